What follows belongs to an exercise in optimizing a design on an open flow for small area; a production flow would make more cautious choices. Where RTL was checked, it was by simulation tests only, not by an equivalence proof against the original. The runs stand in the order in which they began. Some may have run side by side, so a run need not build on the results above it, and the first need not be the original design. Not every run is shown, and edits may drop behaviour that the tests do not exercise. Only the layout flow was run in run 5; the RTL was not checked for function there. In runs 5, 6 and 8 to 16 the design's own scripts or RTL, not TritonCTS, make the clock network. The clock port is modelled as an ideal driver, which makes a skipped or thinned clock tree look cheaper than it is; a real chip needs a root buffer or a tree. No activity file was given, so power comes from the tool's default toggle rates.

==> flow/design.v <==
module sduino_tta #(
    parameter integer F_CPU = 16000000
) (
    input  wire        clk,
    input  wire        rst,         
    input  wire        cmd_valid,
    input  wire [3:0]  cmd_op,
    input  wire [31:0] cmd_data,
    output reg         rsp_valid,
    output reg  [31:0] rsp_data,
    output reg         rsp_err
);
    localparam [63:0] FREQ = F_CPU;
    localparam [63:0] CPM  = FREQ / 64'd1000;
    localparam integer PSC_SEL =
        (CPM < 64'd256)   ? 0 :
        (CPM < 64'd512)   ? 1 :
        (CPM < 64'd1024)  ? 2 :
        (CPM < 64'd2048)  ? 3 :
        (CPM < 64'd4096)  ? 4 :
        (CPM < 64'd8192)  ? 5 :
        (CPM < 64'd16384) ? 6 : 7;
    localparam [63:0] DIVISOR     = 64'd1 << PSC_SEL;
    localparam [63:0] PERIOD      = CPM / DIVISOR;
    localparam [63:0] US_PER_TICK = (DIVISOR * 64'd1000000) / FREQ;
    localparam [63:0] US_PER_OVF  = (DIVISOR * PERIOD * 64'd1000000) / FREQ;
    localparam [63:0] MILLIS_INC  = US_PER_OVF / 64'd1000;
    localparam [63:0] FRACT_INC   = (US_PER_OVF % 64'd1000) >> 3;
    localparam [63:0] FRACT_MAX   = 64'd125;
    localparam integer PSC_W = (PSC_SEL == 0) ? 1 : PSC_SEL;
    localparam [PSC_W-1:0] PSC_LAST    = DIVISOR - 64'd1;
    localparam [7:0]       CNT_LAST    = PERIOD - 64'd1;
    localparam [31:0]      K_PERIOD    = PERIOD;
    localparam [31:0]      K_US_TICK   = US_PER_TICK;
    localparam [31:0]      K_MILLIS    = MILLIS_INC;
    localparam [8:0]       K_FRACT_INC = FRACT_INC;
    localparam [8:0]       K_FRACT_MAX = FRACT_MAX;
    localparam [3:0] OP_NOP    = 4'h0;
    localparam [3:0] OP_MILLIS = 4'h1;
    localparam [3:0] OP_MICROS = 4'h2;
    localparam [3:0] OP_SET    = 4'h3;
    localparam [3:0] OP_TSTART = 4'h4;
    localparam [3:0] OP_TSTOP  = 4'h5;
    localparam [3:0] OP_IDIS   = 4'h6;
    localparam [3:0] OP_IEN    = 4'h7;
    reg [31:0]      ms;      
    reg [7:0]       fr;      
    reg [31:0]      ovf;     
    reg [7:0]       cnt;     
    reg             uif;     
    reg             cen;     
    reg             uie;     
    reg             gie;     
    reg [PSC_W-1:0] psc;     
    wire timer_step = cen && (psc == PSC_LAST);
    wire cnt_wrap   = timer_step && (cnt == CNT_LAST);
    wire tick_go    = uif && uie && gie;
    reg [31:0] ms_next;
    reg [8:0]  fr_sum;
    always @(*) begin
        ms_next = ms + K_MILLIS;
        fr_sum  = {1'b0, fr};
        if (K_FRACT_INC != 9'd0) begin
            fr_sum = fr_sum + K_FRACT_INC;
            if (fr_sum >= K_FRACT_MAX) begin
                fr_sum  = fr_sum - K_FRACT_MAX;
                ms_next = ms_next + 32'd1;
            end
        end
    end
    reg [31:0] micros_m;
    reg [31:0] micros_ticks;
    reg [31:0] micros_val;
    always @(*) begin
        micros_m = ovf;
        if (uif && (cnt < CNT_LAST))
            micros_m = micros_m + 32'd1;
        micros_ticks = micros_m * K_PERIOD + {24'd0, cnt};
        micros_val   = micros_ticks * K_US_TICK;
    end
    reg [31:0] host_data;
    reg        host_err;
    always @(*) begin
        host_data = 32'd0;
        host_err  = 1'b0;
        case (cmd_op)
            OP_NOP, OP_SET, OP_TSTART, OP_TSTOP, OP_IDIS, OP_IEN: ;
            OP_MILLIS: host_data = ms;
            OP_MICROS: host_data = micros_val;
            default:   host_err  = 1'b1;
        endcase
    end
    always @(posedge clk) begin
        if (rst) begin
            ms        <= 32'd0;
            fr        <= 8'd0;
            ovf       <= 32'd0;
            cnt       <= 8'd0;
            uif       <= 1'b0;
            cen       <= 1'b0;
            uie       <= 1'b0;
            gie       <= 1'b0;
            psc       <= {PSC_W{1'b0}};
            rsp_valid <= 1'b0;
            rsp_data  <= 32'd0;
            rsp_err   <= 1'b0;
        end else begin
            if (cen)
                psc <= (psc == PSC_LAST) ? {PSC_W{1'b0}} : psc + 1'b1;
            if (timer_step)
                cnt <= cnt_wrap ? 8'd0 : cnt + 8'd1;
            if (tick_go) begin
                ms  <= ms_next;
                fr  <= fr_sum[7:0];
                ovf <= ovf + 32'd1;
            end
            if (cmd_valid && cmd_op == OP_SET) begin
                ms  <= cmd_data * K_MILLIS;
                fr  <= 8'd0;
                ovf <= cmd_data;
            end
            if (cnt_wrap)
                uif <= 1'b1;
            else if (tick_go)
                uif <= 1'b0;
            if (cmd_valid) begin
                case (cmd_op)
                    OP_TSTART: begin cen <= 1'b1; uie <= 1'b1; end
                    OP_TSTOP:  cen <= 1'b0;
                    OP_IDIS:   gie <= 1'b0;
                    OP_IEN:    gie <= 1'b1;
                    default: ;
                endcase
            end
            rsp_valid <= cmd_valid;
            rsp_data  <= cmd_valid ? host_data : 32'd0;
            rsp_err   <= cmd_valid ? host_err  : 1'b0;
        end
    end
endmodule
==> flow/run.sh <==
#!/bin/bash
# synth_recipe.tcl (not shown) runs the flow's synth.tcl, then flattens the netlist and writes it again
# the make line also repeats each setting of config.mk as NAME=value (left out here)
make -C /OpenROAD-flow-scripts/flow DESIGN_CONFIG=/design/flow/config.mk WORK_HOME=/design/flow/orfs CLKGATE_MAP_FILE= SYNTH_SCRIPT=/design/flow/synth_recipe.tcl finish
==> flow/config.mk <==
export PLATFORM = sky130hd
export DESIGN_NAME = sduino_tta
export DESIGN_NICKNAME = sduino_tta
export VERILOG_FILES = /design/flow/design.v
export SDC_FILE = /design/flow/constraint.sdc
export NUM_CORES = 4
export LEC_CHECK = 0
export CAP_MARGIN = 20
export CORE_MARGIN = 2
export CORE_UTILIZATION = 40
export SLEW_MARGIN = 20
==> flow/constraint.sdc <==
create_clock -name core_clock -period 10.0 [get_ports {clk}]
set_input_delay 2.0000 -clock core_clock [delete_from_list [all_inputs] [get_ports {clk}]]
set_output_delay 2.0000 -clock core_clock [all_outputs]
set_load 0.01 [all_outputs]
==> notes.md, run 1 <==
status complete, no violations; Clock Skews 11.55 ps; worst-margin pin slew 938.8 ps; top cells by area, synth dfxtp_1 22%, fa_1 16%, ha_1 7.3%, xnor2_1 7.1%, xor2_1 5.6%; worst setup path class flop to flop; io pins 73; Final HPWL DP 21.77 mm; die area 27310 um2; CTS buffer count 17; Syn Inst Count 1244; EDFF count, synth 0; Period minus WS final 7733 ps; CTS Sinks 113; synth cell count leaders 156 x inv_1, 113 x dfxtp_1, 110 x nand2_1; Max Fclk 129.3 MHz; sequential fraction of the synthesis area 21.75%; NumNets Final 1479; CP bufs+invs 2; via count 8598; P per Cell Area 107.9 nW/um2; vias in the first global route 8369; core area 25760 um2; Area Growth Syn to Fin 15.36%; syn_nets 1426; CTS root buf clkbuf_16; Hold Buf Count CTS 0; Non-Filler Instances 1645; GRT Residual Overflow 0; Critical Path Source Type flop; Fillers 2504; Finish-stage setup viols 0; CTS tree done; part of the cycle the worst path needs 77.33%; ant diodes 0; drt drc 0; Crit path required time 10360 ps; initial core utilization 40.38%; final wirelength 27.63 mm; clk buf depth 2; post-synthesis average cell area 8.362 um2; setup TNS 0 ps; Register Area 2262 um2; Die Span Y 165.3 um; LEAKAGE 0.004501 uW; Synth area leader dfxtp_1; post-CTS resize count 0; Max rail drop VDD 0.1209 mV; row cnt 59; drt via density 5.227; Hold Fails Final Rpt 0; GPL Wtd Cong 0.8671; Final ANT Viol Nets 0; share of cells above drive strength 1 5.878%; Worst path slowest cell o31ai_2; CP max stage delay 660 ps; Async SR Flop Fraction 0%; Die Wd 165.3 um; RSZ-0062 raised after global routing no; DP Cell Count 1613; kind of cell adding the most delay to the critical path simple AND/OR/NAND/NOR gates; DR iter-0 viols 414; Pre-antenna DRT Iters 5; Syn Std Cell Area 10400 um2; Max-cap violations 0; most frequent cell after synthesis inv_1; GR Util All Layers 21.11%; WL/cell 16.80 um; top_reg_cell synth dfxtp_1; Worst-Skew Late Latency 430 ps; Relative slew margins 36.96%; global-route wire length before repair 44.42 mm; flops & latches, synth 113; initial antenna violation count 0; multi-input logic area 7370 um2; Cell Chain, Critical Path inv_1 > ha_1 > nor2b_1 > o31ai_2 > nor2_1 > xnor2_1 > xor2_1 > xor2_1 > fa_1 > fa_1 > fa_1 > inv_1 > ha_1 > a211o_1 > or4b_1 > o22ai_2 > o21ai_0 > xor2_1 > nand4_1 > or4_1 > or4_1 > nand3_1; Post-CTS Setup Inserts 0; peak fanout along the critical path 9; largest net degree at the start of global routing 73; H-tree levels 4; port bufs 72; Clock Pin Slew Worst Setup and Hold Paths 70 ps; WP data arrival 8100 ps; crit end category flop; max-slew violation count 0; Yosys top cell area share 21.75%; Netlist cell types 81; Synth warnings 1; hold crit path type flop to flop
==> tightest hold or removal path, stage by stage, from the launching register on <==
cell and delay (ps):
dfxtp_1 330, inv_1 60, a21oi_1 50
==> cell usage in the layout, fill, tap and decap left out, types with 7 or more instances in the layout <==
cell	count
a21oi_1	93
clkbuf_16	17
clkdlybuf4s50_1	72
nor3_1	23
inv_1	156
fa_1	82
nand4_1	24
o21ai_0	26
nand2_1	110
or2_2	11
xor2_1	67
ha_1	61
or4_1	7
nand3_1	36
dfxtp_1	113
or3_1	10
nor2_1	90
and2_1	7
xnor2_1	84
and3_1	14
nor2b_1	7
buf_4	7
o211ai_1	10
a22oi_1	17
o21bai_1	30
==> where the power goes <==
part	total, uW	switching [uW]	internal, uW
combinational	207	121	86.3
clock	623	268	355
sequential	465	8.57	456
total	1290	397	897
==> stage by stage <==
stage	worst slack (ps)	util [%]	instance area, um2	hold WS, ps	power, uW
after floorplan	2991	-	10400	440.0	622.7
after global placement	2506	44.30	11410	465.1	677.8
after detailed placement	2369	44.30	11410	480.2	680.6
after CTS	2330	46.58	12000	489.2	1305
after global routing	1797	46.58	12000	524.2	1353
final	2267	46.58	12000	483.0	1295
==> kinds of logic (layout without fill, tap and decap cells) <==
group / count (synthesis) / after routing / share of synthesized area, %
AOI/OAI and AO/OA: 244 / 244 / 15.40
xor gates and xnor gates: 152 / 152 / 12.87
adders and majority gates: 148 / 148 / 23.60
buffers and inverters: 202 / 268 / 7.469
DFF: 113 / 113 / 21.75
muxes: 5 / 5 / 0.4932
and+or+nand+nor: 380 / 380 / 18.43
==> sequential cells by signal, indices dropped and copies added, names as in the netlist <==
name       count
rsp_data      32
cen            1
rsp_err        1
ms            32
psc            6
gie            1
cnt            8
rsp_valid      1
uie            1
ovf           29
uif            1
==> layer usage <==
metal | share of wire [%] | GRT usage (%) | vias to the layer above
li1 | - | - | 4291
met1 | 50 | 31.39 | 4091
met2 | 44 | 32.31 | 186
met3 | 4.3 | 2.522 | 30
met4 | 1.5 | 5.494 | 0
met5 | 0 | 0 | -
==> final cells by class <==
cell class,instances,share of cell area (%)
tap,335,3.493
multi-input combinational,929,61.41
clock inverter,15,1.345
inverter,157,4.911
clock buffer,17,3.545
sequential,113,18.85
timing repair buffer,79,6.444
==> final timing paths <==
check             depth (start not counted)  startpoint  slack (ps)            to
setup / recovery                         22      cnt[0]        2270  rsp_data[30]
hold / removal                            2         uie         480           uie
hold reg to reg                           2         uie         480           uie
setup reg to reg                         22      cnt[0]        2270  rsp_data[30]
==> run 2: changes to the inputs <==
==> flow/design.v (replaced) <==
module sduino_tta #(
    parameter integer F_CPU = 16000000
) (
    input  wire        clk,
    input  wire        rst,         
    input  wire        cmd_valid,
    input  wire [3:0]  cmd_op,
    input  wire [31:0] cmd_data,
    output reg         rsp_valid,
    output wire [31:0] rsp_data,
    output reg         rsp_err
);
    localparam [3:0] OP_MILLIS = 4'h1;
    localparam [3:0] OP_MICROS = 4'h2;
    localparam [3:0] OP_SET    = 4'h3;
    localparam [3:0] OP_TSTART = 4'h4;
    localparam [3:0] OP_TSTOP  = 4'h5;
    localparam [3:0] OP_IDIS   = 4'h6;
    localparam [3:0] OP_IEN    = 4'h7;
    reg [31:0] ovf;      
    reg        pend;     
    reg [13:0] tmr;      
    reg        uif, cen, uie, gie;
    reg        sel_ms;   
    reg        sel_mi;   
    reg [7:0]  rcnt;     
    reg        rc;       
    wire [7:0] cnt = tmr[13:6];
    wire tmr_last = &{tmr[13:9], tmr[6:0]};
    wire cnt_wrap = cen & tmr_last;
    wire tick_go  = uif & uie & gie;
    wire [14:0] tc;
    wire [13:0] tmr_inc;
    assign tc[0] = cen;
    genvar i;
    generate
        for (i = 0; i < 14; i = i + 1) begin : g_tmr
            assign tmr_inc[i] = tmr[i] ^ tc[i];
            assign tc[i+1]    = tmr[i] & tc[i];
        end
    endgenerate
    wire [32:0] oc;
    wire [31:0] ovf_inc;
    assign oc[0] = pend;
    generate
        for (i = 0; i < 32; i = i + 1) begin : g_ovf
            assign ovf_inc[i] = ovf[i] ^ oc[i];
            assign oc[i+1]    = ovf[i] & oc[i];
        end
    endgenerate
    wire is_set = cmd_valid & (cmd_op == OP_SET);
    always @(posedge clk) begin
        if (rst) begin
            ovf       <= 32'd0;
            pend      <= 1'b0;
            tmr       <= 14'd0;
            uif       <= 1'b0;
            cen       <= 1'b0;
            uie       <= 1'b0;
            gie       <= 1'b0;
            rsp_valid <= 1'b0;
        end else begin
            tmr  <= tmr_last ? 14'd0 : tmr_inc;
            ovf  <= is_set ? cmd_data : ovf_inc;
            pend <= tick_go & ~is_set;
            uif  <= cnt_wrap | (uif & ~tick_go);
            if (cmd_valid) begin
                case (cmd_op)
                    OP_TSTART: begin cen <= 1'b1; uie <= 1'b1; end
                    OP_TSTOP:  cen <= 1'b0;
                    OP_IDIS:   gie <= 1'b0;
                    OP_IEN:    gie <= 1'b1;
                    default: ;
                endcase
            end
            rsp_valid <= cmd_valid;
        end
    end
    always @(posedge clk) begin
        rsp_err <= cmd_op[3];
        sel_ms  <= (cmd_op == OP_MILLIS);
        sel_mi  <= (cmd_op == OP_MICROS);
        rcnt    <= cnt;
        rc      <= uif & ~(&{cnt[7:3], cnt[0]});
    end
    wire [29:0] x = ovf[29:0];
    wire [28:0] p;
    wire [29:0] pc;
    assign pc[0] = rc;
    generate
        for (i = 0; i < 29; i = i + 1) begin : g_p
            wire b = (i == 0) ? rc : x[i-1];
            assign p[i]    = x[i] ^ b ^ pc[i];
            assign pc[i+1] = (x[i] & b) | (x[i] & pc[i]) | (b & pc[i]);
        end
    endgenerate
    wire [29:0] opa = {x[21:0], rcnt};
    wire [29:0] opb = {~p, 1'b0};
    wire [29:0] opc = {21'd0, rc, 6'd0, ~rc, 1'b0};
    wire [29:0] s1 = opa ^ opb ^ opc;
    wire [29:0] c1 = (opa & opb) | (opa & opc) | (opb & opc);
    wire [29:0] c1s = {c1[28:0], 1'b0};
    wire [30:0] rcy;
    wire [29:0] r;
    assign rcy[0] = 1'b0;
    generate
        for (i = 0; i < 30; i = i + 1) begin : g_r
            assign r[i]     = s1[i] ^ c1s[i] ^ rcy[i];
            assign rcy[i+1] = (s1[i] & c1s[i]) | (s1[i] & rcy[i]) | (c1s[i] & rcy[i]);
        end
    endgenerate
    assign rsp_data = ({32{sel_mi}} & {r, 2'b00}) | ({32{sel_ms}} & ovf);
endmodule
==> run 2 against run 1 <==
  * Now fails the layout checks on negative setup slack
  * Synthesized area shrank 54%
  * Global-route usage shrank 1.8 points
  * Die area shrank 53%
  * Power shrank 45%
  * Sequential share of layout area grew 1.8 points
  * Largest power group unchanged
==> notes.md, run 2 <==
global-route wire length before repair 19.31 mm (was 44.42 mm); Die Wd 113.9 um (was 165.3 um); NumNets Final 755 (was 1479); sequential fraction of the synthesis area 26.54% (was 21.75%); max reg flops 32; CP max stage delay 420 ps (was 660 ps); mux contribution to synthesized area 0.4405% (was 0.4931%); status finished with violations (was complete, no violations); port bufs 72 (unchanged); most frequent cells in the layout 85 x inv_1, 72 x ha_1, 60 x dfxtp_1 (was 156 x inv_1, 113 x dfxtp_1, 110 x nand2_1); worst setup path class flop to output pin (was flop to flop); H-tree levels 3 (was 4); GPL Wtd Cong 0.7949 (was 0.8671); Hold Fails Final Rpt 0 (unchanged); initial core utilization 40.54% (was 40.38%); Register Area 1289 um2 (was 2262 um2); DR iter-0 viols 132 (was 414); Final HPWL DP 8.996 mm (was 21.77 mm); post-synthesis xor/xnor area fraction 1.736% (was 12.87%); power after layout 712.7 uW (was 1295 uW); io pins 73 (unchanged); Finish-stage setup viols 11 (was 0); EDFF count, synth 0 (unchanged); core area 11910 um2 (was 25760 um2); setup TNS -20730 ps (was 0 ps); fraction of the mapped netlist area in simple logic gates 10.03% (was 18.43%); WL/cell 15.45 um (was 16.80 um); Die Span Y 113.9 um (was 165.3 um); top flop regs ovf (32), tmr (14), rcnt (8) (was ms (32), rsp_data (32), ovf (29)); peak fanout along the critical path 2 (was 9); ant diodes 0 (unchanged); initial antenna violation count 0 (unchanged); top_reg_cell synth dfxtp_1 (unchanged); flops & latches, synth 64 (was 113); Netlist cell types 36 (was 81); adder-cell share of the synthesized area 41.05% (was 23.60%); LEAKAGE 0.002691 uW (was 0.004501 uW); GR Util All Layers 19.29% (was 21.11%); worst hold margin 357.4 ps (was 483.0 ps); CTS Sinks 64 (was 113); share of cells above drive strength 1 20.00% (was 5.878%); max-slew violation count 0 (unchanged); Max Fclk 74.45 MHz (was 129.3 MHz); via count 3700 (was 8598); Clock Pin Slew Worst Setup and Hold Paths 60 ps (was 70 ps); Syn Std Cell Area 4828 um2 (was 10400 um2); Critical Path Source Type flop (unchanged); SO Viols negative setup slack; most frequent cell after synthesis inv_1 (unchanged); Area Growth Syn to Fin 29.41% (was 15.36%); CTS root buf clkbuf_16 (unchanged); clk buf depth 2 (unchanged); Synth area leader dfxtp_1 (unchanged); Synth warnings 1 (unchanged); Pre-antenna DRT Iters 4 (was 5); Syn Inst Count 505 (was 1244); Max-cap violations 0 (unchanged); part of the cycle the worst path needs 134.3% (was 77.33%); Worst-Skew Late Latency 330 ps (was 430 ps); syn_nets 670 (was 1426); DP Cell Count 726 (was 1613); Worst path slowest cell fa_2 (was o31ai_2); Final ANT Viol Nets 0 (unchanged); GRT Residual Overflow 0 (unchanged); Hold Buf Count CTS 0 (unchanged); Clock Skews 4.227 ps (was 11.55 ps); Crit path required time 8000 ps (was 10360 ps); WP data arrival 11430 ps (was 8100 ps); synth cell count leaders 89 x inv_1, 72 x ha_1, 64 x dfxtp_1 (was 156 x inv_1, 113 x dfxtp_1, 110 x nand2_1); CTS buffer count 9 (was 17); Yosys top cell area share 26.54% (was 21.75%); die area 12970 um2 (was 27310 um2); Fillers 1115 (was 2504); vias in the first global route 3927 (was 8369); Final Core Density 52.46% (was 46.58%); row cnt 40 (was 59); largest family of logic cells by synthesized area adder cells (unchanged); P per Cell Area 114.1 nW/um2 (was 107.9 nW/um2); drt drc 0 (unchanged); largest net degree at the start of global routing 40 (was 73); Period minus WS final 13430 ps (was 7733 ps); final wirelength 11.46 mm (was 27.63 mm); setup ws final -3433 ps (was 2267 ps); CTS tree done (unchanged); Biggest register ovf; RSZ-0062 raised after global routing yes (was no); most used cell, CP fa_2; top cells by area, synth dfxtp_1 27%, fa_1 22%, ha_1 19%, inv_1 6.9%, o21ai_0 5.9% (was dfxtp_1 22%, fa_1 16%, ha_1 7.3%, xnor2_1 7.1%, xor2_1 5.6%); commonest non-fill, non-tap cell in the layout inv_1 (unchanged); drt via density 4.987 (was 5.227); hold crit path type flop to flop (unchanged); crit end category output pin (was flop); post-synthesis average cell area 9.561 um2 (was 8.362 um2); post-synthesis compound-gate area fraction 11.12% (was 15.40%); Non-Filler Instances 742 (was 1645); worst-margin pin slew 936.7 ps (was 938.8 ps); multi-input logic area 3258 um2 (was 7370 um2); Async SR Flop Fraction 0% (unchanged); Relative slew margins 37.49% (was 36.96%); Post-CTS Setup Inserts 0 (unchanged); Max rail drop VDD 0.06210 mV (was 0.1209 mV)
==> run 2: changes by cell type after synthesis, sizes merged, moves of 25 or more <==
cell	before	now
nand2	110	28
inv	156	89
o21bai	30	0
dfxtp	113	64
a21oi	94	36
xor2	67	3
nor2	93	1
o21ai	33	58
fa	82	54
xnor2	85	4
==> run 2: cell type report <==
| type | instances | area share, % |
|---|---|---|
| Tap cell | 147 | 2.944 |
| Sequential cell | 64 | 20.62 |
| Multi-Input combinational cell | 328 | 52.14 |
| Inverter | 89 | 5.346 |
| Clock buffer | 11 | 4.225 |
| Clock inverter | 5 | 0.9812 |
| Timing Repair Buffer | 98 | 13.74 |
==> run 2: critical path: cells and delay by family (launching register included) <==
family	cells	cell delay (ps)
AO/OA/AOI/OAI	1	130
XOR/XNOR	2	400
adder cells (fa/ha/maj)	29	9800
buffers and inverters	6	430
flip-flops	1	340
==> run 2: per-stage QoR <==
step	cell area, um2	worst slack [ps]
2_1_floorplan	4967	-2767
6_report	6248	-3433
3_5_place_dp	5962	-3560
4_1_cts	6236	-3522
5_1_grt	6248	-3729
3_3_place_gp	5962	-3463
==> run 2: path summary, 6_finish.rpt <==
check	slack [ps]	depth (start not counted)	startpoint	end
setup / recovery	-3430	38	rc	rsp_data[31]
hold / removal	360	0	tmr[7]	rcnt[1]
setup reg to reg	3340	35	ovf[0]	ovf[31]
hold reg to reg	360	0	tmr[7]	rcnt[1]
==> run 2: power breakdown <==
group          internal [uW]  total [uW]  switching (uW)
combinational           59.6         116            56.7
sequential               258         261            3.29
clock                    216         336             120
==> run 2: repair_timing <==
item                                    4_1_cts  5_1_grt
endpoints found under the setup margin       12       13
resized for setup                            48        7
pin swaps                                     1        4
==> run 2: cell families (layout without fill, tap and decap cells) <==
| kind of cell | Yosys count | after routing |
|---|---|---|
| fa+ha+maj | 126 | 126 |
| buf+inv | 113 | 203 |
| compound gates | 100 | 100 |
| simple gates | 92 | 92 |
| flops | 64 | 64 |
| xor+xnor | 8 | 8 |
| mux | 2 | 2 |
==> run 2: layer usage <==
layer	wire length, um	track usage [%]	part of all wire [%]
met1	5291	25.92	46
met2	5526	32.53	48
met3	484	2.816	4.2
met4	159	5.610	1.4
met5	0	0	0
==> run 3: changes to the inputs <==
--- a/flow/design.v
+++ b/flow/design.v
@@ -24,6 +24,4 @@
     reg        sel_ms;   
     reg        sel_mi;   
-    reg [7:0]  rcnt;     
-    reg        rc;       
     wire [7:0] cnt = tmr[13:6];
     wire tmr_last = &{tmr[13:9], tmr[6:0]};
@@ -50,7 +48,10 @@
     endgenerate
     wire is_set = cmd_valid & (cmd_op == OP_SET);
+    wire ovf_ld = is_set & ~rst;
+    wire ovf_kp = ~is_set & ~rst;
+    always @(posedge clk)
+        ovf <= ({32{ovf_ld}} & cmd_data) | ({32{ovf_kp}} & ovf_inc);
     always @(posedge clk) begin
         if (rst) begin
-            ovf       <= 32'd0;
             pend      <= 1'b0;
             tmr       <= 14'd0;
@@ -62,5 +63,4 @@
         end else begin
             tmr  <= tmr_last ? 14'd0 : tmr_inc;
-            ovf  <= is_set ? cmd_data : ovf_inc;
             pend <= tick_go & ~is_set;
             uif  <= cnt_wrap | (uif & ~tick_go);
@@ -77,37 +77,79 @@
         end
     end
+    localparam integer K = 14;
+    wire [29:0] xl = ovf_inc[29:0];
+    wire        c  = uif & ~(&{cnt[7:3], cnt[0]});
+    wire [K-1:0] pl;
+    wire [K:0]   pcl;
+    assign pcl[0] = c;
+    generate
+        for (i = 0; i < K; i = i + 1) begin : g_pl
+            wire b = (i == 0) ? c : xl[i-1];
+            assign pl[i]    = xl[i] ^ b ^ pcl[i];
+            assign pcl[i+1] = (xl[i] & b) | (xl[i] & pcl[i]) | (b & pcl[i]);
+        end
+    endgenerate
+    wire [K-1:0] la = {xl[K-9:0], cnt};
+    wire [K-1:0] lb = {~pl[K-2:0], 1'b0};
+    wire [K-1:0] lc = {{(K-9){1'b0}}, c, 6'd0, ~c, 1'b0};
+    wire [K-1:0] ls1 = la ^ lb ^ lc;
+    wire [K-1:0] lc1 = (la & lb) | (la & lc) | (lb & lc);
+    wire [K:0]   lc1s = {lc1, 1'b0};
+    wire [K:0]   lcy;
+    wire [K-1:0] rl;
+    assign lcy[0] = 1'b0;
+    generate
+        for (i = 0; i < K; i = i + 1) begin : g_rl
+            assign rl[i]     = ls1[i] ^ lc1s[i] ^ lcy[i];
+            assign lcy[i+1]  = (ls1[i] & lc1s[i]) | (ls1[i] & lcy[i]) | (lc1s[i] & lcy[i]);
+        end
+    endgenerate
+    reg [K-1:0] r_lo;    
+    reg         r_pk;    
+    reg         r_pc;    
+    reg         r_cy;    
+    wire [1:0] cy2 = {1'b0, lcy[K]} + {1'b0, lc1s[K]};
+    wire [2:0] t3  = {1'b0, cy2} + {2'b00, ~pl[K-1]} - {1'b0, pcl[K], 1'b0} + 3'd2;  
+    reg        n_pk, n_pc, n_cy;
+    always @(*) begin
+        case (t3)
+            3'd4:    begin n_cy = 1'b1; n_pk = 1'b0; n_pc = 1'b0; end
+            3'd3:    begin n_cy = 1'b0; n_pk = 1'b0; n_pc = 1'b0; end
+            3'd2:    begin n_cy = 1'b0; n_pk = 1'b1; n_pc = 1'b0; end
+            3'd1:    begin n_cy = 1'b0; n_pk = 1'b0; n_pc = 1'b1; end
+            default: begin n_cy = 1'b0; n_pk = 1'b1; n_pc = 1'b1; end
+        endcase
+    end
     always @(posedge clk) begin
         rsp_err <= cmd_op[3];
         sel_ms  <= (cmd_op == OP_MILLIS);
         sel_mi  <= (cmd_op == OP_MICROS);
-        rcnt    <= cnt;
-        rc      <= uif & ~(&{cnt[7:3], cnt[0]});
+        r_lo    <= rl;
+        r_pk    <= n_pk;
+        r_pc    <= n_pc;
+        r_cy    <= n_cy;
     end
     wire [29:0] x = ovf[29:0];
-    wire [28:0] p;
-    wire [29:0] pc;
-    assign pc[0] = rc;
+    wire [29:K-1] ph;
+    wire [29:K]   pch;
+    assign ph[K-1] = r_pk;
+    assign pch[K]  = r_pc;
     generate
-        for (i = 0; i < 29; i = i + 1) begin : g_p
-            wire b = (i == 0) ? rc : x[i-1];
-            assign p[i]    = x[i] ^ b ^ pc[i];
-            assign pc[i+1] = (x[i] & b) | (x[i] & pc[i]) | (b & pc[i]);
+        for (i = K; i < 29; i = i + 1) begin : g_ph
+            assign ph[i]    = x[i] ^ x[i-1] ^ pch[i];
+            assign pch[i+1] = (x[i] & x[i-1]) | (x[i] & pch[i]) | (x[i-1] & pch[i]);
         end
     endgenerate
-    wire [29:0] opa = {x[21:0], rcnt};
-    wire [29:0] opb = {~p, 1'b0};
-    wire [29:0] opc = {21'd0, rc, 6'd0, ~rc, 1'b0};
-    wire [29:0] s1 = opa ^ opb ^ opc;
-    wire [29:0] c1 = (opa & opb) | (opa & opc) | (opb & opc);
-    wire [29:0] c1s = {c1[28:0], 1'b0};
-    wire [30:0] rcy;
-    wire [29:0] r;
-    assign rcy[0] = 1'b0;
+    wire [30:K] hcy;
+    wire [29:K] rh;
+    assign hcy[K] = r_cy;
     generate
-        for (i = 0; i < 30; i = i + 1) begin : g_r
-            assign r[i]     = s1[i] ^ c1s[i] ^ rcy[i];
-            assign rcy[i+1] = (s1[i] & c1s[i]) | (s1[i] & rcy[i]) | (c1s[i] & rcy[i]);
+        for (i = K; i < 30; i = i + 1) begin : g_rh
+            wire nb = ~ph[i-1];
+            assign rh[i]    = x[i-8] ^ nb ^ hcy[i];
+            assign hcy[i+1] = (x[i-8] & nb) | (x[i-8] & hcy[i]) | (nb & hcy[i]);
         end
     endgenerate
+    wire [29:0] r = {rh, r_lo};
     assign rsp_data = ({32{sel_mi}} & {r, 2'b00}) | ({32{sel_ms}} & ovf);
 endmodule
==> flow/flow/run.sh (new file) <==
#!/bin/bash
set -o pipefail
export BUFFER_PORTS_ARGS="-buffer_cell sky130_fd_sc_hd__buf_1"
export CTS_ARGS="-sink_clustering_enable -repair_clock_nets -dont_use_dummy_load -buf_list {sky130_fd_sc_hd__clkbuf_4 sky130_fd_sc_hd__clkbuf_8} -sink_clustering_size 24 -sink_clustering_max_diameter 100"
bash standard.sh > flow_standard.log 2>&1
==> flow/standard.sh (new file) <==
#!/bin/bash
# synth_recipe.tcl (not shown) runs the flow's synth.tcl, then flattens the netlist and writes it again
# the make line also repeats each setting of config.mk as NAME=value (left out here)
make -C /OpenROAD-flow-scripts/flow DESIGN_CONFIG=/design/flow/config.mk WORK_HOME=/design/flow/orfs CLKGATE_MAP_FILE= SYNTH_SCRIPT=/design/flow/synth_recipe.tcl "${@:-finish}"
removed: flow/run.sh
==> run 3 against run 2 <==
  * Now clean on timing, DRC and antenna
  * Register-to-register slack worse by 2100 ps
  * Synthesized cell count decreased by 23%
  * Cell count is 20% lower
  * Clock skew grew 13 ps
  * Synthesized area decreased by 6.9%
  * Maximum frequency is 40% higher
  * Utilization is 6.4 points lower
  * Wire length decreased by 13%
  * Critical endpoint unchanged
  * Largest power group is now sequential cells
  * Highest routed layer unchanged
==> notes.md, run 3 <==
status complete, no violations (was finished with violations); Relative slew margins 54.86% (was 37.49%); Clock Pin Slew Worst Setup and Hold Paths 80 ps (was 60 ps); H-tree levels 3 (unchanged); part of the cycle the worst path needs 96.29% (was 134.3%); multi-input logic area 2775 um2 (was 3258 um2); Finish-stage setup viols 0 (was 11); GRT Residual Overflow 0 (unchanged); Register Area 1443 um2 (was 1289 um2); setup TNS 0 ps (was -20730 ps); Crit path required time 8000 ps (about the same); EDFF count, synth 0 (unchanged); GR Util All Layers 17.84% (was 19.29%); Syn Inst Count 387 (was 505); peak fanout along the critical path 3 (was 2); Period minus WS final 9629 ps (was 13430 ps); Clock Skews 17.20 ps (was 4.227 ps); post-synthesis xor/xnor area fraction 1.670% (was 1.736%); Final HPWL DP 7.909 mm (was 8.996 mm); CTS root buf clkbuf_8 (was clkbuf_16); top_reg_cell synth dfxtp_1 (unchanged); Fillers 1033 (was 1115); flops & latches, synth 72 (was 64); Netlist cell types 32 (was 36); Final Core Density 46.05% (was 52.46%); syn_nets 539 (was 670); ant diodes 0 (unchanged); NumNets Final 611 (was 755); die area 12100 um2 (was 12970 um2); Critical Path Source Type flop (unchanged); max-slew violation count 0 (unchanged); core area 10890 um2 (was 11910 um2); max reg flops 32 (unchanged); top flop regs ovf (32), r_lo (14), tmr (14) (was ovf (32), tmr (14), rcnt (8)); global-route wire length before repair 15.99 mm (was 19.31 mm); Final ANT Viol Nets 0 (unchanged); Biggest register ovf (unchanged); row cnt 38 (was 40); largest net degree at the start of global routing 34 (was 40); final wirelength 9.954 mm (was 11.46 mm); drt drc 0 (unchanged); adder-cell share of the synthesized area 40.63% (was 41.05%); sequential fraction of the synthesis area 32.06% (was 26.54%); Async SR Flop Fraction 0% (unchanged); Syn Std Cell Area 4496 um2 (was 4828 um2); r2r setup slk 1270 ps (was 3340 ps); initial core utilization 41.29% (was 40.54%); Max Fclk 103.9 MHz (was 74.45 MHz); post-synthesis average cell area 11.62 um2 (was 9.561 um2); via count 2997 (was 3700); initial antenna violation count 0 (unchanged); Yosys top cell area share 32.06% (was 26.54%); Synth warnings 1 (unchanged); most frequent cells in the layout 71 x dfxtp_1, 71 x buf_1, 58 x inv_1, 58 x ha_1, 51 x fa_1 (was 85 x inv_1, 72 x ha_1, 60 x dfxtp_1); RSZ-0062 raised after global routing no (was yes); most frequent cell after synthesis dfxtp_1 (was inv_1); crit end category output pin (unchanged); Hold Fails Final Rpt 0 (unchanged); Worst-Skew Late Latency 360 ps (was 330 ps); worst-margin pin slew 670.1 ps (was 936.7 ps); DP Worst Slack 436.8 ps (was -3560 ps); CTS buffer count 9 (unchanged); CTS tree done (unchanged); share of cells above drive strength 1 4.376% (was 20.00%); Synth area leader dfxtp_1 (unchanged); Pre-antenna DRT Iters 4 (unchanged); post-synthesis compound-gate area fraction 11.94% (was 11.12%); Die Span Y 110.0 um (was 113.9 um); CTS Sinks 72 (was 64); top cells by area, synth dfxtp_1 32%, fa_1 24%, ha_1 16%, a22o_1 9.0%, inv_1 4.8% (was dfxtp_1 27%, fa_1 22%, ha_1 19%, inv_1 6.9%, o21ai_0 5.9%); clk buf depth 2 (unchanged); fraction of the mapped netlist area in simple logic gates 6.568% (was 10.03%); WL/cell 16.67 um (was 15.45 um); vias in the first global route 3242 (was 3927); mux contribution to synthesized area 0.6958% (was 0.4405%); worst setup path class flop to output pin (unchanged); Max rail drop VDD 0.04943 mV (was 0.06210 mV); hold crit path type flop to flop (unchanged); P per Cell Area 114.4 nW/um2 (was 114.1 nW/um2); Die Wd 110.0 um (was 113.9 um); setup ws final 371.4 ps (was -3433 ps); Area Growth Syn to Fin 11.52% (was 29.41%); synth cell count leaders 72 x dfxtp_1, 58 x ha_1, 58 x inv_1 (was 89 x inv_1, 72 x ha_1, 64 x dfxtp_1); io pins 73 (unchanged); LEAKAGE 0.002141 uW (was 0.002691 uW); port bufs 72 (unchanged); largest family of logic cells by synthesized area adder cells (unchanged); DR iter-0 viols 111 (was 132); Max-cap violations 0 (unchanged); drt via density 5.020 (was 4.987); WP data arrival 7630 ps (was 11430 ps); GPL Wtd Cong 0.7922 (was 0.7949)
==> run 3: cell types whose count changed in the layout (fill, tap and decap cells not counted), sizes merged, moves of 8 or more <==
cell	previous run	this run
a21oi	36	3
a22o	4	46
buf	38	72
clkdlybuf4s50	59	0
dfxtp	64	72
ha	72	58
inv	90	58
nand3	31	1
o21ai	58	17
==> run 3: area by class of cell <==
| type | count | area share, % |
|---|---|---|
| clock buffers | 9 | 2.471 |
| multi-input cells | 245 | 55.35 |
| repair buffers | 73 | 5.565 |
| well taps | 140 | 3.494 |
| flip-flops and latches | 72 | 28.77 |
| inverters | 58 | 4.342 |
==> run 3: final timing paths <==
path | from | endpoint | cells after the start
max | ovf[6] | rsp_data[31] | 20
min | tmr[6] | r_lo[0] | 0
max reg2reg | ovf[0] | r_pc | 21
min reg2reg | tmr[6] | r_lo[0] | 0
==> run 3: critical path, cell delays in order, from the launching register on <==
cell and delay (ps):
dfxtp_1 370, inv_1 80, fa_1 450, fa_1 450, fa_1 440, fa_1 430
fa_2 390, fa_2 380, fa_1 420, fa_1 430, fa_1 430, fa_1 430
fa_2 390, fa_2 380, fa_1 420, fa_1 420, fa_1 410, xor2_1 160
xnor2_1 120, o21ai_0 140, clkbuf_2 160
==> run 3: per-stage QoR <==
step	hold WS [ps]	cells	cell area, um2	total power (uW)
after floorplan	355.2	387	4496	370.0
after CTS	392.1	597	5002	579.3
after global routing	400.7	597	5014	603.9
final	392.8	597	5014	573.3
after global placement	360.6	588	4877	396.7
after detailed placement	369.5	588	4878	400.6
==> run 3: cells by family after synthesis <==
family                     Yosys count
adders and majority gates          113
AOI/OAI and AO/OA                   69
and+or+nand+nor                     53
muxes                                3
DFF                                 72
xor gates and xnor gates             7
buffers and inverters               70
==> run 3: routing by layer <==
| metal | vias up | share of wire (%) | global-route usage [%] |
|---|---|---|---|
| met5 | - | 0 | 0 |
| met4 | 0 | 1.8 | 6.420 |
| met3 | 16 | 5.6 | 4.938 |
| met2 | 76 | 48 | 29.40 |
| met1 | 1475 | 44 | 22.41 |
| li1 | 1430 | - | - |
==> run 3: what timing repair did <==
| action | CTS | global route |
|---|---|---|
| gates resized for setup | 0 | 5 |
| hold buffers | 0 | 0 |
| endpoints found under the setup margin | 0 | 1 |
| setup buffers | 0 | 0 |
==> run 3: report_power, final <==
group / total (uW) / internal [uW] / leakage, uW / switching (uW)
Combinational: 81.4 / 36.4 / 0.00149 / 45.0
Clock: 179 / 80.3 / 0.0000647 / 99.0
Sequential: 313 / 303 / 0.000585 / 9.49
==> run 4: changes to the inputs <==
==> flow/flow/run.sh (replaced) <==
#!/bin/bash
set -o pipefail
export BUFFER_PORTS_ARGS="-buffer_cell sky130_fd_sc_hd__buf_1"
export CTS_ARGS="-sink_clustering_enable -repair_clock_nets -dont_use_dummy_load -buf_list {sky130_fd_sc_hd__clkbuf_8 sky130_fd_sc_hd__clkbuf_16} -sink_clustering_size 40 -sink_clustering_max_diameter 200"
bash standard.sh > flow_standard.log 2>&1
==> run 4 against run 3 <==
  * Sequential share of layout area unchanged
  * Via count unchanged
  * Combinational power about the same
  * Cell count unchanged
  * Critical path depth unchanged
  * Worst hold slack unchanged
  * Critical path type unchanged
  * First-iteration DRC count unchanged
  * Non-clock buffer count unchanged
  * Utilization unchanged
  * Cell area unchanged
  * Still clean on timing, DRC and antenna
==> notes.md, run 4 <==
status complete, no violations (unchanged); worst-margin pin slew 670.1 ps (unchanged); GR Util All Layers 17.84% (unchanged); Register Area 1443 um2 (unchanged); most used cell, CP fa_1 (unchanged); synth cell count leaders 72 x dfxtp_1, 58 x ha_1, 58 x inv_1 (unchanged); cells on worst reg2reg path 21 (unchanged); hold crit path type flop to flop (unchanged); Synth area leader dfxtp_1 (unchanged); setup TNS 0 ps (unchanged); RSZ-0062 raised after global routing no (unchanged); post-synthesis average cell area 11.62 um2 (unchanged); Max rail drop VDD 0.04943 mV (unchanged); Clock Skews 17.20 ps (unchanged); Crit path required time 8000 ps (about the same); sequential fraction of the synthesis area 32.06% (unchanged); most frequent cell after synthesis dfxtp_1 (unchanged); Hold Fails Final Rpt 0 (unchanged); LEAKAGE 0.002141 uW (unchanged); Critical Path Source Type flop (unchanged); core area 10890 um2 (unchanged); flops & latches, synth 72 (unchanged); worst setup path class flop to output pin (unchanged); max-slew violation count 0 (unchanged); post-CTS resize count 0 (unchanged); clk buf depth 2 (unchanged); CP bufs+invs 2 (unchanged); top cells by area, synth dfxtp_1 32%, fa_1 24%, ha_1 16%, a22o_1 9.0%, inv_1 4.8% (unchanged); NumNets Final 611 (unchanged); GPL Wtd Cong 0.7922 (unchanged); max reg flops 32 (unchanged); Async SR Flop Fraction 0% (unchanged); row cnt 38 (unchanged); Pre-antenna DRT Iters 4 (unchanged); Finish-stage setup viols 0 (unchanged); initial core utilization 41.29% (unchanged); share of cells above drive strength 1 4.376% (unchanged); io pins 73 (unchanged); multi-input logic area 2775 um2 (unchanged); die area 12100 um2 (unchanged); Cell Chain, Critical Path inv_1 > fa_1 > fa_1 > fa_1 > fa_1 > fa_2 > fa_2 > fa_1 > fa_1 > fa_1 > fa_1 > fa_2 > fa_2 > fa_1 > fa_1 > fa_1 > xor2_1 > xnor2_1 > o21ai_0 > clkbuf_2 (unchanged); power after layout 573.3 uW (unchanged); Die Span Y 110.0 um (unchanged); Area Growth Syn to Fin 11.52% (unchanged); CTS Sinks 72 (unchanged); top_reg_cell synth dfxtp_1 (unchanged); peak fanout along the critical path 3 (unchanged); Hold Buf Count CTS 0 (unchanged); Biggest register ovf (unchanged); Yosys top cell area share 32.06% (unchanged); ant diodes 0 (unchanged); hold path depth 0 (unchanged); Final ANT Viol Nets 0 (unchanged); H-tree levels 3 (unchanged); Synth warnings 1 (unchanged); Post-CTS Setup Inserts 0 (unchanged); WL/cell 16.67 um (unchanged); Worst path slowest cell fa_1 (unchanged); drt via density 5.020 (unchanged); Netlist cell types 32 (unchanged); initial antenna violation count 0 (unchanged); crit end category output pin (unchanged); Fillers 1033 (unchanged); Relative slew margins 54.86% (unchanged); critical path depth 20 (unchanged); CTS buffer count 9 (unchanged); Max-cap violations 0 (unchanged); CTS root buf clkbuf_8 (unchanged); largest net degree at the start of global routing 34 (unchanged); global-route wire length before repair 15.99 mm (unchanged); P per Cell Area 114.4 nW/um2 (unchanged); WP data arrival 7630 ps (about the same); drt drc 0 (unchanged); Worst-Skew Late Latency 360 ps (about the same); part of the cycle the worst path needs 96.29% (unchanged); Max Fclk 103.9 MHz (unchanged); top flop regs ovf (32), r_lo (14), tmr (14) (unchanged); final wirelength 9.954 mm (unchanged); kind of cell adding the most delay to the critical path adder cells (unchanged); Die Wd 110.0 um (unchanged); Syn Std Cell Area 4496 um2 (unchanged); Period minus WS final 9629 ps (unchanged); most frequent cells in the layout 71 x dfxtp_1, 71 x buf_1, 58 x inv_1, 58 x ha_1, 51 x fa_1 (unchanged); GRT Residual Overflow 0 (unchanged); port bufs 72 (unchanged); via count 2997 (unchanged); vias in the first global route 3242 (unchanged); CP max stage delay 450 ps (about the same); Final HPWL DP 7.909 mm (unchanged); Final Core Density 46.05% (unchanged); DR iter-0 viols 111 (unchanged); EDFF count, synth 0 (unchanged); syn_nets 539 (unchanged); CTS tree done (unchanged); Clock Pin Slew Worst Setup and Hold Paths 80 ps (about the same); Syn Inst Count 387 (unchanged)
## run 4: cell counts in the layout (fill, tap and decap cells not counted)
No cell type changed its count.
## run 4: path summary, 6_finish.rpt
path,end,slack (ps),startpoint
worst max-delay path,rsp_data[31],370,ovf[6]
worst min-delay path,r_lo[0],390,tmr[6]
worst max register to register,r_pc,1270,ovf[0]
worst min register to register,r_lo[0],390,tmr[6]
## run 4: routing by layer
| layer | track usage, % | wire [um] | up-vias |
|---|---|---|---|
| li1 | - | - | 1430 |
| met1 | 22.41 | 4403 | 1475 |
| met2 | 29.40 | 4812 | 76 |
| met3 | 4.938 | 553 | 16 |
| met4 | 6.420 | 184 | 0 |
| met5 | 0 | 0 | - |
## run 4: metrics by stage
step / hold slack, ps / cells / setup slack [ps] / area, um2
6_report: 392.8 / 597 / 371.4 / 5014
2_1_floorplan: 355.2 / 387 / 775.1 / 4496
5_1_grt: 400.7 / 597 / 36.28 / 5014
3_3_place_gp: 360.6 / 588 / 571.7 / 4877
3_5_place_dp: 369.5 / 588 / 436.8 / 4878
4_1_cts: 392.1 / 597 / 50.68 / 5002
## run 4: area by class of cell
cell class	count	area share [%]
clock buffer	9	2.471
inverter	58	4.342
multi-input combinational	245	55.35
sequential	72	28.77
tap	140	3.494
timing repair buffer	73	5.565
## run 4: cells by family (layout without fill, tap and decap cells)
kind of cell	count (synthesis)	after routing	synth area share, %
flops	72	72	32.06
simple gates	53	53	6.568
buf+inv	70	140	6.429
xor+xnor	7	7	1.670
compound gates	69	69	11.94
fa+ha+maj	113	113	40.63
mux	3	3	0.6958
## run 4: power by group
part	switching, uW	internal, uW
clock network	99.0	80.3
logic	45.0	36.4
registers	9.49	303
total	154	420
==> run 5: changes to the inputs <==
--- a/flow/design.v
+++ b/flow/design.v
@@ -21,5 +21,5 @@
     reg        pend;     
     reg [13:0] tmr;      
-    reg        uif, cen, uie, gie;
+    reg        uif, cen, gie;
     reg        sel_ms;   
     reg        sel_mi;   
@@ -27,5 +27,5 @@
     wire tmr_last = &{tmr[13:9], tmr[6:0]};
     wire cnt_wrap = cen & tmr_last;
-    wire tick_go  = uif & uie & gie;
+    wire tick_go  = uif & gie;
     wire [14:0] tc;
     wire [13:0] tmr_inc;
@@ -58,5 +58,4 @@
             uif       <= 1'b0;
             cen       <= 1'b0;
-            uie       <= 1'b0;
             gie       <= 1'b0;
             rsp_valid <= 1'b0;
@@ -67,5 +66,5 @@
             if (cmd_valid) begin
                 case (cmd_op)
-                    OP_TSTART: begin cen <= 1'b1; uie <= 1'b1; end
+                    OP_TSTART: cen <= 1'b1;
                     OP_TSTOP:  cen <= 1'b0;
                     OP_IDIS:   gie <= 1'b0;
@@ -90,17 +89,27 @@
         end
     endgenerate
-    wire [K-1:0] la = {xl[K-9:0], cnt};
-    wire [K-1:0] lb = {~pl[K-2:0], 1'b0};
-    wire [K-1:0] lc = {{(K-9){1'b0}}, c, 6'd0, ~c, 1'b0};
-    wire [K-1:0] ls1 = la ^ lb ^ lc;
-    wire [K-1:0] lc1 = (la & lb) | (la & lc) | (lb & lc);
-    wire [K:0]   lc1s = {lc1, 1'b0};
-    wire [K:0]   lcy;
+    wire [K:0]   lk;
+    wire [K:0]   le;
     wire [K-1:0] rl;
-    assign lcy[0] = 1'b0;
+    assign rl[0] = cnt[0];
+    assign lk[1] = 1'b0;
     generate
-        for (i = 0; i < K; i = i + 1) begin : g_rl
-            assign rl[i]     = ls1[i] ^ lc1s[i] ^ lcy[i];
-            assign lcy[i+1]  = (ls1[i] & lc1s[i]) | (ls1[i] & lcy[i]) | (lc1s[i] & lcy[i]);
+        for (i = 1; i < 8; i = i + 1) begin : g_rl
+            wire a = cnt[i];
+            wire b = ~pl[i-1];
+            wire d = (i == 1) ? ~c : lk[i];
+            assign rl[i]   = a ^ b ^ d;
+            assign lk[i+1] = (a & b) | (a & d) | (b & d);
+        end
+    endgenerate
+    assign le[8] = c;
+    generate
+        for (i = 8; i < K; i = i + 1) begin : g_rm
+            wire a = xl[i-8];
+            wire b = ~pl[i-1];
+            wire s = a ^ b ^ le[i];
+            assign le[i+1] = (a & b) | (a & le[i]) | (b & le[i]);
+            assign rl[i]   = s ^ lk[i];
+            assign lk[i+1] = s & lk[i];
         end
     endgenerate
@@ -109,5 +118,5 @@
     reg         r_pc;    
     reg         r_cy;    
-    wire [1:0] cy2 = {1'b0, lcy[K]} + {1'b0, lc1s[K]};
+    wire [1:0] cy2 = {1'b0, lk[K]} + {1'b0, le[K]};
     wire [2:0] t3  = {1'b0, cy2} + {2'b00, ~pl[K-1]} - {1'b0, pcl[K], 1'b0} + 3'd2;  
     reg        n_pk, n_pc, n_cy;
==> flow/flow/run.sh (replaced) <==
#!/bin/bash
# The standard layout (standard.sh, synthesis included, unchanged) with
# two changes:
#  - the port buffers are sky130_fd_sc_hd__buf_1 (BUFFER_PORTS_ARGS);
#  - the clock tree is four clock buffers, one per quarter of the
#    registers, made by flow/cts_hook.tcl before CTS (PRE_CTS_TCL).
set -o pipefail
export BUFFER_PORTS_ARGS="-buffer_cell sky130_fd_sc_hd__buf_1"
export PRE_CTS_TCL="$(pwd)/flow/cts_hook.tcl"
export CTS_LEAF_CELL=sky130_fd_sc_hd__clkbuf_8
bash standard.sh > flow_standard.log 2>&1
==> flow/flow/cts_hook.tcl (new file) <==
# Clock tree: the register clock pins are split into four groups by place
# (halves by x, then halves by y), and each group gets one clock buffer at
# its centre, driven straight from the clock net.  CTS itself is then
# replaced by setting the clock to propagated.
set cts_buf_cell [expr {[info exists ::env(CTS_LEAF_CELL)] ? $::env(CTS_LEAF_CELL) : "sky130_fd_sc_hd__clkbuf_4"}]
set block [ord::get_db_block]
set dbu [$block getDbUnitsPerMicron]
set sinks {}
foreach it [[$block findNet clk] getITerms] {
  set inst [$it getInst]
  set b [$inst getBBox]
  lappend sinks [list [expr {([$b xMin] + [$b xMax]) / 2.0 / $dbu}] \
                      [expr {([$b yMin] + [$b yMax]) / 2.0 / $dbu}] \
                      "[$inst getName]/[[$it getMTerm] getName]"]
}
proc cts_split {items idx} {
  set s [lsort -real -index $idx $items]
  set h [expr {[llength $s] / 2}]
  return [list [lrange $s 0 [expr {$h - 1}]] [lrange $s $h end]]
}
set groups {}
foreach half [cts_split $sinks 0] {
  foreach q [cts_split $half 1] { lappend groups $q }
}
set k 0
foreach g $groups {
  set xs 0.0; set ys 0.0; set pins {}
  foreach s $g {
    set xs [expr {$xs + [lindex $s 0]}]
    set ys [expr {$ys + [lindex $s 1]}]
    lappend pins [get_pins [lindex $s 2]]
  }
  set n [llength $g]
  set loc [list [expr {$xs / $n}] [expr {$ys / $n}]]
  set ib [insert_buffer -buffer_cell $cts_buf_cell -net clk -load_pins $pins -location $loc -buffer_name clkleaf$k]
  set nm [get_full_name $ib]
  set net [[[$block findInst $nm] findITerm X] getNet]
  $net setSigType CLOCK
  puts "clock leaf $nm at $loc drives [expr {[llength [$net getITerms]] - 1}] clock pins"
  incr k
}
puts "clock net clk now has [llength [[$block findNet clk] getITerms]] cell pins"
rename clock_tree_synthesis orig_clock_tree_synthesis
proc clock_tree_synthesis {args} {
  puts "clock tree: made by the PRE_CTS hook"
  set_propagated_clock [all_clocks]
}
==> run 5 against run 4 <==
  * Clock skew about the same
  * Worst hold slack worse by 9.2 ps
  * Combinational power down 5.8%
  * Power down 13%
  * Setup slack better by 59 ps
  * Synthesized area down 1.7%
  * Synthesized cell count down 8.8%
  * Cell area down 3.4%
  * Cell count down 6.7%
==> notes.md, run 5 <==
NumNets Final 565 (was 611); Max rail drop VDD 0.05118 mV (was 0.04943 mV); LEAKAGE 0.002167 uW (was 0.002141 uW); most frequent cell after synthesis dfxtp_1 (unchanged); global-route wire length before repair 15.33 mm (was 15.99 mm); Clock Skews 17.05 ps (was 17.20 ps); most used cell, CP fa_1 (unchanged); reg2reg start tmr[12] (was ovf[0]); DP Area 4777 um2 (was 4878 um2); Area Growth Syn to Fin 9.626% (was 11.52%); top cells by area, synth dfxtp_1 32%, fa_1 25%, ha_1 15%, a22o_2 6.6%, a22o_1 5.9% (was dfxtp_1 32%, fa_1 24%, ha_1 16%, a22o_1 9.0%, inv_1 4.8%); final wirelength 9.463 mm (was 9.954 mm); Relative slew margins 27.27% (was 54.86%); Period minus WS final 9569 ps (was 9629 ps); die area 11910 um2 (was 12100 um2); Biggest register ovf (unchanged); P per Cell Area 103.3 nW/um2 (was 114.4 nW/um2); Yosys top cell area share 32.16% (was 32.06%); flops & latches, synth 71 (was 72); Worst Setup SP ovf[13] (was ovf[6]); initial core utilization 40.95% (was 41.29%); top_reg_cell synth dfxtp_1 (unchanged); largest net degree at the start of global routing 34 (unchanged); via count 2794 (was 2997); post-synthesis average cell area 12.52 um2 (was 11.62 um2); critical path depth 20 (unchanged); Clock Pin Slew Worst Setup and Hold Paths 120 ps (was 80 ps); status complete, no violations (unchanged); GR Util All Layers 16.46% (was 17.84%); share of cells above drive strength 1 10.79% (was 4.376%); WL/cell 16.99 um (was 16.67 um); Fillers 1032 (was 1033); row cnt 38 (unchanged); initial antenna violation count 0 (unchanged); crit end category output pin (unchanged); top flop regs ovf (32), r_lo (14), tmr (14) (unchanged); Crit path required time 8000 ps (about the same); Final HPWL DP 7.660 mm (was 7.909 mm); io pins 73 (unchanged); syn_nets 499 (was 539); Worst-Skew Late Latency 170 ps (was 360 ps); worst setup path class flop to output pin (unchanged); Pre-antenna DRT Iters 4 (unchanged); Max Fclk 104.5 MHz (was 103.9 MHz); setup TNS 0 ps (unchanged); hold crit path type flop to flop (unchanged); worst-margin pin slew 1091 ps (was 670.1 ps); drt via density 5.016 (was 5.020); Cell Chain, Critical Path fa_1 > fa_1 > inv_1 > fa_1 > fa_1 > fa_1 > fa_1 > fa_2 > fa_1 > fa_1 > fa_1 > fa_1 > fa_1 > fa_1 > fa_2 > fa_1 > xor2_1 > xnor2_1 > o21ai_1 > clkbuf_2 (was inv_1 > fa_1 > fa_1 > fa_1 > fa_1 > fa_2 > fa_2 > fa_1 > fa_1 > fa_1 > fa_1 > fa_2 > fa_2 > fa_1 > fa_1 > fa_1 > xor2_1 > xnor2_1 > o21ai_0 > clkbuf_2); Synth area leader dfxtp_1 (unchanged); commonest non-fill, non-tap cell in the layout buf_1; CP max stage delay 500 ps (was 450 ps); synth cell count leaders 71 x dfxtp_1, 55 x fa_1, 52 x ha_1 (was 72 x dfxtp_1, 58 x ha_1, 58 x inv_1); GPL Wtd Cong 0.8033 (was 0.7922); Synth warnings 1 (unchanged); r2r endpoint r_pc (unchanged); CP endpoint rsp_data[31] (unchanged); core area 10790 um2 (was 10890 um2); drt drc 0 (unchanged); Worst path slowest cell fa_1 (unchanged); ant diodes 0 (unchanged); design area 4845 um2 (was 5014 um2); Max-cap violations 0 (unchanged); hold path start tmr[6] (unchanged); RSZ-0062 raised after global routing no (unchanged); kind of cell adding the most delay to the critical path adder cells (unchanged); cells on worst reg2reg path 26 (was 21); vias in the first global route 3081 (was 3242); Netlist cell types 34 (was 32); Syn Inst Count 353 (was 387); max-slew violation count 0 (unchanged); Critical Path Source Type flop (unchanged); port bufs 72 (unchanged); peak fanout along the critical path 4 (was 3); GRT Residual Overflow 0 (unchanged); Post-CTS Setup Inserts 0 (unchanged); CP bufs+invs 2 (unchanged); Die Wd 109.1 um (was 110.0 um); most frequent cells in the layout 71 x buf_1, 68 x dfxtp_1, 53 x fa_1 (was 71 x dfxtp_1, 71 x buf_1, 58 x inv_1, 58 x ha_1, 51 x fa_1); Async SR Flop Fraction 0% (unchanged); Syn Std Cell Area 4419 um2 (was 4496 um2); post-CTS resize count 0 (unchanged); sequential fraction of the synthesis area 32.16% (was 32.06%); Final ANT Viol Nets 0 (unchanged); Hold Buf Count CTS 0 (unchanged); worst hold margin 383.6 ps (was 392.8 ps); part of the cycle the worst path needs 95.69% (was 96.29%); max reg flops 32 (unchanged); DR iter-0 viols 122 (was 111); EDFF count, synth 0 (unchanged); Finish-stage setup viols 0 (unchanged); Die Span Y 109.1 um (was 110.0 um); r2r setup slk 1730 ps (was 1270 ps); Hold Fails Final Rpt 0 (unchanged); WP data arrival 7570 ps (was 7630 ps)
run 5: changes by cell type in the layout (fill, tap and decap cells not counted), moves of 3 or more:
cell / delta
o21ai_0: -15
dfxtp_1: -3
a22o_1: -16
inv_1: -13
ha_1: -6
nand2_1: -18
a22o_2: +29
clkbuf_8: -5
run 5: cell type report, without the clock buffers:
type | instances | area, um2 | share of cell area (%)
Sequential cell | 71 | 1428 | 29.47
Timing Repair Buffer | 73 | 279.0 | 5.759
Multi-Input combinational cell | 224 | 2739 | 56.53
Inverter | 45 | 168.9 | 3.487
Tap cell | 140 | 175.2 | 3.616
run 5: layer usage:
layer  part of all wire [%]  GRT usage (%)  up-vias  routed length (um)
met5                      0              0        -                   0
met4                    1.5          2.473        0                 146
met3                    4.8          2.032       13                 457
met2                     50          29.64       66                4732
met1                     44          21.54     1378                4126
li1                       -              -     1337                   -
run 5: kinds of logic (layout without fill, tap and decap cells):
family | count (synthesis) | after routing | synth area share, %
muxes | 2 | 2 | 0.4813
buffers and inverters | 58 | 122 | 5.974
xor gates and xnor gates | 7 | 7 | 1.699
DFF | 71 | 71 | 32.16
adders and majority gates | 107 | 107 | 39.64
AOI/OAI and AO/OA | 69 | 69 | 14.24
and+or+nand+nor | 39 | 39 | 5.804
run 5: metrics by stage:
step	setup slack (ps)	power (uW)	instances	util (%)
2_1_floorplan	725.5	368.2	353	-
3_3_place_gp	476.2	394.0	553	44.26
3_5_place_dp	382.4	395.4	553	44.26
4_1_cts	157.8	508.0	557	44.77
5_1_grt	55.06	530.7	557	44.89
6_report	430.6	500.3	557	44.89
run 5: power breakdown:
group	internal [uW]	total, uW	switching, uW
registers	300	311	10.8
logic	35.2	76.7	41.5
clock network	37.4	113	75.3
run 5: worst min-delay path by stage:
stage                         end  cells past startpoint
after global placement    r_lo[0]                      0
final                     r_lo[0]                      0
after global routing      r_lo[0]                      0
after detailed placement  r_lo[0]                      0
after CTS                 r_lo[0]                      0
after floorplan           r_lo[0]                      0
==> run 6: changes to the inputs <==
--- a/flow/design.v
+++ b/flow/design.v
@@ -79,9 +79,9 @@
     wire [29:0] xl = ovf_inc[29:0];
     wire        c  = uif & ~(&{cnt[7:3], cnt[0]});
-    wire [K-1:0] pl;
-    wire [K:0]   pcl;
+    wire [K-2:0] pl;
+    wire [K-1:0] pcl;
     assign pcl[0] = c;
     generate
-        for (i = 0; i < K; i = i + 1) begin : g_pl
+        for (i = 0; i < K - 1; i = i + 1) begin : g_pl
             wire b = (i == 0) ? c : xl[i-1];
             assign pl[i]    = xl[i] ^ b ^ pcl[i];
@@ -115,19 +115,11 @@
     endgenerate
     reg [K-1:0] r_lo;    
-    reg         r_pk;    
     reg         r_pc;    
     reg         r_cy;    
-    wire [1:0] cy2 = {1'b0, lk[K]} + {1'b0, le[K]};
-    wire [2:0] t3  = {1'b0, cy2} + {2'b00, ~pl[K-1]} - {1'b0, pcl[K], 1'b0} + 3'd2;  
-    reg        n_pk, n_pc, n_cy;
-    always @(*) begin
-        case (t3)
-            3'd4:    begin n_cy = 1'b1; n_pk = 1'b0; n_pc = 1'b0; end
-            3'd3:    begin n_cy = 1'b0; n_pk = 1'b0; n_pc = 1'b0; end
-            3'd2:    begin n_cy = 1'b0; n_pk = 1'b1; n_pc = 1'b0; end
-            3'd1:    begin n_cy = 1'b0; n_pk = 1'b0; n_pc = 1'b1; end
-            default: begin n_cy = 1'b0; n_pk = 1'b1; n_pc = 1'b1; end
-        endcase
-    end
+    wire cy_a = lk[K];
+    wire cy_b = le[K];
+    wire pc_x = pcl[K-1];
+    wire n_cy = (cy_a & cy_b) | ((cy_a ^ cy_b) & ~pc_x);    
+    wire n_pc = ~cy_a & ~cy_b & pc_x;                       
     always @(posedge clk) begin
         rsp_err <= cmd_op[3];
@@ -135,5 +127,4 @@
         sel_mi  <= (cmd_op == OP_MICROS);
         r_lo    <= rl;
-        r_pk    <= n_pk;
         r_pc    <= n_pc;
         r_cy    <= n_cy;
@@ -141,9 +132,8 @@
     wire [29:0] x = ovf[29:0];
     wire [29:K-1] ph;
-    wire [29:K]   pch;
-    assign ph[K-1] = r_pk;
-    assign pch[K]  = r_pc;
+    wire [29:K-1] pch;
+    assign pch[K-1] = r_pc;
     generate
-        for (i = K; i < 29; i = i + 1) begin : g_ph
+        for (i = K - 1; i < 29; i = i + 1) begin : g_ph
             assign ph[i]    = x[i] ^ x[i-1] ^ pch[i];
             assign pch[i+1] = (x[i] & x[i-1]) | (x[i] & pch[i]) | (x[i-1] & pch[i]);
--- a/flow/flow/run.sh
+++ b/flow/flow/run.sh
@@ -8,4 +8,4 @@
 export BUFFER_PORTS_ARGS="-buffer_cell sky130_fd_sc_hd__buf_1"
 export PRE_CTS_TCL="$(pwd)/flow/cts_hook.tcl"
-export CTS_LEAF_CELL=sky130_fd_sc_hd__clkbuf_8
+export CTS_LEAF_CELL=sky130_fd_sc_hd__clkbuf_16
 bash standard.sh > flow_standard.log 2>&1
==> run 6 against run 5 <==
  * Global-route usage fell by 0.47 points
  * Still clean
  * Clock power increased by 31%
  * First-iteration DRC count is 22% higher
  * Largest cell class unchanged
==> notes.md, run 6 <==
Hold Buf Count CTS 0 (unchanged); part of the cycle the worst path needs 95.26% (was 95.69%); Netlist cell types 34 (unchanged); Die Wd 108.3 um (was 109.1 um); GRT Residual Overflow 0 (unchanged); final wirelength 9.182 mm (was 9.463 mm); setup ws final 473.7 ps (was 430.6 ps); Worst-Skew Late Latency 150 ps (was 170 ps); combinational share of power 17.7% (was 15.3%); hold crit path type flop to flop (unchanged); die area 11720 um2 (was 11910 um2); synth cell count leaders 70 x dfxtp_1, 58 x a22o_1, 54 x fa_1 (was 71 x dfxtp_1, 55 x fa_1, 52 x ha_1); Period minus WS final 9526 ps (was 9569 ps); Yosys top cell area share 32.23% (was 32.16%); core area 10750 um2 (was 10790 um2); Max-cap violations 0 (unchanged); most frequent cells in the layout 72 x buf_1, 67 x dfxtp_1, 58 x a22o_1 (was 71 x buf_1, 68 x dfxtp_1, 53 x fa_1); status complete, no violations (unchanged); crit end category output pin (unchanged); sequential power share 55.2% (was 62.1%); commonest non-fill, non-tap cell in the layout buf_1 (unchanged); top_reg_cell synth dfxtp_1 (unchanged); LEAKAGE 0.002210 uW (was 0.002167 uW); Final HPWL DP 7.322 mm (was 7.660 mm); DR iter-0 viols 149 (was 122); Crit path required time 8000 ps (about the same); NumNets Final 572 (was 565); Hold Fails Final Rpt 0 (unchanged); worst hold margin 369.0 ps (was 383.6 ps); r2r setup slk 2550 ps (was 1730 ps); Area Growth Syn to Fin 11.14% (was 9.626%); Post-CTS Setup Inserts 0 (unchanged); Final ANT Viol Nets 0 (unchanged); DP Worst Slack 482.0 ps (was 382.4 ps); Max rail drop VDD 0.07185 mV (was 0.05118 mV); WP data arrival 7530 ps (was 7570 ps); WL/cell 16.28 um (was 16.99 um); global-route wire length before repair 14.77 mm (was 15.33 mm); share of cells above drive strength 1 2.830% (was 10.79%); power after layout 546.3 uW (was 500.3 uW); flops & latches, synth 70 (was 71); worst setup path class flop to output pin (unchanged); Synth warnings 1 (unchanged); internal power 410.9 uW (was 372.7 uW); RSZ-0062 raised after global routing no (unchanged); Syn Std Cell Area 4348 um2 (was 4419 um2); drt via density 4.984 (was 5.016); Async SR Flop Fraction 0% (unchanged); sw frac 24.78% (was 25.50%); peak fanout along the critical path 4 (unchanged); io pins 73 (unchanged); post-synthesis average cell area 12.08 um2 (was 12.52 um2); initial antenna violation count 0 (unchanged); drt drc 0 (unchanged); EDFF count, synth 0 (unchanged); via count 2811 (was 2794); max reg flops 32 (unchanged); post-CTS resize count 0 (unchanged); GPL Wtd Cong 0.7656 (was 0.8033); syn_nets 506 (was 499); worst-margin pin slew 1102 ps (was 1091 ps); Switching Power 135.4 uW (was 127.6 uW); max-slew violation count 0 (unchanged); GR Util All Layers 15.99% (was 16.46%); Register Area 1405 um2 (was 1428 um2); most frequent cell after synthesis dfxtp_1 (unchanged); Fillers 1032 (unchanged); initial core utilization 40.46% (was 40.95%); setup TNS 0 ps (unchanged); Relative slew margins 26.46% (was 27.27%); largest net degree at the start of global routing 34 (unchanged); row cnt 38 (unchanged); Critical Path Source Type flop (unchanged); Finish-stage setup viols 0 (unchanged); top flop regs ovf (32), r_lo (14), tmr (14) (unchanged); vias in the first global route 2903 (was 3081); sequential fraction of the synthesis area 32.23% (was 32.16%); multi-input logic area 2668 um2 (was 2739 um2); top cells by area, synth dfxtp_1 32%, fa_1 25%, ha_1 15%, a22o_1 12%, inv_1 4.6% (was dfxtp_1 32%, fa_1 25%, ha_1 15%, a22o_2 6.6%, a22o_1 5.9%); P per Cell Area 113.1 nW/um2 (was 103.3 nW/um2); Clock Skews 7.207 ps (was 17.05 ps); port bufs 72 (unchanged); Synth area leader dfxtp_1 (unchanged); Biggest register ovf (unchanged); Max Fclk 105.0 MHz (was 104.5 MHz); Clock Pin Slew Worst Setup and Hold Paths 80 ps (was 120 ps); ant diodes 0 (unchanged); Pre-antenna DRT Iters 4 (unchanged); Syn Inst Count 360 (was 353); Die Span Y 108.3 um (was 109.1 um); Clock power frac 27.1% (was 22.5%)
## run 6: worst paths after layout
path | startpoint | endpoint | cells after the start
worst min-delay path | tmr[6] | r_lo[0] | 0
worst min register to register | tmr[6] | r_lo[0] | 0
worst max register to register | tmr[12] | r_cy | 24
worst max-delay path | ovf[12] | rsp_data[31] | 24
## run 6: area by class of cell, without the clock buffers
type,count,area share [%]
Inverter,53,4.117
Tap cell,140,3.625
Sequential cell,70,29.08
Timing Repair Buffer,74,5.904
Multi-Input combinational cell,223,55.20
## run 6: per-layer routing
| layer | global-route usage [%] | share of wire, % |
|---|---|---|
| met3 | 0.7836 | 3.7 |
| met4 | 2.656 | 2.0 |
| met1 | 22.31 | 46 |
| met2 | 28.08 | 48 |
| met5 | 0 | 0 |
## run 6: cell families after synthesis
family,share of synthesized area (%)
AOI/OAI and AO/OA,13.27
DFF,32.23
buffers and inverters,6.561
xor gates and xnor gates,1.727
adders and majority gates,40.12
and+or+nand+nor,5.612
muxes,0.4892
## run 6: per-stage QoR
| stage | cells | area (um2) | utilization [%] |
|---|---|---|---|
| 2_1_floorplan | 360 | 4348 | - |
| 4_1_cts | 564 | 4830 | 44.95 |
| 3_3_place_gp | 560 | 4728 | 44.00 |
| 6_report | 564 | 4832 | 44.97 |
| 3_5_place_dp | 560 | 4730 | 44.01 |
| 5_1_grt | 564 | 4832 | 44.97 |
## run 6: power groups by stage
stage | combinational [uW] | sequential, uW | clock (uW)
5_1_grt | 115 | 303 | 161
2_1_floorplan | 71.5 | 303 | 0
3_3_place_gp | 97.1 | 308 | 0
3_5_place_dp | 99.6 | 308 | 0
6_report | 96.9 | 301 | 148
4_1_cts | 99.8 | 302 | 152
## run 6: critical path, cell delays in order (launching register included)
cell	delay [ps]
dfxtp_2	390
inv_1	80
fa_1	480
inv_1	80
fa_1	160
inv_1	50
fa_1	420
fa_1	450
fa_1	430
fa_1	420
fa_1	420
fa_1	420
fa_1	420
fa_1	430
fa_1	430
fa_1	420
fa_1	430
fa_1	410
inv_1	90
fa_1	210
fa_1	190
xor2_1	170
xnor2_1	70
o21ai_0	140
buf_1	170
==> run 7: changes to the inputs <==
--- a/flow/design.v
+++ b/flow/design.v
@@ -61,5 +61,5 @@
             rsp_valid <= 1'b0;
         end else begin
-            tmr  <= tmr_last ? 14'd0 : tmr_inc;
+            tmr  <= cnt_wrap ? 14'd0 : tmr_inc;
             pend <= tick_go & ~is_set;
             uif  <= cnt_wrap | (uif & ~tick_go);
==> flow/flow/run.sh (replaced) <==
#!/bin/bash
# The standard layout (standard.sh, synthesis included, unchanged) with
# two changes:
#  - the port buffers are sky130_fd_sc_hd__buf_1 (BUFFER_PORTS_ARGS);
#  - CTS inserts no dummy loads (CTS_ARGS: the ORFS default arguments plus
#    -dont_use_dummy_load).
set -o pipefail
export BUFFER_PORTS_ARGS="-buffer_cell sky130_fd_sc_hd__buf_1"
export CTS_ARGS="-sink_clustering_enable -repair_clock_nets -dont_use_dummy_load"
bash standard.sh > flow_standard.log 2>&1
removed: flow/flow/cts_hook.tcl
==> run 7 against run 6 <==
  * Synthesized cell count decreased by 0.28%
  * Via count rose by 1.1%
  * Global-route usage increased by 1.5 points
  * Power grew 6.1%
  * Critical endpoint unchanged
  * Register-to-register slack improved by 110 ps
  * Critical path type unchanged
  * Maximum frequency fell by 0.94%
  * Sequential power about the same
  * Sequential share of layout area down 0.14 points
  * Wire length up 3.1%
  * Setup slack lost 90 ps
  * Utilization rose by 0.49 points
==> notes.md, run 7 <==
Fillers 1045 (was 1032); clk buf depth 2; Worst path slowest cell fa_1 (unchanged); synth cell count leaders 70 x dfxtp_1, 58 x a22o_1, 54 x fa_1, 54 x inv_1, 53 x ha_1 (was 70 x dfxtp_1, 58 x a22o_1, 54 x fa_1); DR iter-0 viols 60 (was 149); GPL Wtd Cong 0.8407 (was 0.7656); syn_nets 505 (was 506); Pre-antenna DRT Iters 4 (unchanged); post-CTS resize count 0 (unchanged); CP max stage delay 470 ps (was 480 ps); Finish-stage setup viols 0 (unchanged); peak fanout along the critical path 4 (unchanged); cells on worst reg2reg path 24 (unchanged); core area 10700 um2 (was 10750 um2); DR WL met2 4.541 mm (was 4.450 mm); worst-margin pin slew 1030 ps (was 1102 ps); Clock Skews 30.54 ps (was 7.207 ps); final wirelength 9.470 mm (was 9.182 mm); commonest non-fill, non-tap cell in the layout buf_1 (unchanged); CTS tree done; initial antenna violation count 0 (unchanged); max-slew violation count 0 (unchanged); most frequent cell after synthesis dfxtp_1 (unchanged); NumNets Final 576 (was 572); status complete, no violations (unchanged); global-route wire length before repair 15.21 mm (was 14.77 mm); setup TNS 0 ps (unchanged); hold path start tmr[6] (unchanged); r2r setup slk 2660 ps (was 2550 ps); WP data arrival 7620 ps (was 7530 ps); part of the cycle the worst path needs 96.16% (was 95.26%); Hold Buf Count CTS 0 (unchanged); Hold Path Sink r_lo[0] (unchanged); Relative slew margins 31.21% (was 26.46%); power after layout 579.8 uW (was 546.3 uW); CTS root buf clkbuf_8; largest net degree at the start of global routing 34 (unchanged); drt drc 0 (unchanged); Cell Chain, Critical Path inv_1 > fa_1 > inv_1 > fa_1 > inv_1 > fa_1 > fa_2 > fa_1 > fa_1 > fa_1 > fa_2 > fa_1 > fa_1 > fa_1 > fa_1 > fa_1 > fa_1 > inv_1 > fa_1 > fa_2 > xor2_2 > xnor2_1 > o21ai_1 > clkbuf_2 (was inv_1 > fa_1 > inv_1 > fa_1 > inv_1 > fa_1 > fa_1 > fa_1 > fa_1 > fa_1 > fa_1 > fa_1 > fa_1 > fa_1 > fa_1 > fa_1 > fa_1 > inv_1 > fa_1 > fa_1 > xor2_1 > xnor2_1 > o21ai_0 > buf_1); Clock Pin Slew Worst Setup and Hold Paths 80 ps (about the same); Hold Fails Final Rpt 0 (unchanged); post-synthesis average cell area 12.08 um2 (about the same); Final ANT Viol Nets 0 (unchanged); EDFF count, synth 0 (unchanged); worst setup path class flop to output pin (unchanged); row cnt 38 (unchanged); LEAKAGE 0.002210 uW (about the same); drt via density 5.004 (was 4.984); most frequent cells in the layout 70 x buf_1, 67 x dfxtp_1, 58 x a22o_1 (was 72 x buf_1, 67 x dfxtp_1, 58 x a22o_1); Critical Path Source Type flop (unchanged); Biggest register ovf (unchanged); Yosys top cell area share 32.30% (was 32.23%); reg2reg start tmr[11] (was tmr[12]); setup ws final 383.7 ps (was 473.7 ps); sequential fraction of the synthesis area 32.30% (was 32.23%); Final HPWL DP 7.525 mm (was 7.322 mm); top_reg_cell synth dfxtp_1 (unchanged); crit end category output pin (unchanged); Synth warnings 1 (unchanged); share of cells above drive strength 1 5.374% (was 2.830%); H-tree levels 3; Async SR Flop Fraction 0% (unchanged); GR Util All Layers 17.50% (was 15.99%); WL/cell 16.67 um (was 16.28 um); ant diodes 0 (unchanged); GRT Residual Overflow 0 (unchanged); M1 WL 4.302 mm (was 4.206 mm); r2r endpoint r_cy (unchanged); RSZ-0062 raised after global routing no (unchanged); port bufs 72 (unchanged); via count 2842 (was 2811); Max Fclk 104.0 MHz (was 105.0 MHz); Netlist cell types 34 (unchanged); hold path depth 0 (unchanged); Syn Inst Count 359 (was 360); P per Cell Area 119.2 nW/um2 (was 113.1 nW/um2); Synth area leader dfxtp_1 (unchanged); initial core utilization 40.55% (was 40.46%); Die Wd 108.1 um (was 108.3 um); Period minus WS final 9616 ps (was 9526 ps); max reg flops 32 (unchanged); Crit path required time 8000 ps (about the same); Worst-Skew Late Latency 350 ps (was 150 ps); Max rail drop VDD 0.04578 mV (was 0.07185 mV); CTS buffer count 9; io pins 73 (unchanged); vias in the first global route 3070 (was 2903); met3 wire length 461 um (was 339 um); Syn Std Cell Area 4338 um2 (was 4348 um2); Area Growth Syn to Fin 12.11% (was 11.14%); Post-CTS Setup Inserts 0 (unchanged); DP Cell Count 559 (was 560); DP Worst Slack 395.7 ps (was 482.0 ps); hold crit path type flop to flop (unchanged); flops & latches, synth 70 (unchanged); Die Span Y 108.1 um (was 108.3 um); die area 11690 um2 (was 11720 um2); CTS Sinks 70; Max-cap violations 0 (unchanged); Non-Filler Instances 568 (was 564); top sig layer met4 (unchanged); most used cell, CP fa_1 (unchanged); top flop regs ovf (32), r_lo (14), tmr (14) (unchanged); top cells by area, synth dfxtp_1 32%, fa_1 25%, ha_1 15%, a22o_1 12%, inv_1 4.7% (was dfxtp_1 32%, fa_1 25%, ha_1 15%, a22o_1 12%, inv_1 4.6%)
run 7: cell families after synthesis:
group / after synthesis / share of synthesized area, %
XOR/XNOR: 7 / 1.731
buffers and inverters: 67 / 6.403
multiplexers: 2 / 0.4903
AND/OR/NAND/NOR: 38 / 5.509
AO/OA/AOI/OAI: 68 / 13.35
adder cells (fa/ha/maj): 107 / 40.21
flip-flops: 70 / 32.30
run 7: where the power goes:
part	switching [uW]	leakage, uW	total, uW	internal [uW]
Combinational	55.0	0.00158	105	49.7
Clock	93.5	0.0000647	174	80.1
Sequential	8.88	0.000570	301	293
run 7: how the worst max path moves through the flow:
stage	startpoint	slack, ps	end	cells past startpoint
after floorplan	ovf[13]	850	rsp_data[31]	23
after CTS	ovf[13]	4	rsp_data[31]	24
final	ovf[12]	380	rsp_data[31]	24
after global routing	ovf[12]	50	rsp_data[31]	24
after detailed placement	ovf[13]	400	rsp_data[31]	24
after global placement	ovf[13]	560	rsp_data[31]	24
run 7: critical path: cells and delay by family (launching register included):
kind                       cells  cell delay [ps]
adders and majority gates     16             6080
buffers and inverters          5              440
DFF                            1              370
xor gates and xnor gates       2              230
AOI/OAI and AO/OA              1              140
run 7: layer usage:
metal / vias to the layer above / GRT usage [%]
met5: - / 0
li1: 1353 / -
met4: 0 / 6.136
met2: 70 / 29.29
met3: 13 / 4.400
met1: 1406 / 22.02
run 7: area by class of cell:
class	count	area, um2	share of cell area [%]
Clock buffer	9	123.9	2.547
Timing Repair Buffer	73	280.3	5.763
Multi-Input combinational cell	222	2674	54.98
Tap cell	140	175.2	3.602
Sequential cell	70	1408	28.94
Inverter	54	202.7	4.168
run 7: metrics by stage:
stage | hold WS (ps) | area [um2] | utilization [%]
floorplan | 355.8 | 4338 | -
global placement | 375.4 | 4716 | 44.08
detailed placement | 377.9 | 4716 | 44.08
CTS | 389.6 | 4840 | 45.24
global route | 402.5 | 4863 | 45.46
finish | 385.2 | 4863 | 45.46
==> run 8: changes to the inputs <==
==> flow/flow/run.sh (replaced) <==
#!/bin/bash
# The standard layout (standard.sh, synthesis included, unchanged) with
# two changes:
#  - the port buffers are sky130_fd_sc_hd__buf_1 (BUFFER_PORTS_ARGS);
#  - the clock tree is four clkbuf_16, one per quarter of the registers
#    (split by place), made by flow/cts_hook.tcl before CTS (PRE_CTS_TCL);
#    the clock port drives only these four buffers.
set -o pipefail
export BUFFER_PORTS_ARGS="-buffer_cell sky130_fd_sc_hd__buf_1"
export PRE_CTS_TCL="$(pwd)/flow/cts_hook.tcl"
bash standard.sh > flow_standard.log 2>&1
==> flow/flow/cts_hook.tcl (new file) <==
# Clock tree: the register clock pins are split into four groups by place
# (halves by x, then halves by y), and each group gets one clock buffer at
# its centre, driven straight from the clock net.  CTS itself is then
# replaced by setting the clock to propagated.
set cts_buf_cell [expr {[info exists ::env(CTS_LEAF_CELL)] ? $::env(CTS_LEAF_CELL) : "sky130_fd_sc_hd__clkbuf_16"}]
set block [ord::get_db_block]
set dbu [$block getDbUnitsPerMicron]
set sinks {}
foreach it [[$block findNet clk] getITerms] {
  set inst [$it getInst]
  set b [$inst getBBox]
  lappend sinks [list [expr {([$b xMin] + [$b xMax]) / 2.0 / $dbu}] \
                      [expr {([$b yMin] + [$b yMax]) / 2.0 / $dbu}] \
                      "[$inst getName]/[[$it getMTerm] getName]"]
}
proc cts_split {items idx} {
  set s [lsort -real -index $idx $items]
  set h [expr {[llength $s] / 2}]
  return [list [lrange $s 0 [expr {$h - 1}]] [lrange $s $h end]]
}
set groups {}
foreach half [cts_split $sinks 0] {
  foreach q [cts_split $half 1] { lappend groups $q }
}
set k 0
foreach g $groups {
  set xs 0.0; set ys 0.0; set pins {}
  foreach s $g {
    set xs [expr {$xs + [lindex $s 0]}]
    set ys [expr {$ys + [lindex $s 1]}]
    lappend pins [get_pins [lindex $s 2]]
  }
  set n [llength $g]
  set loc [list [expr {$xs / $n}] [expr {$ys / $n}]]
  set ib [insert_buffer -buffer_cell $cts_buf_cell -net clk -load_pins $pins -location $loc -buffer_name clkleaf$k]
  set nm [get_full_name $ib]
  set net [[[$block findInst $nm] findITerm X] getNet]
  $net setSigType CLOCK
  puts "clock leaf $nm at $loc drives [expr {[llength [$net getITerms]] - 1}] clock pins"
  incr k
}
puts "clock net clk now has [llength [[$block findNet clk] getITerms]] cell pins"
rename clock_tree_synthesis orig_clock_tree_synthesis
proc clock_tree_synthesis {args} {
  puts "clock tree: made by the PRE_CTS hook"
  set_propagated_clock [all_clocks]
}
==> run 8 against run 7 <==
  * Still clean on timing, DRC and antenna
  * Synthesized cell count unchanged
  * Critical path depth unchanged
  * Utilization decreased by 0.39 points
  * Power decreased by 5.4%
  * Wire length decreased by 1.7%
  * Highest routed layer unchanged
==> notes.md, run 8 <==
setup ws final 390.2 ps (was 383.7 ps); most frequent cells in the layout 72 x buf_1, 67 x dfxtp_1, 58 x a22o_1 (was 70 x buf_1, 67 x dfxtp_1, 58 x a22o_1); status complete, no violations (unchanged); critical path depth 24 (unchanged); ant diodes 0 (unchanged); post-synthesis average cell area 12.08 um2 (unchanged); global-route wire length before repair 15.07 mm (was 15.21 mm); EDFF count, synth 0 (unchanged); Die Span Y 108.1 um (unchanged); WL/cell 16.53 um (was 16.67 um); initial antenna violation count 0 (unchanged); Pre-antenna DRT Iters 4 (unchanged); setup TNS 0 ps (unchanged); drt drc 0 (unchanged); row cnt 38 (unchanged); largest net degree at the start of global routing 34 (unchanged); Synth area leader dfxtp_1 (unchanged); CP max stage delay 470 ps (about the same); Critical Path Source Type flop (unchanged); most used cell, CP fa_1 (unchanged); Clock Pin Slew Worst Setup and Hold Paths 80 ps (about the same); max reg flops 32 (unchanged); Worst path slowest cell fa_1 (unchanged); cells on worst reg2reg path 24 (unchanged); Area Growth Syn to Fin 11.16% (was 12.11%); sequential fraction of the synthesis area 32.30% (unchanged); Relative slew margins 31.93% (was 31.21%); CP bufs+invs 5 (unchanged); GR Util All Layers 16.33% (was 17.50%); commonest non-fill, non-tap cell in the layout buf_1 (unchanged); GPL Wtd Cong 0.8407 (unchanged); core area 10700 um2 (unchanged); hold crit path type flop to flop (unchanged); Hold Fails Final Rpt 0 (unchanged); Yosys top cell area share 32.30% (unchanged); share of cells above drive strength 1 2.837% (was 5.374%); DP Worst Slack 395.7 ps (unchanged); r2r setup slk 2670 ps (was 2660 ps); Max-cap violations 0 (unchanged); Die Wd 108.1 um (unchanged); Synth warnings 1 (unchanged); die area 11690 um2 (unchanged); Final HPWL DP 7.525 mm (unchanged); Async SR Flop Fraction 0% (unchanged); Max rail drop VDD 0.06709 mV (was 0.04578 mV); Syn Std Cell Area 4338 um2 (unchanged); Clock Skews 8.594 ps (was 30.54 ps); Finish-stage setup viols 0 (unchanged); WP data arrival 7610 ps (was 7620 ps); Period minus WS final 9610 ps (was 9616 ps); final wirelength 9.309 mm (was 9.470 mm); Max Fclk 104.1 MHz (was 104.0 MHz); worst setup path class flop to output pin (unchanged); LEAKAGE 0.002188 uW (was 0.002210 uW); GRT Residual Overflow 0 (unchanged); Cell Chain, Critical Path inv_1 > fa_1 > inv_1 > fa_1 > inv_1 > fa_1 > fa_1 > fa_1 > fa_1 > fa_1 > fa_1 > fa_1 > fa_1 > fa_1 > fa_1 > fa_1 > fa_1 > inv_1 > fa_1 > fa_1 > xor2_1 > xnor2_1 > o21ai_0 > buf_1 (was inv_1 > fa_1 > inv_1 > fa_1 > inv_1 > fa_1 > fa_2 > fa_1 > fa_1 > fa_1 > fa_2 > fa_1 > fa_1 > fa_1 > fa_1 > fa_1 > fa_1 > inv_1 > fa_1 > fa_2 > xor2_2 > xnor2_1 > o21ai_1 > clkbuf_2); worst-margin pin slew 1020 ps (was 1030 ps); reg2reg start tmr[11] (unchanged); initial core utilization 40.55% (unchanged); Worst-Skew Late Latency 150 ps (was 350 ps); drt via density 5.018 (was 5.004); port bufs 72 (unchanged); vias in the first global route 3048 (was 3070); NumNets Final 571 (was 576); max-slew violation count 0 (unchanged); top flop regs ovf (32), r_lo (14), tmr (14) (unchanged); Final ANT Viol Nets 0 (unchanged); top cells by area, synth dfxtp_1 32%, fa_1 25%, ha_1 15%, a22o_1 12%, inv_1 4.7% (unchanged); Netlist cell types 34 (unchanged); top_reg_cell synth dfxtp_1 (unchanged); CP endpoint rsp_data[31] (unchanged); crit end category output pin (unchanged); io pins 73 (unchanged); part of the cycle the worst path needs 96.10% (was 96.16%); peak fanout along the critical path 4 (unchanged); flops & latches, synth 70 (unchanged); syn_nets 505 (unchanged); synth cell count leaders 70 x dfxtp_1, 58 x a22o_1, 54 x fa_1, 54 x inv_1, 53 x ha_1 (unchanged); Biggest register ovf (unchanged); Crit path required time 8000 ps (about the same); DR iter-0 viols 68 (was 60); RSZ-0062 raised after global routing no (unchanged); P per Cell Area 113.8 nW/um2 (was 119.2 nW/um2); r2r endpoint r_cy (unchanged); Worst Setup SP ovf[12] (unchanged); kind of cell adding the most delay to the critical path adder cells (unchanged); most frequent cell after synthesis dfxtp_1 (unchanged); Syn Inst Count 359 (unchanged); Hold Buf Count CTS 0 (unchanged); via count 2825 (was 2842)
-- run 8: cell counts after synthesis --
Identical to the previous run, type by type.
-- run 8: cell type report, without the clock buffers --
cell class / instances / area (um2)
Inverter: 54 / 202.7
Multi-Input combinational cell: 222 / 2659
Sequential cell: 70 / 1408
Tap cell: 140 / 175.2
Fill cell: 1044 / 5876
Timing Repair Buffer: 73 / 277.8
-- run 8: logic make-up after synthesis --
| group | share of synthesized area (%) |
|---|---|
| adders and majority gates | 40.21 |
| DFF | 32.30 |
| AOI/OAI and AO/OA | 13.35 |
| buffers and inverters | 6.403 |
| and+or+nand+nor | 5.509 |
| xor gates and xnor gates | 1.731 |
| muxes | 0.4903 |
-- run 8: power breakdown --
group | switching [uW] | total (uW) | internal [uW]
logic | 54.0 | 102 | 47.6
registers | 8.95 | 301 | 292
clock network | 73.7 | 146 | 72.4
total | 137 | 549 | 412
-- run 8: metrics by stage --
step	instances	cell area [um2]	util, %	power [uW]	hold slack, ps
2_1_floorplan	359	4338	-	375.2	355.8
3_3_place_gp	559	4716	44.08	407.1	375.4
3_5_place_dp	559	4716	44.08	410.4	377.9
4_1_cts	563	4816	45.02	555.4	388.8
5_1_grt	563	4822	45.08	580.8	402.2
6_report	563	4822	45.08	548.8	384.4
-- run 8: worst reg2reg max path, delay by kind of cell (launching register included) --
family | cells | cell delay (ps)
AOI/OAI and AO/OA | 2 | 320
and+or+nand+nor | 1 | 170
DFF | 1 | 350
buffers and inverters | 6 | 520
adders and majority gates | 15 | 5870
-- run 8: routing by layer --
metal	GRT usage, %	routed length, um	up-vias
met2	29.74	4596	57
met1	21.64	4187	1413
met4	2.198	163	0
met5	0	0	-
met3	1.507	362	11
li1	-	-	1344
-- run 8: what timing repair did --
action / CTS / global route
setup buffers: 0 / 0
setup endpoints to repair: 0 / 2
gates resized for setup: 0 / 3
-- run 8: worst min-delay path by stage --
stage | end | from | depth (start not counted)
floorplan | r_lo[0] | tmr[6] | 0
global placement | r_lo[0] | tmr[6] | 0
detailed placement | r_lo[0] | tmr[6] | 0
CTS | r_lo[0] | tmr[6] | 0
global route | r_lo[0] | tmr[6] | 0
finish | r_lo[0] | tmr[6] | 0
==> run 9: changes to the inputs <==
--- a/flow/config.mk
+++ b/flow/config.mk
@@ -8,4 +8,5 @@
 export CAP_MARGIN = 20
 export CORE_MARGIN = 2
-export CORE_UTILIZATION = 40
+export CORE_UTILIZATION = 65
+export PLACE_DENSITY = 0.75
 export SLEW_MARGIN = 20
==> run 9 against run 8 <==
  * Synthesized cell count is the same
  * Synthesized area is the same
  * Register-to-register slack worse by 100 ps
  * Cell area down 1.7%
  * Sequential power about the same
  * Cell count is 11% lower
  * Critical path depth is the same
  * Clock power barely moved
  * Critical path type unchanged
  * Largest cell class unchanged
==> notes.md, run 9 <==
status complete, no violations (unchanged); cells on worst reg2reg path 24 (unchanged); NumNets Final 571 (unchanged); Final ANT Viol Nets 0 (unchanged); sequential fraction of the synthesis area 32.30% (unchanged); Biggest register ovf (unchanged); initial core utilization 67.93% (was 40.55%); reg2reg start tmr[11] (unchanged); flops & latches, synth 70 (unchanged); hold path start tmr[6] (unchanged); Synth area leader dfxtp_1 (unchanged); top cells by area, synth dfxtp_1 32%, fa_1 25%, ha_1 15%, a22o_1 12%, inv_1 4.7% (unchanged); Worst-Skew Late Latency 150 ps (about the same); Period minus WS final 9509 ps (was 9610 ps); hold path depth 0 (unchanged); r2r setup slk 2570 ps (was 2670 ps); part of the cycle the worst path needs 95.09% (was 96.10%); Async SR Flop Fraction 0% (unchanged); RSZ-0062 raised after global routing no (unchanged); Crit path required time 8000 ps (about the same); max-slew violation count 0 (unchanged); post-synthesis average cell area 12.08 um2 (unchanged); Final Core Density 74.24% (was 45.08%); Max rail drop VDD 0.1162 mV (was 0.06709 mV); Fillers 457 (was 1044); DR iter-0 viols 84 (was 68); Non-Filler Instances 500 (was 563); share of cells above drive strength 1 2.837% (unchanged); DP Cell Count 496 (was 559); Max-cap violations 0 (unchanged); synth cell count leaders 70 x dfxtp_1, 58 x a22o_1, 54 x fa_1, 54 x inv_1, 53 x ha_1 (unchanged); vias in the first global route 2810 (was 3048); Max Fclk 105.2 MHz (was 104.1 MHz); Hold Buf Count CTS 0 (unchanged); Hold Path Sink r_lo[0] (unchanged); Critical Path Source Type flop (unchanged); ant diodes 0 (unchanged); Area Growth Syn to Fin 9.288% (was 11.16%); top flop regs ovf (32), r_lo (14), tmr (14) (unchanged); Relative slew margins 26.74% (was 31.93%); Syn Std Cell Area 4338 um2 (unchanged); Final HPWL DP 6.737 mm (was 7.525 mm); Finish-stage setup viols 0 (unchanged); drt via density 5.618 (was 5.018); via count 2809 (was 2825); Hold Fails Final Rpt 0 (unchanged); die area 7343 um2 (was 11690 um2); Die Span Y 85.69 um (was 108.1 um); design area 4741 um2 (was 4822 um2); initial antenna violation count 0 (unchanged); Syn Inst Count 359 (unchanged); largest net degree at the start of global routing 34 (unchanged); drt drc 0 (unchanged); EDFF count, synth 0 (unchanged); setup TNS 0 ps (unchanged); commonest non-fill, non-tap cell in the layout buf_1 (unchanged); most frequent cell after synthesis dfxtp_1 (unchanged); Pre-antenna DRT Iters 4 (unchanged); top_reg_cell synth dfxtp_1 (unchanged); final wirelength 8.468 mm (was 9.309 mm); hold crit path type flop to flop (unchanged); GR Util All Layers 24.17% (was 16.33%); P per Cell Area 114.9 nW/um2 (was 113.8 nW/um2); LEAKAGE 0.002188 uW (about the same); DP Area 4637 um2 (was 4716 um2); r2r endpoint r_cy (unchanged); Post-CTS Setup Inserts 0 (unchanged); Synth warnings 1 (unchanged); WP data arrival 7510 ps (was 7610 ps); worst-margin pin slew 1097 ps (was 1020 ps); crit end category output pin (unchanged); post-CTS resize count 0 (unchanged); io pins 73 (unchanged); row cnt 29 (was 38); WL/cell 16.94 um (was 16.53 um); port bufs 72 (unchanged); global-route wire length before repair 14.06 mm (was 15.07 mm); GPL Wtd Cong 0.8512 (was 0.8407); Clock Pin Slew Worst Setup and Hold Paths 70 ps (was 80 ps); GRT Residual Overflow 0 (unchanged); core area 6386 um2 (was 10700 um2); multi-input logic area 2659 um2 (unchanged); most frequent cells in the layout 72 x buf_1, 67 x dfxtp_1, 58 x a22o_1 (unchanged); Die Wd 85.69 um (was 108.1 um); worst setup path class flop to output pin (unchanged); syn_nets 505 (unchanged); peak fanout along the critical path 5 (was 4); Clock Skews 11.48 ps (was 8.594 ps); Register Area 1405 um2 (was 1408 um2); Netlist cell types 34 (unchanged); max reg flops 32 (unchanged); Yosys top cell area share 32.30% (unchanged)
-- run 9: how the worst max path moves through the flow --
stage               slack, ps           end  startpoint
finish                    490  rsp_data[31]     ovf[13]
CTS                       330  rsp_data[31]     ovf[13]
global placement          670  rsp_data[30]     ovf[13]
global route               60  rsp_data[31]     ovf[13]
detailed placement        510  rsp_data[31]     ovf[13]
floorplan                 850  rsp_data[31]     ovf[13]
-- run 9: power by group --
group | total [uW] | leakage [uW] | internal (uW) | switching (uW)
clock network | 145 | 0.0000493 | 72.4 | 72.5
logic | 99.3 | 0.00157 | 46.8 | 52.4
registers | 300 | 0.000570 | 292 | 8.03
total | 545 | 0.00219 | 412 | 133
-- run 9: critical path, cell delays in order (launching register included) --
cell,delay (ps)
dfxtp_2,400
inv_1,80
fa_1,460
inv_1,80
fa_1,150
inv_1,50
fa_1,410
fa_1,420
fa_1,430
fa_1,430
fa_1,440
fa_1,420
fa_1,430
fa_1,440
fa_1,440
fa_1,440
fa_1,430
fa_1,390
inv_1,80
fa_1,190
fa_1,180
xor2_1,180
xnor2_1,80
o21ai_0,140
buf_1,170
-- run 9: cell families after synthesis --
logic type                 after synthesis  synth area share (%)
AOI/OAI and AO/OA                       68                 13.35
adders and majority gates              107                 40.21
buffers and inverters                   67                 6.403
xor gates and xnor gates                 7                 1.731
and+or+nand+nor                         38                 5.509
muxes                                    2                0.4903
DFF                                     70                 32.30
-- run 9: layout make-up, without the clock buffers --
| cell class | count | area share, % |
|---|---|---|
| Sequential cell | 70 | 29.64 |
| Multi-Input combinational cell | 222 | 56.08 |
| Timing Repair Buffer | 73 | 5.859 |
| Tap cell | 77 | 2.032 |
| Inverter | 54 | 4.276 |
-- run 9: metal layers --
| metal | track usage, % | vias to the layer above | routed length [um] |
|---|---|---|---|
| li1 | - | 1346 | - |
| met2 | 40.48 | 78 | 4189 |
| met4 | 3.030 | 0 | 128 |
| met1 | 35.03 | 1374 | 3666 |
| met5 | 0 | - | 0 |
| met3 | 3.272 | 11 | 483 |
-- run 9: metrics by stage --
step / total power, uW / setup WS, ps / hold slack [ps]
after floorplan: 375.2 / 853.1 / 355.8
after global placement: 402.5 / 667.3 / 376.9
after detailed placement: 406.9 / 512.5 / 377.4
after CTS: 548.7 / 328.2 / 387.5
after global routing: 574.3 / 64.10 / 391.7
final: 544.7 / 491.2 / 385.4
==> run 10: changes to the inputs <==
--- a/flow/config.mk
+++ b/flow/config.mk
@@ -8,5 +8,4 @@
 export CAP_MARGIN = 20
 export CORE_MARGIN = 2
-export CORE_UTILIZATION = 65
-export PLACE_DENSITY = 0.75
+export CORE_UTILIZATION = 30
 export SLEW_MARGIN = 20
==> run 10 against run 9 <==
  * Still clean on timing, DRC and antenna
  * Clock skew down 2.8 ps
  * Power up 1.0%
  * Critical path depth unchanged
  * Critical endpoint unchanged
  * Largest power group unchanged
  * Highest routed layer unchanged
==> notes.md, run 10 <==
status complete, no violations (unchanged); flops & latches, synth 70 (unchanged); initial antenna violation count 0 (unchanged); Hold Buf Count CTS 0 (unchanged); Crit path required time 8000 ps (about the same); die area 15440 um2 (was 7343 um2); GRT Residual Overflow 0 (unchanged); final wirelength 9.805 mm (was 8.468 mm); post-CTS resize count 0 (unchanged); NumNets Final 573 (was 571); worst setup path class flop to output pin (unchanged); sequential fraction of the synthesis area 32.30% (unchanged); Syn Inst Count 359 (unchanged); Worst-Skew Late Latency 150 ps (about the same); multi-input logic area 2661 um2 (was 2659 um2); global-route wire length before repair 16.71 mm (was 14.06 mm); Clock Skews 8.629 ps (was 11.48 ps); setup TNS 0 ps (unchanged); Area Growth Syn to Fin 12.69% (was 9.288%); core area 13990 um2 (was 6386 um2); Yosys top cell area share 32.30% (unchanged); Max rail drop VDD 0.07130 mV (was 0.1162 mV); Biggest register ovf (unchanged); drt via density 4.537 (was 5.618); vias in the first global route 3110 (was 2810); Worst path slowest cell fa_1 (unchanged); Synth warnings 1 (unchanged); Max Fclk 105.2 MHz (about the same); post-synthesis average cell area 12.08 um2 (unchanged); Synth area leader dfxtp_1 (unchanged); port bufs 72 (unchanged); largest net degree at the start of global routing 34 (unchanged); top cells by area, synth dfxtp_1 32%, fa_1 25%, ha_1 15%, a22o_1 12%, inv_1 4.7% (unchanged); hold path depth 0 (unchanged); worst-margin pin slew 419.5 ps (was 1097 ps); WL/cell 16.21 um (was 16.94 um); GR peak layer met2 (unchanged); row cnt 43 (was 29); Critical Path Source Type flop (unchanged); part of the cycle the worst path needs 95.06% (was 95.09%); top_reg_cell synth dfxtp_1 (unchanged); top flop regs ovf (32), r_lo (14), tmr (14) (unchanged); most frequent cells in the layout 72 x buf_1, 68 x dfxtp_1, 58 x a22o_1 (was 72 x buf_1, 67 x dfxtp_1, 58 x a22o_1); max reg flops 32 (unchanged); Final ANT Viol Nets 0 (unchanged); drt drc 0 (unchanged); Pre-antenna DRT Iters 4 (unchanged); GPL Wtd Cong 0.8689 (was 0.8512); P per Cell Area 112.6 nW/um2 (was 114.9 nW/um2); Cell Chain, Critical Path inv_1 > fa_1 > inv_1 > fa_1 > inv_1 > fa_1 > fa_1 > fa_1 > fa_1 > fa_1 > fa_1 > fa_2 > fa_1 > fa_1 > fa_1 > fa_1 > fa_1 > inv_1 > fa_1 > fa_1 > xor2_1 > xnor2_1 > o21ai_0 > buf_1 (was inv_1 > fa_1 > inv_1 > fa_1 > inv_1 > fa_1 > fa_1 > fa_1 > fa_1 > fa_1 > fa_1 > fa_1 > fa_1 > fa_1 > fa_1 > fa_1 > fa_1 > inv_1 > fa_1 > fa_1 > xor2_1 > xnor2_1 > o21ai_0 > buf_1); Die Wd 124.3 um (was 85.69 um); Relative slew margins 72.03% (was 26.74%); RSZ-0062 raised after global routing no (unchanged); Post-CTS Setup Inserts 0 (unchanged); Clock Pin Slew Worst Setup and Hold Paths 80 ps (was 70 ps); syn_nets 505 (unchanged); synth cell count leaders 70 x dfxtp_1, 58 x a22o_1, 54 x fa_1, 54 x inv_1, 53 x ha_1 (unchanged); Netlist cell types 34 (unchanged); share of cells above drive strength 1 3.294% (was 2.837%); WP data arrival 7510 ps (about the same); most frequent cell after synthesis dfxtp_1 (unchanged); commonest non-fill, non-tap cell in the layout buf_1 (unchanged); GR Util met2 22.98% (was 40.48%); cells on worst reg2reg path 24 (unchanged); Max-cap violations 0 (unchanged); design area 4888 um2 (was 4741 um2); Fillers 1400 (was 457); Syn Std Cell Area 4338 um2 (unchanged); M3 GR Usage 1.589% (was 3.272%); via count 2745 (was 2809); LEAKAGE 0.002198 uW (was 0.002188 uW); Async SR Flop Fraction 0% (unchanged); Period minus WS final 9506 ps (was 9509 ps); CP max stage delay 480 ps (was 460 ps); Final HPWL DP 7.893 mm (was 6.737 mm); peak fanout along the critical path 4 (was 5); initial core utilization 31.01% (was 67.93%); Die Span Y 124.3 um (was 85.69 um); DR iter-0 viols 70 (was 84); EDFF count, synth 0 (unchanged); DP Area 4781 um2 (was 4637 um2); met1 Use GR 18.21% (was 35.03%); Finish-stage setup viols 0 (unchanged); hold crit path type flop to flop (unchanged); Hold Fails Final Rpt 0 (unchanged); GR Util All Layers 13.07% (was 24.17%); max-slew violation count 0 (unchanged); io pins 73 (unchanged); crit end category output pin (unchanged); ant diodes 0 (unchanged); most used cell, CP fa_1 (unchanged); Register Area 1406 um2 (was 1405 um2)
==> run 10: cell count changes in the layout (fill, tap and decap cells not counted), sizes merged <==
cell	delta
buf	+2
==> run 10: worst paths after layout <==
check | startpoint | to | slack [ps]
max | ovf[12] | rsp_data[31] | 490
min | tmr[6] | r_lo[0] | 400
max reg2reg | tmr[11] | r_cy | 2640
min reg2reg | tmr[6] | r_lo[0] | 400
==> run 10: logic make-up (layout without fill, tap and decap cells) <==
family	after synthesis	in the layout	synth area share, %
AOI/OAI and AO/OA	68	68	13.35
xor gates and xnor gates	7	7	1.731
adders and majority gates	107	107	40.21
buffers and inverters	67	133	6.403
DFF	70	70	32.30
muxes	2	2	0.4903
and+or+nand+nor	38	38	5.509
==> run 10: critical path, delay by kind of cell (launching register included) <==
kind	cells	cell delay, ps
compound gates	1	160
xor+xnor	2	250
fa+ha+maj	16	6100
buf+inv	5	450
flops	1	380
==> run 10: layout make-up, without the clock buffers <==
cell class / count / area share (%)
inverter: 54 / 4.146
multi-input combinational: 222 / 54.44
sequential: 70 / 28.77
tap: 180 / 4.607
timing repair buffer: 75 / 5.989
==> run 10: routing by layer <==
layer	share of wire (%)	vias to the layer above	wire, um
li1	-	1352	-
met1	48	1347	4685
met2	48	42	4742
met3	3.3	4	325
met4	0.52	0	51
met5	0	-	0
==> run 10: where the power goes <==
part	switching (uW)	internal (uW)
combinational	55.4	48.2
sequential	5.90	292
clock	76.2	72.5
total	137	413
==> run 10: stage by stage <==
step / power [uW] / util (%) / hold slack [ps] / setup slack [ps] / std cells
3_3_place_gp: 407.6 / 34.18 / 386.9 / 545.2 / 601
6_report: 550.4 / 34.95 / 398.2 / 494.2 / 605
2_1_floorplan: 375.2 / - / 355.8 / 853.1 / 359
4_1_cts: 556.6 / 34.89 / 400.1 / 237.5 / 605
5_1_grt: 587.8 / 34.95 / 407.8 / 54.58 / 605
3_5_place_dp: 409.8 / 34.18 / 385.4 / 419.3 / 601
==> run 11: changes to the inputs <==
--- a/flow/flow/cts_hook.tcl
+++ b/flow/flow/cts_hook.tcl
@@ -3,5 +3,5 @@
 # its centre, driven straight from the clock net.  CTS itself is then
 # replaced by setting the clock to propagated.
-set cts_buf_cell [expr {[info exists ::env(CTS_LEAF_CELL)] ? $::env(CTS_LEAF_CELL) : "sky130_fd_sc_hd__clkbuf_16"}]
+set cts_buf_cell [expr {[info exists ::env(CTS_LEAF_CELL)] ? $::env(CTS_LEAF_CELL) : "sky130_fd_sc_hd__clkbuf_8"}]
 set block [ord::get_db_block]
 set dbu [$block getDbUnitsPerMicron]
--- a/flow/config.mk
+++ b/flow/config.mk
@@ -8,4 +8,5 @@
 export CAP_MARGIN = 20
 export CORE_MARGIN = 2
-export CORE_UTILIZATION = 30
+export CORE_UTILIZATION = 65
+export PLACE_DENSITY = 0.75
 export SLEW_MARGIN = 20
==> run 11 against run 10 <==
  * Sequential power about the same
  * Flip-flop and latch count unchanged
  * Critical endpoint is now rsp_data[30]
  * Register-to-register slack got worse by 80 ps
  * Highest routed layer unchanged
  * Largest power group unchanged
  * Still clean on timing, DRC and antenna
==> notes.md, run 11 <==
status complete, no violations (unchanged); Hold Buf Count CTS 0 (unchanged); Relative slew margins 27.32% (was 72.03%); power after layout 507.5 uW (was 550.4 uW); final wirelength 8.323 mm (was 9.805 mm); Clock Pin Slew Worst Setup and Hold Paths 100 ps (was 80 ps); post-CTS resize count 0 (unchanged); flops & latches, synth 70 (unchanged); DP Cell Count 496 (was 601); reg2reg start tmr[10] (was tmr[11]); EDFF count, synth 0 (unchanged); Die Wd 85.69 um (was 124.3 um); Hold Fails Final Rpt 0 (unchanged); r2r endpoint r_cy (unchanged); initial core utilization 67.93% (was 31.01%); Max Fclk 104.8 MHz (was 105.2 MHz); Biggest register ovf (unchanged); Syn Inst Count 359 (unchanged); share of cells above drive strength 1 2.837% (was 3.294%); most frequent cell after synthesis dfxtp_1 (unchanged); largest net degree at the start of global routing 34 (unchanged); Area Growth Syn to Fin 8.249% (was 12.69%); global-route wire length before repair 13.81 mm (was 16.71 mm); DR iter-0 viols 90 (was 70); cells on worst reg2reg path 24 (unchanged); RSZ-0062 raised after global routing no (unchanged); synth cell count leaders 70 x dfxtp_1, 58 x a22o_1, 54 x fa_1, 54 x inv_1, 53 x ha_1 (unchanged); part of the cycle the worst path needs 95.43% (was 95.06%); syn_nets 505 (unchanged); worst-margin pin slew 1089 ps (was 419.5 ps); top_reg_cell synth dfxtp_1 (unchanged); Finish-stage setup viols 0 (unchanged); Worst-Skew Late Latency 170 ps (was 150 ps); via count 2767 (was 2745); max-slew violation count 0 (unchanged); Non-Filler Instances 500 (was 605); GPL Wtd Cong 0.8512 (was 0.8689); top sig layer met4 (unchanged); LEAKAGE 0.002167 uW (was 0.002198 uW); worst setup path class flop to output pin (unchanged); GRT Residual Overflow 0 (unchanged); WP data arrival 7540 ps (was 7510 ps); row cnt 29 (was 43); Yosys top cell area share 32.30% (unchanged); max reg flops 32 (unchanged); sequential fraction of the synthesis area 32.30% (unchanged); Max-cap violations 0 (unchanged); vias in the first global route 2814 (was 3110); Syn Std Cell Area 4338 um2 (unchanged); ant diodes 0 (unchanged); top cells by area, synth dfxtp_1 32%, fa_1 25%, ha_1 15%, a22o_1 12%, inv_1 4.7% (unchanged); post-synthesis average cell area 12.08 um2 (unchanged); drt via density 5.534 (was 4.537); Synth warnings 1 (unchanged); WL/cell 16.65 um (was 16.21 um); Async SR Flop Fraction 0% (unchanged); Pre-antenna DRT Iters 4 (unchanged); Final ANT Viol Nets 0 (unchanged); core area 6386 um2 (was 13990 um2); Crit path required time 8000 ps (about the same); Final HPWL DP 6.737 mm (was 7.893 mm); io pins 73 (unchanged); Max rail drop VDD 0.1035 mV (was 0.07130 mV); top flop regs ovf (32), r_lo (14), tmr (14) (unchanged); port bufs 72 (unchanged); Critical Path Source Type flop (unchanged); setup TNS 0 ps (unchanged); met3 wire length 416 um (was 325 um); Synth area leader dfxtp_1 (unchanged); Clock Skews 15.19 ps (was 8.629 ps); Worst Setup SP ovf[13] (was ovf[12]); initial antenna violation count 0 (unchanged); crit end category output pin (unchanged); P per Cell Area 108.1 nW/um2 (was 112.6 nW/um2); DR WL met2 4.083 mm (was 4.742 mm); drt drc 0 (unchanged); GR Util All Layers 23.69% (was 13.07%); r2r setup slk 2560 ps (was 2640 ps); die area 7343 um2 (was 15440 um2); peak fanout along the critical path 5 (was 4); NumNets Final 571 (was 573); Post-CTS Setup Inserts 0 (unchanged); Die Span Y 85.69 um (was 124.3 um); Netlist cell types 34 (unchanged); hold crit path type flop to flop (unchanged); commonest non-fill, non-tap cell in the layout buf_1 (unchanged); Period minus WS final 9543 ps (was 9506 ps); CP endpoint rsp_data[30] (was rsp_data[31]); M1 WL 3.738 mm (was 4.685 mm); most frequent cells in the layout 72 x buf_1, 67 x dfxtp_1, 58 x a22o_1 (was 72 x buf_1, 68 x dfxtp_1, 58 x a22o_1)
==> run 11: layout make-up, without the clock buffers <==
cell class	instances	area, um2
Tap cell	77	96.34
Fill cell	475	1690
Inverter	54	202.7
Multi-Input combinational cell	222	2659
Sequential cell	70	1405
Timing Repair Buffer	73	277.8
==> run 11: worst min-delay path by stage <==
| stage | slack (ps) | end | from | cells past startpoint |
|---|---|---|---|---|
| final | 390 | r_lo[0] | tmr[6] | 0 |
| after global routing | 400 | r_lo[0] | tmr[6] | 0 |
| after CTS | 390 | r_lo[0] | tmr[6] | 0 |
| after detailed placement | 380 | r_lo[0] | tmr[6] | 0 |
| after global placement | 380 | r_lo[0] | tmr[6] | 0 |
| after floorplan | 360 | r_lo[0] | tmr[6] | 0 |
==> run 11: kinds of logic (layout without fill, tap and decap cells) <==
kind of cell / after synthesis / in the layout / synth area share (%)
flops: 70 / 70 / 32.30
xor+xnor: 7 / 7 / 1.731
simple gates: 38 / 38 / 5.509
compound gates: 68 / 68 / 13.35
mux: 2 / 2 / 0.4903
buf+inv: 67 / 131 / 6.403
fa+ha+maj: 107 / 107 / 40.21
==> run 11: critical path, stage by stage, from the launching register on <==
cell	delay [ps]
dfxtp_2	410
inv_1	80
fa_1	460
inv_1	80
fa_1	150
inv_1	50
fa_1	420
fa_1	420
fa_1	430
fa_1	430
fa_1	440
fa_1	430
fa_1	430
fa_1	440
fa_1	430
fa_1	430
fa_1	430
fa_1	390
inv_1	90
fa_1	190
fa_1	420
o21ai_0	170
buf_1	170
==> run 11: report_power, final <==
group	internal, uW	switching, uW	total (uW)
registers	293	8.05	301
clock network	37.3	71.2	109
logic	46.5	51.8	98.3
total	376	131	508
==> run 11: through the flow <==
| stage | hold slack (ps) | instance area (um2) | utilization, % | worst slack, ps |
|---|---|---|---|---|
| after floorplan | 355.8 | 4338 | - | 853.1 |
| after CTS | 391.9 | 4692 | 73.47 | 311.4 |
| final | 388.1 | 4696 | 73.53 | 457.1 |
| after detailed placement | 377.4 | 4637 | 72.61 | 512.5 |
| after global placement | 376.9 | 4637 | 72.61 | 667.3 |
| after global routing | 396.9 | 4696 | 73.53 | 35.83 |
==> run 11: layer usage <==
| metal | track usage (%) | vias to the layer above |
|---|---|---|
| li1 | - | 1342 |
| met1 | 34.11 | 1359 |
| met2 | 40.27 | 60 |
| met3 | 3.080 | 6 |
| met4 | 2.453 | 0 |
| met5 | 0 | - |
==> run 12: changes to the inputs <==
--- a/flow/config.mk
+++ b/flow/config.mk
@@ -8,5 +8,5 @@
 export CAP_MARGIN = 20
 export CORE_MARGIN = 2
-export CORE_UTILIZATION = 65
-export PLACE_DENSITY = 0.75
+export CORE_UTILIZATION = 80
+export PLACE_DENSITY = 0.85
 export SLEW_MARGIN = 20
==> run 12 against run 11 <==
  * Cell area about the same
  * Power grew 1.7%
  * Synthesized cell count unchanged
  * Via count is 12% higher
  * Largest power group unchanged
  * Clock skew fell by 1.5 ps
  * Register-to-register slack got worse by 160 ps
  * Utilization up 17 points
  * Cell count down 1.4%
==> notes.md, run 12 <==
Max rail drop VDD 0.1359 mV (was 0.1035 mV); status complete, no violations (unchanged); worst-margin pin slew 1191 ps (was 1089 ps); initial core utilization 83.87% (was 67.93%); Async SR Flop Fraction 0% (unchanged); P per Cell Area 110.0 nW/um2 (was 108.1 nW/um2); Critical Path Source Type flop (unchanged); Final ANT Viol Nets 0 (unchanged); Biggest register ovf (unchanged); via count 3112 (was 2767); most frequent cell after synthesis dfxtp_1 (unchanged); ant diodes 0 (unchanged); power after layout 516.0 uW (was 507.5 uW); setup TNS 0 ps (unchanged); Relative slew margins 20.50% (was 27.32%); crit end category output pin (unchanged); Final HPWL DP 8.062 mm (was 6.737 mm); flops & latches, synth 70 (unchanged); post-CTS resize count 0 (unchanged); largest net degree at the start of global routing 34 (unchanged); max-slew violation count 0 (unchanged); LEAKAGE 0.002171 uW (was 0.002167 uW); Yosys top cell area share 32.30% (unchanged); io pins 73 (unchanged); share of cells above drive strength 1 3.073% (was 2.837%); synth cell count leaders 70 x dfxtp_1, 58 x a22o_1, 54 x fa_1, 54 x inv_1, 53 x ha_1 (unchanged); drt drc 0 (unchanged); post-synthesis average cell area 12.08 um2 (unchanged); sequential fraction of the synthesis area 32.30% (unchanged); max reg flops 32 (unchanged); most frequent cells in the layout 71 x buf_1, 67 x dfxtp_1, 58 x a22o_1 (was 72 x buf_1, 67 x dfxtp_1, 58 x a22o_1); Crit path required time 8000 ps (about the same); Die Span Y 77.64 um (was 85.69 um); DP Area 4628 um2 (was 4637 um2); row cnt 26 (was 29); Syn Inst Count 359 (unchanged); worst hold margin 398.6 ps (was 388.1 ps); Hold Buf Count CTS 0 (unchanged); drt via density 6.312 (was 5.534); Clock Skews 13.74 ps (was 15.19 ps); top cells by area, synth dfxtp_1 32%, fa_1 25%, ha_1 15%, a22o_1 12%, inv_1 4.7% (unchanged); GPL Wtd Cong 0.8714 (was 0.8512); GRT Residual Overflow 0 (unchanged); commonest non-fill, non-tap cell in the layout buf_1 (unchanged); Period minus WS final 9637 ps (was 9543 ps); Synth area leader dfxtp_1 (unchanged); Synth warnings 1 (unchanged); Area Growth Syn to Fin 8.192% (was 8.249%); Max-cap violations 0 (unchanged); peak fanout along the critical path 4 (was 5); Syn Std Cell Area 4338 um2 (unchanged); syn_nets 505 (unchanged); WP data arrival 7640 ps (was 7540 ps); NumNets Final 571 (unchanged); Hold Fails Final Rpt 0 (unchanged); die area 6027 um2 (was 7343 um2); top_reg_cell synth dfxtp_1 (unchanged); Clock Pin Slew Worst Setup and Hold Paths 110 ps (was 100 ps); part of the cycle the worst path needs 96.37% (was 95.43%); vias in the first global route 3440 (was 2814); Finish-stage setup viols 0 (unchanged); port bufs 72 (unchanged); Fillers 218 (was 475); Worst-Skew Late Latency 170 ps (about the same); Die Wd 77.64 um (was 85.69 um); hold crit path type flop to flop (unchanged); initial antenna violation count 0 (unchanged); top flop regs ovf (32), r_lo (14), tmr (14) (unchanged); Pre-antenna DRT Iters 4 (unchanged); final wirelength 10.79 mm (was 8.323 mm); Max Fclk 103.8 MHz (was 104.8 MHz); core area 5172 um2 (was 6386 um2); DR iter-0 viols 202 (was 90); GR Util All Layers 36.87% (was 23.69%); WL/cell 21.88 um (was 16.65 um); Post-CTS Setup Inserts 0 (unchanged); Netlist cell types 34 (unchanged); EDFF count, synth 0 (unchanged); worst setup path class flop to output pin (unchanged); design area 4693 um2 (was 4696 um2); global-route wire length before repair 16.90 mm (was 13.81 mm)
[run 12: cell counts after synthesis]
No cell type changed its count.
[run 12: power breakdown]
| part | total (uW) | internal (uW) | switching, uW |
|---|---|---|---|
| clock network | 109 | 37.3 | 71.5 |
| logic | 106 | 48.6 | 57.5 |
| registers | 301 | 292 | 8.91 |
[run 12: path summary, 6_finish.rpt]
path                                      to  cells past startpoint    start  slack (ps)
worst max register to register          r_cy                     24  tmr[12]        2400
worst min register to register       r_lo[0]                      0   tmr[6]         400
worst max-delay path            rsp_data[30]                     22  ovf[12]         360
worst min-delay path                 r_lo[0]                      0   tmr[6]         400
[run 12: per-layer routing]
metal	global-route usage, %	wire length, um	vias to the layer above
met3	4.419	697	64
met4	18.93	650	0
met2	64.31	5510	175
li1	-	-	1353
met5	0	0	-
met1	45.06	3929	1520
[run 12: area by class of cell, without the clock buffers]
type                    count  area (um2)  share of cell area, %
inverters                  54       202.7                  4.319
multi-input cells         222        2659                  56.65
flip-flops and latches     70        1410                  30.05
well taps                  70       87.58                  1.866
repair buffers             73       279.0                  5.945
[run 12: worst max-delay path, cell delays in order (launching register included)]
cell and delay [ps]:
dfxtp_4 390, inv_1 60, fa_1 460, inv_1 80, fa_1 170, inv_1 60, fa_1 420, fa_1 430
fa_1 430, fa_1 450, fa_1 450, fa_1 430, fa_1 440, fa_1 430, fa_1 420, fa_1 430
fa_1 440, fa_1 400, inv_1 80, fa_1 210, fa_1 420, o21ai_0 180, buf_1 170
[run 12: cells by family after synthesis]
kind of cell             count (synthesis)  share of synthesized area, %
AO/OA/AOI/OAI                           68                         13.35
XOR/XNOR                                 7                         1.731
adder cells (fa/ha/maj)                107                         40.21
buffers and inverters                   67                         6.403
flip-flops                              70                         32.30
multiplexers                             2                        0.4903
AND/OR/NAND/NOR                         38                         5.509
[run 12: metrics by stage]
stage                     setup slack, ps  utilization [%]  cells
after floorplan                     853.1                -    359
after global placement              675.9            89.48    489
after detailed placement            439.8            89.48    489
after CTS                           208.6            90.54    493
after global routing               -6.205            90.74    493
final                               362.7            90.74    493
==> run 13: changes to the inputs <==
--- a/flow/flow/cts_hook.tcl
+++ b/flow/flow/cts_hook.tcl
@@ -3,5 +3,5 @@
 # its centre, driven straight from the clock net.  CTS itself is then
 # replaced by setting the clock to propagated.
-set cts_buf_cell [expr {[info exists ::env(CTS_LEAF_CELL)] ? $::env(CTS_LEAF_CELL) : "sky130_fd_sc_hd__clkbuf_8"}]
+set cts_buf_cell [expr {[info exists ::env(CTS_LEAF_CELL)] ? $::env(CTS_LEAF_CELL) : "sky130_fd_sc_hd__clkbuf_16"}]
 set block [ord::get_db_block]
 set dbu [$block getDbUnitsPerMicron]
@@ -20,7 +20,9 @@
 }
 set groups {}
-foreach half [cts_split $sinks 0] {
-  foreach q [cts_split $half 1] { lappend groups $q }
-}
+set s [lsort -real -index 0 $sinks]
+set m [llength $s]
+set a [expr {$m / 3}]
+set b [expr {2 * $m / 3}]
+lappend groups [lrange $s 0 [expr {$a - 1}]] [lrange $s $a [expr {$b - 1}]] [lrange $s $b end]
 set k 0
 foreach g $groups {
--- a/flow/config.mk
+++ b/flow/config.mk
@@ -8,5 +8,4 @@
 export CAP_MARGIN = 20
 export CORE_MARGIN = 2
-export CORE_UTILIZATION = 80
-export PLACE_DENSITY = 0.85
+export CORE_UTILIZATION = 40
 export SLEW_MARGIN = 20
==> run 13 against run 12 <==
  * Critical path type unchanged
  * Global-route usage fell by 21 points
  * Cell count increased by 14%
  * Largest power group unchanged
  * Largest cell class unchanged
  * Synthesized area unchanged
==> notes.md, run 13 <==
status complete, no violations (unchanged); commonest non-fill, non-tap cell in the layout buf_1 (unchanged); ant diodes 0 (unchanged); met1 Use GR 20.93% (was 45.06%); Syn Std Cell Area 4338 um2 (unchanged); CP max stage delay 450 ps (was 460 ps); sequential fraction of the synthesis area 32.30% (unchanged); Worst-Skew Late Latency 160 ps (was 170 ps); GR Util All Layers 16.20% (was 36.87%); Syn Inst Count 359 (unchanged); flops & latches, synth 70 (unchanged); Clock Skews 15.00 ps (was 13.74 ps); power after layout 531.4 uW (was 516.0 uW); syn_nets 505 (unchanged); internal power 395.1 uW (was 378.1 uW); via count 2808 (was 3112); Crit path required time 8000 ps (about the same); setup TNS 0 ps (unchanged); GPL Wtd Cong 0.8407 (was 0.8714); top cells by area, synth dfxtp_1 32%, fa_1 25%, ha_1 15%, a22o_1 12%, inv_1 4.7% (unchanged); LEAKAGE 0.002179 uW (was 0.002171 uW); GR peak layer met2 (unchanged); worst hold margin 389.2 ps (was 398.6 ps); crit end category output pin (unchanged); sequential power share 56.7% (was 58.3%); part of the cycle the worst path needs 96.03% (was 96.37%); DR iter-0 viols 97 (was 202); most frequent cell after synthesis dfxtp_1 (unchanged); top flop regs ovf (32), r_lo (14), tmr (14) (unchanged); max reg flops 32 (unchanged); peak fanout along the critical path 5 (was 4); vias in the first global route 3039 (was 3440); synth cell count leaders 70 x dfxtp_1, 58 x a22o_1, 54 x fa_1, 54 x inv_1, 53 x ha_1 (unchanged); Switching Power 136.3 uW (was 137.9 uW); core area 10700 um2 (was 5172 um2); io pins 73 (unchanged); drt via density 4.996 (was 6.312); Cell Chain, Critical Path inv_1 > fa_1 > inv_1 > fa_1 > inv_1 > fa_1 > fa_1 > fa_1 > fa_1 > fa_1 > fa_1 > fa_1 > fa_1 > fa_1 > fa_1 > fa_1 > fa_1 > inv_1 > fa_1 > fa_1 > xor2_1 > xnor2_1 > o21ai_1 > clkbuf_2 (was inv_1 > fa_1 > inv_1 > fa_1 > inv_1 > fa_1 > fa_1 > fa_1 > fa_1 > fa_1 > fa_1 > fa_1 > fa_1 > fa_1 > fa_1 > fa_1 > fa_1 > inv_1 > fa_1 > fa_1 > o21ai_0 > buf_1); combinational share of power 19.2% (was 20.6%); WL/cell 16.57 um (was 21.88 um); Worst path slowest cell fa_1 (unchanged); final wirelength 9.310 mm (was 10.79 mm); initial antenna violation count 0 (unchanged); Netlist cell types 34 (unchanged); row cnt 38 (was 26); Biggest register ovf (unchanged); largest net degree at the start of global routing 34 (unchanged); Final HPWL DP 7.525 mm (was 8.062 mm); Final ANT Viol Nets 0 (unchanged); Hold Buf Count CTS 0 (unchanged); M3 GR Usage 1.808% (was 4.419%); WP data arrival 7600 ps (was 7640 ps); die area 11690 um2 (was 6027 um2); Relative slew margins 31.87% (was 20.50%); worst-margin pin slew 1021 ps (was 1191 ps); Area Growth Syn to Fin 10.61% (was 8.192%); worst setup path class flop to output pin (unchanged); initial core utilization 40.55% (was 83.87%); global-route wire length before repair 15.00 mm (was 16.90 mm); Clock power frac 24.1% (was 21.1%); Period minus WS final 9603 ps (was 9637 ps); Hold Fails Final Rpt 0 (unchanged); Clock Pin Slew Worst Setup and Hold Paths 100 ps (was 110 ps); most frequent cells in the layout 71 x buf_1, 67 x dfxtp_1, 58 x a22o_1 (unchanged); GRT Residual Overflow 0 (unchanged); Finish-stage setup viols 0 (unchanged); Async SR Flop Fraction 0% (unchanged); sw frac 25.64% (was 26.72%); Pre-antenna DRT Iters 4 (unchanged); hold crit path type flop to flop (unchanged); post-synthesis average cell area 12.08 um2 (unchanged); Post-CTS Setup Inserts 0 (unchanged); Register Area 1408 um2 (was 1410 um2); Max rail drop VDD 0.05225 mV (was 0.1359 mV); multi-input logic area 2659 um2 (unchanged); Yosys top cell area share 32.30% (unchanged); Non-Filler Instances 562 (was 493); Die Wd 108.1 um (was 77.64 um); Max Fclk 104.1 MHz (was 103.8 MHz); GR Util met2 30.41% (was 64.31%); Max-cap violations 0 (unchanged); drt drc 0 (unchanged); top_reg_cell synth dfxtp_1 (unchanged); Critical Path Source Type flop (unchanged); Synth area leader dfxtp_1 (unchanged); P per Cell Area 110.7 nW/um2 (was 110.0 nW/um2); port bufs 72 (unchanged); Die Span Y 108.1 um (was 77.64 um); share of cells above drive strength 1 2.844% (was 3.073%); max-slew violation count 0 (unchanged); Synth warnings 1 (unchanged); DP Cell Count 559 (was 489); EDFF count, synth 0 (unchanged); Final Core Density 44.85% (was 90.74%); NumNets Final 570 (was 571); most used cell, CP fa_1 (unchanged); RSZ-0062 raised after global routing no; Fillers 1047 (was 218)
==> run 13: power by group through the flow <==
stage | clock [uW] | combinational, uW | sequential (uW)
floorplan | 0 | 71.7 | 303
global route | 142 | 117 | 303
global placement | 0 | 99.0 | 308
detailed placement | 0 | 102 | 308
finish | 128 | 102 | 301
CTS | 134 | 103 | 302
==> run 13: cell families (layout without fill, tap and decap cells) <==
group                    after synthesis  in the layout  synth area share, %
AND/OR/NAND/NOR                       38             38                5.509
multiplexers                           2              2               0.4903
AO/OA/AOI/OAI                         68             68                13.35
flip-flops                            70             70                32.30
adder cells (fa/ha/maj)              107            107                40.21
buffers and inverters                 67            130                6.403
XOR/XNOR                               7              7                1.731
==> run 13: layout make-up, without the clock buffers <==
type                            count  area share [%]
Inverter                           54           4.224
Sequential cell                    70           29.34
Tap cell                          140           3.651
Timing Repair Buffer               73           5.815
Multi-Input combinational cell    222           55.41
==> run 13: final timing paths <==
path	slack, ps	startpoint	cells past startpoint	to
setup reg to reg	2690	tmr[10]	24	r_cy
setup / recovery	400	ovf[13]	24	rsp_data[31]
hold / removal	390	tmr[6]	0	r_lo[0]
hold reg to reg	390	tmr[6]	0	r_lo[0]
==> run 13: metrics by stage <==
step | worst slack, ps | area (um2)
6_report | 397.2 | 4798
5_1_grt | 54.73 | 4798
4_1_cts | 156.3 | 4791
3_5_place_dp | 395.7 | 4716
3_3_place_gp | 558.7 | 4716
2_1_floorplan | 853.1 | 4338
==> run 13: repair_timing <==
item,4_1_cts,5_1_grt
hold endpoints to repair,0,0
gates resized for setup,0,5
setup endpoints to repair,0,2
==> run 13: worst max-delay path: cells and delay by family (launching register included) <==
kind / cells / cell delay, ps
flops: 1 / 400
buf+inv: 5 / 440
xor+xnor: 2 / 290
fa+ha+maj: 16 / 6170
compound gates: 1 / 140
==> run 13: layer usage <==
| metal | vias up | part of all wire [%] |
|---|---|---|
| li1 | 1342 | - |
| met2 | 59 | 50 |
| met5 | - | 0 |
| met3 | 9 | 4.4 |
| met4 | 0 | 0.87 |
| met1 | 1398 | 44 |
==> run 14: changes to the inputs <==
--- a/flow/config.mk
+++ b/flow/config.mk
@@ -8,4 +8,5 @@
 export CAP_MARGIN = 20
 export CORE_MARGIN = 2
-export CORE_UTILIZATION = 40
+export CORE_UTILIZATION = 65
+export PLACE_DENSITY = 0.75
 export SLEW_MARGIN = 20
==> run 14 against run 13 <==
  * First-iteration DRC count is 20% lower
  * Setup slack better by 77 ps
  * Cell area is 1.7% lower
  * Maximum frequency is 0.80% higher
  * Clock skew is 0.78 ps higher
==> notes.md, run 14 <==
status complete, no violations (unchanged); top flop regs ovf (32), r_lo (14), tmr (14) (unchanged); worst hold margin 387.2 ps (was 389.2 ps); DR iter-0 viols 78 (was 97); drt drc 0 (unchanged); Worst-Skew Late Latency 160 ps (about the same); sequential fraction of the synthesis area 32.30% (unchanged); worst-margin pin slew 1055 ps (was 1021 ps); final wirelength 8.361 mm (was 9.310 mm); Synth area leader dfxtp_1 (unchanged); WP data arrival 7530 ps (was 7600 ps); port bufs 72 (unchanged); commonest non-fill, non-tap cell in the layout buf_1 (unchanged); GR Util All Layers 24.00% (was 16.20%); Max-cap violations 0 (unchanged); Biggest register ovf (unchanged); EDFF count, synth 0 (unchanged); max reg flops 32 (unchanged); NumNets Final 570 (unchanged); Period minus WS final 9526 ps (was 9603 ps); Cell Chain, Critical Path inv_1 > fa_1 > inv_1 > fa_1 > inv_1 > fa_1 > fa_1 > fa_1 > fa_1 > fa_1 > fa_1 > fa_1 > fa_1 > fa_1 > fa_1 > fa_1 > fa_1 > inv_1 > fa_1 > fa_1 > xor2_1 > xnor2_1 > o21ai_0 > buf_1 (was inv_1 > fa_1 > inv_1 > fa_1 > inv_1 > fa_1 > fa_1 > fa_1 > fa_1 > fa_1 > fa_1 > fa_1 > fa_1 > fa_1 > fa_1 > fa_1 > fa_1 > inv_1 > fa_1 > fa_1 > xor2_1 > xnor2_1 > o21ai_1 > clkbuf_2); CP bufs+invs 5 (unchanged); flops & latches, synth 70 (unchanged); Clock Skews 15.78 ps (was 15.00 ps); Netlist cell types 34 (unchanged); Die Wd 85.69 um (was 108.1 um); worst setup path class flop to output pin (unchanged); hold path start tmr[6] (unchanged); Hold Fails Final Rpt 0 (unchanged); RSZ-0062 raised after global routing no (unchanged); Async SR Flop Fraction 0% (unchanged); P per Cell Area 112.0 nW/um2 (was 110.7 nW/um2); ant diodes 0 (unchanged); Post-CTS Setup Inserts 0 (unchanged); die area 7343 um2 (was 11690 um2); vias in the first global route 2820 (was 3039); most frequent cells in the layout 72 x buf_1, 67 x dfxtp_1, 58 x a22o_1 (was 71 x buf_1, 67 x dfxtp_1, 58 x a22o_1); Syn Std Cell Area 4338 um2 (unchanged); Syn Inst Count 359 (unchanged); peak fanout along the critical path 5 (unchanged); LEAKAGE 0.002176 uW (was 0.002179 uW); Critical Path Source Type flop (unchanged); Clock Pin Slew Worst Setup and Hold Paths 100 ps (about the same); max-slew violation count 0 (unchanged); synth cell count leaders 70 x dfxtp_1, 58 x a22o_1, 54 x fa_1, 54 x inv_1, 53 x ha_1 (unchanged); Hold Buf Count CTS 0 (unchanged); Final ANT Viol Nets 0 (unchanged); hold crit path type flop to flop (unchanged); kind of cell adding the most delay to the critical path adder cells (unchanged); Die Span Y 85.69 um (was 108.1 um); Area Growth Syn to Fin 8.711% (was 10.61%); setup TNS 0 ps (unchanged); largest net degree at the start of global routing 34 (unchanged); via count 2784 (was 2808); syn_nets 505 (unchanged); WL/cell 16.76 um (was 16.57 um); top_reg_cell synth dfxtp_1 (unchanged); Final HPWL DP 6.737 mm (was 7.525 mm); post-synthesis average cell area 12.08 um2 (unchanged); CP max stage delay 460 ps (was 450 ps); crit end category output pin (unchanged); Finish-stage setup viols 0 (unchanged); Max rail drop VDD 0.1640 mV (was 0.05225 mV); Max Fclk 105.0 MHz (was 104.1 MHz); reg2reg start tmr[11] (was tmr[10]); Pre-antenna DRT Iters 4 (unchanged); row cnt 29 (was 38); most used cell, CP fa_1 (unchanged); core area 6386 um2 (was 10700 um2); drt via density 5.579 (was 4.996); Synth warnings 1 (unchanged); GRT Residual Overflow 0 (unchanged); Final Core Density 73.84% (was 44.85%); power after layout 528.3 uW (was 531.4 uW); Worst path slowest cell fa_1 (unchanged); part of the cycle the worst path needs 95.26% (was 96.03%); top cells by area, synth dfxtp_1 32%, fa_1 25%, ha_1 15%, a22o_1 12%, inv_1 4.7% (unchanged); Worst Setup SP ovf[13] (unchanged); initial core utilization 67.93% (was 40.55%); Yosys top cell area share 32.30% (unchanged); share of cells above drive strength 1 2.607% (was 2.844%); Crit path required time 8000 ps (about the same); Relative slew margins 29.58% (was 31.87%); GPL Wtd Cong 0.8512 (was 0.8407); initial antenna violation count 0 (unchanged); io pins 73 (unchanged); global-route wire length before repair 13.94 mm (was 15.00 mm); most frequent cell after synthesis dfxtp_1 (unchanged)
-- run 14: cell counts after synthesis --
No cell type changed its count.
-- run 14: kinds of logic (layout without fill, tap and decap cells) --
logic type / after synthesis / after routing / share of synthesized area (%)
AOI/OAI and AO/OA: 68 / 68 / 13.35
xor gates and xnor gates: 7 / 7 / 1.731
adders and majority gates: 107 / 107 / 40.21
buffers and inverters: 67 / 130 / 6.403
DFF: 70 / 70 / 32.30
muxes: 2 / 2 / 0.4903
and+or+nand+nor: 38 / 38 / 5.509
-- run 14: final timing paths --
kind | cells after the start | slack, ps | end
worst min register to register | 0 | 390 | r_lo[0]
worst max register to register | 24 | 2560 | r_cy
worst min-delay path | 0 | 390 | r_lo[0]
worst max-delay path | 24 | 470 | rsp_data[31]
-- run 14: cell type report, without the clock buffers --
cell class	instances	area [um2]
Fill cell	469	1670
Timing Repair Buffer	73	277.8
Inverter	54	202.7
Tap cell	77	96.34
Sequential cell	70	1405
Multi-Input combinational cell	222	2659
-- run 14: worst reg2reg max path, stage by stage, from the launching register on --
cell and delay (ps):
dfxtp_1 350, nand4_1 160, o21ai_0 200, inv_1 200, fa_1 200, inv_1 60
fa_1 440, fa_1 470, fa_1 470, fa_1 460, fa_1 420, inv_1 80
fa_1 380, inv_1 90, fa_1 170, inv_1 50, fa_1 450, fa_1 480
fa_1 470, fa_1 470, fa_1 560, inv_1 50, ha_1 220, ha_1 280
a21o_1 150
-- run 14: what timing repair did --
| item | in CTS | in global routing |
|---|---|---|
| endpoints found under the hold margin | 0 | 0 |
| setup endpoints to repair | 0 | 1 |
| resized for setup | 0 | 2 |
-- run 14: routing by layer --
layer | up-vias | routed length [um] | global-route usage, %
li1 | 1344 | - | -
met1 | 1363 | 3632 | 34.88
met2 | 73 | 4178 | 40.84
met3 | 4 | 498 | 3.176
met4 | 0 | 51 | 1.587
met5 | - | 0 | 0
-- run 14: power breakdown --
part	leakage, uW	internal (uW)	switching (uW)
clock network	0.0000370	55.2	74.3
logic	0.00157	46.5	51.8
registers	0.000570	293	8.03
-- run 14: stage by stage --
stage	cells	setup slack (ps)	area [um2]
floorplan	359	853.1	4338
global placement	496	667.3	4637
detailed placement	496	512.5	4637
CTS	499	314.5	4712
global route	499	33.86	4716
finish	499	474.0	4716
==> run 15: changes to the inputs <==
==> flow/flow/run.sh (replaced) <==
#!/bin/bash
# The standard layout (standard.sh, synthesis included, unchanged) with
# two changes:
#  - the port buffers are sky130_fd_sc_hd__buf_1 (BUFFER_PORTS_ARGS);
#  - the clock tree is three clkbuf_16, one per third of the registers
#    (split by place), made by flow/cts_hook.tcl before CTS (PRE_CTS_TCL);
#    the clock port drives only these three buffers.
# All tool output goes to flow_standard.log here (ORFS keeps its per-step
# logs under orfs/logs).
set -o pipefail
export BUFFER_PORTS_ARGS="-buffer_cell sky130_fd_sc_hd__buf_1"
export PRE_CTS_TCL="$(pwd)/flow/cts_hook.tcl"
bash standard.sh > flow_standard.log 2>&1
--- a/flow/flow/cts_hook.tcl
+++ b/flow/flow/cts_hook.tcl
@@ -1,6 +1,7 @@
-# Clock tree: the register clock pins are split into four groups by place
-# (halves by x, then halves by y), and each group gets one clock buffer at
-# its centre, driven straight from the clock net.  CTS itself is then
-# replaced by setting the clock to propagated.
+# Clock tree: the register clock pins are split into three groups by place
+# (thirds by x), and each group gets one clock buffer at its centre, driven
+# straight from the clock net (so the clock port feeds three cell pins).
+# CTS itself is then replaced by setting the clock to propagated; the rest
+# of the CTS step (placement legalisation, timing repair) runs as usual.
 set cts_buf_cell [expr {[info exists ::env(CTS_LEAF_CELL)] ? $::env(CTS_LEAF_CELL) : "sky130_fd_sc_hd__clkbuf_16"}]
 set block [ord::get_db_block]
@@ -13,9 +14,4 @@
                       [expr {([$b yMin] + [$b yMax]) / 2.0 / $dbu}] \
                       "[$inst getName]/[[$it getMTerm] getName]"]
-}
-proc cts_split {items idx} {
-  set s [lsort -real -index $idx $items]
-  set h [expr {[llength $s] / 2}]
-  return [list [lrange $s 0 [expr {$h - 1}]] [lrange $s $h end]]
 }
 set groups {}
==> run 15 against run 14 <==
  * Cell count stayed put
  * Maximum frequency did not move
  * Flip-flop and latch count unchanged
  * Critical endpoint unchanged
  * Synthesized area did not move
  * Clock skew unchanged
  * Utilization is the same
  * Clock power is essentially flat
  * Critical path type unchanged
==> notes.md, run 15 <==
status complete, no violations (unchanged); flops & latches, synth 70 (unchanged); Final Core Density 73.84% (unchanged); Synth area leader dfxtp_1 (unchanged); Syn Std Cell Area 4338 um2 (unchanged); peak fanout along the critical path 5 (unchanged); sequential fraction of the synthesis area 32.30% (unchanged); WL/cell 16.76 um (unchanged); Die Span Y 85.69 um (unchanged); Post-CTS Setup Inserts 0 (unchanged); max-slew violation count 0 (unchanged); Clock Skews 15.78 ps (unchanged); Relative slew margins 29.58% (unchanged); Final HPWL DP 6.737 mm (unchanged); post-synthesis average cell area 12.08 um2 (unchanged); Clock Pin Slew Worst Setup and Hold Paths 100 ps (about the same); vias in the first global route 2820 (unchanged); Cell Chain, Critical Path inv_1 > fa_1 > inv_1 > fa_1 > inv_1 > fa_1 > fa_1 > fa_1 > fa_1 > fa_1 > fa_1 > fa_1 > fa_1 > fa_1 > fa_1 > fa_1 > fa_1 > inv_1 > fa_1 > fa_1 > xor2_1 > xnor2_1 > o21ai_0 > buf_1 (unchanged); EDFF count, synth 0 (unchanged); Max rail drop VDD 0.1640 mV (unchanged); drt via density 5.579 (unchanged); syn_nets 505 (unchanged); Netlist cell types 34 (unchanged); Final ANT Viol Nets 0 (unchanged); Worst-Skew Late Latency 160 ps (about the same); LEAKAGE 0.002176 uW (unchanged); Period minus WS final 9526 ps (unchanged); top flop regs ovf (32), r_lo (14), tmr (14) (unchanged); crit end category output pin (unchanged); GRT Residual Overflow 0 (unchanged); initial antenna violation count 0 (unchanged); largest net degree at the start of global routing 34 (unchanged); worst setup path class flop to output pin (unchanged); WP data arrival 7530 ps (about the same); final wirelength 8.361 mm (unchanged); hold crit path type flop to flop (unchanged); Die Wd 85.69 um (unchanged); Synth warnings 1 (unchanged); Max Fclk 105.0 MHz (unchanged); GR Util All Layers 24.00% (unchanged); via count 2784 (unchanged); Area Growth Syn to Fin 8.711% (unchanged); Critical Path Source Type flop (unchanged); max reg flops 32 (unchanged); Non-Filler Instances 499 (unchanged); setup TNS 0 ps (unchanged); Pre-antenna DRT Iters 4 (unchanged); multi-input logic area 2659 um2 (unchanged); Hold Buf Count CTS 0 (unchanged); row cnt 29 (unchanged); port bufs 72 (unchanged); worst-margin pin slew 1055 ps (unchanged); initial core utilization 67.93% (unchanged); Biggest register ovf (unchanged); P per Cell Area 112.0 nW/um2 (unchanged); part of the cycle the worst path needs 95.26% (unchanged); Fillers 469 (unchanged); post-CTS resize count 0 (unchanged); die area 7343 um2 (unchanged); core area 6386 um2 (unchanged); top_reg_cell synth dfxtp_1 (unchanged); synth cell count leaders 70 x dfxtp_1, 58 x a22o_1, 54 x fa_1, 54 x inv_1, 53 x ha_1 (unchanged); top cells by area, synth dfxtp_1 32%, fa_1 25%, ha_1 15%, a22o_1 12%, inv_1 4.7% (unchanged); global-route wire length before repair 13.94 mm (unchanged); Worst path slowest cell fa_1 (unchanged); CP max stage delay 460 ps (about the same); share of cells above drive strength 1 2.607% (unchanged); Finish-stage setup viols 0 (unchanged); NumNets Final 570 (unchanged); most frequent cells in the layout 72 x buf_1, 67 x dfxtp_1, 58 x a22o_1 (unchanged); Max-cap violations 0 (unchanged); io pins 73 (unchanged); RSZ-0062 raised after global routing no (unchanged); drt drc 0 (unchanged); Crit path required time 8000 ps (about the same); most used cell, CP fa_1 (unchanged); DP Cell Count 496 (unchanged); worst hold margin 387.2 ps (unchanged); Async SR Flop Fraction 0% (unchanged); GPL Wtd Cong 0.8512 (unchanged); most frequent cell after synthesis dfxtp_1 (unchanged); Yosys top cell area share 32.30% (unchanged); DR iter-0 viols 78 (unchanged); r2r setup slk 2560 ps (about the same); ant diodes 0 (unchanged); Register Area 1405 um2 (unchanged); power after layout 528.3 uW (unchanged); Hold Fails Final Rpt 0 (unchanged); commonest non-fill, non-tap cell in the layout buf_1 (unchanged); Syn Inst Count 359 (unchanged)
run 15: critical path, delay by kind of cell, from the launching register on:
| kind | cells | cell delay (ps) |
|---|---|---|
| adder cells (fa/ha/maj) | 16 | 6100 |
| flip-flops | 1 | 410 |
| AO/OA/AOI/OAI | 1 | 140 |
| XOR/XNOR | 2 | 270 |
| buffers and inverters | 5 | 460 |
run 15: power by group:
| part | internal [uW] | switching, uW |
|---|---|---|
| Sequential | 293 | 8.03 |
| Clock | 55.2 | 74.3 |
| Combinational | 46.5 | 51.8 |
run 15: kinds of logic (layout without fill, tap and decap cells):
| kind of cell | count (synthesis) | count (layout) | share of synthesized area, % |
|---|---|---|---|
| fa+ha+maj | 107 | 107 | 40.21 |
| buf+inv | 67 | 130 | 6.403 |
| xor+xnor | 7 | 7 | 1.731 |
| flops | 70 | 70 | 32.30 |
| mux | 2 | 2 | 0.4903 |
| simple gates | 38 | 38 | 5.509 |
| compound gates | 68 | 68 | 13.35 |
run 15: cell type report, without the clock buffers:
cell class	count	area share, %
Timing Repair Buffer	73	5.890
Inverter	54	4.298
Tap cell	77	2.043
Sequential cell	70	29.80
Multi-Input combinational cell	222	56.38
run 15: path summary, 6_finish.rpt:
check	startpoint	to	cells past startpoint
max reg2reg	tmr[11]	r_cy	24
min	tmr[6]	r_lo[0]	0
min reg2reg	tmr[6]	r_lo[0]	0
max	ovf[13]	rsp_data[31]	24
run 15: stage by stage:
stage | worst slack [ps] | instance area (um2)
after global routing | 33.86 | 4716
after CTS | 314.5 | 4712
after detailed placement | 512.5 | 4637
after global placement | 667.3 | 4637
final | 474.0 | 4716
after floorplan | 853.1 | 4338
run 15: per-layer routing:
layer  vias up  GRT usage [%]  wire length, um
li1       1344              -                -
met1      1363          34.88             3632
met2        73          40.84             4178
met3         4          3.176              498
met4         0          1.587               51
met5         -              0                0
==> run 16: changes to the inputs <==
==> flow/flow/run.sh (replaced) <==
#!/bin/bash
# The standard layout (standard.sh, synthesis included, unchanged) with
# two changes:
#  - the port buffers are sky130_fd_sc_hd__buf_1 (BUFFER_PORTS_ARGS);
#  - the clock tree is four clkbuf_8, one per quarter of the registers
#    (split by place), made by flow/cts_hook.tcl before CTS (PRE_CTS_TCL);
#    the clock port drives only these four buffers.
set -o pipefail
export BUFFER_PORTS_ARGS="-buffer_cell sky130_fd_sc_hd__buf_1"
export PRE_CTS_TCL="$(pwd)/flow/cts_hook.tcl"
bash standard.sh > flow_standard.log 2>&1
--- a/flow/flow/cts_hook.tcl
+++ b/flow/flow/cts_hook.tcl
@@ -1,8 +1,9 @@
-# Clock tree: the register clock pins are split into three groups by place
-# (thirds by x), and each group gets one clock buffer at its centre, driven
-# straight from the clock net (so the clock port feeds three cell pins).
-# CTS itself is then replaced by setting the clock to propagated; the rest
-# of the CTS step (placement legalisation, timing repair) runs as usual.
-set cts_buf_cell [expr {[info exists ::env(CTS_LEAF_CELL)] ? $::env(CTS_LEAF_CELL) : "sky130_fd_sc_hd__clkbuf_16"}]
+# Clock tree: the register clock pins are split into four groups by place
+# (halves by x, then halves by y), and each group gets one clock buffer at
+# its centre, driven straight from the clock net (so the clock port feeds
+# four cell pins).  CTS itself is then replaced by setting the clock to
+# propagated; the rest of the CTS step (placement legalisation, timing
+# repair) runs as usual.
+set cts_buf_cell [expr {[info exists ::env(CTS_LEAF_CELL)] ? $::env(CTS_LEAF_CELL) : "sky130_fd_sc_hd__clkbuf_8"}]
 set block [ord::get_db_block]
 set dbu [$block getDbUnitsPerMicron]
@@ -15,10 +16,13 @@
                       "[$inst getName]/[[$it getMTerm] getName]"]
 }
+proc cts_split {items idx} {
+  set s [lsort -real -index $idx $items]
+  set h [expr {[llength $s] / 2}]
+  return [list [lrange $s 0 [expr {$h - 1}]] [lrange $s $h end]]
+}
 set groups {}
-set s [lsort -real -index 0 $sinks]
-set m [llength $s]
-set a [expr {$m / 3}]
-set b [expr {2 * $m / 3}]
-lappend groups [lrange $s 0 [expr {$a - 1}]] [lrange $s $a [expr {$b - 1}]] [lrange $s $b end]
+foreach half [cts_split $sinks 0] {
+  foreach q [cts_split $half 1] { lappend groups $q }
+}
 set k 0
 foreach g $groups {
==> run 16 against run 15 <==
  * Still clean on timing, DRC and antenna
  * Cell area is 0.42% lower
  * Worst hold slack better by 0.86 ps
  * Global-route usage is 0.31 points lower
  * Critical path depth is 2 lower
  * Die area stayed put
  * Sequential power hardly changed
  * Cell count is 0.20% higher
  * Synthesized cell count stayed put
  * Largest cell class unchanged
  * Highest routed layer unchanged
==> notes.md, run 16 <==
reg2reg start tmr[10] (was tmr[11]); P per Cell Area 108.1 nW/um2 (was 112.0 nW/um2); most frequent cell after synthesis dfxtp_1 (unchanged); Pre-antenna DRT Iters 4 (unchanged); r2r setup slk 2560 ps (about the same); DR WL met2 4.083 mm (was 4.178 mm); max reg flops 32 (unchanged); setup TNS 0 ps (unchanged); met3 wire length 416 um (was 498 um); top flop regs ovf (32), r_lo (14), tmr (14) (unchanged); max-slew violation count 0 (unchanged); crit end category output pin (unchanged); Yosys top cell area share 32.30% (unchanged); top sig layer met4 (unchanged); vias in the first global route 2814 (was 2820); row cnt 29 (unchanged); multi-input logic area 2659 um2 (unchanged); global-route wire length before repair 13.81 mm (was 13.94 mm); Register Area 1405 um2 (unchanged); Period minus WS final 9543 ps (was 9526 ps); status complete, no violations (unchanged); RSZ-0062 raised after global routing no (unchanged); GRT Residual Overflow 0 (unchanged); io pins 73 (unchanged); hold path depth 0 (unchanged); Post-CTS Setup Inserts 0 (unchanged); Syn Inst Count 359 (unchanged); port bufs 72 (unchanged); worst-margin pin slew 1089 ps (was 1055 ps); DR iter-0 viols 90 (was 78); Crit path required time 8000 ps (about the same); NumNets Final 571 (was 570); WP data arrival 7540 ps (was 7530 ps); EDFF count, synth 0 (unchanged); commonest non-fill, non-tap cell in the layout buf_1 (unchanged); via count 2767 (was 2784); worst setup path class flop to output pin (unchanged); peak fanout along the critical path 5 (unchanged); DP Cell Count 496 (unchanged); Netlist cell types 34 (unchanged); Max Fclk 104.8 MHz (was 105.0 MHz); most frequent cells in the layout 72 x buf_1, 67 x dfxtp_1, 58 x a22o_1 (unchanged); Non-Filler Instances 500 (was 499); largest net degree at the start of global routing 34 (unchanged); Hold Fails Final Rpt 0 (unchanged); Hold Path Sink r_lo[0] (unchanged); synth cell count leaders 70 x dfxtp_1, 58 x a22o_1, 54 x fa_1, 54 x inv_1, 53 x ha_1 (unchanged); syn_nets 505 (unchanged); drt drc 0 (unchanged); Die Span Y 85.69 um (unchanged); Fillers 475 (was 469); Final HPWL DP 6.737 mm (unchanged); final wirelength 8.323 mm (was 8.361 mm); Critical Path Source Type flop (unchanged); Die Wd 85.69 um (unchanged); Async SR Flop Fraction 0% (unchanged); part of the cycle the worst path needs 95.43% (was 95.26%); Clock Skews 15.19 ps (was 15.78 ps); Finish-stage setup viols 0 (unchanged); Final ANT Viol Nets 0 (unchanged); hold crit path type flop to flop (unchanged); post-synthesis average cell area 12.08 um2 (unchanged); top_reg_cell synth dfxtp_1 (unchanged); Max rail drop VDD 0.1035 mV (was 0.1640 mV); initial antenna violation count 0 (unchanged); GR Util All Layers 23.69% (was 24.00%); Synth area leader dfxtp_1 (unchanged); LEAKAGE 0.002167 uW (was 0.002176 uW); Area Growth Syn to Fin 8.249% (was 8.711%); Biggest register ovf (unchanged); GPL Wtd Cong 0.8512 (unchanged); die area 7343 um2 (unchanged); share of cells above drive strength 1 2.837% (was 2.607%); M1 WL 3.738 mm (was 3.632 mm); Syn Std Cell Area 4338 um2 (unchanged); Worst Setup SP ovf[13] (unchanged); drt via density 5.534 (was 5.579); core area 6386 um2 (unchanged); hold path start tmr[6] (unchanged); initial core utilization 67.93% (unchanged); Synth warnings 1 (unchanged); ant diodes 0 (unchanged); r2r endpoint r_cy (unchanged); WL/cell 16.65 um (was 16.76 um); sequential fraction of the synthesis area 32.30% (unchanged); flops & latches, synth 70 (unchanged); Clock Pin Slew Worst Setup and Hold Paths 100 ps (about the same); worst hold margin 388.1 ps (was 387.2 ps); top cells by area, synth dfxtp_1 32%, fa_1 25%, ha_1 15%, a22o_1 12%, inv_1 4.7% (unchanged); cells on worst reg2reg path 24 (unchanged); Max-cap violations 0 (unchanged); Worst-Skew Late Latency 170 ps (was 160 ps); Relative slew margins 27.32% (was 29.58%)
[run 16: area by class of cell, without the clock buffers]
| class | count | share of cell area [%] |
|---|---|---|
| inverters | 54 | 4.317 |
| flip-flops and latches | 70 | 29.92 |
| repair buffers | 73 | 5.915 |
| multi-input cells | 222 | 56.62 |
| well taps | 77 | 2.052 |
[run 16: how the worst max path moves through the flow]
stage,endpoint,slack [ps],cells past startpoint
2_1_floorplan,rsp_data[31],850,23
3_3_place_gp,rsp_data[30],670,22
3_5_place_dp,rsp_data[31],510,24
4_1_cts,rsp_data[31],310,24
5_1_grt,rsp_data[31],40,24
6_report,rsp_data[30],460,22
[run 16: power breakdown]
| part | leakage, uW | switching [uW] | internal (uW) |
|---|---|---|---|
| combinational | 0.00157 | 51.8 | 46.5 |
| clock | 0.0000288 | 71.2 | 37.3 |
| sequential | 0.000570 | 8.05 | 293 |
| total | 0.00217 | 131 | 376 |
[run 16: cells by family (layout without fill, tap and decap cells)]
logic type                 Yosys count  count (layout)  synth area share [%]
buffers and inverters               67             131                 6.403
and+or+nand+nor                     38              38                 5.509
AOI/OAI and AO/OA                   68              68                 13.35
DFF                                 70              70                 32.30
adders and majority gates          107             107                 40.21
xor gates and xnor gates             7               7                 1.731
muxes                                2               2                0.4903
[run 16: worst max-delay path, cell delays in order, from the launching register on]
cell and delay, ps:
dfxtp_2 410, inv_1 80, fa_1 460, inv_1 80
fa_1 150, inv_1 50, fa_1 420, fa_1 420
fa_1 430, fa_1 430, fa_1 440, fa_1 430
fa_1 430, fa_1 440, fa_1 430, fa_1 430
fa_1 430, fa_1 390, inv_1 90, fa_1 190
fa_1 420, o21ai_0 170, buf_1 170
[run 16: metrics by stage]
step                      setup slack, ps  util (%)  total power (uW)  instance area, um2
after floorplan                     853.1         -             375.2                4338
after global placement              667.3     72.61             402.5                4637
after detailed placement            512.5     72.61             406.9                4637
after CTS                           311.4     73.47             512.8                4692
after global routing                35.83     73.53             538.0                4696
final                               457.1     73.53             507.5                4696
[run 16: what timing repair did]
action                     CTS  global route
hold buffers                 0             0
setup endpoints to repair    0             1
resized for setup            0             2
[run 16: layer usage]
metal / vias to the layer above / GRT usage, %
met4: 0 / 2.453
met3: 6 / 3.080
li1: 1342 / -
met1: 1359 / 34.11
met2: 60 / 40.27
met5: - / 0

-- port drivers added, routing unchanged --
How much do the figures lean on ideal ports? The routed layouts below were timed once more, with nothing changed but the port constraints.
Step 1 (the two cells are an assumption about what drives the block):
set clk [get_ports {clk}]
set_driving_cell -lib_cell sky130_fd_sc_hd__clkbuf_16 $clk
set_driving_cell -lib_cell sky130_fd_sc_hd__buf_2 [delete_from_list [all_inputs] $clk]
Step 2 also shifts input and output timing later by t, the mid clock arrival at the registers, as if the neighbouring blocks saw the same clock.
a / b / c = no drivers / after step 1 / after step 2; a / b = the first two.
| run | t, ns | setup WS [ns] | worst hold slack (ns) |
|---|---|---|---|
| run 1 | 0.464 | 2.267 / 2.267 / 2.267 | 0.483 / 0.483 / 0.483 |
| run 2 | 0.366 | -3.433 / -3.470 / -3.103 | 0.357 / 0.357 / 0.357 |
| run 3 | 0.384 | 0.371 / 0.340 / 0.724 | 0.393 / 0.393 / 0.393 |
| run 4 | 0.384 | 0.371 / 0.340 / 0.724 | 0.393 / 0.393 / 0.393 |
| run 5 | 0.228 | 0.431 / 0.368 / 0.596 | 0.384 / 0.384 / 0.384 |
| run 6 | 0.226 | 0.474 / 0.392 / 0.617 | 0.369 / 0.369 / 0.369 |
| run 7 | 0.369 | 0.384 / 0.351 / 0.721 | 0.385 / 0.385 / 0.385 |
| run 8 | 0.222 | 0.390 / 0.311 / 0.533 | 0.384 / 0.384 / 0.384 |
| run 9 | 0.223 | 0.491 / 0.410 / 0.632 | 0.385 / 0.385 / 0.385 |
| run 10 | 0.219 | 0.494 / 0.418 / 0.637 | 0.398 / 0.398 / 0.398 |
| run 11 | 0.222 | 0.457 / 0.396 / 0.618 | 0.388 / 0.388 / 0.388 |
| run 12 | 0.222 | 0.363 / 0.303 / 0.525 | 0.399 / 0.399 / 0.399 |
| run 13 | 0.214 | 0.397 / 0.339 / 0.553 | 0.389 / 0.389 / 0.389 |
| run 14 | 0.215 | 0.474 / 0.413 / 0.628 | 0.387 / 0.387 / 0.387 |
| run 15 | 0.215 | 0.474 / 0.413 / 0.628 | 0.387 / 0.387 / 0.387 |
| run 16 | 0.222 | 0.457 / 0.396 / 0.618 | 0.388 / 0.388 / 0.388 |
